From an optimization exercise on the open Yosys and OpenROAD flow, aimed at small area, a short achievable clock period and few clock cycles; shortcuts taken in it are not production practice.
Where RTL was checked, it was by simulation tests only, not by an equivalence proof against the original.
Runs are listed by start time; runs that overlapped did not see each other's results, and the first one shown may already differ from the original design.
Not every run is shown, and edits may drop behaviour that the tests do not exercise.
Only the layout flow was run in runs 2 to 7; the RTL was not checked for function there.
No activity file was given, so power comes from the tool's default toggle rates.

==> design/flow/run.sh <==
#!/bin/bash
# synth_recipe.tcl (not shown) runs the flow's synth.tcl, then flattens the netlist and writes it again
# the make line also repeats each setting of config.mk as NAME=value (left out here)
make -C /OpenROAD-flow-scripts/flow DESIGN_CONFIG=/design/flow/config.mk WORK_HOME=/design/flow/orfs CLKGATE_MAP_FILE= SYNTH_SCRIPT=/design/flow/synth_recipe.tcl finish
==> design/flow/config.mk <==
export PLATFORM = sky130hd
export DESIGN_NAME = udp_rx_demux
export DESIGN_NICKNAME = udp_rx_demux
export VERILOG_FILES = /design/flow/design.v
export SDC_FILE = /design/flow/constraint.sdc
export NUM_CORES = 4
export LEC_CHECK = 0
export CAP_MARGIN = 20
export CORE_MARGIN = 2
export CORE_UTILIZATION = 35
export PLACE_DENSITY = 0.55
export SLEW_MARGIN = 20
==> design/flow/constraint.sdc <==
create_clock -name core_clock -period 6.0 [get_ports {clk}]
set_input_delay 1.2000 -clock core_clock [delete_from_list [all_inputs] [get_ports {clk}]]
set_output_delay 1.2000 -clock core_clock [all_outputs]
set_load 0.01 [all_outputs]
==> design/flow/design.v <==
module udp_rx_demux (
    input  wire        clk,
    input  wire        rst,
    input  wire        in_valid,
    output wire        in_ready,
    input  wire [7:0]  in_data,
    input  wire        in_last,
    output wire        out_valid,
    input  wire        out_ready,
    output wire [7:0]  out_data,
    output wire        out_last,
    output wire        ev_valid,
    output wire [2:0]  ev_kind,
    output wire [2:0]  ev_slot,
    output wire [15:0] ev_sport,
    output wire [15:0] ev_dport,
    output wire [15:0] ev_len,
    input  wire        bind_en,
    input  wire [2:0]  bind_slot,
    input  wire [15:0] bind_port,
    input  wire        deq_en,
    input  wire [2:0]  deq_slot
);
    localparam [47:0] LOCAL_MAC = 48'h52_54_00_12_34_56;
    localparam [31:0] LOCAL_IP  = 32'h0a_00_02_0f;
    localparam integer NSLOT     = 8;
    localparam [2:0]   MAX_QUEUE_LEN = 3'd4;
    localparam integer HDR_BYTES = 78;      
    localparam [2:0] EV_ENQUEUE        = 3'd0,
                     EV_UNRECOGNIZED   = 3'd1,
                     EV_ARP_REPLY      = 3'd2,
                     EV_ARP_SUPPRESSED = 3'd3,
                     EV_NO_PORT        = 3'd4,
                     EV_QUEUE_FULL     = 3'd5;
    localparam [2:0] S_RECV  = 3'd0,
                     S_PARSE = 3'd1,
                     S_PORTS = 3'd2,
                     S_LOOK  = 3'd3,
                     S_REPLY = 3'd4,
                     S_EVENT = 3'd5;
    reg [2:0]  state;
    reg [7:0]  buf_mem [0:HDR_BYTES-1];
    reg [15:0] cnt;             
    reg [15:0] flen;
    reg        arp_seen;
    reg [3:0]  uihl;            
    reg [2:0]  look;            
    reg [15:0] slot_port  [0:NSLOT-1];
    reg [2:0]  slot_count [0:NSLOT-1];
    reg [2:0]  e_kind, e_slot;
    reg [15:0] e_sport, e_dport, e_len;
    wire in_fire  = in_valid && in_ready;
    wire out_fire = out_valid && out_ready;
    wire [15:0] ethtype = {buf_mem[12], buf_mem[13]};
    wire [3:0]  ihl     = buf_mem[14][3:0];
    wire [31:0] udp_word [0:15];
    genvar g, k;
    generate
        for (g = 0; g < 16; g = g + 1) begin : g_word
            for (k = 0; k < 4; k = k + 1) begin : g_byte
                assign udp_word[g][31 - 8*k -: 8] =
                    (14 + 4*g + k < flen) ? buf_mem[14 + 4*g + k] : 8'h00;
            end
        end
    endgenerate
    reg [7:0] reply_byte;
    always @(*) begin
        case (cnt[5:0])
            6'd0:  reply_byte = buf_mem[6];
            6'd1:  reply_byte = buf_mem[7];
            6'd2:  reply_byte = buf_mem[8];
            6'd3:  reply_byte = buf_mem[9];
            6'd4:  reply_byte = buf_mem[10];
            6'd5:  reply_byte = buf_mem[11];
            6'd6:  reply_byte = LOCAL_MAC[47:40];
            6'd7:  reply_byte = LOCAL_MAC[39:32];
            6'd8:  reply_byte = LOCAL_MAC[31:24];
            6'd9:  reply_byte = LOCAL_MAC[23:16];
            6'd10: reply_byte = LOCAL_MAC[15:8];
            6'd11: reply_byte = LOCAL_MAC[7:0];
            6'd12: reply_byte = 8'h08;
            6'd13: reply_byte = 8'h06;
            6'd14: reply_byte = 8'h00;
            6'd15: reply_byte = 8'h01;
            6'd16: reply_byte = 8'h08;
            6'd17: reply_byte = 8'h00;
            6'd18: reply_byte = 8'h06;
            6'd19: reply_byte = 8'h04;
            6'd20: reply_byte = 8'h00;
            6'd21: reply_byte = 8'h02;
            6'd22: reply_byte = LOCAL_MAC[47:40];
            6'd23: reply_byte = LOCAL_MAC[39:32];
            6'd24: reply_byte = LOCAL_MAC[31:24];
            6'd25: reply_byte = LOCAL_MAC[23:16];
            6'd26: reply_byte = LOCAL_MAC[15:8];
            6'd27: reply_byte = LOCAL_MAC[7:0];
            6'd28: reply_byte = LOCAL_IP[31:24];
            6'd29: reply_byte = LOCAL_IP[23:16];
            6'd30: reply_byte = LOCAL_IP[15:8];
            6'd31: reply_byte = LOCAL_IP[7:0];
            6'd32: reply_byte = buf_mem[6];
            6'd33: reply_byte = buf_mem[7];
            6'd34: reply_byte = buf_mem[8];
            6'd35: reply_byte = buf_mem[9];
            6'd36: reply_byte = buf_mem[10];
            6'd37: reply_byte = buf_mem[11];
            6'd38: reply_byte = buf_mem[28];
            6'd39: reply_byte = buf_mem[29];
            6'd40: reply_byte = buf_mem[30];
            default: reply_byte = buf_mem[31];
        endcase
    end
    integer i;
    always @(posedge clk) begin
        if (rst) begin
            state    <= S_RECV;
            cnt      <= 16'd0;
            arp_seen <= 1'b0;
            for (i = 0; i < NSLOT; i = i + 1) begin
                slot_port[i]  <= 16'd0;
                slot_count[i] <= 3'd0;
            end
        end else begin
            case (state)
                S_RECV: if (in_fire) begin
                    if (cnt < 16'd78)
                        buf_mem[cnt[6:0]] <= in_data;
                    if (in_last) begin
                        flen  <= cnt + 16'd1;
                        cnt   <= 16'd0;
                        state <= S_PARSE;
                    end else begin
                        cnt <= cnt + 16'd1;
                    end
                end
                S_PARSE: begin
                    e_slot  <= 3'd0;
                    e_sport <= 16'd0;
                    e_dport <= 16'd0;
                    e_len   <= flen;
                    if (flen >= 16'd42 && ethtype == 16'h0806) begin
                        if (arp_seen) begin
                            e_kind <= EV_ARP_SUPPRESSED;
                            state  <= S_EVENT;
                        end else begin
                            arp_seen <= 1'b1;
                            e_kind   <= EV_ARP_REPLY;
                            cnt      <= 16'd0;
                            state    <= S_REPLY;
                        end
                    end else if (flen >= 16'd34 && ethtype == 16'h0800) begin
                        uihl  <= ihl;
                        state <= S_PORTS;
                    end else begin
                        e_kind <= EV_UNRECOGNIZED;
                        state  <= S_EVENT;
                    end
                end
                S_PORTS: begin
                    e_sport <= udp_word[uihl][31:16];
                    e_dport <= udp_word[uihl][15:0];
                    look    <= 3'd0;
                    state   <= S_LOOK;
                end
                S_LOOK: begin
                    if (slot_port[look] != 16'd0 && slot_port[look] == e_dport) begin
                        e_slot <= look;
                        if (slot_count[look] == MAX_QUEUE_LEN) begin
                            e_kind <= EV_QUEUE_FULL;
                        end else begin
                            e_kind <= EV_ENQUEUE;
                            slot_count[look] <= slot_count[look] + 3'd1;
                        end
                        state <= S_EVENT;
                    end else if (look == 3'd7) begin
                        e_kind <= EV_NO_PORT;
                        state  <= S_EVENT;
                    end else begin
                        look <= look + 3'd1;
                    end
                end
                S_REPLY: if (out_fire) begin
                    if (cnt == 16'd41) begin
                        cnt   <= 16'd0;
                        state <= S_EVENT;
                    end else begin
                        cnt <= cnt + 16'd1;
                    end
                end
                S_EVENT: begin
                    cnt   <= 16'd0;
                    state <= S_RECV;
                end
                default: state <= S_RECV;
            endcase
            if (deq_en && slot_count[deq_slot] != 3'd0)
                slot_count[deq_slot] <= slot_count[deq_slot] - 3'd1;
            if (bind_en) begin
                slot_port[bind_slot]  <= bind_port;
                slot_count[bind_slot] <= 3'd0;
            end
        end
    end
    assign in_ready  = (state == S_RECV);
    assign out_valid = (state == S_REPLY);
    assign out_data  = reply_byte;
    assign out_last  = (state == S_REPLY) && (cnt == 16'd41);
    assign ev_valid  = (state == S_EVENT);
    assign ev_kind   = e_kind;
    assign ev_slot   = e_slot;
    assign ev_sport  = e_sport;
    assign ev_dport  = e_dport;
    assign ev_len    = e_len;
endmodule
==> impl_summary.txt, run 1 <==
----------------------------------------------------
[Run status]
  Result of the run ... finished clean

[Placement]
  Detailed placement HPWL ... 66,200 um
  RePlAce Congestion ... 0.875
  Cell count after placement ... 3,649
  Buffers on Ports ... 102

[Layout]
  Antenna diode count ... 0
  Share of cells above drive strength 1 ... 10.6%
  Non-filler instance count after layout ... 3,814
  Net total in the final layout ... 2,510
  Growth of design area from synthesis to finish ... 15.6%

[Critical path]
  Critical Path Source ... cnt[2]
  Library cell appearing most often on the critical path ... sky130_fd_sc_hd__a311o_1
  Crit start category ... flop
  Family with the most delay on the worst path ... compound AO/OA/AOI/OAI gates
  Nature of the critical path endpoint ... output pin
  Path depth of the worst reg2reg path ... 9
  Startpoint-to-endpoint class of the critical path ... flop to output pin
  Worst-case register-to-register setup slack ... 1740 ps
  Cell-by-cell trace of the critical path ... nor2b_1, and3_1, a311o_1, a21oi_1, o211ai_1, a311o_1, mux2_2, clkdlybuf4s50_1
  Reg2reg end ... e_sport[6]
  Crit path DAT ... 4150 ps
  Crit path max-delay cell type ... sky130_fd_sc_hd__dfxtp_1
  Source of the worst register-to-register timing path ... flen[10]
  Max stage delay on crit path ... 960 ps
  Worst-path fanout max ... 30
  Required arrival time at the worst endpoint ... 4800 ps
  Bufs and invs on worst path ... 1

[Global route]
  Maximum number of pins on one net before global-route repair ... 73
  Antenna violations before repair ... 2
  Vias in the first global route ... 21,800
  Global route total overflow ... 0
  Overall global routing resource usage ... 19.7%
  First-pass GRT wire length ... 146,000 um

[Pwr]
  VDD IR-drop max ... 0.000211 V
  Register share of total power ... 52.2%
  Clock share of power ... 42.8%
  Share of total power consumed by net switching ... 22.3%
  Pwr Density ... 314 nW/um^2
  Cell leakage power ... 12.5 nW
  Power dissipated by switching net loads ... 2.77 mW
  Combinational Power Share ... 5.0%
  Internal power summed over all cells ... 9.67 mW

[Logic synthesis]
  Number of different library cells in the post-synthesis netlist ... 76
  Most used flip-flop cell after synthesis ... sky130_fd_sc_hd__edfxtp_1
  Cell area after synthesis ... 34,300 sq um
  Total of warnings raised by yosys ... 1
  Per-instance average area after synthesis ... 14.7 sq um
  EDFF count, synth ... 781
  Synthesized netlist net count ... 2,385
  Sequential cell area fraction in the yosys report ... 71.2%
  Seq cells post-synth ... 828
  Post-synth ARST share ... 0%
  Post-Synthesis Cells ... 2,338

[STA]
  Tightest slew margin relative to the limit ... 22.7%
  Slew at the pin closest to its max-slew limit ... 1160 ps
  Max-slew violation count ... 0
  Clk_skew ... 32.6 ps
  Final setup TNS ... 0 ps
  Period minus WS final ... 5350 ps
  Unrepaired setup endpoints after global routing ... false
  F_max ... 0.187 GHz
  Fin crit share ... 89.1%
  Final hold violation count ... 0
  Setup violations, final ... 0

[Routing]
  Count of nets left with antenna violations after detail routing ... 0
  Count of vias placed by the detailed router ... 22,000
  Detailed router's first-iteration violation count ... 2,663
  Average detailed-routed wire length per instance ... 26.4 um
  Total routed wirelength ... 101,000 um
  Length of the first detailed-routing pass in iterations ... 8
  Vias per inst ... 5.76
  Residual DRC count ... 0

[Floorplan]
  Core area ... 96,900 sq um
  Die span in x ... 317 um
  Starting utilization of the core area ... 35.4%
  Full die area ... 100,000 sq um
  Number of rows in the core area ... 114
  Die height ... 317 um
  Top-level I/O count ... 103

[Clocking]
  Clock latency on the worst-skew pair ... 670 ps
  Clock tree from TritonCTS ... done
  Longest Clk Path Bufs ... 3
  Clock-pin slew on the worst setup and hold paths ... 60 ps
  CTS root buf ... sky130_fd_sc_hd__clkbuf_16
  Number of sinks driven by the clock tree ... 828
  Quantity of gates resized following cts ... 0
  Postcts setup bufs ... 0
  Count of hold-fix buffers inserted at cts ... 0
  H-tree depth reported by CTS ... 3
  Number of clock buffers inserted by TritonCTS ... 87

[Worst hold path]
  Min-delay worst type ... flop to flop
  Worst hold path startpoint ... flen[14]
  Cell depth of the worst min-delay path ... 0
  End point of the worst hold path ... e_len[14]

[Flow run]
  Max-capacitance violation count ... 0

----------------------------------------------------
## worst max path at each step
stage,end,depth (start not counted)
finish,out_data[4],8
global route,out_data[4],8
CTS,out_data[4],8
detailed placement,slot_count[6][2],11
global placement,slot_count[6][2],11
floorplan,e_dport[0],3
## Yosys cell counts, types with 12 or more instances
cell type | count | share of area [%]
sky130_fd_sc_hd__xnor2_1 | 12 | 0.31
sky130_fd_sc_hd__mux4_2 | 18 | 1.2
sky130_fd_sc_hd__nor3_1 | 32 | 0.47
sky130_fd_sc_hd__nand3_1 | 64 | 0.93
sky130_fd_sc_hd__and3_1 | 26 | 0.47
sky130_fd_sc_hd__nor2_1 | 172 | 1.9
sky130_fd_sc_hd__nand2b_1 | 12 | 0.22
sky130_fd_sc_hd__nand4_1 | 13 | 0.24
sky130_fd_sc_hd__mux2_2 | 13 | 0.43
sky130_fd_sc_hd__dfxtp_1 | 47 | 2.7
sky130_fd_sc_hd__a21boi_0 | 12 | 0.26
sky130_fd_sc_hd__a221oi_1 | 72 | 1.8
sky130_fd_sc_hd__buf_2 | 12 | 0.18
sky130_fd_sc_hd__a222oi_1 | 61 | 1.8
sky130_fd_sc_hd__clkbuf_1 | 79 | 0.87
sky130_fd_sc_hd__o21ai_0 | 32 | 0.47
sky130_fd_sc_hd__mux2i_1 | 54 | 1.6
sky130_fd_sc_hd__and2_1 | 136 | 2.5
sky130_fd_sc_hd__a311oi_1 | 35 | 0.89
sky130_fd_sc_hd__a21oi_1 | 105 | 1.5
sky130_fd_sc_hd__a31oi_1 | 22 | 0.40
sky130_fd_sc_hd__nor2b_1 | 16 | 0.29
sky130_fd_sc_hd__nand2_1 | 154 | 1.7
sky130_fd_sc_hd__a22oi_1 | 79 | 1.7
sky130_fd_sc_hd__edfxtp_1 | 781 | 68
sky130_fd_sc_hd__a211oi_1 | 36 | 0.79
sky130_fd_sc_hd__a22o_1 | 35 | 0.89
sky130_fd_sc_hd__inv_1 | 19 | 0.21
## sequential cells by signal (all words and copies together), names as in the netlist, 4 cells and up, named ones only
| signal | flops |
|---|---|
| e_sport | 16 |
| slot_count | 24 |
| e_len | 16 |
| e_dport | 16 |
| uihl | 4 |
| cnt | 16 |
| flen | 16 |
| buf_mem | 576 |
| slot_port | 128 |
## worst register-to-register path, cell delays in order (launching register included)
cell and delay (ps):
sky130_fd_sc_hd__edfxtp_1 380, sky130_fd_sc_hd__or4_1 830, sky130_fd_sc_hd__nor3_2 720, sky130_fd_sc_hd__buf_4 300, sky130_fd_sc_hd__or3_1 260, sky130_fd_sc_hd__a21oi_1 240
sky130_fd_sc_hd__a221oi_1 480, sky130_fd_sc_hd__nand3_1 210, sky130_fd_sc_hd__a2111oi_0 440, sky130_fd_sc_hd__nor3_1 110
## layer usage
metal	GRT usage (%)	share of wire, %
met5	0	0
met4	5.85	2.9
met3	3.35	6.5
met1	26.0	42
met2	33.3	49
## placed cells by master, fill, tap and decap left out, types with 10 or more instances in the layout
| cell | instances |
|---|---|
| sky130_fd_sc_hd__a311oi_1 | 35 |
| sky130_fd_sc_hd__dfxtp_1 | 46 |
| sky130_fd_sc_hd__and2_1 | 136 |
| sky130_fd_sc_hd__mux2_2 | 13 |
| sky130_fd_sc_hd__and3_1 | 26 |
| sky130_fd_sc_hd__a21boi_0 | 12 |
| sky130_fd_sc_hd__a221o_1 | 11 |
| sky130_fd_sc_hd__edfxtp_1 | 781 |
| sky130_fd_sc_hd__nand2b_1 | 12 |
| sky130_fd_sc_hd__buf_4 | 41 |
| sky130_fd_sc_hd__nor3_1 | 22 |
| sky130_fd_sc_hd__inv_1 | 19 |
| sky130_fd_sc_hd__xnor2_1 | 12 |
| sky130_fd_sc_hd__nand4_1 | 13 |
| sky130_fd_sc_hd__mux4_2 | 18 |
| sky130_fd_sc_hd__a22o_1 | 35 |
| sky130_fd_sc_hd__nand3_1 | 64 |
| sky130_fd_sc_hd__ha_1 | 10 |
| sky130_fd_sc_hd__a222oi_1 | 61 |
| sky130_fd_sc_hd__clkinv_1 | 16 |
| sky130_fd_sc_hd__a31oi_1 | 22 |
| sky130_fd_sc_hd__and4_1 | 11 |
| sky130_fd_sc_hd__o21ai_0 | 28 |
| sky130_fd_sc_hd__a22oi_1 | 79 |
| sky130_fd_sc_hd__a21oi_1 | 105 |
| sky130_fd_sc_hd__a211oi_1 | 36 |
| sky130_fd_sc_hd__xor2_1 | 10 |
| sky130_fd_sc_hd__nor2_1 | 170 |
| sky130_fd_sc_hd__nand2_1 | 154 |
| sky130_fd_sc_hd__clkbuf_16 | 88 |
| sky130_fd_sc_hd__clkinv_2 | 24 |
| sky130_fd_sc_hd__clkdlybuf4s50_1 | 94 |
| sky130_fd_sc_hd__nor2b_1 | 16 |
| sky130_fd_sc_hd__a31o_2 | 10 |
| sky130_fd_sc_hd__clkbuf_1 | 16 |
| sky130_fd_sc_hd__a221oi_1 | 72 |
| sky130_fd_sc_hd__mux2i_1 | 54 |
## per-stage QoR
step	hold slack (ps)	utilization, %	setup slack (ps)	total power, mW	instance area [sq um]
floorplan	417	-	1690	6.88	34300
global placement	440	37.9	1170	7.22	36700
detailed placement	440	37.9	1150	7.24	36700
CTS	454	40.9	659	12.5	39600
global route	471	40.9	478	12.8	39600
finish	454	40.9	653	12.4	39600
## power by group through the flow
stage / combinational (mW) / clock, mW / sequential [mW]
2_1_floorplan: 0.297 / 0 / 6.58
3_3_place_gp: 0.611 / 0 / 6.61
3_5_place_dp: 0.620 / 0 / 6.62
4_1_cts: 0.622 / 5.41 / 6.50
5_1_grt: 0.666 / 5.63 / 6.50
6_report: 0.620 / 5.33 / 6.50
## cell families after synthesis
logic type,count (synthesis),share of synthesized area (%)
XOR/XNOR,22,0.562
flip-flops,828,71.2
buffers and inverters,130,1.61
adder cells (fa/ha/maj),10,0.365
AO/OA/AOI/OAI,577,12.9
AND/OR/NAND/NOR,686,10.2
multiplexers,85,3.19
## layout make-up
type,count,area (sq um)
Tap cell,1276,1600
Clock inverter,59,539
Fill cell,8793,57300
Sequential cell,828,24400
Inverter,22,82.6
Multi-Input combinational cell,1380,9400
Timing Repair Buffer,144,1300
Clock buffer,105,2280
Testbench counts, summed over its fixed seeds: cycles 242,815.
==> run 2: changes to the inputs <==
==> design/flow/design.v (replaced) <==
module udp_rx_demux (
    input  wire        clk,
    input  wire        rst,
    input  wire        in_valid,
    output wire        in_ready,
    input  wire [7:0]  in_data,
    input  wire        in_last,
    output wire        out_valid,
    input  wire        out_ready,
    output wire [7:0]  out_data,
    output wire        out_last,
    output wire        ev_valid,
    output wire [2:0]  ev_kind,
    output wire [2:0]  ev_slot,
    output wire [15:0] ev_sport,
    output wire [15:0] ev_dport,
    output wire [15:0] ev_len,
    input  wire        bind_en,
    input  wire [2:0]  bind_slot,
    input  wire [15:0] bind_port,
    input  wire        deq_en,
    input  wire [2:0]  deq_slot
);
    localparam [2:0] EV_ENQUEUE        = 3'd0,
                     EV_UNRECOGNIZED   = 3'd1,
                     EV_ARP_REPLY      = 3'd2,
                     EV_ARP_SUPPRESSED = 3'd3,
                     EV_NO_PORT        = 3'd4,
                     EV_QUEUE_FULL     = 3'd5;
    reg        first;           
    reg [15:0] cnt;             
    reg        t12;             
    reg        ty_arp, ty_ip;   
    reg [3:0]  ihl;
    reg        dp_done;         
    reg        lkd;             
    reg        lk;              
    reg        pend;            
    reg        rep;             
    reg        arp_seen;
    reg        ev_v;
    reg [2:0]  e_kind, e_slot;
    reg [7:0]  pb [0:3];        
    reg [47:0] mac;             
    reg [15:0] slot_port  [0:7];
    reg        slot_valid [0:7];
    reg [2:0]  slot_count [0:7];
    wire in_fire  = in_valid && in_ready;
    wire out_fire = rep && out_ready;
    wire        near = !first && (cnt[15:7] == 9'd0);
    wire [6:0]  c7    = cnt[6:0];
    wire        at12  = near && c7 == 7'd12;
    wire        at13  = near && c7 == 7'd13;
    wire        at14  = near && c7 == 7'd14;
    wire        at_mac = near && c7 >= 7'd6 && c7 <= 7'd11;
    wire [6:0]  r     = c7 - 7'd14;
    wire [3:0]  ihl_e = at14 ? in_data[3:0] : ihl;
    wire        at_u  = near && !r[6] && r[5:2] == ihl_e;    
    wire        at_ip = near && c7[6:2] == 5'd7;             
    wire        ge33  = !first && (cnt[15:6] != 10'd0 || (cnt[5] && cnt[4:0] != 5'd0));
    wire        ge41  = !first && (cnt[15:6] != 10'd0 || (cnt[5] && cnt[4:0] >= 5'd9));
    wire        dp_now = (dp_done && !first) || (at_u && r[1:0] == 2'd3);
    wire        trig   = ty_ip && !lkd && ge33 && (dp_now || in_last);
    wire        ip_cls = ty_ip && ge33;
    wire        arp_cls = ty_arp && ge41;
    wire [15:0] dport = {pb[2], pb[3]};
    reg  [7:0]  hit;
    reg  [7:0]  first_hit;
    reg  [2:0]  hit_slot;
    reg         hit_full;
    reg         any_lo;
    integer s;
    always @(*) begin
        for (s = 0; s < 8; s = s + 1)
            hit[s] = slot_valid[s] && slot_port[s] == dport;
        any_lo = 1'b0;
        for (s = 0; s < 8; s = s + 1) begin
            first_hit[s] = hit[s] && !any_lo;
            any_lo = any_lo || hit[s];
        end
        hit_slot = 3'd0;
        hit_full = 1'b0;
        for (s = 7; s >= 0; s = s - 1)
            if (hit[s]) begin
                hit_slot = s;
                hit_full = slot_count[s][2];
            end
    end
    reg [7:0] rbyte;
    always @(*) begin
        case (cnt[5:0])
            6'd6, 6'd22:  rbyte = 8'h52;
            6'd7, 6'd23:  rbyte = 8'h54;
            6'd8, 6'd24:  rbyte = 8'h00;
            6'd9, 6'd25:  rbyte = 8'h12;
            6'd10, 6'd26: rbyte = 8'h34;
            6'd11, 6'd27: rbyte = 8'h56;
            6'd12: rbyte = 8'h08;
            6'd13: rbyte = 8'h06;
            6'd14: rbyte = 8'h00;
            6'd15: rbyte = 8'h01;
            6'd16: rbyte = 8'h08;
            6'd17: rbyte = 8'h00;
            6'd18: rbyte = 8'h06;
            6'd19: rbyte = 8'h04;
            6'd20: rbyte = 8'h00;
            6'd21: rbyte = 8'h02;
            6'd28: rbyte = 8'h0a;
            6'd29: rbyte = 8'h00;
            6'd30: rbyte = 8'h02;
            6'd31: rbyte = 8'h0f;
            6'd38: rbyte = pb[0];
            6'd39: rbyte = pb[1];
            6'd40: rbyte = pb[2];
            6'd41: rbyte = pb[3];
            default: rbyte = mac[47:40];    
        endcase
    end
    wire mac_rot = out_fire && (cnt[5:0] <= 6'd5 || (cnt[5:0] >= 6'd32 && cnt[5:0] <= 6'd37));
    integer i;
    always @(posedge clk) begin
        if (rst) begin
            first    <= 1'b1;
            lk       <= 1'b0;
            pend     <= 1'b0;
            rep      <= 1'b0;
            arp_seen <= 1'b0;
            ev_v     <= 1'b0;
            for (i = 0; i < 8; i = i + 1)
                slot_valid[i] <= 1'b0;
        end else begin
            ev_v <= 1'b0;
            lk   <= 1'b0;
            if (in_fire) begin
                first <= in_last;
                cnt   <= (first ? 16'd0 : cnt) + 16'd1;
                if (first) begin
                    dp_done <= 1'b0;
                    lkd     <= 1'b0;
                end
                if (at12) t12 <= in_data == 8'h08;
                if (at13) begin
                    ty_arp <= t12 && in_data == 8'h06;
                    ty_ip  <= t12 && in_data == 8'h00;
                end
                if (at14) ihl <= in_data[3:0];
                if (dp_now) dp_done <= 1'b1;
                if (trig) begin
                    lkd <= 1'b1;
                    lk  <= 1'b1;
                end
                if (in_last) begin
                    if (ip_cls) begin
                        if (lkd) ev_v <= 1'b1;
                        else     pend <= 1'b1;
                    end else begin
                        ev_v <= 1'b1;
                        if (arp_cls) begin
                            if (arp_seen) begin
                                e_kind <= EV_ARP_SUPPRESSED;
                            end else begin
                                e_kind   <= EV_ARP_REPLY;
                                arp_seen <= 1'b1;
                                rep      <= 1'b1;
                                cnt      <= 16'd0;
                            end
                        end else begin
                            e_kind <= EV_UNRECOGNIZED;
                        end
                    end
                end
            end
            if (lk) begin
                if (pend) begin
                    pend <= 1'b0;
                    ev_v <= 1'b1;
                end
                e_slot <= hit_slot;
                if (hit == 8'd0)
                    e_kind <= EV_NO_PORT;
                else if (hit_full)
                    e_kind <= EV_QUEUE_FULL;
                else
                    e_kind <= EV_ENQUEUE;
            end
            if (out_fire) begin
                cnt <= cnt + 16'd1;
                if (cnt[5:0] == 6'd41) rep <= 1'b0;
            end
            if (bind_en) slot_valid[bind_slot] <= bind_port != 16'd0;
        end
    end
    always @(posedge clk) begin
        for (i = 0; i < 4; i = i + 1)
            if (in_fire) begin
                if (first)
                    pb[i] <= 8'd0;
                else if ((ty_ip && at_u && r[1:0] == i) || (ty_arp && at_ip && c7[1:0] == i))
                    pb[i] <= in_data;
            end
        if (in_fire && at_mac)
            mac <= {mac[39:0], in_data};
        else if (mac_rot)
            mac <= {mac[39:0], mac[47:40]};
    end
    always @(posedge clk) begin
        for (i = 0; i < 8; i = i + 1) begin
            if (bind_en && bind_slot == i) begin
                slot_port[i]  <= bind_port;
                slot_count[i] <= 3'd0;
            end else if (deq_en && deq_slot == i) begin
                if (slot_count[i] != 3'd0)
                    slot_count[i] <= slot_count[i] - 3'd1;
            end else if (lk && first_hit[i] && !slot_count[i][2]) begin
                slot_count[i] <= slot_count[i] + 3'd1;
            end
        end
    end
    assign in_ready  = !pend && !rep;
    assign out_valid = rep;
    assign out_data  = rbyte;
    assign out_last  = rep && cnt[5:0] == 6'd41;
    assign ev_valid  = ev_v;
    assign ev_kind   = e_kind;
    assign ev_slot   = e_slot;
    assign ev_sport  = {pb[0], pb[1]};
    assign ev_dport  = {pb[2], pb[3]};
    assign ev_len    = cnt;
endmodule
==> run 2 against run 1 <==
- synthesized cell count fell by 55%
- largest power group unchanged
- routed wire length fell by 63%
- register-to-register slack improved by 410 ps
- first-iteration DRC count fell by 69%
- maximum frequency fell by 0.54%
- clock skew fell by 8.2 ps
- critical endpoint is now out_data[5]
- still clean on timing, DRC and antenna
- sequential cell count fell by 551
==> impl_summary.txt, run 2 <==
----------------------------------------------------
[Run status]
  Result of the run ... finished clean

[Logic synthesis]
  Most used flip-flop cell after synthesis ... sky130_fd_sc_hd__edfxtp_1
  Synthesized netlist net count ... 1,099
  Sequential cell area fraction in the yosys report ... 61.2%
  Seq cells post-synth ... 277
  Top cells by instance count after synthesis ... 247 x sky130_fd_sc_hd__edfxtp_1, 114 x sky130_fd_sc_hd__xnor2_1, 65 x sky130_fd_sc_hd__nand2_1, 65 x sky130_fd_sc_hd__nor2_1, 49 x sky130_fd_sc_hd__a21oi_1
  Post-synth ARST share ... 0%
  Cell accounting for the most synthesized area ... sky130_fd_sc_hd__edfxtp_1
  Number of different library cells in the post-synthesis netlist ... 78
  Cell area after synthesis ... 13,100 sq um
  Leading cell types by total area after synthesis ... sky130_fd_sc_hd__edfxtp_1 57%, sky130_fd_sc_hd__xnor2_1 7.6%, sky130_fd_sc_hd__dfxtp_1 4.6%
  Per-instance average area after synthesis ... 12.5 sq um
  Total of warnings raised by yosys ... 4
  Post-Synthesis Cells ... 1,044
  Area fraction of the dominant cell type after synthesis ... 56.6%
  Cell with the most instances after synthesis ... sky130_fd_sc_hd__edfxtp_1
  EDFF count, synth ... 247

[Critical path]
  Crit start category ... flop
  Startpoint-to-endpoint class of the critical path ... flop to output pin
  Crit path max-delay cell type ... sky130_fd_sc_hd__edfxtp_1
  Worst-path fanout max ... 20
  Required arrival time at the worst endpoint ... 4800 ps
  Family with the most delay on the worst path ... simple AND/OR/NAND/NOR gates
  Nature of the critical path endpoint ... output pin
  Bufs and invs on worst path ... 2
  Max stage delay on crit path ... 670 ps
  Crit path DAT ... 4180 ps
  Cell-by-cell trace of the critical path ... inv_1, nor2_1, and3_1, or4_1, nor4_4, nand2_1, nand3_1, clkdlybuf4s50_1

[Routing]
  Count of nets left with antenna violations after detail routing ... 0
  Average detailed-routed wire length per instance ... 22.5 um
  Max Used Layer ... met4
  Detailed router's first-iteration violation count ... 824
  Vias per inst ... 5.40
  Residual DRC count ... 0
  Routed length on met2 ... 16,900 um
  Count of vias placed by the detailed router ... 8,863
  M1 WL ... 16,100 um
  Amount of wire on met3 after detailed routing ... 2820 um
  Length of the first detailed-routing pass in iterations ... 8
  Total routed wirelength ... 36,900 um

[STA]
  Worst Slack Setup Final ... 624 ps
  F_max ... 0.186 GHz
  Final setup TNS ... 0 ps
  Unrepaired setup endpoints after global routing ... false
  Worst Hold Margin ... 416 ps
  Fin crit share ... 89.6%
  Setup violations, final ... 0
  Slew at the pin closest to its max-slew limit ... 991 ps
  Final hold violation count ... 0
  Max-slew violation count ... 0
  Clk_skew ... 24.4 ps
  Tightest slew margin relative to the limit ... 33.4%
  Period minus WS final ... 5380 ps

[Layout]
  Growth of design area from synthesis to finish ... 19.4%
  Net total in the final layout ... 1,204
  Most common cell after layout, fill and taps aside ... sky130_fd_sc_hd__edfxtp_1
  Number of filler instances in the final layout ... 3,370
  Number of flip-flops in the largest register ... 128
  Antenna diode count ... 0
  End-of-flow core utilization ... 42.6%
  Area of the multi-input gates ... 4750 sq um
  Final instance area ... 15,600 sq um
  Storage element area ... 8020 sq um
  Share of cells above drive strength 1 ... 9.89%
  Highest-count cells in the layout ignoring fill and taps ... 247 x sky130_fd_sc_hd__edfxtp_1, 114 x sky130_fd_sc_hd__xnor2_1, 102 x sky130_fd_sc_hd__clkdlybuf4s50_1, 65 x sky130_fd_sc_hd__nand2_1, 61 x sky130_fd_sc_hd__nor2_1

[Floorplan]
  Starting utilization of the core area ... 35.7%
  Core area ... 36,700 sq um
  Full die area ... 39,000 sq um
  Die height ... 197 um
  Die span in x ... 197 um
  Number of rows in the core area ... 70
  Top-level I/O count ... 103

[Clocking]
  Postcts setup bufs ... 0
  Longest Clk Path Bufs ... 3
  Number of clock buffers inserted by TritonCTS ... 30
  H-tree depth reported by CTS ... 1
  Number of sinks driven by the clock tree ... 277
  Clock tree from TritonCTS ... done
  Count of hold-fix buffers inserted at cts ... 0
  Clock-pin slew on the worst setup and hold paths ... 60 ps
  Clock latency on the worst-skew pair ... 560 ps
  Quantity of gates resized following cts ... 0
  CTS root buf ... sky130_fd_sc_hd__clkbuf_16

[Global route]
  Maximum number of pins on one net before global-route repair ... 49
  Global route total overflow ... 0
  Vias in the first global route ... 8,521
  Antenna violations before repair ... 0
  Overall global routing resource usage ... 18.9%
  First-pass GRT wire length ... 54,700 um

[Flow run]
  Max-capacitance violation count ... 0

[Placement]
  Detailed placement HPWL ... 25,700 um
  RePlAce Congestion ... 0.884
  Minimum setup slack after placement ... 1230 ps
  Buffers on Ports ... 102
  Placement Cell Area ... 14,600 sq um

[Pwr]
  Pwr Density ... 306 nW/um^2
  Cell leakage power ... 5.12 nW
  VDD IR-drop max ... 0.000251 V

[Worst hold path]
  Min-delay worst type ... flop to flop

----------------------------------------------------
run 2: changes by cell type after synthesis, moves of 56 or more:
cell                       previous run  this run
sky130_fd_sc_hd__a21oi_1            105        49
sky130_fd_sc_hd__nor2_1             172        65
sky130_fd_sc_hd__and2_1             136         9
sky130_fd_sc_hd__a221oi_1            72         3
sky130_fd_sc_hd__edfxtp_1           781       247
sky130_fd_sc_hd__a22oi_1             79         9
sky130_fd_sc_hd__nand2_1            154        65
sky130_fd_sc_hd__a222oi_1            61         2
sky130_fd_sc_hd__xnor2_1             12       114
run 2: final timing paths:
| path | from | to | slack (ps) | depth (start not counted) |
|---|---|---|---|---|
| worst min-delay path | mac[38] | mac[46] | 420 | 0 |
| worst min register to register | mac[38] | mac[46] | 420 | 0 |
| worst max-delay path | cnt[3] | out_data[5] | 620 | 8 |
| worst max register to register | cnt[2] | pb[3][0] | 2150 | 8 |
run 2: power by group:
part | leakage (nW) | switching, mW | internal [mW]
registers | 2.53 | 0.134 | 2.22
clock network | 0.489 | 0.762 | 1.10
logic | 2.11 | 0.309 | 0.262
total | 5.12 | 1.20 | 3.58
run 2: final cells by class:
| type | instances | share of cell area [%] |
|---|---|---|
| Sequential cell | 277 | 51.3 |
| Multi-Input combinational cell | 682 | 30.4 |
| Tap cell | 468 | 3.74 |
| Clock buffer | 38 | 5.26 |
| Inverter | 41 | 0.984 |
| Timing Repair Buffer | 117 | 7.30 |
| Clock inverter | 18 | 1.10 |
run 2: through the flow:
stage	power, mW	cells
2_1_floorplan	2.72	1044
3_3_place_gp	2.95	1583
3_5_place_dp	2.97	1583
4_1_cts	4.82	1639
5_1_grt	4.97	1641
6_report	4.78	1641
run 2: worst register-to-register path: stages (launching register included):
cell and delay [ps]:
sky130_fd_sc_hd__edfxtp_1 710, sky130_fd_sc_hd__ha_1 350, sky130_fd_sc_hd__nand3_1 130, sky130_fd_sc_hd__or3_4 420, sky130_fd_sc_hd__mux2_4 320, sky130_fd_sc_hd__or3_1 370, sky130_fd_sc_hd__a21oi_2 250, sky130_fd_sc_hd__nand4_1 130
sky130_fd_sc_hd__a21oi_1 780
run 2: routing by layer:
layer / vias up / track usage, %
li1: 4087 / -
met5: - / 0
met3: 59 / 2.46
met2: 341 / 30.0
met1: 4376 / 26.8
met4: 0 / 6.29
run 2: cells by family after synthesis:
kind of cell             after synthesis  synth area share [%]
AO/OA/AOI/OAI                        170                  8.63
XOR/XNOR                             143                  9.56
adder cells (fa/ha/maj)               18                  2.18
buffers and inverters                 85                  2.92
flip-flops                           277                  61.2
multiplexers                          22                  1.88
AND/OR/NAND/NOR                      329                  13.6
==> run 3: changes to the inputs <==
--- a/design/flow/design.v
+++ b/design/flow/design.v
@@ -56,4 +56,3 @@
     wire [6:0]  r     = c7 - 7'd14;
-    wire [3:0]  ihl_e = at14 ? in_data[3:0] : ihl;
-    wire        at_u  = near && !r[6] && r[5:2] == ihl_e;    
+    wire        at_u  = near && !r[6] && r[5:2] == ihl;    
     wire        at_ip = near && c7[6:2] == 5'd7;             
@@ -118,3 +117,7 @@
     end
-    wire mac_rot = out_fire && (cnt[5:0] <= 6'd5 || (cnt[5:0] >= 6'd32 && cnt[5:0] <= 6'd37));
+    wire rep_end = cnt[5:0] == 6'd42;
+    wire mac_rot = out_fire && !rep_end &&
+                   (cnt[5:0] <= 6'd5 || (cnt[5:0] >= 6'd32 && cnt[5:0] <= 6'd37));
+    reg [7:0] out_d;
+    reg       out_l;
     integer i;
@@ -164,3 +167,5 @@
                                 rep      <= 1'b1;
-                                cnt      <= 16'd0;
+                                cnt      <= 16'd1;
+                                out_d    <= mac[47:40];
+                                out_l    <= 1'b0;
                             end
@@ -186,4 +191,6 @@
             if (out_fire) begin
-                cnt <= cnt + 16'd1;
-                if (cnt[5:0] == 6'd41) rep <= 1'b0;
+                cnt   <= cnt + 16'd1;
+                out_d <= rbyte;
+                out_l <= cnt[5:0] == 6'd41;
+                if (rep_end) rep <= 1'b0;
             end
@@ -195,5 +202,6 @@
             if (in_fire) begin
-                if (first)
+                if (first && i >= 2)
                     pb[i] <= 8'd0;
-                else if ((ty_ip && at_u && r[1:0] == i) || (ty_arp && at_ip && c7[1:0] == i))
+                else if ((i == 0 && at14) ||
+                         (!ty_arp && at_u && r[1:0] == i) || (ty_arp && at_ip && c7[1:0] == i))
                     pb[i] <= in_data;
@@ -202,3 +210,3 @@
             mac <= {mac[39:0], in_data};
-        else if (mac_rot)
+        else if (mac_rot || (in_fire && in_last && arp_cls && !arp_seen))
             mac <= {mac[39:0], mac[47:40]};
@@ -220,4 +228,4 @@
     assign out_valid = rep;
-    assign out_data  = rbyte;
-    assign out_last  = rep && cnt[5:0] == 6'd41;
+    assign out_data  = out_d;
+    assign out_last  = out_l;
     assign ev_valid  = ev_v;
==> run 3 against run 2 <==
- clock skew is 6.4 ps lower
- clock power hardly changed
- synthesized cell count is 0.77% higher
- critical path type is now flop to flop
- non-clock buffer count is 3 lower
- critical path depth stayed put
- via count is 1.1% higher
- routed wire length hardly changed
- register-to-register slack better by 220 ps
==> impl_summary.txt, run 3 <==
----------------------------------------------------
[Run status]
  Result of the run ... finished clean

[Layout]
  Highest-count cells in the layout ignoring fill and taps ... 256 x sky130_fd_sc_hd__edfxtp_1, 102 x sky130_fd_sc_hd__clkdlybuf4s50_1, 91 x sky130_fd_sc_hd__xor2_1, 75 x sky130_fd_sc_hd__nor2_1, 63 x sky130_fd_sc_hd__nand2_1
  Final instance area ... 15,900 sq um
  Share of cells above drive strength 1 ... 7.14%
  Non-filler instance count after layout ... 1,687
  End-of-flow core utilization ... 42.2%
  Number of flip-flops in the largest register ... 128
  Number of filler instances in the final layout ... 3,523
  Most common cell after layout, fill and taps aside ... sky130_fd_sc_hd__edfxtp_1
  Antenna diode count ... 0
  Growth of design area from synthesis to finish ... 18.8%
  Net total in the final layout ... 1,206

[Logic synthesis]
  Synthesized netlist net count ... 1,107
  Number of different library cells in the post-synthesis netlist ... 74
  Top cells by instance count after synthesis ... 256 x sky130_fd_sc_hd__edfxtp_1, 91 x sky130_fd_sc_hd__xor2_1, 77 x sky130_fd_sc_hd__nor2_1, 63 x sky130_fd_sc_hd__nand2_1, 53 x sky130_fd_sc_hd__xnor2_1
  Most used flip-flop cell after synthesis ... sky130_fd_sc_hd__edfxtp_1
  Post-Synthesis Cells ... 1,052
  Cell with the most instances after synthesis ... sky130_fd_sc_hd__edfxtp_1
  Per-instance average area after synthesis ... 12.7 sq um
  Total of warnings raised by yosys ... 4
  Cell area after synthesis ... 13,400 sq um
  Area fraction of the dominant cell type after synthesis ... 57.5%
  Sequential cell area fraction in the yosys report ... 62.0%
  Leading cell types by total area after synthesis ... sky130_fd_sc_hd__edfxtp_1 57%, sky130_fd_sc_hd__xor2_1 6.0%, sky130_fd_sc_hd__dfxtp_1 4.5%
  Seq cells post-synth ... 286
  Post-synth ARST share ... 0%
  EDFF count, synth ... 256
  Cell accounting for the most synthesized area ... sky130_fd_sc_hd__edfxtp_1

[Clocking]
  Quantity of gates resized following cts ... 0
  Number of sinks driven by the clock tree ... 286
  Clock tree from TritonCTS ... done
  Clock-pin slew on the worst setup and hold paths ... 60 ps
  Count of hold-fix buffers inserted at cts ... 0
  Number of clock buffers inserted by TritonCTS ... 31
  Postcts setup bufs ... 0
  Clock latency on the worst-skew pair ... 570 ps
  CTS root buf ... sky130_fd_sc_hd__clkbuf_16
  Longest Clk Path Bufs ... 3
  H-tree depth reported by CTS ... 1

[STA]
  Max-slew violation count ... 0
  Setup violations, final ... 0
  Clk_skew ... 18.0 ps
  Final setup TNS ... 0 ps
  Fin crit share ... 60.5%
  Period minus WS final ... 3630 ps
  Final hold violation count ... 0
  F_max ... 0.275 GHz
  Slew at the pin closest to its max-slew limit ... 1040 ps
  Tightest slew margin relative to the limit ... 30.8%
  Unrepaired setup endpoints after global routing ... false

[Floorplan]
  Top-level I/O count ... 103
  Number of rows in the core area ... 71
  Core area ... 37,700 sq um
  Die height ... 199 um
  Die span in x ... 199 um
  Full die area ... 39,800 sq um
  Starting utilization of the core area ... 35.5%

[Placement]
  Placement Cell Area ... 14,900 sq um
  RePlAce Congestion ... 0.890
  Detailed placement HPWL ... 24,900 um
  Cell count after placement ... 1,629
  Buffers on Ports ... 102

[Routing]
  Length of the first detailed-routing pass in iterations ... 5
  Count of nets left with antenna violations after detail routing ... 0
  Average detailed-routed wire length per instance ... 21.9 um
  Detailed router's first-iteration violation count ... 850
  Vias per inst ... 5.31
  Residual DRC count ... 0
  Total routed wirelength ... 36,900 um
  Count of vias placed by the detailed router ... 8,960

[Global route]
  Maximum number of pins on one net before global-route repair ... 49
  First-pass GRT wire length ... 54,700 um
  Fraction of met3 tracks used by global routing ... 3.56%
  Overall global routing resource usage ... 18.6%
  Vias in the first global route ... 8,555
  Antenna violations before repair ... 0
  Routing usage on met1 ... 25.8%
  Global route total overflow ... 0
  GRT met2 Usage ... 30.2%
  Peak-usage layer in the global routing report ... met2

[Pwr]
  Cell leakage power ... 5.26 nW
  VDD IR-drop max ... 0.000199 V
  Pwr Density ... 303 nW/um^2

[Critical path]
  Startpoint-to-endpoint class of the critical path ... flop to flop
  Crit start category ... flop
  Worst-path fanout max ... 17
  Required arrival time at the worst endpoint ... 6170 ps
  Crit path DAT ... 3810 ps
  Nature of the critical path endpoint ... flop

[Worst hold path]
  Min-delay worst type ... flop to flop

[Flow run]
  Max-capacitance violation count ... 0

----------------------------------------------------
## run 3: cell count changes after synthesis, moves of 8 or more
cell and delta:
sky130_fd_sc_hd__xor2_1 +62, sky130_fd_sc_hd__xnor2_1 -61, sky130_fd_sc_hd__nand4_1 -16, sky130_fd_sc_hd__a21oi_1 -13
sky130_fd_sc_hd__a221oi_1 +12, sky130_fd_sc_hd__mux2_2 -12, sky130_fd_sc_hd__nor2_1 +12, sky130_fd_sc_hd__nand3_1 -10
sky130_fd_sc_hd__edfxtp_1 +9, sky130_fd_sc_hd__o31ai_1 -8
## run 3: path summary, 6_finish.rpt
kind	slack, ps	start	cells after the start	to
max	2370	cnt[3]	8	pb[1][3]
min	420	mac[24]	0	mac[32]
max reg2reg	2370	cnt[3]	8	pb[1][3]
min reg2reg	420	mac[24]	0	mac[32]
## run 3: final cells by class
class	count	area, sq um	share of cell area (%)
Sequential cell	286	8290	52.2
Inverter	36	135	0.851
Tap cell	511	639	4.03
Multi-Input combinational cell	682	4710	29.6
Clock buffer	44	855	5.38
Timing Repair Buffer	114	1110	7.00
Clock inverter	14	144	0.906
## run 3: cell families after synthesis
logic type	count (synthesis)	share of synthesized area [%]
XOR/XNOR	144	9.43
AO/OA/AOI/OAI	190	9.96
AND/OR/NAND/NOR	319	12.6
multiplexers	11	0.908
flip-flops	286	62.0
buffers and inverters	84	2.94
adder cells (fa/ha/maj)	18	2.13
## run 3: worst max-delay path, stage by stage (launching register included)
cell                       delay, ps
sky130_fd_sc_hd__edfxtp_1        720
sky130_fd_sc_hd__inv_1           400
sky130_fd_sc_hd__nor3_1          520
sky130_fd_sc_hd__nor3_1          110
sky130_fd_sc_hd__xnor2_1         190
sky130_fd_sc_hd__nand4_1         170
sky130_fd_sc_hd__nor2_1          260
sky130_fd_sc_hd__a22oi_1         130
sky130_fd_sc_hd__nor2_1          750
## run 3: per-layer routing
layer	part of all wire [%]	vias up	wire, um
met5	0	-	0
met4	2.0	0	757
met3	7.8	54	2880
met2	46	383	17200
met1	44	4394	16100
li1	-	4129	-
## run 3: through the flow
stage | setup slack [ps] | total power [mW] | hold WS [ps]
after floorplan | 2580 | 2.77 | 400
after global placement | 1810 | 2.96 | 401
after detailed placement | 1750 | 2.97 | 405
after CTS | 2350 | 4.86 | 418
after global routing | 2130 | 5.01 | 423
final | 2370 | 4.82 | 417
## run 3: power by group
| part | switching (mW) | internal (mW) | total, mW |
|---|---|---|---|
| clock network | 0.770 | 1.11 | 1.88 |
| logic | 0.288 | 0.227 | 0.515 |
| registers | 0.127 | 2.29 | 2.42 |
| total | 1.18 | 3.63 | 4.82 |
==> run 4: changes to the inputs <==
--- a/design/flow/config.mk
+++ b/design/flow/config.mk
@@ -11,2 +11,3 @@
 export PLACE_DENSITY = 0.55
+export SETUP_SLACK_MARGIN = 3.5
 export SLEW_MARGIN = 20
==> run 4 against run 3 <==
- clock-buffer cell count down 5
- hold slack better by 2.9 ps
- via count up 15%
- sequential cell count unchanged
- final cell count up 13%
- non-clock buffer count up 216
- first-iteration DRC count up 26%
- combinational power up 51%
- maximum frequency up 35%
- utilization up 8.7 points
- clock power about the same
- critical endpoint is now e_kind[0]
- largest cell class unchanged
==> impl_summary.txt, run 4 <==
----------------------------------------------------
[Logic synthesis]
  EDFF count, synth ... 256
  Cell area after synthesis ... 13,400 sq um
  Cell with the most instances after synthesis ... sky130_fd_sc_hd__edfxtp_1
  Per-instance average area after synthesis ... 12.7 sq um
  Number of different library cells in the post-synthesis netlist ... 74
  Total of warnings raised by yosys ... 4
  Synthesized netlist net count ... 1,107
  Area fraction of the dominant cell type after synthesis ... 57.5%
  Post-Synthesis Cells ... 1,052
  Seq cells post-synth ... 286
  Sequential cell area fraction in the yosys report ... 62.0%
  Leading cell types by total area after synthesis ... sky130_fd_sc_hd__edfxtp_1 57%, sky130_fd_sc_hd__xor2_1 6.0%, sky130_fd_sc_hd__dfxtp_1 4.5%
  Cell accounting for the most synthesized area ... sky130_fd_sc_hd__edfxtp_1
  Post-synth ARST share ... 0%
  Most used flip-flop cell after synthesis ... sky130_fd_sc_hd__edfxtp_1
  Top cells by instance count after synthesis ... 256 x sky130_fd_sc_hd__edfxtp_1, 91 x sky130_fd_sc_hd__xor2_1, 77 x sky130_fd_sc_hd__nor2_1, 63 x sky130_fd_sc_hd__nand2_1, 53 x sky130_fd_sc_hd__xnor2_1

[Critical path]
  Crit path max-delay cell type ... sky130_fd_sc_hd__edfxtp_1
  Crit path DAT ... 2990 ps
  Max stage delay on crit path ... 430 ps
  Library cell appearing most often on the critical path ... sky130_fd_sc_hd__buf_4
  Crit start category ... flop
  Critical Path Source ... pb[2][7]
  Nature of the critical path endpoint ... flop
  Startpoint-to-endpoint class of the critical path ... flop to flop
  Cell-by-cell trace of the critical path ... buf_12, buf_4, xor2_1, nor4_1, nand4_1, buf_4, nor3_4, o21ai_1, a41oi_4, o22ai_2
  Bufs and invs on worst path ... 3
  Family with the most delay on the worst path ... simple AND/OR/NAND/NOR gates
  Source of the worst register-to-register timing path ... pb[2][7]
  Required arrival time at the worst endpoint ... 6300 ps
  Worst-path fanout max ... 6
  Total stage count of the critical path ... 10
  Path depth of the worst reg2reg path ... 10

[Routing]
  Count of vias placed by the detailed router ... 10,300
  Residual DRC count ... 0
  Total routed wirelength ... 43,200 um
  Count of nets left with antenna violations after detail routing ... 0
  Detailed router's first-iteration violation count ... 1,071
  Vias per inst ... 5.37
  Length of the first detailed-routing pass in iterations ... 6
  Average detailed-routed wire length per instance ... 22.6 um

[Worst hold path]
  Worst hold path startpoint ... mac[0]
  Min-delay worst type ... flop to flop
  Cell depth of the worst min-delay path ... 0

[STA]
  Final setup TNS ... 0 ps
  Period minus WS final ... 2690 ps
  Clk_skew ... 18.3 ps
  Setup violations, final ... 0
  Tightest slew margin relative to the limit ... 57.2%
  Unrepaired setup endpoints after global routing ... true
  Final hold violation count ... 0
  Slew at the pin closest to its max-slew limit ... 642 ps
  Max-slew violation count ... 0
  Fin crit share ... 44.8%
  F_max ... 0.372 GHz

[Global route]
  Antenna violations before repair ... 0
  First-pass GRT wire length ... 61,000 um
  Vias in the first global route ... 9,554
  Maximum number of pins on one net before global-route repair ... 23
  Overall global routing resource usage ... 20.9%
  Global route total overflow ... 0

[Pwr]
  Cell leakage power ... 6.90 nW
  Pwr Density ... 262 nW/um^2
  VDD IR-drop max ... 0.000239 V
  Power, Total ... 5.02 mW

[Run status]
  Result of the run ... finished clean

[Floorplan]
  Die span in x ... 199 um
  Full die area ... 39,800 sq um
  Core area ... 37,700 sq um
  Number of rows in the core area ... 71
  Top-level I/O count ... 103
  Die height ... 199 um
  Starting utilization of the core area ... 35.5%

[Clocking]
  Count of hold-fix buffers inserted at cts ... 0
  Number of sinks driven by the clock tree ... 286
  CTS root buf ... sky130_fd_sc_hd__clkbuf_16
  Clock latency on the worst-skew pair ... 560 ps
  Clock-pin slew on the worst setup and hold paths ... 60 ps
  Number of clock buffers inserted by TritonCTS ... 31
  Longest Clk Path Bufs ... 3
  Clock tree from TritonCTS ... done
  H-tree depth reported by CTS ... 1

[Layout]
  Number of flip-flops in the largest register ... 128
  Highest-count cells in the layout ignoring fill and taps ... 256 x sky130_fd_sc_hd__edfxtp_1, 141 x sky130_fd_sc_hd__buf_4, 88 x sky130_fd_sc_hd__xor2_1, 71 x sky130_fd_sc_hd__buf_6, 56 x sky130_fd_sc_hd__nand2_1
  Number of filler instances in the final layout ... 3,243
  Share of cells above drive strength 1 ... 37.0%
  Antenna diode count ... 0
  Growth of design area from synthesis to finish ... 43.3%
  Most common cell after layout, fill and taps aside ... sky130_fd_sc_hd__edfxtp_1
  Net total in the final layout ... 1,433

[Placement]
  RePlAce Congestion ... 0.920
  Buffers on Ports ... 102
  Detailed placement HPWL ... 25,500 um

[Flow run]
  Max-capacitance violation count ... 0

----------------------------------------------------
==> run 4: cell types whose count changed in the layout (fill, tap and decap cells not counted), moves of 11 or more <==
cell and change:
sky130_fd_sc_hd__nor2_1 -23, sky130_fd_sc_hd__buf_2 +18, sky130_fd_sc_hd__o21ai_0 -17, sky130_fd_sc_hd__buf_6 +71, sky130_fd_sc_hd__dlygate4sd2_1 +32, sky130_fd_sc_hd__buf_12 +23, sky130_fd_sc_hd__a221oi_1 -11, sky130_fd_sc_hd__buf_4 +129
sky130_fd_sc_hd__clkdlybuf4s15_1 +12, sky130_fd_sc_hd__clkdlybuf4s50_1 -89, sky130_fd_sc_hd__nor2_4 +18, sky130_fd_sc_hd__a221oi_2 +11
==> run 4: path summary, 6_finish.rpt <==
| check | end | slack [ps] |
|---|---|---|
| worst max-delay path | e_kind[0] | 3310 |
| worst min-delay path | mac[8] | 420 |
| worst max register to register | e_kind[0] | 3310 |
| worst min register to register | mac[8] | 420 |
==> run 4: power by group <==
part | switching (mW) | leakage, nW | internal [mW]
Clock | 0.801 | 0.461 | 1.05
Sequential | 0.0940 | 2.60 | 2.29
Combinational | 0.417 | 3.84 | 0.362
==> run 4: logic make-up (layout without fill, tap and decap cells) <==
group,after synthesis,count (layout),share of synthesized area (%)
compound gates,190,197,9.96
xor+xnor,144,144,9.43
fa+ha+maj,18,18,2.13
buf+inv,84,421,2.94
flops,286,286,62.0
mux,11,11,0.908
simple gates,319,323,12.6
==> run 4: stage by stage <==
stage / instances / setup slack (ps) / utilization [%] / area, sq um / hold slack (ps)
3_3_place_gp: 1624 / 2410 / 40.0 / 15100 / 400
3_5_place_dp: 1624 / 2260 / 40.0 / 15100 / 405
6_report: 1911 / 3310 / 50.9 / 19200 / 420
2_1_floorplan: 1052 / 3370 / - / 13600 / 400
4_1_cts: 1854 / 3290 / 47.9 / 18000 / 420
5_1_grt: 1911 / 3240 / 50.9 / 19200 / 424
==> run 4: what timing repair did <==
| item | CTS | global route |
|---|---|---|
| setup endpoints to repair | 371 | 285 |
| setup buffers | 167 | 52 |
| gates resized for setup | 339 | 184 |
| pin swaps | 69 | 81 |
| cloned | 8 | 5 |
==> run 4: cell type report <==
type,instances,area (sq um),area share [%]
Sequential cell,286,8300,43.3
Multi-Input combinational cell,693,5900,30.8
Inverter,36,173,0.901
Clock buffer,39,826,4.31
Clock inverter,16,141,0.738
Timing Repair Buffer,330,3180,16.6
Tap cell,511,639,3.34
==> run 4: layer usage <==
layer / track usage, % / part of all wire (%) / vias to the layer above
met3: 2.85 / 7.4 / 75
met5: 0 / 0 / -
met2: 34.7 / 47 / 496
met4: 4.69 / 3.0 / 0
met1: 29.0 / 42 / 5070
li1: - / - / 4628
==> run 5: changes to the inputs <==
--- a/design/flow/design.v
+++ b/design/flow/design.v
@@ -31,2 +31,7 @@
     reg [15:0] cnt;             
+    reg        f_mac;           
+    reg        f_12, f_13, f_14;
+    reg        f_u;             
+    reg        f_ip;            
+    reg        g33, g41;        
     reg        t12;             
@@ -36,5 +41,7 @@
     reg        lkd;             
-    reg        lk;              
+    reg        lk1, lk2;        
     reg        pend;            
+    reg        rdy;             
     reg        rep;             
+    reg        rm;              
     reg        arp_seen;
@@ -44,2 +51,4 @@
     reg [47:0] mac;             
+    reg [7:0]  out_d;
+    reg        out_l;
     reg [15:0] slot_port  [0:7];
@@ -47,21 +56,17 @@
     reg [2:0]  slot_count [0:7];
-    wire in_fire  = in_valid && in_ready;
+    reg [7:0]  hit;
+    wire in_fire  = in_valid && rdy;
     wire out_fire = rep && out_ready;
-    wire        near = !first && (cnt[15:7] == 9'd0);
-    wire [6:0]  c7    = cnt[6:0];
-    wire        at12  = near && c7 == 7'd12;
-    wire        at13  = near && c7 == 7'd13;
-    wire        at14  = near && c7 == 7'd14;
-    wire        at_mac = near && c7 >= 7'd6 && c7 <= 7'd11;
-    wire [6:0]  r     = c7 - 7'd14;
-    wire        at_u  = near && !r[6] && r[5:2] == ihl;    
-    wire        at_ip = near && c7[6:2] == 5'd7;             
-    wire        ge33  = !first && (cnt[15:6] != 10'd0 || (cnt[5] && cnt[4:0] != 5'd0));
-    wire        ge41  = !first && (cnt[15:6] != 10'd0 || (cnt[5] && cnt[4:0] >= 5'd9));
-    wire        dp_now = (dp_done && !first) || (at_u && r[1:0] == 2'd3);
-    wire        trig   = ty_ip && !lkd && ge33 && (dp_now || in_last);
-    wire        ip_cls = ty_ip && ge33;
-    wire        arp_cls = ty_arp && ge41;
+    wire        near = !first && cnt[15:7] == 9'd0;
+    wire [6:0]  c7   = cnt[6:0];
+    wire [1:0]  pj   = {~cnt[1], cnt[0]};
+    wire [6:0]  rn   = c7 - 7'd13;
+    wire        nu   = near && (c7 == 7'd14 ? in_data[3:0] == 4'd0
+                                            : (!rn[6] && rn[5:2] == ihl && c7 > 7'd14));
+    wire        dp_now = dp_done || (f_u && pj == 2'd3);
+    wire        trig   = ty_ip && !lkd && g33 && (dp_now || in_last);
+    wire        ip_cls = ty_ip && g33;
+    wire        arp_cls = ty_arp && g41;
+    wire        arp_go = in_fire && in_last && arp_cls && !arp_seen;
     wire [15:0] dport = {pb[2], pb[3]};
-    reg  [7:0]  hit;
     reg  [7:0]  first_hit;
@@ -72,4 +77,2 @@
     always @(*) begin
-        for (s = 0; s < 8; s = s + 1)
-            hit[s] = slot_valid[s] && slot_port[s] == dport;
         any_lo = 1'b0;
@@ -118,6 +121,3 @@
     wire rep_end = cnt[5:0] == 6'd42;
-    wire mac_rot = out_fire && !rep_end &&
-                   (cnt[5:0] <= 6'd5 || (cnt[5:0] >= 6'd32 && cnt[5:0] <= 6'd37));
-    reg [7:0] out_d;
-    reg       out_l;
+    wire mac_rot = (out_fire && rm) || arp_go;
     integer i;
@@ -126,4 +126,6 @@
             first    <= 1'b1;
-            lk       <= 1'b0;
+            lk1      <= 1'b0;
+            lk2      <= 1'b0;
             pend     <= 1'b0;
+            rdy      <= 1'b1;
             rep      <= 1'b0;
@@ -131,2 +133,10 @@
             ev_v     <= 1'b0;
+            f_mac    <= 1'b0;
+            f_12     <= 1'b0;
+            f_13     <= 1'b0;
+            f_14     <= 1'b0;
+            f_u      <= 1'b0;
+            f_ip     <= 1'b0;
+            g33      <= 1'b0;
+            g41      <= 1'b0;
             for (i = 0; i < 8; i = i + 1)
@@ -135,3 +145,4 @@
             ev_v <= 1'b0;
-            lk   <= 1'b0;
+            lk1  <= 1'b0;
+            lk2  <= lk1;
             if (in_fire) begin
@@ -139,2 +150,10 @@
                 cnt   <= (first ? 16'd0 : cnt) + 16'd1;
+                f_mac <= !in_last && (first ? 1'b0 : (near && c7 >= 7'd5 && c7 <= 7'd10));
+                f_12  <= !in_last && near && c7 == 7'd11;
+                f_13  <= !in_last && near && c7 == 7'd12;
+                f_14  <= !in_last && near && c7 == 7'd13;
+                f_u   <= !in_last && nu;
+                f_ip  <= !in_last && near && c7 >= 7'd27 && c7 <= 7'd30;
+                g33   <= !in_last && (g33 || (near && c7 == 7'd32));
+                g41   <= !in_last && (g41 || (near && c7 == 7'd40));
                 if (first) begin
@@ -143,4 +162,4 @@
                 end
-                if (at12) t12 <= in_data == 8'h08;
-                if (at13) begin
+                if (f_12) t12 <= in_data == 8'h08;
+                if (f_13) begin
                     ty_arp <= t12 && in_data == 8'h06;
@@ -148,7 +167,7 @@
                 end
-                if (at14) ihl <= in_data[3:0];
-                if (dp_now) dp_done <= 1'b1;
+                if (f_14) ihl <= in_data[3:0];
+                if (dp_now && !first) dp_done <= 1'b1;
                 if (trig) begin
                     lkd <= 1'b1;
-                    lk  <= 1'b1;
+                    lk1 <= 1'b1;
                 end
@@ -156,4 +175,8 @@
                     if (ip_cls) begin
-                        if (lkd) ev_v <= 1'b1;
-                        else     pend <= 1'b1;
+                        if (lkd && !lk1) begin
+                            ev_v <= 1'b1;
+                        end else begin
+                            pend <= 1'b1;
+                            rdy  <= 1'b0;
+                        end
                     end else begin
@@ -167,2 +190,4 @@
                                 rep      <= 1'b1;
+                                rdy      <= 1'b0;
+                                rm       <= 1'b1;
                                 cnt      <= 16'd1;
@@ -177,5 +202,6 @@
             end
-            if (lk) begin
+            if (lk2) begin
                 if (pend) begin
                     pend <= 1'b0;
+                    rdy  <= 1'b1;
                     ev_v <= 1'b1;
@@ -194,3 +220,7 @@
                 out_l <= cnt[5:0] == 6'd41;
-                if (rep_end) rep <= 1'b0;
+                rm    <= cnt[5:0] <= 6'd4 || (cnt[5:0] >= 6'd31 && cnt[5:0] <= 6'd36);
+                if (rep_end) begin
+                    rep <= 1'b0;
+                    rdy <= 1'b1;
+                end
             end
@@ -198,2 +228,6 @@
         end
+    end
+    always @(posedge clk) begin
+        for (i = 0; i < 8; i = i + 1)
+            hit[i] <= slot_valid[i] && slot_port[i] == dport;
     end
@@ -204,9 +238,9 @@
                     pb[i] <= 8'd0;
-                else if ((i == 0 && at14) ||
-                         (!ty_arp && at_u && r[1:0] == i) || (ty_arp && at_ip && c7[1:0] == i))
+                else if ((i == 0 && f_14) ||
+                         (!ty_arp && f_u && pj == i) || (ty_arp && f_ip && c7[1:0] == i))
                     pb[i] <= in_data;
             end
-        if (in_fire && at_mac)
+        if (in_fire && f_mac)
             mac <= {mac[39:0], in_data};
-        else if (mac_rot || (in_fire && in_last && arp_cls && !arp_seen))
+        else if (mac_rot)
             mac <= {mac[39:0], mac[47:40]};
@@ -221,3 +255,3 @@
                     slot_count[i] <= slot_count[i] - 3'd1;
-            end else if (lk && first_hit[i] && !slot_count[i][2]) begin
+            end else if (lk2 && first_hit[i] && !slot_count[i][2]) begin
                 slot_count[i] <= slot_count[i] + 3'd1;
@@ -226,3 +260,3 @@
     end
-    assign in_ready  = !pend && !rep;
+    assign in_ready  = rdy;
     assign out_valid = rep;
==> run 5 against run 4 <==
- utilization is 5.9 points lower
- synthesized cell count grew 0.76%
- area after synthesis increased by 2.1%
- clock-buffer cell count increased by 4
- largest power group unchanged
- die area is 2.0% higher
==> impl_summary.txt, run 5 <==
----------------------------------------------------
[Routing]
  Length of the first detailed-routing pass in iterations ... 5
  Total routed wirelength ... 39,500 um
  Residual DRC count ... 0
  Detailed router's first-iteration violation count ... 814
  Count of nets left with antenna violations after detail routing ... 0
  Vias per inst ... 5.27
  Average detailed-routed wire length per instance ... 22.2 um
  Count of vias placed by the detailed router ... 9,391

[Global route]
  Antenna violations before repair ... 0
  Maximum number of pins on one net before global-route repair ... 25
  Routing usage on met1 ... 24.9%
  Vias in the first global route ... 8,908
  Overall global routing resource usage ... 18.8%
  Global route total overflow ... 0
  GRT met2 Usage ... 32.4%
  Fraction of met3 tracks used by global routing ... 3.09%
  Peak-usage layer in the global routing report ... met2
  First-pass GRT wire length ... 56,800 um

[Clocking]
  H-tree depth reported by CTS ... 2
  Number of sinks driven by the clock tree ... 305
  Longest Clk Path Bufs ... 3
  Number of clock buffers inserted by TritonCTS ... 35
  Clock latency on the worst-skew pair ... 510 ps
  Clock tree from TritonCTS ... done
  Clock-pin slew on the worst setup and hold paths ... 60 ps
  CTS root buf ... sky130_fd_sc_hd__clkbuf_16
  Count of hold-fix buffers inserted at cts ... 0

[STA]
  Worst Slack Setup Final ... 3510 ps
  Unrepaired setup endpoints after global routing ... true
  Tightest slew margin relative to the limit ... 43.0%
  F_max ... 0.402 GHz
  Final setup TNS ... 0 ps
  Max-slew violation count ... 0
  Slew at the pin closest to its max-slew limit ... 852 ps
  Clk_skew ... 18.9 ps
  Setup violations, final ... 0
  Period minus WS final ... 2490 ps
  Fin crit share ... 41.4%
  Final hold violation count ... 0

[Critical path]
  Required arrival time at the worst endpoint ... 4800 ps
  Max stage delay on crit path ... 460 ps
  Startpoint-to-endpoint class of the critical path ... flop to output pin
  Path depth of the worst reg2reg path ... 9
  Cell-by-cell trace of the critical path ... dlygate4sd2_1
  Nature of the critical path endpoint ... output pin
  Worst setup path endpoint ... ev_sport[8]
  Crit start category ... flop
  Critical Path Source ... pb[0][0]
  Bufs and invs on worst path ... 1
  Worst-path fanout max ... 2
  Reg2reg end ... out_d[3]
  Source of the worst register-to-register timing path ... cnt[1]
  Crit path DAT ... 1290 ps
  Family with the most delay on the worst path ... flip-flops
  Worst-case register-to-register setup slack ... 3550 ps
  Total stage count of the critical path ... 1
  Crit path max-delay cell type ... sky130_fd_sc_hd__edfxtp_1

[Logic synthesis]
  Adder-cell share of the synthesized area ... 1.72%
  Synthesized netlist net count ... 1,111
  Number of different library cells in the post-synthesis netlist ... 67
  Post-synth ARST share ... 0%
  Post-Synthesis Cells ... 1,060
  Cell with the most instances after synthesis ... sky130_fd_sc_hd__edfxtp_1
  Per-instance average area after synthesis ... 12.9 sq um
  Leading cell types by total area after synthesis ... sky130_fd_sc_hd__edfxtp_1 57%, sky130_fd_sc_hd__xnor2_1 7.1%, sky130_fd_sc_hd__dfxtp_1 7.0%
  Largest family of logic cells by synthesized area ... simple AND/OR/NAND/NOR gates
  Compound-cell area share of the yosys netlist ... 6.95%
  Mux cell area share after synthesis ... 1.61%
  Total of warnings raised by yosys ... 4
  Top cells by instance count after synthesis ... 257 x sky130_fd_sc_hd__edfxtp_1, 111 x sky130_fd_sc_hd__xnor2_1, 78 x sky130_fd_sc_hd__nor2_1, 55 x sky130_fd_sc_hd__nand2_1, 48 x sky130_fd_sc_hd__dfxtp_1
  EDFF count, synth ... 257
  Sequential cell area fraction in the yosys report ... 63.6%
  Area fraction of the dominant cell type after synthesis ... 56.5%
  Synthesized-area fraction occupied by xor and xnor cells ... 10.1%
  Post-synthesis share of cell area spent on and, or, nand and nor gates ... 13.8%
  Cell area after synthesis ... 13,600 sq um
  Seq cells post-synth ... 305
  Cell accounting for the most synthesized area ... sky130_fd_sc_hd__edfxtp_1
  Most used flip-flop cell after synthesis ... sky130_fd_sc_hd__edfxtp_1

[Layout]
  Growth of design area from synthesis to finish ... 26.9%
  End-of-flow core utilization ... 44.9%
  Number of filler instances in the final layout ... 3,585
  Net total in the final layout ... 1,289
  Most common cell after layout, fill and taps aside ... sky130_fd_sc_hd__edfxtp_1
  Highest-count cells in the layout ignoring fill and taps ... 257 x sky130_fd_sc_hd__edfxtp_1, 111 x sky130_fd_sc_hd__xnor2_1, 68 x sky130_fd_sc_hd__nor2_1, 66 x sky130_fd_sc_hd__dlygate4sd2_1, 62 x sky130_fd_sc_hd__buf_4
  Share of cells above drive strength 1 ... 18.7%
  Number of flip-flops in the largest register ... 128
  Antenna diode count ... 0

[Pwr]
  VDD IR-drop max ... 0.000153 V
  Power, Total ... 5.11 mW
  Cell leakage power ... 5.98 nW
  Pwr Density ... 295 nW/um^2

[Floorplan]
  Starting utilization of the core area ... 35.4%
  Top-level I/O count ... 103
  Die span in x ... 201 um
  Die height ... 201 um
  Core area ... 38,600 sq um
  Full die area ... 40,600 sq um
  Number of rows in the core area ... 72

[Run status]
  Result of the run ... finished clean

[Placement]
  Buffers on Ports ... 102
  Detailed placement HPWL ... 24,700 um
  RePlAce Congestion ... 0.813
  Minimum setup slack after placement ... 2520 ps

[Flow run]
  Max-capacitance violation count ... 0

[Worst hold path]
  Min-delay worst type ... flop to flop
  Cell depth of the worst min-delay path ... 0

----------------------------------------------------
[run 5: stage by stage]
stage | instances | instance area [sq um] | hold slack (ps)
detailed placement | 1649 | 15400 | 405
floorplan | 1060 | 13800 | 400
finish | 1781 | 17300 | 415
CTS | 1750 | 16900 | 418
global route | 1781 | 17300 | 421
global placement | 1649 | 15400 | 401
[run 5: layer usage]
layer	share of wire [%]	wire length (um)
met1	42	16700
met3	5.9	2340
met5	0.058	23
met4	1.6	644
met2	50	19800
[run 5: worst register-to-register path, cell delays in order (launching register included)]
cell and delay [ps]:
sky130_fd_sc_hd__edfxtp_1 400, sky130_fd_sc_hd__buf_6 170, sky130_fd_sc_hd__clkinvlp_4 140, sky130_fd_sc_hd__ha_4 200, sky130_fd_sc_hd__nand4b_1 100, sky130_fd_sc_hd__a21oi_2 80
sky130_fd_sc_hd__or2_4 240, sky130_fd_sc_hd__o41ai_4 390, sky130_fd_sc_hd__buf_12 180, sky130_fd_sc_hd__mux2_4 300
[run 5: area by class of cell]
class / count / area [sq um] / share of cell area, %
Clock inverter: 19 / 166 / 0.961
Inverter: 32 / 131 / 0.758
Multi-Input combinational cell: 686 / 5080 / 29.3
Timing Repair Buffer: 178 / 1660 / 9.56
Clock buffer: 43 / 958 / 5.53
Sequential cell: 305 / 8680 / 50.1
Tap cell: 518 / 648 / 3.74
[run 5: worst min path at each step]
stage               startpoint  endpoint  slack (ps)
finish                 mac[32]   mac[40]         410
global route           mac[32]   mac[40]         420
CTS                    mac[39]   mac[47]         420
detailed placement     mac[10]   mac[18]         400
global placement       mac[17]   mac[25]         400
floorplan               mac[2]   mac[10]         400
[run 5: timing repair]
item                                    CTS  global route
endpoints found under the setup margin  337           179
setup buffers                            36            25
gates resized for setup                 128            67
pin swaps                                 8            18
cloned                                    3             6
[run 5: cell families (layout without fill, tap and decap cells)]
kind of cell,after synthesis,after routing
XOR/XNOR,157,157
buffers and inverters,76,272
multiplexers,20,20
flip-flops,305,305
AND/OR/NAND/NOR,345,352
AO/OA/AOI/OAI,143,143
adder cells (fa/ha/maj),14,14
[run 5: power by group]
group / internal, mW / switching (mW) / total (mW) / leakage, nW
clock: 1.26 / 0.831 / 2.09 / 0.560
combinational: 0.231 / 0.308 / 0.539 / 2.68
sequential: 2.40 / 0.0808 / 2.48 / 2.74
==> run 6: changes to the inputs <==
--- a/design/flow/config.mk
+++ b/design/flow/config.mk
@@ -10,2 +10,3 @@
 export CORE_UTILIZATION = 35
+export CTS_BUF_LIST = sky130_fd_sc_hd__clkbuf_4 sky130_fd_sc_hd__clkbuf_8
 export PLACE_DENSITY = 0.55
==> run 6 against run 5 <==
- power fell by 4.2%
- routed wire length fell by 1.1%
- worst setup slack got worse by 140 ps
- sequential share of layout area rose by 1.1 points
- die area did not move
- sequential cell count did not move
- critical path depth rose by 2
- non-clock buffer count rose by 3
- final cell count rose by 1.8%
- first-iteration DRC count rose by 12%
- critical path type is now input pin to flop
- largest cell class unchanged
==> impl_summary.txt, run 6 <==
----------------------------------------------------
[Pwr]
  Clock share of power ... 38.6%
  Pwr Density ... 289 nW/um^2
  Cell leakage power ... 5.86 nW
  Register share of total power ... 50.6%
  Power dissipated by switching net loads ... 1.25 mW
  Combinational Power Share ... 10.8%
  VDD IR-drop max ... 0.000148 V
  Internal power summed over all cells ... 3.64 mW
  Share of total power consumed by net switching ... 25.6%

[Logic synthesis]
  Most used flip-flop cell after synthesis ... sky130_fd_sc_hd__edfxtp_1
  Post-Synthesis Cells ... 1,060
  Cell area after synthesis ... 13,600 sq um
  Total of warnings raised by yosys ... 4
  Top cells by instance count after synthesis ... 257 x sky130_fd_sc_hd__edfxtp_1, 111 x sky130_fd_sc_hd__xnor2_1, 78 x sky130_fd_sc_hd__nor2_1, 55 x sky130_fd_sc_hd__nand2_1, 48 x sky130_fd_sc_hd__dfxtp_1
  Sequential cell area fraction in the yosys report ... 63.6%
  Leading cell types by total area after synthesis ... sky130_fd_sc_hd__edfxtp_1 57%, sky130_fd_sc_hd__xnor2_1 7.1%, sky130_fd_sc_hd__dfxtp_1 7.0%
  Seq cells post-synth ... 305
  Number of different library cells in the post-synthesis netlist ... 67
  Cell with the most instances after synthesis ... sky130_fd_sc_hd__edfxtp_1
  Synthesized netlist net count ... 1,111
  EDFF count, synth ... 257
  Per-instance average area after synthesis ... 12.9 sq um
  Post-synth ARST share ... 0%
  Cell accounting for the most synthesized area ... sky130_fd_sc_hd__edfxtp_1
  Area fraction of the dominant cell type after synthesis ... 56.5%

[STA]
  Final hold violation count ... 0
  Setup violations, final ... 0
  Unrepaired setup endpoints after global routing ... true
  Tightest slew margin relative to the limit ... 31.4%
  Fin crit share ... 43.7%
  Period minus WS final ... 2620 ps
  F_max ... 0.381 GHz
  Final setup TNS ... 0 ps
  Clk_skew ... 22.9 ps
  Max-slew violation count ... 0
  Slew at the pin closest to its max-slew limit ... 1030 ps

[Placement]
  Buffers on Ports ... 102
  Detailed placement HPWL ... 24,700 um
  RePlAce Congestion ... 0.813

[Routing]
  Count of nets left with antenna violations after detail routing ... 0
  Detailed router's first-iteration violation count ... 911
  Length of the first detailed-routing pass in iterations ... 5
  Count of vias placed by the detailed router ... 9,336
  Average detailed-routed wire length per instance ... 21.5 um
  Total routed wirelength ... 39,100 um
  Vias per inst ... 5.15
  Residual DRC count ... 0

[Clocking]
  CTS root buf ... sky130_fd_sc_hd__clkbuf_8
  Number of clock buffers inserted by TritonCTS ... 53
  Longest Clk Path Bufs ... 3
  H-tree depth reported by CTS ... 2
  Clock-pin slew on the worst setup and hold paths ... 60 ps
  Count of hold-fix buffers inserted at cts ... 0
  Clock latency on the worst-skew pair ... 610 ps
  Clock tree from TritonCTS ... done
  Number of sinks driven by the clock tree ... 305

[Flow run]
  Max-capacitance violation count ... 0

[Critical path]
  Worst-path fanout max ... 20
  Path depth of the worst reg2reg path ... 8
  Nature of the critical path endpoint ... flop
  Crit start category ... input pin
  Crit path DAT ... 2950 ps
  Required arrival time at the worst endpoint ... 6330 ps
  Startpoint-to-endpoint class of the critical path ... input pin to flop
  Max stage delay on crit path ... 910 ps
  Crit path max-delay cell type ... sky130_fd_sc_hd__nor3_4
  Cell-by-cell trace of the critical path ... clkdlybuf4s50_1, nor3_4, or2_4

[Layout]
  Net total in the final layout ... 1,303
  Most common cell after layout, fill and taps aside ... sky130_fd_sc_hd__edfxtp_1
  End-of-flow core utilization ... 44.0%
  Share of cells above drive strength 1 ... 23.5%
  Growth of design area from synthesis to finish ... 24.3%
  Antenna diode count ... 0
  Number of flip-flops in the largest register ... 128
  Highest-count cells in the layout ignoring fill and taps ... 257 x sky130_fd_sc_hd__edfxtp_1, 111 x sky130_fd_sc_hd__xnor2_1, 68 x sky130_fd_sc_hd__nor2_1, 67 x sky130_fd_sc_hd__buf_4, 55 x sky130_fd_sc_hd__clkbuf_8

[Floorplan]
  Die height ... 201 um
  Number of rows in the core area ... 72
  Full die area ... 40,600 sq um
  Top-level I/O count ... 103
  Core area ... 38,600 sq um
  Starting utilization of the core area ... 35.4%
  Die span in x ... 201 um

[Worst hold path]
  Min-delay worst type ... flop to flop
  Cell depth of the worst min-delay path ... 0

[Global route]
  Vias in the first global route ... 9,028
  Antenna violations before repair ... 0
  Overall global routing resource usage ... 18.8%
  Maximum number of pins on one net before global-route repair ... 49
  First-pass GRT wire length ... 56,900 um
  Global route total overflow ... 0

[Run status]
  Result of the run ... finished clean

----------------------------------------------------
[run 6: cell counts after synthesis]
Identical to the previous run, type by type.
[run 6: final timing paths]
kind	startpoint	endpoint	slack (ps)
worst max-delay path	bind_slot[0]	slot_valid[0]	3380
worst min-delay path	mac[32]	mac[40]	410
worst max register to register	cnt[2]	out_d[5]	3510
worst min register to register	mac[32]	mac[40]	410
[run 6: repair_timing]
item                                    CTS  global route
pin swaps                                 3             9
endpoints found under the setup margin  284           169
resized for setup                       266            42
setup buffers                            48            16
cloned                                    1             1
[run 6: area by class of cell]
| cell class | count | area [sq um] |
|---|---|---|
| clock buffer | 74 | 900 |
| multi-input combinational | 679 | 4950 |
| inverter | 32 | 126 |
| fill | 3657 | 21600 |
| sequential | 305 | 8680 |
| tap | 518 | 648 |
| timing repair buffer | 181 | 1520 |
| clock inverter | 24 | 141 |
[run 6: layer usage]
metal	wire length [um]	global-route usage, %	part of all wire [%]
met5	0	0	0
met2	19200	32.0	49
met1	16400	24.8	42
met3	2630	3.32	6.7
met4	791	4.91	2.0
[run 6: cell families after synthesis]
family                     Yosys count  synth area share, %
AOI/OAI and AO/OA                  143                 6.95
muxes                               20                 1.61
xor gates and xnor gates           157                 10.1
buffers and inverters               76                 2.29
DFF                                305                 63.6
adders and majority gates           14                 1.72
and+or+nand+nor                    345                 13.8
[run 6: per-stage QoR]
| stage | hold slack [ps] | power (mW) | setup WS, ps | cell area, sq um | cells |
|---|---|---|---|---|---|
| 2_1_floorplan | 400 | 2.83 | 3250 | 13800 | 1060 |
| 3_3_place_gp | 401 | 3.01 | 2600 | 15400 | 1649 |
| 3_5_place_dp | 405 | 3.02 | 2520 | 15400 | 1649 |
| 4_1_cts | 414 | 4.93 | 3240 | 16700 | 1796 |
| 5_1_grt | 419 | 5.10 | 3300 | 17000 | 1813 |
| 6_report | 413 | 4.90 | 3380 | 17000 | 1813 |
[run 6: power groups by stage]
stage	Sequential (mW)	Combinational (mW)	Clock (mW)
final	2.48	0.528	1.89
after global routing	2.49	0.584	2.02
after CTS	2.48	0.520	1.93
after detailed placement	2.55	0.464	0
after global placement	2.55	0.455	0
after floorplan	2.51	0.321	0
[run 6: critical path: cells and delay by family]
kind / cells / cell delay [ps]
buf+inv: 1 / 580
simple gates: 2 / 1160
==> run 7: changes to the inputs <==
--- a/design/flow/design.v
+++ b/design/flow/design.v
@@ -41,3 +41,4 @@
     reg        lkd;             
-    reg        lk1, lk2;        
+    reg [7:0]  sc;              
+    reg        lkdone;          
     reg        pend;            
@@ -56,3 +57,2 @@
     reg [2:0]  slot_count [0:7];
-    reg [7:0]  hit;
     wire in_fire  = in_valid && rdy;
@@ -71,21 +71,20 @@
     wire [15:0] dport = {pb[2], pb[3]};
-    reg  [7:0]  first_hit;
-    reg  [2:0]  hit_slot;
-    reg         hit_full;
-    reg         any_lo;
+    reg  [15:0] sel_port;
+    reg         sel_valid, sel_full;
+    reg  [2:0]  sel_slot;
     integer s;
     always @(*) begin
-        any_lo = 1'b0;
-        for (s = 0; s < 8; s = s + 1) begin
-            first_hit[s] = hit[s] && !any_lo;
-            any_lo = any_lo || hit[s];
-        end
-        hit_slot = 3'd0;
-        hit_full = 1'b0;
-        for (s = 7; s >= 0; s = s - 1)
-            if (hit[s]) begin
-                hit_slot = s;
-                hit_full = slot_count[s][2];
-            end
-    end
+        sel_port  = 16'd0;
+        sel_valid = 1'b0;
+        sel_full  = 1'b0;
+        sel_slot  = 3'd0;
+        for (s = 0; s < 8; s = s + 1)
+            if (sc[s]) begin
+                sel_port  = sel_port | slot_port[s];
+                sel_valid = sel_valid | slot_valid[s];
+                sel_full  = sel_full | slot_count[s][2];
+                sel_slot  = sel_slot | s;
+            end
+    end
+    wire match = sel_valid && sel_port == dport;
     reg [7:0] rbyte;
@@ -126,4 +125,3 @@
             first    <= 1'b1;
-            lk1      <= 1'b0;
-            lk2      <= 1'b0;
+            sc       <= 8'd0;
             pend     <= 1'b0;
@@ -145,4 +143,3 @@
             ev_v <= 1'b0;
-            lk1  <= 1'b0;
-            lk2  <= lk1;
+            sc   <= match ? 8'd0 : {sc[6:0], 1'b0};
             if (in_fire) begin
@@ -161,2 +158,3 @@
                     lkd     <= 1'b0;
+                    lkdone  <= 1'b0;
                 end
@@ -171,3 +169,3 @@
                     lkd <= 1'b1;
-                    lk1 <= 1'b1;
+                    sc  <= 8'd1;
                 end
@@ -175,3 +173,3 @@
                     if (ip_cls) begin
-                        if (lkd && !lk1) begin
+                        if (lkdone) begin
                             ev_v <= 1'b1;
@@ -202,15 +200,14 @@
             end
-            if (lk2) begin
-                if (pend) begin
-                    pend <= 1'b0;
-                    rdy  <= 1'b1;
-                    ev_v <= 1'b1;
-                end
-                e_slot <= hit_slot;
-                if (hit == 8'd0)
-                    e_kind <= EV_NO_PORT;
-                else if (hit_full)
-                    e_kind <= EV_QUEUE_FULL;
-                else
-                    e_kind <= EV_ENQUEUE;
+            if (match) begin
+                lkdone <= 1'b1;
+                e_slot <= sel_slot;
+                e_kind <= sel_full ? EV_QUEUE_FULL : EV_ENQUEUE;
+            end else if (sc[7]) begin
+                lkdone <= 1'b1;
+                e_kind <= EV_NO_PORT;
+            end
+            if (pend && lkdone) begin
+                pend <= 1'b0;
+                rdy  <= 1'b1;
+                ev_v <= 1'b1;
             end
@@ -230,6 +227,2 @@
     always @(posedge clk) begin
-        for (i = 0; i < 8; i = i + 1)
-            hit[i] <= slot_valid[i] && slot_port[i] == dport;
-    end
-    always @(posedge clk) begin
         for (i = 0; i < 4; i = i + 1)
@@ -255,3 +248,3 @@
                     slot_count[i] <= slot_count[i] - 3'd1;
-            end else if (lk2 && first_hit[i] && !slot_count[i][2]) begin
+            end else if (sc[i] && match && !slot_count[i][2]) begin
                 slot_count[i] <= slot_count[i] + 3'd1;
==> design/flow/flow/run.sh (new file) <==
#!/bin/bash
# The standard layout, with plain buf_2 cells as the port buffers instead of
# the delay cells buffer_ports picks by default.
set -euo pipefail
export BUFFER_PORTS_ARGS="-buffer_cell sky130_fd_sc_hd__buf_2"
bash standard.sh > standard.log 2>&1
==> design/flow/standard.sh (new file) <==
#!/bin/bash
# synth_recipe.tcl (not shown) runs the flow's synth.tcl, then flattens the netlist and writes it again
# the make line also repeats each setting of config.mk as NAME=value (left out here)
make -C /OpenROAD-flow-scripts/flow DESIGN_CONFIG=/design/flow/config.mk WORK_HOME=/design/flow/orfs CLKGATE_MAP_FILE= SYNTH_SCRIPT=/design/flow/synth_recipe.tcl "${@:-finish}"
--- a/design/flow/config.mk
+++ b/design/flow/config.mk
@@ -10,3 +10,4 @@
 export CORE_UTILIZATION = 35
-export CTS_BUF_LIST = sky130_fd_sc_hd__clkbuf_4 sky130_fd_sc_hd__clkbuf_8
+export CTS_CLUSTER_DIAMETER = 150
+export CTS_CLUSTER_SIZE = 30
 export PLACE_DENSITY = 0.55
removed: design/flow/run.sh
==> run 7 against run 6 <==
- worst setup slack better by 120 ps
- critical endpoint is now ev_len[0]
- area after synthesis is 4.5% lower
- die area is 4.4% lower
- power is 19% lower
- via count is 5.5% lower
- maximum frequency is 4.9% higher
- sequential cell count is 1 lower
- final cell count is 11% lower
- sequential power hardly changed
- clock skew is 2.4 ps lower
- clock-buffer cell count is 53 lower
- synthesized cell count is 6.5% lower
==> impl_summary.txt, run 7 <==
----------------------------------------------------
[Run status]
  Result of the run ... finished clean

[Clocking]
  Number of sinks driven by the clock tree ... 304
  Number of clock buffers inserted by TritonCTS ... 14
  Clock tree from TritonCTS ... done
  H-tree depth reported by CTS ... 1
  Count of hold-fix buffers inserted at cts ... 0
  CTS root buf ... sky130_fd_sc_hd__clkbuf_16
  Clock-pin slew on the worst setup and hold paths ... 120 ps
  Clock latency on the worst-skew pair ... 510 ps
  Longest Clk Path Bufs ... 3

[Global route]
  First-pass GRT wire length ... 52,200 um
  Maximum number of pins on one net before global-route repair ... 32
  Vias in the first global route ... 8,357
  Antenna violations before repair ... 0
  Global route total overflow ... 0
  Overall global routing resource usage ... 17.8%

[STA]
  Fin crit share ... 41.7%
  Period minus WS final ... 2500 ps
  Setup violations, final ... 0
  Worst Slack Setup Final ... 3500 ps
  Unrepaired setup endpoints after global routing ... true
  Worst Hold Margin ... 428 ps
  Tightest slew margin relative to the limit ... 28.5%
  Max-slew violation count ... 0
  F_max ... 0.400 GHz
  Final hold violation count ... 0
  Slew at the pin closest to its max-slew limit ... 1070 ps
  Clk_skew ... 20.5 ps
  Final setup TNS ... 0 ps

[Routing]
  Detailed router's first-iteration violation count ... 660
  Average detailed-routed wire length per instance ... 22.5 um
  Residual DRC count ... 0
  Count of vias placed by the detailed router ... 8,823
  Total routed wirelength ... 36,200 um
  Vias per inst ... 5.49
  Count of nets left with antenna violations after detail routing ... 0
  Length of the first detailed-routing pass in iterations ... 5

[Critical path]
  Startpoint-to-endpoint class of the critical path ... flop to output pin
  Family with the most delay on the worst path ... flip-flops
  Crit path max-delay cell type ... sky130_fd_sc_hd__edfxtp_1
  Crit start category ... flop
  Nature of the critical path endpoint ... output pin
  Worst-path fanout max ... 4
  Required arrival time at the worst endpoint ... 4800 ps
  Cell-by-cell trace of the critical path ... buf_6, buf_6
  Crit path DAT ... 1300 ps
  Library cell appearing most often on the critical path ... sky130_fd_sc_hd__buf_6
  Bufs and invs on worst path ... 2
  Worst-case register-to-register setup slack ... 3510 ps
  Max stage delay on crit path ... 510 ps

[Logic synthesis]
  Number of different library cells in the post-synthesis netlist ... 64
  Post-Synthesis Cells ... 991
  Cell area after synthesis ... 13,000 sq um
  Most used flip-flop cell after synthesis ... sky130_fd_sc_hd__edfxtp_1
  EDFF count, synth ... 258
  Cell with the most instances after synthesis ... sky130_fd_sc_hd__edfxtp_1
  Seq cells post-synth ... 304
  Area fraction of the dominant cell type after synthesis ... 59.4%
  Cell accounting for the most synthesized area ... sky130_fd_sc_hd__edfxtp_1
  Post-synth ARST share ... 0%
  Synthesized netlist net count ... 1,041
  Total of warnings raised by yosys ... 4
  Per-instance average area after synthesis ... 13.2 sq um
  Sequential cell area fraction in the yosys report ... 66.5%
  Top cells by instance count after synthesis ... 258 x sky130_fd_sc_hd__edfxtp_1, 78 x sky130_fd_sc_hd__a22oi_1, 65 x sky130_fd_sc_hd__nand2_1, 51 x sky130_fd_sc_hd__nor2_1, 46 x sky130_fd_sc_hd__dfxtp_1
  Leading cell types by total area after synthesis ... sky130_fd_sc_hd__edfxtp_1 59%, sky130_fd_sc_hd__dfxtp_1 7.1%, sky130_fd_sc_hd__a22oi_1 4.5%

[Layout]
  Highest-count cells in the layout ignoring fill and taps ... 258 x sky130_fd_sc_hd__edfxtp_1, 100 x sky130_fd_sc_hd__buf_2, 74 x sky130_fd_sc_hd__a22oi_1, 63 x sky130_fd_sc_hd__nand2_1, 49 x sky130_fd_sc_hd__nor2_1
  Antenna diode count ... 0
  Number of flip-flops in the largest register ... 128
  Growth of design area from synthesis to finish ... 18.5%
  Final instance area ... 15,400 sq um
  Share of cells above drive strength 1 ... 25.1%
  Net total in the final layout ... 1,181
  Most common cell after layout, fill and taps aside ... sky130_fd_sc_hd__edfxtp_1

[Floorplan]
  Full die area ... 38,800 sq um
  Core area ... 36,600 sq um
  Starting utilization of the core area ... 35.6%
  Die span in x ... 197 um
  Top-level I/O count ... 103
  Die height ... 197 um
  Number of rows in the core area ... 70

[Pwr]
  Cell leakage power ... 5.07 nW
  VDD IR-drop max ... 0.000162 V
  Power, Total ... 3.96 mW
  Pwr Density ... 256 nW/um^2

[Flow run]
  Max-capacitance violation count ... 0

[Placement]
  Detailed placement HPWL ... 22,300 um
  Placement Cell Area ... 14,100 sq um
  Buffers on Ports ... 102
  Minimum setup slack after placement ... 2470 ps
  RePlAce Congestion ... 0.796

[Worst hold path]
  Min-delay worst type ... flop to flop

----------------------------------------------------
run 7: changes by cell type in the layout (fill, tap and decap cells not counted), sizes merged, moves of 25 or more:
| cell | before | now |
|---|---|---|
| xnor2 | 111 | 18 |
| a22oi | 13 | 79 |
| clkbuf | 78 | 24 |
| buf | 126 | 166 |
| xor2 | 46 | 9 |
| nor2 | 78 | 53 |
run 7: cell type report:
class,count,area [sq um]
Fill cell,3398,21200
Sequential cell,304,8700
Multi-Input combinational cell,600,4340
Timing Repair Buffer,170,1190
Tap cell,468,586
Clock buffer,21,398
Inverter,41,188
Clock inverter,2,37.5
run 7: path summary, 6_finish.rpt:
| check | depth (start not counted) | startpoint | endpoint |
|---|---|---|---|
| worst max-delay path | 2 | cnt[0] | ev_len[0] |
| worst min-delay path | 0 | mac[31] | mac[39] |
| worst max register to register | 10 | sc[6] | e_kind[0] |
| worst min register to register | 0 | mac[31] | mac[39] |
run 7: metal layers:
| layer | vias to the layer above | share of wire [%] | global-route usage (%) |
|---|---|---|---|
| met1 | 4391 | 46 | 25.5 |
| li1 | 4074 | - | - |
| met3 | 47 | 6.2 | 2.70 |
| met2 | 311 | 46 | 28.1 |
| met4 | 0 | 2.3 | 4.96 |
| met5 | - | 0 | 0 |
run 7: report_power, final:
group	switching [mW]	total (mW)	internal [mW]
Clock	0.662	1.14	0.480
Combinational	0.211	0.366	0.154
Sequential	0.0764	2.45	2.37
Total	0.950	3.96	3.01
run 7: kinds of logic after synthesis:
| logic type | after synthesis | synth area share [%] |
|---|---|---|
| simple gates | 307 | 12.6 |
| flops | 304 | 66.5 |
| compound gates | 222 | 12.0 |
| buf+inv | 88 | 2.92 |
| mux | 30 | 2.48 |
| xor+xnor | 27 | 1.81 |
| fa+ha+maj | 13 | 1.71 |
run 7: timing repair:
action                                  CTS  global route
setup buffers                            29            29
gates resized for setup                  44            52
pin swaps                                 5            14
endpoints found under the setup margin  142           134
gates cloned                              2             2
run 7: through the flow:
stage | instances | util, %
final | 1606 | 42.2
after CTS | 1575 | 40.7
after global placement | 1521 | 38.4
after global routing | 1606 | 42.2
after floorplan | 991 | -
after detailed placement | 1521 | 38.4
==> run 8: changes to the inputs <==
--- a/design/flow/design.v
+++ b/design/flow/design.v
@@ -41,3 +41,4 @@
     reg        lkd;             
-    reg [7:0]  sc;              
+    reg [8:0]  sc;              
+    reg        mt;              
     reg        lkdone;          
@@ -72,4 +73,4 @@
     reg  [15:0] sel_port;
-    reg         sel_valid, sel_full;
-    reg  [2:0]  sel_slot;
+    reg         sel_valid;
+    reg  [2:0]  act_slot;
     integer s;
@@ -78,5 +79,4 @@
         sel_valid = 1'b0;
-        sel_full  = 1'b0;
-        sel_slot  = 3'd0;
-        for (s = 0; s < 8; s = s + 1)
+        act_slot  = 3'd0;
+        for (s = 0; s < 8; s = s + 1) begin
             if (sc[s]) begin
@@ -84,7 +84,26 @@
                 sel_valid = sel_valid | slot_valid[s];
-                sel_full  = sel_full | slot_count[s][2];
-                sel_slot  = sel_slot | s;
-            end
+            end
+            if (sc[s+1])
+                act_slot  = act_slot | s;
+        end
     end
     wire match = sel_valid && sel_port == dport;
+    reg         op_bind, op_deq;
+    reg  [2:0]  op_slot;
+    reg  [2:0]  cur;            
+    reg  [7:0]  cwe;            
+    integer q;
+    always @(*) begin
+        cur = 3'd0;
+        for (q = 0; q < 8; q = q + 1)
+            if (sc[q+1] || (op_deq && op_slot == q))
+                cur = cur | slot_count[q];
+        for (q = 0; q < 8; q = q + 1)
+            cwe[q] = ((op_bind || op_deq) && op_slot == q) ||
+                     (sc[q+1] && mt && !cur[2]);
+    end
+    wire [2:0] cnew = op_bind ? 3'd0 :
+                      op_deq  ? (cur == 3'd0 ? 3'd0 : cur - 3'd1) :
+                                cur + 3'd1;
+    wire sel_full = cur[2];
     reg [7:0] rbyte;
@@ -125,3 +144,4 @@
             first    <= 1'b1;
-            sc       <= 8'd0;
+            sc       <= 9'd0;
+            mt       <= 1'b0;
             pend     <= 1'b0;
@@ -143,3 +163,4 @@
             ev_v <= 1'b0;
-            sc   <= match ? 8'd0 : {sc[6:0], 1'b0};
+            mt   <= match && !mt;
+            sc   <= mt ? 9'd0 : {sc[7:0], 1'b0};
             if (in_fire) begin
@@ -169,3 +190,3 @@
                     lkd <= 1'b1;
-                    sc  <= 8'd1;
+                    sc  <= 9'd1;
                 end
@@ -200,7 +221,7 @@
             end
-            if (match) begin
+            if (mt) begin
                 lkdone <= 1'b1;
-                e_slot <= sel_slot;
+                e_slot <= act_slot;
                 e_kind <= sel_full ? EV_QUEUE_FULL : EV_ENQUEUE;
-            end else if (sc[7]) begin
+            end else if (sc[8]) begin
                 lkdone <= 1'b1;
@@ -242,12 +263,10 @@
         for (i = 0; i < 8; i = i + 1) begin
-            if (bind_en && bind_slot == i) begin
-                slot_port[i]  <= bind_port;
-                slot_count[i] <= 3'd0;
-            end else if (deq_en && deq_slot == i) begin
-                if (slot_count[i] != 3'd0)
-                    slot_count[i] <= slot_count[i] - 3'd1;
-            end else if (sc[i] && match && !slot_count[i][2]) begin
-                slot_count[i] <= slot_count[i] + 3'd1;
-            end
+            if (bind_en && bind_slot == i)
+                slot_port[i] <= bind_port;
+            if (cwe[i])
+                slot_count[i] <= cnew;
         end
+        op_bind <= bind_en && !rst;
+        op_deq  <= deq_en && !rst;
+        op_slot <= bind_en ? bind_slot : deq_slot;
     end
--- a/design/flow/config.mk
+++ b/design/flow/config.mk
@@ -9,6 +9,6 @@
 export CORE_MARGIN = 2
-export CORE_UTILIZATION = 35
+export CORE_UTILIZATION = 55
 export CTS_CLUSTER_DIAMETER = 150
 export CTS_CLUSTER_SIZE = 30
-export PLACE_DENSITY = 0.55
+export PLACE_DENSITY = 0.7
 export SETUP_SLACK_MARGIN = 3.5
==> run 8 against run 7 <==
- still clean on timing, DRC and antenna
- sequential cell count up 7
- area after synthesis down 1.6%
- combinational power down 36%
- clock-buffer cell count up 1
- global-route usage up 7.5 points
- final cell count down 17%
- first-iteration DRC count up 41%
- clock power down 4%
- design area down 5.0%
- sequential power about the same
- largest cell class unchanged
==> impl_summary.txt, run 8 <==
----------------------------------------------------
[Run status]
  Result of the run ... finished clean

[Critical path]
  Startpoint-to-endpoint class of the critical path ... flop to output pin
  Crit start category ... flop
  Crit path DAT ... 1360 ps
  Bufs and invs on worst path ... 3
  Max stage delay on crit path ... 490 ps
  Family with the most delay on the worst path ... flip-flops
  Worst-path fanout max ... 4
  Required arrival time at the worst endpoint ... 4800 ps
  Cell-by-cell trace of the critical path ... buf_6, buf_6, buf_6
  Crit path max-delay cell type ... sky130_fd_sc_hd__edfxtp_1
  Nature of the critical path endpoint ... output pin
  Library cell appearing most often on the critical path ... sky130_fd_sc_hd__buf_6

[Logic synthesis]
  Post-Synthesis Cells ... 901
  Synthesized netlist net count ... 947
  Per-instance average area after synthesis ... 14.2 sq um
  Leading cell types by total area after synthesis ... sky130_fd_sc_hd__edfxtp_1 66%, sky130_fd_sc_hd__a22oi_1 5.1%, sky130_fd_sc_hd__dfxtp_1 4.5%
  Cell with the most instances after synthesis ... sky130_fd_sc_hd__edfxtp_1
  Top cells by instance count after synthesis ... 282 x sky130_fd_sc_hd__edfxtp_1, 87 x sky130_fd_sc_hd__a22oi_1, 46 x sky130_fd_sc_hd__nor2_1, 35 x sky130_fd_sc_hd__nand2_1, 34 x sky130_fd_sc_hd__clkbuf_1
  EDFF count, synth ... 282
  Cell accounting for the most synthesized area ... sky130_fd_sc_hd__edfxtp_1
  Seq cells post-synth ... 311
  Total of warnings raised by yosys ... 4
  Cell area after synthesis ... 12,800 sq um
  Number of different library cells in the post-synthesis netlist ... 61
  Post-synth ARST share ... 0%
  Most used flip-flop cell after synthesis ... sky130_fd_sc_hd__edfxtp_1
  Area fraction of the dominant cell type after synthesis ... 66.0%
  Sequential cell area fraction in the yosys report ... 70.6%

[Routing]
  Residual DRC count ... 0
  Count of vias placed by the detailed router ... 8,526
  Vias per inst ... 6.36
  Detailed router's first-iteration violation count ... 931
  Count of nets left with antenna violations after detail routing ... 0
  Total routed wirelength ... 31,500 um
  Length of the first detailed-routing pass in iterations ... 7
  Average detailed-routed wire length per instance ... 23.5 um

[Clocking]
  Clock latency on the worst-skew pair ... 510 ps
  Longest Clk Path Bufs ... 3
  Number of sinks driven by the clock tree ... 311
  H-tree depth reported by CTS ... 1
  Clock tree from TritonCTS ... done
  Clock-pin slew on the worst setup and hold paths ... 120 ps
  CTS root buf ... sky130_fd_sc_hd__clkbuf_16
  Count of hold-fix buffers inserted at cts ... 0
  Number of clock buffers inserted by TritonCTS ... 14

[Pwr]
  VDD IR-drop max ... 0.000292 V
  Cell leakage power ... 4.99 nW
  Power, Total ... 3.79 mW
  Pwr Density ... 258 nW/um^2

[Global route]
  Maximum number of pins on one net before global-route repair ... 32
  Global route total overflow ... 0
  Vias in the first global route ... 7,968
  Antenna violations before repair ... 0
  Overall global routing resource usage ... 25.3%
  First-pass GRT wire length ... 46,700 um

[STA]
  Setup violations, final ... 0
  Unrepaired setup endpoints after global routing ... true
  Final hold violation count ... 0
  Max-slew violation count ... 0
  Period minus WS final ... 2560 ps
  Clk_skew ... 29.0 ps
  F_max ... 0.391 GHz
  Slew at the pin closest to its max-slew limit ... 1050 ps
  Worst Hold Margin ... 411 ps
  Fin crit share ... 42.6%
  Tightest slew margin relative to the limit ... 29.8%
  Final setup TNS ... 0 ps

[Placement]
  RePlAce Congestion ... 0.904
  Buffers on Ports ... 102
  Detailed placement HPWL ... 19,200 um
  Cell count after placement ... 1,276

[Layout]
  Area of the multi-input gates ... 3730 sq um
  Share of cells above drive strength 1 ... 24.4%
  Number of filler instances in the final layout ... 1,665
  Most common cell after layout, fill and taps aside ... sky130_fd_sc_hd__edfxtp_1
  Storage element area ... 9060 sq um
  Net total in the final layout ... 1,066
  Non-filler instance count after layout ... 1,341
  Antenna diode count ... 0
  Highest-count cells in the layout ignoring fill and taps ... 282 x sky130_fd_sc_hd__edfxtp_1, 103 x sky130_fd_sc_hd__buf_2, 86 x sky130_fd_sc_hd__a22oi_1, 45 x sky130_fd_sc_hd__buf_4, 42 x sky130_fd_sc_hd__nor2_1
  Number of flip-flops in the largest register ... 128
  Growth of design area from synthesis to finish ... 14.4%

[Floorplan]
  Top-level I/O count ... 103
  Core area ... 22,800 sq um
  Die span in x ... 157 um
  Starting utilization of the core area ... 56.3%
  Full die area ... 24,500 sq um
  Die height ... 157 um
  Number of rows in the core area ... 55

[Flow run]
  Max-capacitance violation count ... 0

[Worst hold path]
  Min-delay worst type ... flop to flop

----------------------------------------------------
## run 8: cell types whose count changed in the layout (fill, tap and decap cells not counted), moves of 10 or more
cell and change:
sky130_fd_sc_hd__a21oi_1 -12, sky130_fd_sc_hd__nand2b_1 -10, sky130_fd_sc_hd__a22oi_1 +12, sky130_fd_sc_hd__nand3_1 -12, sky130_fd_sc_hd__mux2i_1 -12, sky130_fd_sc_hd__buf_6 -13, sky130_fd_sc_hd__inv_1 -16, sky130_fd_sc_hd__nand2_1 -31
sky130_fd_sc_hd__edfxtp_1 +24, sky130_fd_sc_hd__a31oi_1 -10, sky130_fd_sc_hd__xor2_1 +11, sky130_fd_sc_hd__dfxtp_1 -14, sky130_fd_sc_hd__o21ai_0 +10
## run 8: metrics by stage
stage	cell area, sq um	util (%)	setup slack (ps)
after floorplan	12900	-	3210
after global placement	13600	59.9	2910
after detailed placement	13600	59.9	2870
after CTS	14400	63.3	3510
after global routing	14700	64.4	3410
final	14700	64.4	3440
## run 8: final timing paths
kind         startpoint        end  slack (ps)  depth (start not counted)
min             mac[22]    mac[30]         410                          0
max              cnt[1]  ev_len[1]        3440                          3
min reg2reg     mac[22]    mac[30]         410                          0
max reg2reg      cnt[1]   out_d[5]        3490                          9
## run 8: cell families after synthesis
logic type / share of synthesized area, %
buffers and inverters: 2.33
multiplexers: 1.66
AO/OA/AOI/OAI: 12.8
adder cells (fa/ha/maj): 0.878
flip-flops: 70.6
AND/OR/NAND/NOR: 9.64
XOR/XNOR: 2.12
## run 8: layout make-up
type                       instances  area share [%]
clock buffer                      22            2.59
clock inverter                     2           0.247
inverter                          17           0.435
multi-input combinational        519            25.4
sequential                       311            61.8
tap                              313            2.67
timing repair buffer             157            6.84
## run 8: timing repair
item	4_1_cts	5_1_grt
pin swaps	4	9
endpoints found under the hold margin	0	0
setup endpoints to repair	110	63
setup buffers	23	16
gates cloned	1	1
resized for setup	33	30
## run 8: worst register-to-register path: cells and delay by family, from the launching register on
family	cells	cell delay [ps]
buffers and inverters	4	530
flip-flops	1	490
AND/OR/NAND/NOR	2	420
multiplexers	1	330
AO/OA/AOI/OAI	1	240
adder cells (fa/ha/maj)	1	230
## run 8: report_power, final
group	switching (mW)	total, mW	internal [mW]
logic	0.148	0.234	0.0859
registers	0.0358	2.45	2.41
clock network	0.645	1.10	0.459
total	0.829	3.79	2.96
## run 8: layer usage
layer | vias up | global-route usage, % | wire length (um)
met3 | 70 | 3.32 | 2770
met1 | 4215 | 37.5 | 13200
met5 | - | 0 | 0
met2 | 457 | 39.9 | 14700
li1 | 3784 | - | -
met4 | 0 | 6.60 | 823
Testbench counts for the RTL of run 8, summed over its fixed seeds: cycles 230,452.
==> run 9: changes to the inputs <==
--- a/design/flow/config.mk
+++ b/design/flow/config.mk
@@ -10,4 +10,4 @@
 export CORE_UTILIZATION = 55
-export CTS_CLUSTER_DIAMETER = 150
-export CTS_CLUSTER_SIZE = 30
+export CTS_CLUSTER_DIAMETER = 100
+export CTS_CLUSTER_SIZE = 20
 export PLACE_DENSITY = 0.7
==> run 9 against run 8 <==
- largest cell class unchanged
- combinational power barely moved
- worst setup slack better by 93 ps
- utilization up 0.70 points
- clock skew shrank 13 ps
- clock-buffer cell count rose by 10
- final cell count is 0.67% higher
- sequential cell count stayed put
- area after synthesis is the same
- still clean
- via count about the same
- maximum frequency increased by 3.8%
- power up 5.0%
- sequential power hardly changed
==> impl_summary.txt, run 9 <==
----------------------------------------------------
[Clocking]
  Number of sinks driven by the clock tree ... 311
  Number of clock buffers inserted by TritonCTS ... 19
  CTS root buf ... sky130_fd_sc_hd__clkbuf_16
  Clock tree from TritonCTS ... done
  Longest Clk Path Bufs ... 3
  Clock latency on the worst-skew pair ... 520 ps
  H-tree depth reported by CTS ... 1
  Clock-pin slew on the worst setup and hold paths ... 90 ps

[Layout]
  Number of flip-flops in the largest register ... 128
  Number of filler instances in the final layout ... 1,645
  Area of the multi-input gates ... 3770 sq um
  Highest-count cells in the layout ignoring fill and taps ... 282 x sky130_fd_sc_hd__edfxtp_1, 101 x sky130_fd_sc_hd__buf_2, 84 x sky130_fd_sc_hd__a22oi_1, 45 x sky130_fd_sc_hd__buf_4, 42 x sky130_fd_sc_hd__nor2_1
  Final instance area ... 14,800 sq um
  Storage element area ... 9060 sq um
  Net total in the final layout ... 1,069
  Share of cells above drive strength 1 ... 24.8%
  Most common cell after layout, fill and taps aside ... sky130_fd_sc_hd__edfxtp_1
  Growth of design area from synthesis to finish ... 15.7%

[Critical path]
  Crit start category ... flop
  Crit path DAT ... 2730 ps
  Library cell appearing most often on the critical path ... sky130_fd_sc_hd__buf_4
  Path depth of the worst reg2reg path ... 9
  Startpoint-to-endpoint class of the critical path ... flop to flop
  Nature of the critical path endpoint ... flop
  Reg2reg end ... out_d[0]
  Crit path max-delay cell type ... sky130_fd_sc_hd__edfxtp_1
  Max stage delay on crit path ... 470 ps
  Critical Path Source ... cnt[1]
  Source of the worst register-to-register timing path ... cnt[1]
  Worst setup path endpoint ... out_d[0]
  Required arrival time at the worst endpoint ... 6270 ps
  Worst-case register-to-register setup slack ... 3540 ps
  Cell-by-cell trace of the critical path ... buf_4, buf_4, ha_4, o31ai_2, a21oi_2, nor4_4, a41oi_4, buf_12, mux2_2
  Worst-path fanout max ... 11

[STA]
  Slew at the pin closest to its max-slew limit ... 1060 ps
  Max-slew violation count ... 0
  Period minus WS final ... 2460 ps
  Worst Slack Setup Final ... 3540 ps
  Clk_skew ... 16.3 ps
  Setup violations, final ... 0
  Final hold violation count ... 0
  Final setup TNS ... 0 ps
  Unrepaired setup endpoints after global routing ... true
  Fin crit share ... 41.0%
  Tightest slew margin relative to the limit ... 29.4%
  F_max ... 0.406 GHz
  Worst Hold Margin ... 417 ps

[Pwr]
  Clock share of power ... 32.5%
  Pwr Density ... 268 nW/um^2
  Register share of total power ... 61.5%
  Internal power summed over all cells ... 3.11 mW
  Power dissipated by switching net loads ... 0.872 mW
  VDD IR-drop max ... 0.000269 V
  Cell leakage power ... 5.05 nW
  Share of total power consumed by net switching ... 21.9%
  Combinational Power Share ... 5.9%

[Logic synthesis]
  Post-synth ARST share ... 0%
  Leading cell types by total area after synthesis ... sky130_fd_sc_hd__edfxtp_1 66%, sky130_fd_sc_hd__a22oi_1 5.1%, sky130_fd_sc_hd__dfxtp_1 4.5%
  Synthesized-area fraction occupied by xor and xnor cells ... 2.12%
  Cell accounting for the most synthesized area ... sky130_fd_sc_hd__edfxtp_1
  Cell area after synthesis ... 12,800 sq um
  Sequential cell area fraction in the yosys report ... 70.6%
  Cell with the most instances after synthesis ... sky130_fd_sc_hd__edfxtp_1
  Number of different library cells in the post-synthesis netlist ... 61
  Compound-cell area share of the yosys netlist ... 12.8%
  Most used flip-flop cell after synthesis ... sky130_fd_sc_hd__edfxtp_1
  Post-Synthesis Cells ... 901
  Total of warnings raised by yosys ... 4
  Mux cell area share after synthesis ... 1.66%
  Seq cells post-synth ... 311
  Top cells by instance count after synthesis ... 282 x sky130_fd_sc_hd__edfxtp_1, 87 x sky130_fd_sc_hd__a22oi_1, 46 x sky130_fd_sc_hd__nor2_1, 35 x sky130_fd_sc_hd__nand2_1, 34 x sky130_fd_sc_hd__clkbuf_1
  Post-synthesis share of cell area spent on and, or, nand and nor gates ... 9.64%
  Per-instance average area after synthesis ... 14.2 sq um
  Largest family of logic cells by synthesized area ... compound AO/OA/AOI/OAI gates
  Adder-cell share of the synthesized area ... 0.878%
  Area fraction of the dominant cell type after synthesis ... 66.0%
  EDFF count, synth ... 282
  Synthesized netlist net count ... 947

[Global route]
  Vias in the first global route ... 8,052
  Antenna violations before repair ... 0
  Overall global routing resource usage ... 25.7%
  Maximum number of pins on one net before global-route repair ... 49
  Global route total overflow ... 0
  First-pass GRT wire length ... 47,400 um

[Routing]
  Residual DRC count ... 0
  Average detailed-routed wire length per instance ... 23.5 um
  Count of vias placed by the detailed router ... 8,528
  Detailed router's first-iteration violation count ... 916
  Vias per inst ... 6.32
  Length of the first detailed-routing pass in iterations ... 5
  Count of nets left with antenna violations after detail routing ... 0
  Total routed wirelength ... 31,700 um

[Placement]
  RePlAce Congestion ... 0.904
  Detailed placement HPWL ... 19,200 um
  Minimum setup slack after placement ... 2870 ps
  Placement Cell Area ... 13,600 sq um
  Buffers on Ports ... 102

[Floorplan]
  Top-level I/O count ... 103
  Die span in x ... 157 um
  Number of rows in the core area ... 55
  Die height ... 157 um
  Full die area ... 24,500 sq um
  Core area ... 22,800 sq um
  Starting utilization of the core area ... 56.3%

[Run status]
  Result of the run ... finished clean

[Flow run]
  Max-capacitance violation count ... 0

[Worst hold path]
  Min-delay worst type ... flop to flop

----------------------------------------------------
[run 9: cell counts after synthesis]
Identical to the previous run, type by type.
[run 9: how the worst min path moves through the flow]
stage	from	endpoint	cells past startpoint
floorplan	mac[2]	mac[10]	0
global placement	mac[26]	mac[34]	0
detailed placement	mac[17]	mac[25]	0
CTS	mac[22]	mac[30]	0
global route	mac[8]	mac[16]	0
finish	mac[35]	mac[43]	0
[run 9: metal layers]
layer | vias to the layer above | GRT usage [%] | wire length, um
met5 | - | 0 | 0
met4 | 0 | 7.73 | 816
met3 | 60 | 4.32 | 2840
met2 | 435 | 40.1 | 14800
met1 | 4224 | 37.5 | 13200
li1 | 3809 | - | -
[run 9: worst max-delay path, delay by kind of cell (launching register included)]
family | cells | cell delay, ps
compound gates | 3 | 560
buf+inv | 3 | 500
flops | 1 | 470
mux | 1 | 260
fa+ha+maj | 1 | 200
simple gates | 1 | 200
[run 9: power by group through the flow]
stage / sequential [mW] / clock, mW / combinational (mW)
final: 2.45 / 1.29 / 0.236
after global routing: 2.45 / 1.38 / 0.256
after CTS: 2.45 / 1.31 / 0.215
after detailed placement: 2.50 / 0 / 0.186
after global placement: 2.50 / 0 / 0.182
after floorplan: 2.49 / 0 / 0.112
[run 9: repair_timing]
action	CTS	global route
cloned	0	2
pin swaps	7	15
setup endpoints to repair	65	110
resized for setup	32	36
setup buffers	27	10
hold buffers	0	0
[run 9: area by class of cell]
type | instances | area share, %
Timing Repair Buffer | 155 | 6.70
Inverter | 17 | 0.430
Tap cell | 313 | 2.64
Sequential cell | 311 | 61.1
Multi-Input combinational cell | 519 | 25.4
Clock inverter | 2 | 0.135
Antenna cell | 1 | 0.0169
Clock buffer | 32 | 3.53
[run 9: cells by family (layout without fill, tap and decap cells)]
kind of cell	after synthesis	count (layout)
AOI/OAI and AO/OA	228	228
xor gates and xnor gates	31	31
adders and majority gates	9	9
buffers and inverters	72	206
DFF	311	311
muxes	19	19
other	0	1
and+or+nand+nor	231	232
[run 9: through the flow]
step                std cells  util [%]  power [mW]
finish                   1350      65.1        3.98
detailed placement       1276      59.9        2.69
floorplan                 901         -        2.60
global placement         1276      59.9        2.68
global route             1349      65.1        4.09
CTS                      1337      63.9        3.97
==> run 10: changes to the inputs <==
--- a/design/flow/design.v
+++ b/design/flow/design.v
@@ -51,3 +51,3 @@
     reg [2:0]  e_kind, e_slot;
-    reg [7:0]  pb [0:3];        
+    reg [31:0] pbv;             
     reg [47:0] mac;             
@@ -71,3 +71,3 @@
     wire        arp_go = in_fire && in_last && arp_cls && !arp_seen;
-    wire [15:0] dport = {pb[2], pb[3]};
+    wire [15:0] dport = {pbv[15:8], pbv[7:0]};
     reg  [15:0] sel_port;
@@ -108,8 +108,19 @@
     wire sel_full = cur[2];
-    reg [7:0] rbyte;
+    wire [5:0] ri = cnt[5:0];
+    wire r_mac = (ri[5:3] == 3'd0 && ri[2:0] <= 3'd5) || (ri >= 6'd32 && ri <= 6'd37);
+    wire r_pb  = ri[5:1] == 5'b10011 || ri[5:1] == 5'b10100;
+    reg  [7:0] r_pbb;
+    always @(*)
+        case (ri[1:0])
+            2'd2:    r_pbb = pbv[31:24];
+            2'd3:    r_pbb = pbv[23:16];
+            2'd0:    r_pbb = pbv[15:8];
+            default: r_pbb = pbv[7:0];
+        endcase
+    wire [7:0] r_data = (r_mac ? mac[47:40] : 8'd0) | (r_pb ? r_pbb : 8'd0);
+    reg  [7:0] rbyte;
     always @(*) begin
-        case (cnt[5:0])
+        case (ri)
             6'd6, 6'd22:  rbyte = 8'h52;
             6'd7, 6'd23:  rbyte = 8'h54;
-            6'd8, 6'd24:  rbyte = 8'h00;
             6'd9, 6'd25:  rbyte = 8'h12;
@@ -119,19 +130,11 @@
             6'd13: rbyte = 8'h06;
-            6'd14: rbyte = 8'h00;
             6'd15: rbyte = 8'h01;
             6'd16: rbyte = 8'h08;
-            6'd17: rbyte = 8'h00;
             6'd18: rbyte = 8'h06;
             6'd19: rbyte = 8'h04;
-            6'd20: rbyte = 8'h00;
             6'd21: rbyte = 8'h02;
             6'd28: rbyte = 8'h0a;
-            6'd29: rbyte = 8'h00;
             6'd30: rbyte = 8'h02;
             6'd31: rbyte = 8'h0f;
-            6'd38: rbyte = pb[0];
-            6'd39: rbyte = pb[1];
-            6'd40: rbyte = pb[2];
-            6'd41: rbyte = pb[3];
-            default: rbyte = mac[47:40];    
+            default: rbyte = r_data;    
         endcase
@@ -251,6 +254,6 @@
                 if (first && i >= 2)
-                    pb[i] <= 8'd0;
+                    pbv[31-8*i -: 8] <= 8'd0;
                 else if ((i == 0 && f_14) ||
                          (!ty_arp && f_u && pj == i) || (ty_arp && f_ip && c7[1:0] == i))
-                    pb[i] <= in_data;
+                    pbv[31-8*i -: 8] <= in_data;
             end
@@ -279,4 +282,4 @@
     assign ev_slot   = e_slot;
-    assign ev_sport  = {pb[0], pb[1]};
-    assign ev_dport  = {pb[2], pb[3]};
+    assign ev_sport  = {pbv[31:24], pbv[23:16]};
+    assign ev_dport  = {pbv[15:8], pbv[7:0]};
     assign ev_len    = cnt;
==> run 10 against run 9 <==
- sequential power about the same
- utilization shrank 1.3 points
- routed wire length down 0.76%
- clock power about the same
- worst setup slack lost 66 ps
- combinational power up 3%
- clock skew decreased by 0.88 ps
- synthesized cell count rose by 1.2%
- critical path depth rose by 2
- highest routed layer unchanged
==> impl_summary.txt, run 10 <==
----------------------------------------------------
[Run status]
  Result of the run ... finished clean

[Floorplan]
  Die span in x ... 157 um
  Number of rows in the core area ... 56
  Full die area ... 24,700 sq um
  Die height ... 157 um
  Top-level I/O count ... 103
  Starting utilization of the core area ... 55.5%
  Core area ... 23,300 sq um

[Logic synthesis]
  Most used flip-flop cell after synthesis ... sky130_fd_sc_hd__edfxtp_1
  Post-Synthesis Cells ... 912
  Leading cell types by total area after synthesis ... sky130_fd_sc_hd__edfxtp_1 66%, sky130_fd_sc_hd__dfxtp_1 4.5%, sky130_fd_sc_hd__a22oi_1 4.4%
  EDFF count, synth ... 282
  Seq cells post-synth ... 311
  Per-instance average area after synthesis ... 14.2 sq um
  Number of different library cells in the post-synthesis netlist ... 73
  Synthesized netlist net count ... 958
  Total of warnings raised by yosys ... 3
  Top cells by instance count after synthesis ... 282 x sky130_fd_sc_hd__edfxtp_1, 75 x sky130_fd_sc_hd__a22oi_1, 56 x sky130_fd_sc_hd__nor2_1, 41 x sky130_fd_sc_hd__nand2_1, 39 x sky130_fd_sc_hd__a21oi_1
  Cell area after synthesis ... 12,900 sq um
  Cell with the most instances after synthesis ... sky130_fd_sc_hd__edfxtp_1
  Area fraction of the dominant cell type after synthesis ... 65.6%
  Sequential cell area fraction in the yosys report ... 70.1%
  Post-synth ARST share ... 0%
  Cell accounting for the most synthesized area ... sky130_fd_sc_hd__edfxtp_1

[Pwr]
  Pwr Density ... 268 nW/um^2
  VDD IR-drop max ... 0.000233 V
  Cell leakage power ... 4.84 nW

[Layout]
  End-of-flow core utilization ... 63.8%
  Most common cell after layout, fill and taps aside ... sky130_fd_sc_hd__edfxtp_1
  Share of cells above drive strength 1 ... 24.5%
  Number of flip-flops in the largest register ... 128
  Final instance area ... 14,800 sq um
  Highest-count cells in the layout ignoring fill and taps ... 282 x sky130_fd_sc_hd__edfxtp_1, 102 x sky130_fd_sc_hd__buf_2, 73 x sky130_fd_sc_hd__a22oi_1, 47 x sky130_fd_sc_hd__nor2_1, 39 x sky130_fd_sc_hd__buf_4
  Growth of design area from synthesis to finish ... 14.9%
  Net total in the final layout ... 1,071

[Routing]
  Count of vias placed by the detailed router ... 8,443
  Residual DRC count ... 0
  Length of the first detailed-routing pass in iterations ... 5
  Detailed router's first-iteration violation count ... 833
  Vias per inst ... 6.22
  Average detailed-routed wire length per instance ... 23.2 um
  Total routed wirelength ... 31,400 um
  Count of nets left with antenna violations after detail routing ... 0

[Global route]
  Peak-usage layer in the global routing report ... met2
  Antenna violations before repair ... 0
  Global route total overflow ... 0
  First-pass GRT wire length ... 46,800 um
  Fraction of met3 tracks used by global routing ... 3.52%
  Overall global routing resource usage ... 25.1%
  Vias in the first global route ... 8,041
  GRT met2 Usage ... 39.9%
  Maximum number of pins on one net before global-route repair ... 49
  Routing usage on met1 ... 36.7%

[Critical path]
  Worst-path fanout max ... 8
  Crit path DAT ... 2780 ps
  Crit start category ... flop
  Nature of the critical path endpoint ... flop
  Startpoint-to-endpoint class of the critical path ... flop to flop
  Required arrival time at the worst endpoint ... 6250 ps

[Placement]
  Placement Cell Area ... 13,700 sq um
  Minimum setup slack after placement ... 2800 ps
  Buffers on Ports ... 102
  RePlAce Congestion ... 0.865
  Detailed placement HPWL ... 19,500 um

[Clocking]
  Clock latency on the worst-skew pair ... 520 ps
  Count of hold-fix buffers inserted at cts ... 0
  Number of clock buffers inserted by TritonCTS ... 19
  CTS root buf ... sky130_fd_sc_hd__clkbuf_16
  Clock tree from TritonCTS ... done
  Longest Clk Path Bufs ... 3
  H-tree depth reported by CTS ... 1
  Number of sinks driven by the clock tree ... 311
  Clock-pin slew on the worst setup and hold paths ... 90 ps

[STA]
  Worst Slack Setup Final ... 3470 ps
  F_max ... 0.396 GHz
  Max-slew violation count ... 0
  Slew at the pin closest to its max-slew limit ... 1030 ps
  Fin crit share ... 42.1%
  Final setup TNS ... 0 ps
  Final hold violation count ... 0
  Tightest slew margin relative to the limit ... 30.8%
  Unrepaired setup endpoints after global routing ... true
  Period minus WS final ... 2530 ps
  Clk_skew ... 15.4 ps
  Setup violations, final ... 0
  Worst Hold Margin ... 415 ps

[Worst hold path]
  Min-delay worst type ... flop to flop

[Flow run]
  Max-capacitance violation count ... 0

----------------------------------------------------
## run 10: changes by cell type after synthesis, moves of 4 or more
| cell | before | now |
|---|---|---|
| sky130_fd_sc_hd__a222oi_1 | 2 | 8 |
| sky130_fd_sc_hd__nor2_1 | 46 | 56 |
| sky130_fd_sc_hd__buf_2 | 13 | 8 |
| sky130_fd_sc_hd__a22oi_1 | 87 | 75 |
| sky130_fd_sc_hd__a21oi_1 | 32 | 39 |
| sky130_fd_sc_hd__o21ai_0 | 30 | 23 |
| sky130_fd_sc_hd__nand2b_1 | 6 | 10 |
| sky130_fd_sc_hd__or2_2 | 4 | 9 |
| sky130_fd_sc_hd__nor2b_1 | 17 | 23 |
| sky130_fd_sc_hd__o221ai_1 | 0 | 4 |
| sky130_fd_sc_hd__mux2_2 | 18 | 11 |
| sky130_fd_sc_hd__nand2_1 | 35 | 41 |
| sky130_fd_sc_hd__nand3_1 | 16 | 20 |
## run 10: report_power, final
group | internal [mW] | total [mW] | switching (mW)
Combinational | 0.0904 | 0.244 | 0.154
Clock | 0.607 | 1.29 | 0.684
Sequential | 2.41 | 2.45 | 0.0346
Total | 3.11 | 3.98 | 0.873
## run 10: what timing repair did
item | in CTS | in global routing
setup buffers | 20 | 12
pin swaps | 9 | 14
cloned | 0 | 1
resized for setup | 26 | 37
endpoints found under the setup margin | 111 | 147
endpoints found under the hold margin | 0 | 0
## run 10: worst paths after layout
check | endpoint | slack (ps) | startpoint | cells past startpoint
worst max-delay path | slot_count[3][1] | 3470 | op_slot[2] | 11
worst min-delay path | mac[42] | 420 | mac[34] | 0
worst max register to register | slot_count[3][1] | 3470 | op_slot[2] | 11
worst min register to register | mac[42] | 420 | mac[34] | 0
## run 10: area by class of cell
class / count / area [sq um]
clock buffer: 32 / 524
multi-input combinational: 534 / 3920
fill: 1787 / 8430
sequential: 311 / 9070
tap: 319 / 399
antenna: 1 / 2.50
inverter: 15 / 56.3
timing repair buffer: 144 / 846
clock inverter: 2 / 20.0
## run 10: cells by family (layout without fill, tap and decap cells)
kind of cell	Yosys count	count (layout)	share of synthesized area [%]
other	0	1	0
xor gates and xnor gates	31	31	2.10
DFF	311	311	70.1
buffers and inverters	68	193	2.32
AOI/OAI and AO/OA	220	220	12.8
and+or+nand+nor	260	261	10.7
adders and majority gates	9	9	0.872
muxes	13	13	1.11
## run 10: metrics by stage
step	power [mW]	cells
2_1_floorplan	2.61	912
3_3_place_gp	2.69	1290
3_5_place_dp	2.70	1290
4_1_cts	3.97	1344
5_1_grt	4.10	1357
6_report	3.98	1358
## run 10: routing by layer
metal,part of all wire [%],vias to the layer above
met5,0,-
met4,2.1,0
met3,7.8,51
met2,47,384
met1,43,4200
li1,-,3808
## run 10: worst max-delay path, cell delays in order, from the launching register on
cell and delay (ps):
sky130_fd_sc_hd__dfxtp_4 370, sky130_fd_sc_hd__buf_12 130, sky130_fd_sc_hd__and4b_1 170, sky130_fd_sc_hd__or2_1 240
sky130_fd_sc_hd__a22oi_2 150, sky130_fd_sc_hd__nand2_2 100, sky130_fd_sc_hd__a2111oi_4 420, sky130_fd_sc_hd__ha_4 210
sky130_fd_sc_hd__ha_4 130, sky130_fd_sc_hd__nor2_2 40, sky130_fd_sc_hd__mux2i_1 180, sky130_fd_sc_hd__nor2_2 110
Testbench counts for the RTL of run 10, summed over its fixed seeds: cycles 230,452.
==> run 11: changes to the inputs <==
--- a/design/flow/design.v
+++ b/design/flow/design.v
@@ -51,3 +51,3 @@
     reg [2:0]  e_kind, e_slot;
-    reg [31:0] pbv;             
+    reg [7:0]  pb [0:3];        
     reg [47:0] mac;             
@@ -71,3 +71,3 @@
     wire        arp_go = in_fire && in_last && arp_cls && !arp_seen;
-    wire [15:0] dport = {pbv[15:8], pbv[7:0]};
+    wire [15:0] dport = {pb[2], pb[3]};
     reg  [15:0] sel_port;
@@ -108,19 +108,8 @@
     wire sel_full = cur[2];
-    wire [5:0] ri = cnt[5:0];
-    wire r_mac = (ri[5:3] == 3'd0 && ri[2:0] <= 3'd5) || (ri >= 6'd32 && ri <= 6'd37);
-    wire r_pb  = ri[5:1] == 5'b10011 || ri[5:1] == 5'b10100;
-    reg  [7:0] r_pbb;
-    always @(*)
-        case (ri[1:0])
-            2'd2:    r_pbb = pbv[31:24];
-            2'd3:    r_pbb = pbv[23:16];
-            2'd0:    r_pbb = pbv[15:8];
-            default: r_pbb = pbv[7:0];
-        endcase
-    wire [7:0] r_data = (r_mac ? mac[47:40] : 8'd0) | (r_pb ? r_pbb : 8'd0);
-    reg  [7:0] rbyte;
+    reg [7:0] rbyte;
     always @(*) begin
-        case (ri)
+        case (cnt[5:0])
             6'd6, 6'd22:  rbyte = 8'h52;
             6'd7, 6'd23:  rbyte = 8'h54;
+            6'd8, 6'd24:  rbyte = 8'h00;
             6'd9, 6'd25:  rbyte = 8'h12;
@@ -130,11 +119,19 @@
             6'd13: rbyte = 8'h06;
+            6'd14: rbyte = 8'h00;
             6'd15: rbyte = 8'h01;
             6'd16: rbyte = 8'h08;
+            6'd17: rbyte = 8'h00;
             6'd18: rbyte = 8'h06;
             6'd19: rbyte = 8'h04;
+            6'd20: rbyte = 8'h00;
             6'd21: rbyte = 8'h02;
             6'd28: rbyte = 8'h0a;
+            6'd29: rbyte = 8'h00;
             6'd30: rbyte = 8'h02;
             6'd31: rbyte = 8'h0f;
-            default: rbyte = r_data;    
+            6'd38: rbyte = pb[0];
+            6'd39: rbyte = pb[1];
+            6'd40: rbyte = pb[2];
+            6'd41: rbyte = pb[3];
+            default: rbyte = mac[47:40];    
         endcase
@@ -147,2 +144,6 @@
             first    <= 1'b1;
+            cnt      <= 16'd0;
+            lkd      <= 1'b0;
+            lkdone   <= 1'b0;
+            dp_done  <= 1'b0;
             sc       <= 9'd0;
@@ -254,6 +255,6 @@
                 if (first && i >= 2)
-                    pbv[31-8*i -: 8] <= 8'd0;
+                    pb[i] <= 8'd0;
                 else if ((i == 0 && f_14) ||
                          (!ty_arp && f_u && pj == i) || (ty_arp && f_ip && c7[1:0] == i))
-                    pbv[31-8*i -: 8] <= in_data;
+                    pb[i] <= in_data;
             end
@@ -282,4 +283,4 @@
     assign ev_slot   = e_slot;
-    assign ev_sport  = {pbv[31:24], pbv[23:16]};
-    assign ev_dport  = {pbv[15:8], pbv[7:0]};
+    assign ev_sport  = {pb[0], pb[1]};
+    assign ev_dport  = {pb[2], pb[3]};
     assign ev_len    = cnt;
==> run 11 against run 10 <==
- first-iteration DRC count grew 7.9%
- utilization grew 0.18 points
- clock skew shrank 2.0 ps
- clock-buffer cell count is the same
- clock power is essentially flat
- still clean
- non-clock buffer count shrank 17
- worst setup slack gained 0.94 ps
- die area shrank 0.77%
==> impl_summary.txt, run 11 <==
----------------------------------------------------
[Logic synthesis]
  Most used flip-flop cell after synthesis ... sky130_fd_sc_hd__edfxtp_1
  Number of different library cells in the post-synthesis netlist ... 69
  EDFF count, synth ... 263
  Area fraction of the dominant cell type after synthesis ... 61.7%
  Top cells by instance count after synthesis ... 263 x sky130_fd_sc_hd__edfxtp_1, 82 x sky130_fd_sc_hd__a22oi_1, 59 x sky130_fd_sc_hd__nor2_1, 48 x sky130_fd_sc_hd__dfxtp_1, 47 x sky130_fd_sc_hd__nand2_1
  Cell with the most instances after synthesis ... sky130_fd_sc_hd__edfxtp_1
  Leading cell types by total area after synthesis ... sky130_fd_sc_hd__edfxtp_1 62%, sky130_fd_sc_hd__dfxtp_1 7.5%, sky130_fd_sc_hd__a22oi_1 4.8%
  Per-instance average area after synthesis ... 13.7 sq um
  Total of warnings raised by yosys ... 4
  Sequential cell area fraction in the yosys report ... 69.2%
  Post-Synthesis Cells ... 937
  Cell area after synthesis ... 12,800 sq um
  Cell accounting for the most synthesized area ... sky130_fd_sc_hd__edfxtp_1
  Seq cells post-synth ... 311
  Post-synth ARST share ... 0%
  Synthesized netlist net count ... 983

[Critical path]
  Family with the most delay on the worst path ... compound AO/OA/AOI/OAI gates
  Required arrival time at the worst endpoint ... 6270 ps
  Max stage delay on crit path ... 420 ps
  Worst-path fanout max ... 8
  Crit path max-delay cell type ... sky130_fd_sc_hd__dfxtp_4
  Worst-case register-to-register setup slack ... 3470 ps
  Crit path DAT ... 2800 ps
  Nature of the critical path endpoint ... flop
  Startpoint-to-endpoint class of the critical path ... flop to flop
  Crit start category ... flop
  Bufs and invs on worst path ... 2
  Cell-by-cell trace of the critical path ... clkinvlp_4, ha_4, o21a_1, o21ai_2, o21ai_1, a221o_1, a31oi_4, buf_12, mux2_2

[STA]
  Max-slew violation count ... 0
  Final setup TNS ... 0 ps
  Unrepaired setup endpoints after global routing ... true
  Worst Slack Setup Final ... 3470 ps
  Final hold violation count ... 0
  Clk_skew ... 13.4 ps
  Setup violations, final ... 0
  F_max ... 0.396 GHz
  Fin crit share ... 42.1%
  Tightest slew margin relative to the limit ... 31.9%
  Slew at the pin closest to its max-slew limit ... 1020 ps
  Period minus WS final ... 2530 ps

[Placement]
  Placement Cell Area ... 13,600 sq um
  Detailed placement HPWL ... 19,500 um
  RePlAce Congestion ... 0.871
  Buffers on Ports ... 102
  Cell count after placement ... 1,305
  Minimum setup slack after placement ... 2540 ps

[Global route]
  Overall global routing resource usage ... 25.1%
  Antenna violations before repair ... 2
  GRT met2 Usage ... 39.3%
  Peak-usage layer in the global routing report ... met2
  Fraction of met3 tracks used by global routing ... 3.30%
  First-pass GRT wire length ... 46,700 um
  Vias in the first global route ... 8,102
  Routing usage on met1 ... 36.7%
  Global route total overflow ... 0
  Maximum number of pins on one net before global-route repair ... 49

[Routing]
  Count of vias placed by the detailed router ... 8,444
  Vias per inst ... 6.23
  Total routed wirelength ... 31,100 um
  Residual DRC count ... 0
  Count of nets left with antenna violations after detail routing ... 0
  Length of the first detailed-routing pass in iterations ... 5
  Average detailed-routed wire length per instance ... 22.9 um
  Detailed router's first-iteration violation count ... 899

[Run status]
  Result of the run ... finished clean

[Layout]
  Highest-count cells in the layout ignoring fill and taps ... 263 x sky130_fd_sc_hd__edfxtp_1, 102 x sky130_fd_sc_hd__buf_2, 82 x sky130_fd_sc_hd__a22oi_1, 52 x sky130_fd_sc_hd__nor2_1, 45 x sky130_fd_sc_hd__nand2_1
  Number of flip-flops in the largest register ... 128
  Area of the multi-input gates ... 3930 sq um
  Growth of design area from synthesis to finish ... 13.8%
  Non-filler instance count after layout ... 1,355
  Most common cell after layout, fill and taps aside ... sky130_fd_sc_hd__edfxtp_1
  End-of-flow core utilization ... 64.0%
  Share of cells above drive strength 1 ... 22.4%
  Number of filler instances in the final layout ... 1,733
  Final instance area ... 14,600 sq um
  Storage element area ... 8890 sq um
  Net total in the final layout ... 1,073

[Clocking]
  Clock-pin slew on the worst setup and hold paths ... 90 ps
  H-tree depth reported by CTS ... 1
  Number of clock buffers inserted by TritonCTS ... 19
  CTS root buf ... sky130_fd_sc_hd__clkbuf_16
  Clock latency on the worst-skew pair ... 520 ps
  Longest Clk Path Bufs ... 3
  Clock tree from TritonCTS ... done
  Number of sinks driven by the clock tree ... 311

[Floorplan]
  Die span in x ... 157 um
  Die height ... 157 um
  Full die area ... 24,500 sq um
  Top-level I/O count ... 103
  Starting utilization of the core area ... 56.2%
  Number of rows in the core area ... 55
  Core area ... 22,800 sq um

[Pwr]
  VDD IR-drop max ... 0.000182 V
  Pwr Density ... 267 nW/um^2
  Cell leakage power ... 4.94 nW

[Flow run]
  Max-capacitance violation count ... 0

[Worst hold path]
  Min-delay worst type ... flop to flop

----------------------------------------------------
[run 11: path summary, 6_finish.rpt]
check,start,endpoint,depth (start not counted)
hold reg to reg,mac[32],mac[40],0
setup reg to reg,cnt[0],out_d[5],9
hold / removal,mac[32],mac[40],0
setup / recovery,cnt[0],out_d[5],9
[run 11: per-layer routing]
layer	share of wire (%)	wire length [um]
met2	47	14500
met1	43	13400
met5	0	0
met3	7.4	2310
met4	2.7	833
[run 11: cell type report]
type                    count  area share (%)
flip-flops and latches    311            61.0
multi-input cells         549            27.0
repair buffers            127            5.02
clock buffers              32            3.60
well taps                 313            2.69
inverters                  19           0.515
clock inverters             2           0.137
diodes                      2          0.0344
[run 11: where the power goes]
part           switching (mW)  internal, mW
Clock                   0.690         0.607
Combinational           0.115        0.0581
Sequential             0.0314          2.38
Total                   0.837          3.05
[run 11: cells by family (layout without fill, tap and decap cells)]
group | Yosys count | in the layout | share of synthesized area [%]
compound gates | 218 | 218 | 12.4
xor+xnor | 33 | 33 | 2.26
fa+ha+maj | 9 | 9 | 0.879
buf+inv | 77 | 180 | 2.45
flops | 311 | 311 | 69.2
mux | 20 | 20 | 1.74
other cells | 0 | 2 | 0
simple gates | 269 | 269 | 11.1
[run 11: metrics by stage]
step	total power, mW	hold WS (ps)
after floorplan	2.54	400
after global placement	2.61	401
after detailed placement	2.62	405
after CTS	3.88	419
after global routing	4.00	427
final	3.89	417
[run 11: worst reg2reg max path, cell delays in order (launching register included)]
cell and delay, ps:
sky130_fd_sc_hd__dfxtp_4 420, sky130_fd_sc_hd__clkinvlp_4 150, sky130_fd_sc_hd__ha_4 200, sky130_fd_sc_hd__o21a_1 210
sky130_fd_sc_hd__o21ai_2 130, sky130_fd_sc_hd__o21ai_1 80, sky130_fd_sc_hd__a221o_1 380, sky130_fd_sc_hd__a31oi_4 230
sky130_fd_sc_hd__buf_12 170, sky130_fd_sc_hd__mux2_2 330
[run 11: repair_timing]
| item | in CTS | in global routing |
|---|---|---|
| endpoints found under the hold margin | 0 | 0 |
| setup endpoints to repair | 44 | 90 |
| cloned | 0 | 0 |
| pin swaps | 1 | 13 |
| setup buffers | 2 | 12 |
| hold buffers | 0 | 0 |
| resized for setup | 23 | 42 |
Testbench counts for the RTL of run 11, summed over its fixed seeds: cycles 230,452.
==> run 12: changes to the inputs <==
--- a/design/flow/config.mk
+++ b/design/flow/config.mk
@@ -10,4 +10,4 @@
 export CORE_UTILIZATION = 55
-export CTS_CLUSTER_DIAMETER = 100
-export CTS_CLUSTER_SIZE = 20
+export CTS_CLUSTER_DIAMETER = 120
+export CTS_CLUSTER_SIZE = 25
 export PLACE_DENSITY = 0.7
==> run 12 against run 11 <==
- still clean on timing, DRC and antenna
- via count is 0.33% higher
- register-to-register slack better by 30 ps
- area after synthesis stayed put
- final cell count is 0.37% lower
- synthesized cell count stayed put
- largest power group unchanged
==> impl_summary.txt, run 12 <==
----------------------------------------------------
[Routing]
  Vias per inst ... 6.28
  Total routed wirelength ... 31,000 um
  Residual DRC count ... 0
  Average detailed-routed wire length per instance ... 22.9 um
  Count of nets left with antenna violations after detail routing ... 0
  Length of the first detailed-routing pass in iterations ... 5
  Count of vias placed by the detailed router ... 8,472
  Detailed router's first-iteration violation count ... 875

[Pwr]
  Clock share of power ... 30.9%
  Register share of total power ... 64.4%
  Share of total power consumed by net switching ... 21.4%
  Cell leakage power ... 4.93 nW
  VDD IR-drop max ... 0.000233 V
  Power dissipated by switching net loads ... 0.803 mW
  Combinational Power Share ... 4.6%
  Pwr Density ... 258 nW/um^2
  Internal power summed over all cells ... 2.95 mW

[Logic synthesis]
  Area fraction of the dominant cell type after synthesis ... 61.7%
  Leading cell types by total area after synthesis ... sky130_fd_sc_hd__edfxtp_1 62%, sky130_fd_sc_hd__dfxtp_1 7.5%, sky130_fd_sc_hd__a22oi_1 4.8%
  Total of warnings raised by yosys ... 4
  EDFF count, synth ... 263
  Cell with the most instances after synthesis ... sky130_fd_sc_hd__edfxtp_1
  Synthesized netlist net count ... 983
  Top cells by instance count after synthesis ... 263 x sky130_fd_sc_hd__edfxtp_1, 82 x sky130_fd_sc_hd__a22oi_1, 59 x sky130_fd_sc_hd__nor2_1, 48 x sky130_fd_sc_hd__dfxtp_1, 47 x sky130_fd_sc_hd__nand2_1
  Cell area after synthesis ... 12,800 sq um
  Seq cells post-synth ... 311
  Post-Synthesis Cells ... 937
  Sequential cell area fraction in the yosys report ... 69.2%
  Most used flip-flop cell after synthesis ... sky130_fd_sc_hd__edfxtp_1
  Per-instance average area after synthesis ... 13.7 sq um
  Post-synth ARST share ... 0%
  Number of different library cells in the post-synthesis netlist ... 69
  Cell accounting for the most synthesized area ... sky130_fd_sc_hd__edfxtp_1

[STA]
  Max-slew violation count ... 0
  F_max ... 0.401 GHz
  Final hold violation count ... 0
  Clk_skew ... 14.3 ps
  Fin crit share ... 41.6%
  Tightest slew margin relative to the limit ... 31.9%
  Final setup TNS ... 0 ps
  Period minus WS final ... 2500 ps
  Unrepaired setup endpoints after global routing ... true
  Setup violations, final ... 0
  Slew at the pin closest to its max-slew limit ... 1020 ps

[Global route]
  Global route total overflow ... 0
  Overall global routing resource usage ... 25.0%
  First-pass GRT wire length ... 46,500 um
  Antenna violations before repair ... 2
  Maximum number of pins on one net before global-route repair ... 49
  Vias in the first global route ... 8,065

[Floorplan]
  Core area ... 22,800 sq um
  Die span in x ... 157 um
  Die height ... 157 um
  Number of rows in the core area ... 55
  Starting utilization of the core area ... 56.2%
  Full die area ... 24,500 sq um
  Top-level I/O count ... 103

[Clocking]
  Count of hold-fix buffers inserted at cts ... 0
  CTS root buf ... sky130_fd_sc_hd__clkbuf_16
  Clock latency on the worst-skew pair ... 510 ps
  H-tree depth reported by CTS ... 1
  Number of clock buffers inserted by TritonCTS ... 16
  Number of sinks driven by the clock tree ... 311
  Clock tree from TritonCTS ... done
  Clock-pin slew on the worst setup and hold paths ... 110 ps
  Longest Clk Path Bufs ... 3

[Layout]
  End-of-flow core utilization ... 63.7%
  Area of the multi-input gates ... 3920 sq um
  Number of flip-flops in the largest register ... 128
  Number of filler instances in the final layout ... 1,723
  Net total in the final layout ... 1,077
  Most common cell after layout, fill and taps aside ... sky130_fd_sc_hd__edfxtp_1
  Storage element area ... 8890 sq um
  Highest-count cells in the layout ignoring fill and taps ... 263 x sky130_fd_sc_hd__edfxtp_1, 102 x sky130_fd_sc_hd__buf_2, 82 x sky130_fd_sc_hd__a22oi_1, 51 x sky130_fd_sc_hd__nor2_1, 45 x sky130_fd_sc_hd__nand2_1
  Growth of design area from synthesis to finish ... 13.4%
  Share of cells above drive strength 1 ... 22.9%

[Critical path]
  Max stage delay on crit path ... 420 ps
  Required arrival time at the worst endpoint ... 6260 ps
  Worst-path fanout max ... 8
  Bufs and invs on worst path ... 2
  Crit path max-delay cell type ... sky130_fd_sc_hd__dfxtp_4
  Cell-by-cell trace of the critical path ... clkinvlp_4, ha_4, o21a_1, o21ai_2, o21ai_1, a221o_1, a31oi_4, buf_12, mux2_2
  Crit path DAT ... 2760 ps
  Nature of the critical path endpoint ... flop
  Startpoint-to-endpoint class of the critical path ... flop to flop
  Crit start category ... flop
  Family with the most delay on the worst path ... compound AO/OA/AOI/OAI gates
  Critical Path Source ... cnt[0]
  Source of the worst register-to-register timing path ... cnt[0]

[Placement]
  Buffers on Ports ... 102
  RePlAce Congestion ... 0.871
  Detailed placement HPWL ... 19,500 um

[Flow run]
  Max-capacitance violation count ... 0

[Worst hold path]
  Min-delay worst type ... flop to flop
  Worst hold path startpoint ... mac[32]

[Run status]
  Result of the run ... finished clean

----------------------------------------------------
[run 12: changes by cell type in the layout (fill, tap and decap cells not counted), moves of 2 or more]
cell,previous run,this run
sky130_fd_sc_hd__clkbuf_16,19,16
sky130_fd_sc_hd__dfxtp_2,3,5
sky130_fd_sc_hd__buf_4,21,28
sky130_fd_sc_hd__clkbuf_1,13,4
[run 12: worst paths after layout]
kind         slack (ps)  cells after the start       end
max                3500                      9  out_d[5]
min                 410                      0   mac[40]
min reg2reg         410                      0   mac[40]
max reg2reg        3500                      9  out_d[5]
[run 12: kinds of logic after synthesis]
| kind of cell | Yosys count | synth area share [%] |
|---|---|---|
| buffers and inverters | 77 | 2.45 |
| AOI/OAI and AO/OA | 218 | 12.4 |
| xor gates and xnor gates | 33 | 2.26 |
| DFF | 311 | 69.2 |
| and+or+nand+nor | 269 | 11.1 |
| muxes | 20 | 1.74 |
| adders and majority gates | 9 | 0.879 |
[run 12: metrics by stage]
stage	cells	setup slack (ps)	instance area (sq um)	power, mW	hold slack, ps
after floorplan	937	3310	12900	2.54	400
after global placement	1305	2710	13600	2.61	401
after detailed placement	1305	2540	13600	2.62	405
after CTS	1329	3500	14200	3.75	419
after global routing	1349	3410	14500	3.87	421
final	1350	3500	14500	3.75	414
[run 12: layout make-up]
class	count	share of cell area (%)
antenna	2	0.0345
clock buffer	20	2.86
clock inverter	2	0.224
inverter	19	0.543
multi-input combinational	549	27.0
sequential	311	61.2
tap	313	2.70
timing repair buffer	134	5.42
[run 12: layer usage]
metal | vias to the layer above | GRT usage, % | routed length [um]
met5 | - | 0 | 0
met4 | 0 | 7.91 | 815
met3 | 54 | 3.24 | 2180
met2 | 372 | 39.2 | 14500
met1 | 4219 | 36.8 | 13500
li1 | 3827 | - | -
[run 12: power groups by stage]
stage	sequential (mW)	combinational (mW)	clock, mW
after CTS	2.41	0.158	1.18
after floorplan	2.45	0.0874	0
after global placement	2.46	0.149	0
final	2.42	0.174	1.16
after global routing	2.42	0.189	1.26
after detailed placement	2.46	0.153	0
[run 12: timing repair]
action,in CTS,in global routing
pin swaps,1,13
endpoints found under the setup margin,47,64
gates cloned,0,0
setup buffers,2,19
gates resized for setup,23,43
==> run 13: changes to the inputs <==
--- a/design/flow/design.v
+++ b/design/flow/design.v
@@ -48,2 +48,3 @@
     reg        rm;              
+    reg        rp;              
     reg        arp_seen;
@@ -91,2 +92,3 @@
     reg         op_bind, op_deq;
+    reg         op_nz;          
     reg  [2:0]  op_slot;
@@ -108,32 +110,32 @@
     wire sel_full = cur[2];
-    reg [7:0] rbyte;
+    reg [7:0] r_pbb;
+    always @(*)
+        case (pj)
+            2'd0:    r_pbb = pb[0];
+            2'd1:    r_pbb = pb[1];
+            2'd2:    r_pbb = pb[2];
+            default: r_pbb = pb[3];
+        endcase
+    reg [7:0] rconst;
     always @(*) begin
         case (cnt[5:0])
-            6'd6, 6'd22:  rbyte = 8'h52;
-            6'd7, 6'd23:  rbyte = 8'h54;
-            6'd8, 6'd24:  rbyte = 8'h00;
-            6'd9, 6'd25:  rbyte = 8'h12;
-            6'd10, 6'd26: rbyte = 8'h34;
-            6'd11, 6'd27: rbyte = 8'h56;
-            6'd12: rbyte = 8'h08;
-            6'd13: rbyte = 8'h06;
-            6'd14: rbyte = 8'h00;
-            6'd15: rbyte = 8'h01;
-            6'd16: rbyte = 8'h08;
-            6'd17: rbyte = 8'h00;
-            6'd18: rbyte = 8'h06;
-            6'd19: rbyte = 8'h04;
-            6'd20: rbyte = 8'h00;
-            6'd21: rbyte = 8'h02;
-            6'd28: rbyte = 8'h0a;
-            6'd29: rbyte = 8'h00;
-            6'd30: rbyte = 8'h02;
-            6'd31: rbyte = 8'h0f;
-            6'd38: rbyte = pb[0];
-            6'd39: rbyte = pb[1];
-            6'd40: rbyte = pb[2];
-            6'd41: rbyte = pb[3];
-            default: rbyte = mac[47:40];    
+            6'd6, 6'd22:  rconst = 8'h52;
+            6'd7, 6'd23:  rconst = 8'h54;
+            6'd9, 6'd25:  rconst = 8'h12;
+            6'd10, 6'd26: rconst = 8'h34;
+            6'd11, 6'd27: rconst = 8'h56;
+            6'd12: rconst = 8'h08;
+            6'd13: rconst = 8'h06;
+            6'd15: rconst = 8'h01;
+            6'd16: rconst = 8'h08;
+            6'd18: rconst = 8'h06;
+            6'd19: rconst = 8'h04;
+            6'd21: rconst = 8'h02;
+            6'd28: rconst = 8'h0a;
+            6'd30: rconst = 8'h02;
+            6'd31: rconst = 8'h0f;
+            default: rconst = {8{rp}} & r_pbb;    
         endcase
     end
+    wire [7:0] rbyte = rm ? mac[47:40] : rconst;
     wire rep_end = cnt[5:0] == 6'd42;
@@ -215,2 +217,3 @@
                                 rm       <= 1'b1;
+                                rp       <= 1'b0;
                                 cnt      <= 16'd1;
@@ -243,2 +246,3 @@
                 rm    <= cnt[5:0] <= 6'd4 || (cnt[5:0] >= 6'd31 && cnt[5:0] <= 6'd36);
+                rp    <= cnt[5:0] >= 6'd37 && cnt[5:0] <= 6'd40;
                 if (rep_end) begin
@@ -248,3 +252,3 @@
             end
-            if (bind_en) slot_valid[bind_slot] <= bind_port != 16'd0;
+            if (op_bind) slot_valid[op_slot] <= op_nz;
         end
@@ -275,2 +279,3 @@
         op_slot <= bind_en ? bind_slot : deq_slot;
+        op_nz   <= bind_port != 16'd0;
     end
--- a/design/flow/config.mk
+++ b/design/flow/config.mk
@@ -13,3 +13,3 @@
 export PLACE_DENSITY = 0.7
-export SETUP_SLACK_MARGIN = 3.5
+export SETUP_SLACK_MARGIN = 3.6
 export SLEW_MARGIN = 20
==> run 13 against run 12 <==
- critical path depth fell by 8
- routed wire length rose by 0.78%
- maximum frequency rose by 4.2%
- clock skew rose by 9.7 ps
- non-clock buffer count rose by 13
- power rose by 2.3%
- combinational power rose by about 20%
- critical endpoint is now ev_dport[9]
==> impl_summary.txt, run 13 <==
----------------------------------------------------
[STA]
  Unrepaired setup endpoints after global routing ... true
  Max-slew violation count ... 0
  Slew at the pin closest to its max-slew limit ... 1090 ps
  Setup violations, final ... 0
  Tightest slew margin relative to the limit ... 27.0%
  Final hold violation count ... 0
  F_max ... 0.417 GHz
  Final setup TNS ... 0 ps
  Period minus WS final ... 2400 ps
  Fin crit share ... 39.9%
  Worst Slack Setup Final ... 3600 ps
  Worst Hold Margin ... 421 ps
  Clk_skew ... 24.0 ps

[Logic synthesis]
  Post-Synthesis Cells ... 955
  Per-instance average area after synthesis ... 13.4 sq um
  Number of different library cells in the post-synthesis netlist ... 64
  Sequential cell area fraction in the yosys report ... 69.4%
  Cell area after synthesis ... 12,800 sq um
  EDFF count, synth ... 264
  Cell accounting for the most synthesized area ... sky130_fd_sc_hd__edfxtp_1
  Leading cell types by total area after synthesis ... sky130_fd_sc_hd__edfxtp_1 62%, sky130_fd_sc_hd__dfxtp_1 7.6%, sky130_fd_sc_hd__a22oi_1 4.8%
  Total of warnings raised by yosys ... 4
  Seq cells post-synth ... 313
  Cell with the most instances after synthesis ... sky130_fd_sc_hd__edfxtp_1
  Most used flip-flop cell after synthesis ... sky130_fd_sc_hd__edfxtp_1
  Area fraction of the dominant cell type after synthesis ... 61.7%
  Synthesized netlist net count ... 1,001
  Post-synth ARST share ... 0%
  Top cells by instance count after synthesis ... 264 x sky130_fd_sc_hd__edfxtp_1, 85 x sky130_fd_sc_hd__nor2_1, 82 x sky130_fd_sc_hd__a22oi_1, 51 x sky130_fd_sc_hd__nand2_1, 49 x sky130_fd_sc_hd__dfxtp_1

[Clocking]
  Clock-pin slew on the worst setup and hold paths ... 100 ps
  Number of sinks driven by the clock tree ... 313
  Number of clock buffers inserted by TritonCTS ... 16
  CTS root buf ... sky130_fd_sc_hd__clkbuf_16
  Clock latency on the worst-skew pair ... 510 ps
  H-tree depth reported by CTS ... 1
  Clock tree from TritonCTS ... done
  Longest Clk Path Bufs ... 3

[Worst hold path]
  End point of the worst hold path ... mac[17]
  Worst hold path startpoint ... mac[9]
  Min-delay worst type ... flop to flop
  Cell depth of the worst min-delay path ... 0

[Layout]
  Highest-count cells in the layout ignoring fill and taps ... 264 x sky130_fd_sc_hd__edfxtp_1, 102 x sky130_fd_sc_hd__buf_2, 79 x sky130_fd_sc_hd__a22oi_1, 78 x sky130_fd_sc_hd__nor2_1, 48 x sky130_fd_sc_hd__nand2_1
  Net total in the final layout ... 1,109
  Number of flip-flops in the largest register ... 128
  Antenna diode count ... 0
  Most common cell after layout, fill and taps aside ... sky130_fd_sc_hd__edfxtp_1
  Growth of design area from synthesis to finish ... 13.7%
  Share of cells above drive strength 1 ... 22.5%

[Routing]
  Average detailed-routed wire length per instance ... 22.5 um
  Count of vias placed by the detailed router ... 8,526
  Length of the first detailed-routing pass in iterations ... 6
  Residual DRC count ... 0
  Count of nets left with antenna violations after detail routing ... 0
  Vias per inst ... 6.16
  Total routed wirelength ... 31,200 um
  Detailed router's first-iteration violation count ... 870

[Pwr]
  Clock share of power ... 31.4%
  Share of total power consumed by net switching ... 21.6%
  Power dissipated by switching net loads ... 0.829 mW
  Register share of total power ... 63.2%
  VDD IR-drop max ... 0.000230 V
  Internal power summed over all cells ... 3.01 mW
  Pwr Density ... 263 nW/um^2
  Combinational Power Share ... 5.4%
  Cell leakage power ... 4.75 nW

[Global route]
  Global route total overflow ... 0
  Maximum number of pins on one net before global-route repair ... 49
  Antenna violations before repair ... 0
  Overall global routing resource usage ... 25.2%
  First-pass GRT wire length ... 46,800 um
  Vias in the first global route ... 7,993

[Critical path]
  Crit path max-delay cell type ... sky130_fd_sc_hd__edfxtp_1
  Reg2reg end ... f_u
  Required arrival time at the worst endpoint ... 4800 ps
  Nature of the critical path endpoint ... output pin
  Family with the most delay on the worst path ... flip-flops
  Crit path DAT ... 1200 ps
  Max stage delay on crit path ... 490 ps
  Startpoint-to-endpoint class of the critical path ... flop to output pin
  Crit start category ... flop
  Cell-by-cell trace of the critical path ... buf_2
  Path depth of the worst reg2reg path ... 6
  Worst-case register-to-register setup slack ... 3700 ps
  Bufs and invs on worst path ... 1
  Source of the worst register-to-register timing path ... cnt[12]
  Worst-path fanout max ... 2

[Placement]
  RePlAce Congestion ... 0.888
  Buffers on Ports ... 102
  Minimum setup slack after placement ... 2940 ps
  Detailed placement HPWL ... 19,300 um

[Floorplan]
  Die span in x ... 157 um
  Core area ... 22,800 sq um
  Full die area ... 24,600 sq um
  Starting utilization of the core area ... 56.4%
  Top-level I/O count ... 103
  Number of rows in the core area ... 55
  Die height ... 157 um

[Flow run]
  Max-capacitance violation count ... 0

[Run status]
  Result of the run ... finished clean

----------------------------------------------------
## run 13: what timing repair did
item	4_1_cts	5_1_grt
setup buffers	13	17
endpoints found under the hold margin	0	0
gates cloned	0	1
setup endpoints to repair	104	160
gates resized for setup	32	33
hold buffers	0	0
pin swaps	1	5
## run 13: worst max path at each step
stage,startpoint,to,slack (ps),depth (start not counted)
finish,pb[2][1],ev_dport[9],3600,1
global route,cnt[1],cnt[12],3520,8
CTS,in_valid,pb[2][0],3550,3
detailed placement,out_ready,out_d[0],2940,6
global placement,out_ready,out_d[5],3080,6
floorplan,bind_slot[1],slot_port[1][0],3470,2
## run 13: area by class of cell
class	count	area, sq um
fill	1751	8170
sequential	313	8940
inverter	11	45.0
tap	313	392
clock buffer	26	459
clock inverter	1	16.3
multi-input combinational	574	3890
timing repair buffer	147	858
## run 13: power by group through the flow
stage / sequential [mW] / combinational [mW] / clock, mW
after floorplan: 2.47 / 0.101 / 0
after global placement: 2.48 / 0.168 / 0
after detailed placement: 2.48 / 0.171 / 0
after CTS: 2.42 / 0.189 / 1.22
after global routing: 2.43 / 0.225 / 1.29
final: 2.42 / 0.208 / 1.20
## run 13: per-layer routing
layer,track usage [%],share of wire [%],wire length [um]
met4,7.69,2.6,827
met1,37.4,44,13700
met5,0,0,0
met3,3.30,7.6,2390
met2,39.1,46,14300
## run 13: logic make-up after synthesis
family	after synthesis	share of synthesized area, %
xor gates and xnor gates	30	2.05
buffers and inverters	69	2.62
adders and majority gates	9	0.877
DFF	313	69.4
AOI/OAI and AO/OA	239	12.8
muxes	12	1.04
and+or+nand+nor	283	11.3
## run 13: per-stage QoR
step                      area, sq um  power (mW)  cells  util (%)
final                           14600        3.84   1385      64.1
after global routing            14600        3.94   1385      64.1
after CTS                       14300        3.83   1367      62.9
after detailed placement        13600        2.65   1327      59.9
after global placement          13600        2.64   1327      59.9
after floorplan                 12900        2.57    955         -
Testbench counts for the RTL of run 13, summed over its fixed seeds: cycles 230,452.
==> run 14: changes to the inputs <==
--- a/design/flow/config.mk
+++ b/design/flow/config.mk
@@ -13,3 +13,3 @@
 export PLACE_DENSITY = 0.7
-export SETUP_SLACK_MARGIN = 3.6
+export SETUP_SLACK_MARGIN = 3.55
 export SLEW_MARGIN = 20
==> run 14 against run 13 <==
- still clean
- maximum frequency is 1.1% lower
- final cell count down 1.2%
- routed wire length increased by 0.17%
- sequential share of layout area up 0.97 points
- die area unchanged
- first-iteration DRC count up 2.8%
- worst setup slack lost 27 ps
- hold slack lost 0.92 ps
- sequential cell count is the same
- register-to-register slack lost 20 ps
- area after synthesis unchanged
- combinational power decreased by 12%
- critical endpoint unchanged
- highest routed layer unchanged
==> impl_summary.txt, run 14 <==
----------------------------------------------------
[Floorplan]
  Starting utilization of the core area ... 56.4%
  Top-level I/O count ... 103
  Number of rows in the core area ... 55
  Die height ... 157 um
  Core area ... 22,800 sq um
  Full die area ... 24,600 sq um
  Die span in x ... 157 um

[Logic synthesis]
  Number of different library cells in the post-synthesis netlist ... 64
  Cell accounting for the most synthesized area ... sky130_fd_sc_hd__edfxtp_1
  Total of warnings raised by yosys ... 4
  Most used flip-flop cell after synthesis ... sky130_fd_sc_hd__edfxtp_1
  Synthesized netlist net count ... 1,001
  Leading cell types by total area after synthesis ... sky130_fd_sc_hd__edfxtp_1 62%, sky130_fd_sc_hd__dfxtp_1 7.6%, sky130_fd_sc_hd__a22oi_1 4.8%
  Seq cells post-synth ... 313
  Cell area after synthesis ... 12,800 sq um
  Post-Synthesis Cells ... 955
  EDFF count, synth ... 264
  Per-instance average area after synthesis ... 13.4 sq um
  Area fraction of the dominant cell type after synthesis ... 61.7%
  Sequential cell area fraction in the yosys report ... 69.4%
  Top cells by instance count after synthesis ... 264 x sky130_fd_sc_hd__edfxtp_1, 85 x sky130_fd_sc_hd__nor2_1, 82 x sky130_fd_sc_hd__a22oi_1, 51 x sky130_fd_sc_hd__nand2_1, 49 x sky130_fd_sc_hd__dfxtp_1
  Post-synth ARST share ... 0%
  Cell with the most instances after synthesis ... sky130_fd_sc_hd__edfxtp_1

[Critical path]
  Cell-by-cell trace of the critical path ... buf_2
  Worst-path fanout max ... 3
  Reg2reg end ... slot_count[4][2]
  Bufs and invs on worst path ... 1
  Critical Path Source ... pb[2][1]
  Family with the most delay on the worst path ... flip-flops
  Crit start category ... flop
  Nature of the critical path endpoint ... output pin
  Crit path DAT ... 1220 ps
  Total stage count of the critical path ... 1
  Source of the worst register-to-register timing path ... op_deq
  Required arrival time at the worst endpoint ... 4800 ps
  Startpoint-to-endpoint class of the critical path ... flop to output pin
  Max stage delay on crit path ... 520 ps
  Crit path max-delay cell type ... sky130_fd_sc_hd__edfxtp_1
  Path depth of the worst reg2reg path ... 9
  Worst-case register-to-register setup slack ... 3680 ps

[Global route]
  Vias in the first global route ... 8,029
  First-pass GRT wire length ... 46,700 um
  Maximum number of pins on one net before global-route repair ... 49
  Global route total overflow ... 0
  Overall global routing resource usage ... 25.2%
  Antenna violations before repair ... 0

[Routing]
  Vias per inst ... 6.24
  Count of vias placed by the detailed router ... 8,534
  Count of nets left with antenna violations after detail routing ... 0
  Total routed wirelength ... 31,300 um
  Detailed router's first-iteration violation count ... 894
  Average detailed-routed wire length per instance ... 22.9 um
  Length of the first detailed-routing pass in iterations ... 7
  Residual DRC count ... 0

[STA]
  Final setup TNS ... 0 ps
  F_max ... 0.413 GHz
  Tightest slew margin relative to the limit ... 44.4%
  Slew at the pin closest to its max-slew limit ... 834 ps
  Final hold violation count ... 0
  Fin crit share ... 40.4%
  Clk_skew ... 18.0 ps
  Unrepaired setup endpoints after global routing ... false
  Setup violations, final ... 0
  Period minus WS final ... 2420 ps
  Max-slew violation count ... 0

[Pwr]
  Pwr Density ... 265 nW/um^2
  VDD IR-drop max ... 0.000229 V
  Cell leakage power ... 4.65 nW

[Worst hold path]
  Cell depth of the worst min-delay path ... 0
  Worst hold path startpoint ... mac[17]
  Min-delay worst type ... flop to flop
  End point of the worst hold path ... mac[25]

[Placement]
  RePlAce Congestion ... 0.904
  Buffers on Ports ... 102
  Detailed placement HPWL ... 19,600 um

[Layout]
  Growth of design area from synthesis to finish ... 12.0%
  End-of-flow core utilization ... 63.1%
  Area of the multi-input gates ... 3780 sq um
  Storage element area ... 8950 sq um
  Highest-count cells in the layout ignoring fill and taps ... 264 x sky130_fd_sc_hd__edfxtp_1, 102 x sky130_fd_sc_hd__buf_2, 82 x sky130_fd_sc_hd__a22oi_1, 81 x sky130_fd_sc_hd__nor2_1, 49 x sky130_fd_sc_hd__nand2_1
  Most common cell after layout, fill and taps aside ... sky130_fd_sc_hd__edfxtp_1
  Net total in the final layout ... 1,091
  Number of flip-flops in the largest register ... 128
  Share of cells above drive strength 1 ... 19.9%
  Number of filler instances in the final layout ... 1,740
  Antenna diode count ... 0

[Clocking]
  Clock latency on the worst-skew pair ... 500 ps
  H-tree depth reported by CTS ... 1
  Clock-pin slew on the worst setup and hold paths ... 100 ps
  Number of sinks driven by the clock tree ... 313
  Longest Clk Path Bufs ... 3
  Count of hold-fix buffers inserted at cts ... 0
  Number of clock buffers inserted by TritonCTS ... 16
  Clock tree from TritonCTS ... done
  CTS root buf ... sky130_fd_sc_hd__clkbuf_16

[Run status]
  Result of the run ... finished clean

[Flow run]
  Max-capacitance violation count ... 0

----------------------------------------------------
[run 14: cell types whose count changed in the layout (fill, tap and decap cells not counted), sizes merged]
cell,delta
inv,+1
clkinvlp,-1
buf,-17
clkbuf,+1
nand3,-1
[run 14: per-layer routing]
| metal | global-route usage (%) | wire [um] | vias to the layer above |
|---|---|---|---|
| li1 | - | - | 3861 |
| met1 | 36.8 | 13400 | 4214 |
| met2 | 39.8 | 14600 | 396 |
| met3 | 3.52 | 2420 | 63 |
| met4 | 7.12 | 783 | 0 |
| met5 | 0 | 0 | - |
[run 14: metrics by stage]
stage	hold slack, ps	setup WS (ps)	cell area, sq um	power (mW)	cells
detailed placement	405	2940	13600	2.65	1331
finish	420	3580	14400	3.82	1368
global route	428	3550	14400	3.93	1368
CTS	422	3550	14200	3.82	1360
global placement	401	3020	13600	2.64	1331
floorplan	400	3500	12900	2.57	955
[run 14: area by class of cell]
type / count / area share (%)
Sequential cell: 313 / 62.2
Timing Repair Buffer: 130 / 5.17
Tap cell: 313 / 2.72
Clock inverter: 1 / 0.113
Inverter: 11 / 0.287
Multi-Input combinational cell: 573 / 26.3
Clock buffer: 27 / 3.22
[run 14: how the worst max path moves through the flow]
stage,endpoint,slack [ps]
final,ev_dport[9],3580
after global routing,slot_count[4][2],3550
after CTS,slot_count[3][1],3550
after detailed placement,out_d[5],2940
after global placement,out_d[2],3020
after floorplan,slot_port[5][0],3500
[run 14: cell families (layout without fill, tap and decap cells)]
group | after synthesis | in the layout | synth area share [%]
muxes | 12 | 12 | 1.04
and+or+nand+nor | 283 | 283 | 11.3
DFF | 313 | 313 | 69.4
buffers and inverters | 69 | 169 | 2.62
xor gates and xnor gates | 30 | 30 | 2.05
AOI/OAI and AO/OA | 239 | 239 | 12.8
adders and majority gates | 9 | 9 | 0.877
[run 14: where the power goes]
| part | internal [mW] | leakage, nW | total (mW) | switching [mW] |
|---|---|---|---|---|
| clock network | 0.540 | 0.228 | 1.20 | 0.663 |
| registers | 2.40 | 2.63 | 2.43 | 0.0337 |
| logic | 0.0617 | 1.80 | 0.183 | 0.121 |
| total | 3.00 | 4.65 | 3.82 | 0.818 |
[run 14: what timing repair did]
| item | 4_1_cts | 5_1_grt |
|---|---|---|
| endpoints found under the setup margin | 76 | 146 |
| setup buffers | 1 | 8 |
| gates cloned | 0 | 0 |
| gates resized for setup | 25 | 32 |
| pin swaps | 0 | 4 |
==> run 15: changes to the inputs <==
--- a/design/flow/config.mk
+++ b/design/flow/config.mk
@@ -13,3 +13,3 @@
 export PLACE_DENSITY = 0.7
-export SETUP_SLACK_MARGIN = 3.55
+export SETUP_SLACK_MARGIN = 3.7
 export SLEW_MARGIN = 20
==> run 15 against run 14 <==
- area after synthesis stayed put
- sequential power barely moved
- routed wire length rose by 1.6%
- clock-buffer cell count did not move
- maximum frequency up 2.2%
- still clean on timing, DRC and antenna
- global-route usage is essentially flat
- sequential cell count unchanged
- largest power group unchanged
- utilization grew 2.8 points
- die area stayed put
- clock power hardly changed
- register-to-register slack better by 80 ps
==> impl_summary.txt, run 15 <==
----------------------------------------------------
[Run status]
  Result of the run ... finished clean

[Floorplan]
  Die span in x ... 157 um
  Full die area ... 24,600 sq um
  Die height ... 157 um
  Top-level I/O count ... 103
  Number of rows in the core area ... 55
  Core area ... 22,800 sq um
  Starting utilization of the core area ... 56.4%

[Global route]
  Maximum number of pins on one net before global-route repair ... 49
  Antenna violations before repair ... 0
  Global route total overflow ... 0
  Overall global routing resource usage ... 25.2%
  First-pass GRT wire length ... 47,200 um
  Vias in the first global route ... 8,125

[Worst hold path]
  Min-delay worst type ... flop to flop
  Cell depth of the worst min-delay path ... 0
  End point of the worst hold path ... mac[19]
  Worst hold path startpoint ... mac[11]

[STA]
  Worst Slack Setup Final ... 3630 ps
  Clk_skew ... 21.4 ps
  Final setup TNS ... 0 ps
  Tightest slew margin relative to the limit ... 35.3%
  Period minus WS final ... 2370 ps
  F_max ... 0.422 GHz
  Final hold violation count ... 0
  Setup violations, final ... 0
  Fin crit share ... 39.5%
  Worst Hold Margin ... 414 ps
  Max-slew violation count ... 0
  Unrepaired setup endpoints after global routing ... true
  Slew at the pin closest to its max-slew limit ... 971 ps

[Logic synthesis]
  Most used flip-flop cell after synthesis ... sky130_fd_sc_hd__edfxtp_1
  Per-instance average area after synthesis ... 13.4 sq um
  Post-synth ARST share ... 0%
  Sequential cell area fraction in the yosys report ... 69.4%
  Cell with the most instances after synthesis ... sky130_fd_sc_hd__edfxtp_1
  Leading cell types by total area after synthesis ... sky130_fd_sc_hd__edfxtp_1 62%, sky130_fd_sc_hd__dfxtp_1 7.6%, sky130_fd_sc_hd__a22oi_1 4.8%
  Post-Synthesis Cells ... 955
  Seq cells post-synth ... 313
  Cell area after synthesis ... 12,800 sq um
  Total of warnings raised by yosys ... 4
  Synthesized netlist net count ... 1,001
  Cell accounting for the most synthesized area ... sky130_fd_sc_hd__edfxtp_1
  Number of different library cells in the post-synthesis netlist ... 64
  Area fraction of the dominant cell type after synthesis ... 61.7%
  EDFF count, synth ... 264
  Top cells by instance count after synthesis ... 264 x sky130_fd_sc_hd__edfxtp_1, 85 x sky130_fd_sc_hd__nor2_1, 82 x sky130_fd_sc_hd__a22oi_1, 51 x sky130_fd_sc_hd__nand2_1, 49 x sky130_fd_sc_hd__dfxtp_1

[Layout]
  Number of flip-flops in the largest register ... 128
  Highest-count cells in the layout ignoring fill and taps ... 264 x sky130_fd_sc_hd__edfxtp_1, 99 x sky130_fd_sc_hd__buf_2, 78 x sky130_fd_sc_hd__a22oi_1, 74 x sky130_fd_sc_hd__nor2_1, 70 x sky130_fd_sc_hd__buf_4
  Number of filler instances in the final layout ... 1,682
  Growth of design area from synthesis to finish ... 16.9%
  Antenna diode count ... 0
  Share of cells above drive strength 1 ... 27.3%
  Net total in the final layout ... 1,141
  Most common cell after layout, fill and taps aside ... sky130_fd_sc_hd__edfxtp_1

[Clocking]
  Clock latency on the worst-skew pair ... 510 ps
  Count of hold-fix buffers inserted at cts ... 0
  H-tree depth reported by CTS ... 1
  Clock-pin slew on the worst setup and hold paths ... 110 ps
  Number of clock buffers inserted by TritonCTS ... 16
  Number of sinks driven by the clock tree ... 313
  CTS root buf ... sky130_fd_sc_hd__clkbuf_16
  Clock tree from TritonCTS ... done
  Longest Clk Path Bufs ... 3

[Placement]
  Buffers on Ports ... 102
  Detailed placement HPWL ... 19,200 um
  RePlAce Congestion ... 0.877
  Minimum setup slack after placement ... 2920 ps

[Flow run]
  Max-capacitance violation count ... 0

[Critical path]
  Reg2reg end ... f_u
  Crit path DAT ... 1170 ps
  Startpoint-to-endpoint class of the critical path ... flop to output pin
  Path depth of the worst reg2reg path ... 6
  Bufs and invs on worst path ... 1
  Worst-case register-to-register setup slack ... 3760 ps
  Cell-by-cell trace of the critical path ... buf_2
  Crit path max-delay cell type ... sky130_fd_sc_hd__edfxtp_1
  Max stage delay on crit path ... 470 ps
  Required arrival time at the worst endpoint ... 4800 ps
  Family with the most delay on the worst path ... flip-flops
  Nature of the critical path endpoint ... output pin
  Source of the worst register-to-register timing path ... cnt[10]
  Worst-path fanout max ... 2
  Crit start category ... flop

[Routing]
  Count of nets left with antenna violations after detail routing ... 0
  Count of vias placed by the detailed router ... 8,748
  Length of the first detailed-routing pass in iterations ... 7
  Detailed router's first-iteration violation count ... 935
  Residual DRC count ... 0
  Total routed wirelength ... 31,800 um
  Vias per inst ... 6.17
  Average detailed-routed wire length per instance ... 22.4 um

[Pwr]
  Pwr Density ... 257 nW/um^2
  Cell leakage power ... 4.94 nW
  VDD IR-drop max ... 0.000238 V

----------------------------------------------------
-- run 15: metrics by stage --
stage	total power [mW]	util, %	std cells	cell area [sq um]
floorplan	2.57	-	955	13000
global route	3.97	65.9	1418	15000
finish	3.86	65.9	1418	15000
global placement	2.64	60.0	1327	13700
detailed placement	2.65	60.0	1327	13700
CTS	3.85	64.0	1387	14600
-- run 15: layer usage --
layer  vias to the layer above  GRT usage (%)  share of wire (%)
met4                         0           4.98                1.3
met2                       384           41.2                 48
li1                       3964              -                  -
met5                         -              0                  0
met3                        41           3.13                8.2
met1                      4359           36.8                 43
-- run 15: kinds of logic after synthesis --
family	after synthesis	share of synthesized area, %
buffers and inverters	69	2.62
flip-flops	313	69.4
AO/OA/AOI/OAI	239	12.8
adder cells (fa/ha/maj)	9	0.877
multiplexers	12	1.04
XOR/XNOR	30	2.05
AND/OR/NAND/NOR	283	11.3
-- run 15: cell type report --
| cell class | instances | area, sq um | area share, % |
|---|---|---|---|
| inverter | 11 | 41.3 | 0.275 |
| tap | 313 | 392 | 2.61 |
| timing repair buffer | 179 | 1150 | 7.63 |
| clock inverter | 1 | 16.3 | 0.108 |
| multi-input combinational | 574 | 3990 | 26.6 |
| sequential | 313 | 8970 | 59.7 |
| clock buffer | 27 | 463 | 3.08 |
-- run 15: worst max path at each step --
stage                 startpoint              end  slack, ps  depth (start not counted)
finish                  pb[2][5]     ev_dport[13]       3630                          1
floorplan           bind_slot[1]  slot_port[1][0]       3500                          2
global route               sc[3]               mt       3620                          7
detailed placement     out_ready         out_d[0]       2920                          6
CTS                     pb[3][3]      ev_dport[3]       3630                          1
global placement       out_ready         out_d[5]       3020                          6
-- run 15: repair_timing --
| action | 4_1_cts | 5_1_grt |
|---|---|---|
| endpoints found under the setup margin | 134 | 195 |
| resized for setup | 60 | 49 |
| setup buffers | 32 | 30 |
| gates cloned | 0 | 1 |
| pin swaps | 7 | 20 |
-- run 15: power by group --
group          internal [mW]  total, mW  leakage (nW)  switching, mW
clock network          0.540       1.21         0.228          0.670
registers               2.40       2.42          2.63         0.0246
logic                 0.0855      0.230          2.08          0.144
total                   3.02       3.86          4.94          0.838
==> run 16: changes to the inputs <==
--- a/design/flow/config.mk
+++ b/design/flow/config.mk
@@ -13,3 +13,3 @@
 export PLACE_DENSITY = 0.7
-export SETUP_SLACK_MARGIN = 3.7
+export SETUP_SLACK_MARGIN = 3.65
 export SLEW_MARGIN = 20
==> run 16 against run 15 <==
- still clean on timing, DRC and antenna
- first-iteration DRC count fell by 4.7%
- clock power barely moved
- routed wire length down 1.4%
- via count down 1.2%
- sequential cell count unchanged
- register-to-register slack worse by 110 ps
- maximum frequency is 0.99% lower
- design area is 2.0% lower
- largest power group unchanged
- highest routed layer unchanged
==> impl_summary.txt, run 16 <==
----------------------------------------------------
[STA]
  Tightest slew margin relative to the limit ... 29.2%
  Clk_skew ... 19.2 ps
  Period minus WS final ... 2390 ps
  Setup violations, final ... 0
  Final setup TNS ... 0 ps
  Unrepaired setup endpoints after global routing ... true
  Max-slew violation count ... 0
  F_max ... 0.418 GHz
  Slew at the pin closest to its max-slew limit ... 1060 ps
  Worst Hold Margin ... 415 ps
  Final hold violation count ... 0
  Fin crit share ... 39.9%
  Worst Slack Setup Final ... 3610 ps

[Logic synthesis]
  EDFF count, synth ... 264
  Synthesized netlist net count ... 1,001
  Cell area after synthesis ... 12,800 sq um
  Seq cells post-synth ... 313
  Number of different library cells in the post-synthesis netlist ... 64
  Top cells by instance count after synthesis ... 264 x sky130_fd_sc_hd__edfxtp_1, 85 x sky130_fd_sc_hd__nor2_1, 82 x sky130_fd_sc_hd__a22oi_1, 51 x sky130_fd_sc_hd__nand2_1, 49 x sky130_fd_sc_hd__dfxtp_1
  Sequential cell area fraction in the yosys report ... 69.4%
  Area fraction of the dominant cell type after synthesis ... 61.7%
  Post-Synthesis Cells ... 955
  Post-synth ARST share ... 0%
  Most used flip-flop cell after synthesis ... sky130_fd_sc_hd__edfxtp_1
  Cell with the most instances after synthesis ... sky130_fd_sc_hd__edfxtp_1
  Per-instance average area after synthesis ... 13.4 sq um
  Cell accounting for the most synthesized area ... sky130_fd_sc_hd__edfxtp_1
  Leading cell types by total area after synthesis ... sky130_fd_sc_hd__edfxtp_1 62%, sky130_fd_sc_hd__dfxtp_1 7.6%, sky130_fd_sc_hd__a22oi_1 4.8%
  Total of warnings raised by yosys ... 4

[Clocking]
  Clock tree from TritonCTS ... done
  Clock latency on the worst-skew pair ... 520 ps
  Count of hold-fix buffers inserted at cts ... 0
  CTS root buf ... sky130_fd_sc_hd__clkbuf_16
  H-tree depth reported by CTS ... 1
  Number of clock buffers inserted by TritonCTS ... 16
  Number of sinks driven by the clock tree ... 313
  Clock-pin slew on the worst setup and hold paths ... 100 ps
  Longest Clk Path Bufs ... 3

[Global route]
  Antenna violations before repair ... 1
  Vias in the first global route ... 8,110
  Global route total overflow ... 0
  Overall global routing resource usage ... 25.3%
  Maximum number of pins on one net before global-route repair ... 49
  First-pass GRT wire length ... 47,100 um

[Critical path]
  Crit path max-delay cell type ... sky130_fd_sc_hd__edfxtp_1
  Bufs and invs on worst path ... 1
  Cell-by-cell trace of the critical path ... buf_2
  Max stage delay on crit path ... 490 ps
  Worst-case register-to-register setup slack ... 3650 ps
  Family with the most delay on the worst path ... flip-flops
  Nature of the critical path endpoint ... output pin
  Startpoint-to-endpoint class of the critical path ... flop to output pin
  Reg2reg end ... f_u
  Worst setup path endpoint ... ev_dport[4]
  Critical Path Source ... pb[3][4]
  Crit start category ... flop
  Worst-path fanout max ... 2
  Source of the worst register-to-register timing path ... cnt[8]
  Path depth of the worst reg2reg path ... 6
  Total stage count of the critical path ... 1
  Required arrival time at the worst endpoint ... 4800 ps
  Crit path DAT ... 1190 ps

[Layout]
  Most common cell after layout, fill and taps aside ... sky130_fd_sc_hd__edfxtp_1
  End-of-flow core utilization ... 64.6%
  Highest-count cells in the layout ignoring fill and taps ... 264 x sky130_fd_sc_hd__edfxtp_1, 102 x sky130_fd_sc_hd__buf_2, 82 x sky130_fd_sc_hd__a22oi_1, 77 x sky130_fd_sc_hd__nor2_1, 55 x sky130_fd_sc_hd__buf_4
  Net total in the final layout ... 1,124
  Number of flip-flops in the largest register ... 128
  Share of cells above drive strength 1 ... 24.0%
  Growth of design area from synthesis to finish ... 14.6%

[Placement]
  Detailed placement HPWL ... 19,200 um
  RePlAce Congestion ... 0.876
  Minimum setup slack after placement ... 2890 ps
  Buffers on Ports ... 102

[Floorplan]
  Die height ... 157 um
  Number of rows in the core area ... 55
  Top-level I/O count ... 103
  Die span in x ... 157 um
  Starting utilization of the core area ... 56.4%
  Full die area ... 24,600 sq um
  Core area ... 22,800 sq um

[Worst hold path]
  Min-delay worst type ... flop to flop

[Run status]
  Result of the run ... finished clean

[Routing]
  Average detailed-routed wire length per instance ... 22.4 um
  Length of the first detailed-routing pass in iterations ... 6
  Vias per inst ... 6.17
  Total routed wirelength ... 31,300 um
  Detailed router's first-iteration violation count ... 891
  Count of vias placed by the detailed router ... 8,640
  Count of nets left with antenna violations after detail routing ... 0
  Residual DRC count ... 0

[Pwr]
  Pwr Density ... 261 nW/um^2
  VDD IR-drop max ... 0.000308 V
  Cell leakage power ... 4.82 nW

[Flow run]
  Max-capacitance violation count ... 0

----------------------------------------------------
-- run 16: cell types whose count changed in the layout (fill, tap and decap cells not counted), moves of 4 or more --
cell                      delta
sky130_fd_sc_hd__buf_4      -15
sky130_fd_sc_hd__dfxtp_4     -4
sky130_fd_sc_hd__a22oi_1     +4
sky130_fd_sc_hd__a22oi_2     -4
sky130_fd_sc_hd__dfxtp_1     +4
-- run 16: worst min-delay path by stage --
| stage | cells after the start | slack (ps) | from | end |
|---|---|---|---|---|
| after floorplan | 0 | 400 | mac[2] | mac[10] |
| after global placement | 0 | 400 | mac[37] | mac[45] |
| after detailed placement | 0 | 400 | mac[7] | mac[15] |
| after CTS | 0 | 420 | mac[23] | mac[31] |
| after global routing | 0 | 420 | mac[23] | mac[31] |
| final | 0 | 420 | mac[23] | mac[31] |
-- run 16: final cells by class --
cell class	count	area, sq um
Clock buffer	26	459
Clock inverter	1	16.3
Inverter	11	41.3
Tap cell	313	392
Fill cell	1689	8060
Multi-Input combinational cell	573	3850
Sequential cell	313	8950
Antenna cell	1	2.50
Timing Repair Buffer	163	1000
-- run 16: kinds of logic after synthesis --
family	Yosys count	synth area share, %
AND/OR/NAND/NOR	283	11.3
adder cells (fa/ha/maj)	9	0.877
AO/OA/AOI/OAI	239	12.8
XOR/XNOR	30	2.05
multiplexers	12	1.04
buffers and inverters	69	2.62
flip-flops	313	69.4
-- run 16: where the power goes --
part	internal (mW)	total [mW]	switching, mW
clock network	0.537	1.20	0.664
logic	0.0762	0.213	0.137
registers	2.40	2.42	0.0256
-- run 16: timing repair --
item / 4_1_cts / 5_1_grt
endpoints found under the setup margin: 124 / 106
pin swaps: 4 / 6
resized for setup: 41 / 29
gates cloned: 0 / 0
setup buffers: 24 / 23
-- run 16: metrics by stage --
stage	power [mW]	area, sq um	std cells
4_1_cts	3.83	14400	1377
2_1_floorplan	2.57	13000	955
5_1_grt	3.94	14700	1401
3_3_place_gp	2.64	13600	1326
3_5_place_dp	2.65	13600	1326
6_report	3.84	14700	1401
-- run 16: routing by layer --
metal	track usage [%]	up-vias	part of all wire, %
met2	39.3	406	47
met1	36.3	4231	42
met5	0	-	0
met3	3.68	72	7.6
li1	-	3931	-
met4	9.74	0	3.4

static timing again, ports no longer ideal:
The flow's constraints put no driver on any port. The routed layouts listed below were extracted and timed again, unchanged, in two steps.
Step 1 assumes that a clkbuf_16 drives the clock port and a buf_2 every other input.
Step 2 times the ports against the registers' clock, not the clock port: input delays grow and output delays shrink by t, the midpoint of the rising clock arrivals with the driver on.
Three values: no drivers, after step 1, after step 2; two values: the first two.
| run | shift t [ns] | setup WS [ns] | worst setup path at the end | worst data-port slew with drivers (ns) | cell pins on the clock port's net |
|---|---|---|---|---|---|
| run 1 | 0.725 | 0.653 / 0.579 / 0.988 | input to register | 0.09 | 1 |
| run 2 | 0.605 | 0.624 / 0.571 / 1.176 | register to output | 0.05 | 1 |
| run 3 | 0.604 | 2.368 / 2.368 / 1.803 | input to register | 0.05 | 1 |
| run 4 | 0.602 | 3.310 / 3.289 / 2.914 | input to register | 0.04 | 1 |
| run 5 | 0.550 | 3.513 / 3.461 / 3.033 | input to register | 0.07 | 1 |
| run 6 | 0.643 | 3.377 / 3.371 / 2.727 | input to register | 0.06 | 1 |
| run 7 | 0.557 | 3.498 / 3.442 / 3.041 | input to register | 0.07 | 1 |
| run 8 | 0.538 | 3.445 / 3.399 / 3.020 | input to register | 0.07 | 1 |
| run 9 | 0.564 | 3.538 / 3.489 / 2.979 | input to register | 0.08 | 1 |
| run 10 | 0.559 | 3.472 / 3.472 / 2.999 | input to register | 0.05 | 1 |
| run 11 | 0.559 | 3.473 / 3.473 / 2.974 | input to register | 0.06 | 1 |
| run 12 | 0.549 | 3.504 / 3.498 / 2.988 | input to register | 0.06 | 1 |
| run 13 | 0.548 | 3.605 / 3.557 / 3.135 | input to register | 0.06 | 1 |
| run 14 | 0.546 | 3.578 / 3.530 / 3.133 | input to register | 0.07 | 1 |
| run 15 | 0.548 | 3.630 / 3.584 / 3.220 | input to register | 0.05 | 1 |
| run 16 | 0.551 | 3.606 / 3.557 / 3.107 | input to register | 0.06 | 1 |
After both steps setup and hold are still met in every run listed. The setup slack of run 6, which loses most, moves by -0.006 ns with the drivers and by -0.650 ns with both steps.
